From an optimization exercise on the open Yosys and OpenROAD flow, aimed at small area, a short achievable clock period and few clock cycles; shortcuts taken in it are not production practice. Where RTL was checked, it was by simulation tests only, not by an equivalence proof against the original. Order is by start time. A run may have started before the one above it ended, and the first run may already hold edits. Not every run is shown, and edits may drop behaviour that the tests do not exercise. For run 1, only the layout was checked, not whether the RTL still works. Power figures rest on the tool's default switching activity, not on a simulated workload.

==> flow/design.v <==
module hce_sin_quarter (
    input  wire [8:0] a,
    output reg  [14:0] q
);
    always @(*) begin
        case (a)
            9'd0: q = 15'd0;
            9'd1: q = 15'd201;
            9'd2: q = 15'd402;
            9'd3: q = 15'd603;
            9'd4: q = 15'd804;
            9'd5: q = 15'd1005;
            9'd6: q = 15'd1206;
            9'd7: q = 15'd1407;
            9'd8: q = 15'd1608;
            9'd9: q = 15'd1809;
            9'd10: q = 15'd2009;
            9'd11: q = 15'd2210;
            9'd12: q = 15'd2410;
            9'd13: q = 15'd2611;
            9'd14: q = 15'd2811;
            9'd15: q = 15'd3012;
            9'd16: q = 15'd3212;
            9'd17: q = 15'd3412;
            9'd18: q = 15'd3612;
            9'd19: q = 15'd3811;
            9'd20: q = 15'd4011;
            9'd21: q = 15'd4210;
            9'd22: q = 15'd4410;
            9'd23: q = 15'd4609;
            9'd24: q = 15'd4808;
            9'd25: q = 15'd5007;
            9'd26: q = 15'd5205;
            9'd27: q = 15'd5404;
            9'd28: q = 15'd5602;
            9'd29: q = 15'd5800;
            9'd30: q = 15'd5998;
            9'd31: q = 15'd6195;
            9'd32: q = 15'd6393;
            9'd33: q = 15'd6590;
            9'd34: q = 15'd6786;
            9'd35: q = 15'd6983;
            9'd36: q = 15'd7179;
            9'd37: q = 15'd7375;
            9'd38: q = 15'd7571;
            9'd39: q = 15'd7767;
            9'd40: q = 15'd7962;
            9'd41: q = 15'd8157;
            9'd42: q = 15'd8351;
            9'd43: q = 15'd8545;
            9'd44: q = 15'd8739;
            9'd45: q = 15'd8933;
            9'd46: q = 15'd9126;
            9'd47: q = 15'd9319;
            9'd48: q = 15'd9512;
            9'd49: q = 15'd9704;
            9'd50: q = 15'd9896;
            9'd51: q = 15'd10087;
            9'd52: q = 15'd10278;
            9'd53: q = 15'd10469;
            9'd54: q = 15'd10659;
            9'd55: q = 15'd10849;
            9'd56: q = 15'd11039;
            9'd57: q = 15'd11228;
            9'd58: q = 15'd11417;
            9'd59: q = 15'd11605;
            9'd60: q = 15'd11793;
            9'd61: q = 15'd11980;
            9'd62: q = 15'd12167;
            9'd63: q = 15'd12353;
            9'd64: q = 15'd12539;
            9'd65: q = 15'd12725;
            9'd66: q = 15'd12910;
            9'd67: q = 15'd13094;
            9'd68: q = 15'd13279;
            9'd69: q = 15'd13462;
            9'd70: q = 15'd13645;
            9'd71: q = 15'd13828;
            9'd72: q = 15'd14010;
            9'd73: q = 15'd14191;
            9'd74: q = 15'd14372;
            9'd75: q = 15'd14553;
            9'd76: q = 15'd14732;
            9'd77: q = 15'd14912;
            9'd78: q = 15'd15090;
            9'd79: q = 15'd15269;
            9'd80: q = 15'd15446;
            9'd81: q = 15'd15623;
            9'd82: q = 15'd15800;
            9'd83: q = 15'd15976;
            9'd84: q = 15'd16151;
            9'd85: q = 15'd16325;
            9'd86: q = 15'd16499;
            9'd87: q = 15'd16673;
            9'd88: q = 15'd16846;
            9'd89: q = 15'd17018;
            9'd90: q = 15'd17189;
            9'd91: q = 15'd17360;
            9'd92: q = 15'd17530;
            9'd93: q = 15'd17700;
            9'd94: q = 15'd17869;
            9'd95: q = 15'd18037;
            9'd96: q = 15'd18204;
            9'd97: q = 15'd18371;
            9'd98: q = 15'd18537;
            9'd99: q = 15'd18703;
            9'd100: q = 15'd18868;
            9'd101: q = 15'd19032;
            9'd102: q = 15'd19195;
            9'd103: q = 15'd19357;
            9'd104: q = 15'd19519;
            9'd105: q = 15'd19680;
            9'd106: q = 15'd19841;
            9'd107: q = 15'd20000;
            9'd108: q = 15'd20159;
            9'd109: q = 15'd20317;
            9'd110: q = 15'd20475;
            9'd111: q = 15'd20631;
            9'd112: q = 15'd20787;
            9'd113: q = 15'd20942;
            9'd114: q = 15'd21096;
            9'd115: q = 15'd21250;
            9'd116: q = 15'd21403;
            9'd117: q = 15'd21554;
            9'd118: q = 15'd21705;
            9'd119: q = 15'd21856;
            9'd120: q = 15'd22005;
            9'd121: q = 15'd22154;
            9'd122: q = 15'd22301;
            9'd123: q = 15'd22448;
            9'd124: q = 15'd22594;
            9'd125: q = 15'd22739;
            9'd126: q = 15'd22884;
            9'd127: q = 15'd23027;
            9'd128: q = 15'd23170;
            9'd129: q = 15'd23311;
            9'd130: q = 15'd23452;
            9'd131: q = 15'd23592;
            9'd132: q = 15'd23731;
            9'd133: q = 15'd23870;
            9'd134: q = 15'd24007;
            9'd135: q = 15'd24143;
            9'd136: q = 15'd24279;
            9'd137: q = 15'd24413;
            9'd138: q = 15'd24547;
            9'd139: q = 15'd24680;
            9'd140: q = 15'd24811;
            9'd141: q = 15'd24942;
            9'd142: q = 15'd25072;
            9'd143: q = 15'd25201;
            9'd144: q = 15'd25329;
            9'd145: q = 15'd25456;
            9'd146: q = 15'd25582;
            9'd147: q = 15'd25708;
            9'd148: q = 15'd25832;
            9'd149: q = 15'd25955;
            9'd150: q = 15'd26077;
            9'd151: q = 15'd26198;
            9'd152: q = 15'd26319;
            9'd153: q = 15'd26438;
            9'd154: q = 15'd26556;
            9'd155: q = 15'd26674;
            9'd156: q = 15'd26790;
            9'd157: q = 15'd26905;
            9'd158: q = 15'd27019;
            9'd159: q = 15'd27133;
            9'd160: q = 15'd27245;
            9'd161: q = 15'd27356;
            9'd162: q = 15'd27466;
            9'd163: q = 15'd27575;
            9'd164: q = 15'd27683;
            9'd165: q = 15'd27790;
            9'd166: q = 15'd27896;
            9'd167: q = 15'd28001;
            9'd168: q = 15'd28105;
            9'd169: q = 15'd28208;
            9'd170: q = 15'd28310;
            9'd171: q = 15'd28411;
            9'd172: q = 15'd28510;
            9'd173: q = 15'd28609;
            9'd174: q = 15'd28706;
            9'd175: q = 15'd28803;
            9'd176: q = 15'd28898;
            9'd177: q = 15'd28992;
            9'd178: q = 15'd29085;
            9'd179: q = 15'd29177;
            9'd180: q = 15'd29268;
            9'd181: q = 15'd29358;
            9'd182: q = 15'd29447;
            9'd183: q = 15'd29534;
            9'd184: q = 15'd29621;
            9'd185: q = 15'd29706;
            9'd186: q = 15'd29791;
            9'd187: q = 15'd29874;
            9'd188: q = 15'd29956;
            9'd189: q = 15'd30037;
            9'd190: q = 15'd30117;
            9'd191: q = 15'd30195;
            9'd192: q = 15'd30273;
            9'd193: q = 15'd30349;
            9'd194: q = 15'd30424;
            9'd195: q = 15'd30498;
            9'd196: q = 15'd30571;
            9'd197: q = 15'd30643;
            9'd198: q = 15'd30714;
            9'd199: q = 15'd30783;
            9'd200: q = 15'd30852;
            9'd201: q = 15'd30919;
            9'd202: q = 15'd30985;
            9'd203: q = 15'd31050;
            9'd204: q = 15'd31113;
            9'd205: q = 15'd31176;
            9'd206: q = 15'd31237;
            9'd207: q = 15'd31297;
            9'd208: q = 15'd31356;
            9'd209: q = 15'd31414;
            9'd210: q = 15'd31470;
            9'd211: q = 15'd31526;
            9'd212: q = 15'd31580;
            9'd213: q = 15'd31633;
            9'd214: q = 15'd31685;
            9'd215: q = 15'd31736;
            9'd216: q = 15'd31785;
            9'd217: q = 15'd31833;
            9'd218: q = 15'd31880;
            9'd219: q = 15'd31926;
            9'd220: q = 15'd31971;
            9'd221: q = 15'd32014;
            9'd222: q = 15'd32057;
            9'd223: q = 15'd32098;
            9'd224: q = 15'd32137;
            9'd225: q = 15'd32176;
            9'd226: q = 15'd32213;
            9'd227: q = 15'd32250;
            9'd228: q = 15'd32285;
            9'd229: q = 15'd32318;
            9'd230: q = 15'd32351;
            9'd231: q = 15'd32382;
            9'd232: q = 15'd32412;
            9'd233: q = 15'd32441;
            9'd234: q = 15'd32469;
            9'd235: q = 15'd32495;
            9'd236: q = 15'd32521;
            9'd237: q = 15'd32545;
            9'd238: q = 15'd32567;
            9'd239: q = 15'd32589;
            9'd240: q = 15'd32609;
            9'd241: q = 15'd32628;
            9'd242: q = 15'd32646;
            9'd243: q = 15'd32663;
            9'd244: q = 15'd32678;
            9'd245: q = 15'd32692;
            9'd246: q = 15'd32705;
            9'd247: q = 15'd32717;
            9'd248: q = 15'd32728;
            9'd249: q = 15'd32737;
            9'd250: q = 15'd32745;
            9'd251: q = 15'd32752;
            9'd252: q = 15'd32757;
            9'd253: q = 15'd32761;
            9'd254: q = 15'd32765;
            9'd255: q = 15'd32766;
            9'd256: q = 15'd32767;
            default: q = 15'd0;
        endcase
    end
endmodule
module hce_sinq #(
    parameter W = 10
) (
    input  wire [W-1:0]      a,
    output wire signed [16:0] s
);
    localparam Q = 1 << (W - 2);
    wire [1:0]   quad = a[W-1:W-2];
    wire [W-3:0] off  = a[W-3:0];
    wire [W-2:0] idx  = quad[0] ? (Q[W-2:0] - {1'b0, off}) : {1'b0, off};
    wire [14:0]  mag;
    hce_sin_quarter u_tab (
        .a(idx),
        .q(mag)
    );
    assign s = quad[1] ? -$signed({2'b00, mag}) : $signed({2'b00, mag});
endmodule
module hce_div (
    input  wire        clk,
    input  wire        rst,
    input  wire        start,
    input  wire [63:0] num,
    input  wire [47:0] den,
    output reg         done,
    output wire [63:0] quo
);
    reg        busy;
    reg [6:0]  cnt;
    reg [47:0] rem;
    reg [63:0] q;
    reg [47:0] d;
    wire [48:0] shifted = {rem, q[63]};
    wire [49:0] trial   = {1'b0, shifted} - {2'b00, d};
    wire        fits    = ~trial[49];
    assign quo = q;
    always @(posedge clk) begin
        done <= 1'b0;
        if (rst) begin
            busy <= 1'b0;
            cnt  <= 7'd0;
        end else if (start) begin
            busy <= 1'b1;
            cnt  <= 7'd64;
            rem  <= 48'd0;
            q    <= num;
            d    <= den;
        end else if (busy) begin
            rem <= fits ? trial[47:0] : shifted[47:0];
            q   <= {q[62:0], fits};
            cnt <= cnt - 7'd1;
            if (cnt == 7'd1) begin
                busy <= 1'b0;
                done <= 1'b1;
            end
        end
    end
endmodule
module hce (
    input  wire        clk,
    input  wire        rst,
    input  wire        bus_wr,
    input  wire        bus_rd,
    input  wire [7:0]  bus_addr,
    input  wire [31:0] bus_wdata,
    output reg  [31:0] bus_rdata,
    output wire        bus_err,
    output wire        out_valid,
    input  wire        out_ready,
    output wire [15:0] out_data,
    output wire        out_last,
    output wire        irq
);
    localparam [31:0] FE   = 32'd16;
    localparam [31:0] BW   = 32'd4;
    localparam [31:0] T    = 32'd8;
    localparam        LOGT = 3;
    localparam        NW   = 6 * 8;             
    localparam        SW   = 10;                
    localparam [31:0] LF   = 32 * T;            
    localparam [5:0]  A_LOW  = 4 * 8;           
    localparam [5:0]  A_HIGH = 5 * 8;           
    localparam [2:0] S_IDLE = 3'd0, S_BUSY = 3'd1, S_STREAM = 3'd2, S_DONE = 3'd3, S_ERROR = 3'd4;
    localparam [3:0] OP_NOP = 4'd0, OP_ENCODE = 4'd1, OP_SYNTH = 4'd2, OP_START = 4'd3,
                     OP_ABORT = 4'd4, OP_CLEAR = 4'd5;
    localparam [2:0] P_ENC = 3'd0, P_SYN = 3'd1, P_CHK = 3'd2, P_GDIV = 3'd3, P_GWAIT = 3'd4,
                     P_NDIV = 3'd5, P_NWAIT = 3'd6;
    reg [2:0]  state;
    reg [3:0]  lastcmd;
    reg        code_valid, wave_valid, rej, aborted;
    reg [7:0]  errcode;
    reg [3:0]  errcmd;
    reg [1:0]  ien;
    reg [31:0] mode, fc, interval, duration, volume, waddr;
    reg [19:0] msg;
    reg [26:0] code;
    reg [31:0] nrep, nsamp, pos;
    reg [31:0] peak_sync, peak_low, peak_high;
    reg [31:0] wram [0:NW-1];
    reg [2:0]  phase;
    reg [5:0]  widx;               
    reg [SW-1:0] acc;              
    reg [31:0] pk_sync, pk_low, pk_high;
    reg [31:0] gap;                
    reg [31:0] jj;                 
    reg        smp_valid, smp_busy;
    reg [15:0] smp_data;
    reg        smp_neg;
    function [26:0] ham20;
        input [19:0] d;
        reg [24:0] c;
        integer p, k, i;
        begin
            k = 0;
            c = 25'd0;
            for (p = 1; p <= 25; p = p + 1) begin
                if (p != 1 && p != 2 && p != 4 && p != 8 && p != 16) begin
                    c[p-1] = d[k];
                    k = k + 1;
                end
            end
            for (i = 0; i < 5; i = i + 1) begin
                for (p = 1; p <= 25; p = p + 1) begin
                    if (((p >> i) & 1) == 1 && p != (1 << i))
                        c[(1 << i) - 1] = c[(1 << i) - 1] ^ c[p-1];
                end
            end
            ham20 = {c[0] ^ c[8] ^ c[16] ^ c[24],
                     c[0] ^ c[4] ^ c[8] ^ c[12] ^ c[16] ^ c[20] ^ c[24],
                     c};
        end
    endfunction
    wire [26:0] code_calc = ham20(msg);
    wire        in_sync = (widx < 4 * T);
    wire        in_low  = !in_sync && (widx < 5 * T);
    wire [5:0]  si      = in_sync ? widx : (in_low ? widx - 4 * T : widx - 5 * T);
    wire [31:0] dlen    = in_sync ? 4 * T : T;           
    wire [31:0] lt      = dlen >> 2;                     
    wire [31:0] sweep   = BW * ({26'd0, si, 1'b0} + 32'd1 - dlen);
    wire [31:0] carrier = in_sync ? {fc[25:0], 6'd0} : {fc[27:0], 4'd0};    
    wire [31:0] delta   = (in_low ? -sweep : sweep) + carrier;
    wire [SW-1:0] dstep = in_sync ? delta[SW-1:0] : {delta[SW-3:0], 2'b00};
    wire [SW-1:0] acc_n = (si == 6'd0 ? {SW{1'b0}} : acc) + dstep;
    wire        w_head  = ({26'd0, si} < lt);
    wire        w_tail  = ({26'd0, si} >= dlen - lt);
    wire [31:0] wk      = w_head ? {26'd0, si} : (dlen - 32'd1 - {26'd0, si});
    wire [31:0] wph     = in_sync ? {(2 * wk + lt), 5'd0} : {(2 * wk + lt), 7'd0};
    wire signed [16:0] raw, wsin;
    hce_sinq #(.W(SW)) u_sin_raw (.a(acc_n),         .s(raw));
    hce_sinq #(.W(SW)) u_sin_win (.a(wph[SW-1:0]),   .s(wsin));
    wire [16:0] rise   = 17'sd32767 - wsin;
    wire [16:0] w16    = (w_head || w_tail) ? rise : 17'd65534;
    wire signed [33:0] sh_full = raw * $signed({1'b0, w16});
    wire [31:0] sh     = sh_full[31:0];
    wire [31:0] sh_abs = sh[31] ? -sh : sh;
    reg         div_start;
    reg  [63:0] div_num;
    reg  [47:0] div_den;
    wire        div_done;
    wire [63:0] div_quo;
    hce_div u_div (
        .clk(clk), .rst(rst), .start(div_start), .num(div_num), .den(div_den),
        .done(div_done), .quo(div_quo)
    );
    wire        a_silent = (jj < T) || (jj >= LF);
    wire        a_sync   = (jj < 5 * T);
    wire [31:0] a_off    = jj - 5 * T;
    wire [4:0]  a_bit    = a_off[LOGT+4:LOGT];
    wire [LOGT-1:0] a_i  = a_off[LOGT-1:0];
    wire        a_one    = code[a_bit];
    wire [5:0]  a_addr   = a_sync ? (jj[5:0] - T[5:0]) :
                           (a_one ? A_HIGH + {3'd0, a_i} : A_LOW + {3'd0, a_i});
    wire [31:0] a_pk     = a_sync ? peak_sync : (a_one ? peak_high : peak_low);
    wire [31:0] a_sh     = wram[a_addr];
    wire [31:0] a_abs    = a_sh[31] ? -a_sh : a_sh;
    wire [30:0] q_vk     = volume[15:0] * 15'd32767;
    wire [61:0] q_n      = q_vk * a_abs[30:0];
    wire [47:0] q_d      = {a_pk, 16'd0} - {16'd0, a_pk};
    assign bus_err = (bus_wr || bus_rd) && ((bus_addr[1:0] != 2'b00) || (bus_addr > 8'h54));
    wire   wr_ok   = bus_wr && !bus_err;
    wire   emit    = out_valid && out_ready;
    wire   emit_last = emit && out_last;
    assign out_valid = (state == S_STREAM) && smp_valid;
    assign out_data  = smp_data;
    assign out_last  = (pos == nsamp - 32'd1);
    assign irq       = (ien[0] && state == S_DONE) || (ien[1] && state == S_ERROR);
    always @(*) begin
        case (bus_addr)
            8'h04:   bus_rdata = {20'd0, lastcmd, aborted, rej, wave_valid, code_valid, 1'b0, state};
            8'h08:   bus_rdata = {20'd0, errcmd, errcode};
            8'h0C:   bus_rdata = {30'd0, ien};
            8'h10:   bus_rdata = mode;
            8'h14:   bus_rdata = {12'd0, msg};
            8'h18:   bus_rdata = fc;
            8'h1C:   bus_rdata = interval;
            8'h20:   bus_rdata = duration;
            8'h24:   bus_rdata = volume;
            8'h28:   bus_rdata = {5'd0, code};
            8'h2C:   bus_rdata = nrep;
            8'h30:   bus_rdata = nsamp;
            8'h34:   bus_rdata = pos;
            8'h38:   bus_rdata = peak_sync;
            8'h3C:   bus_rdata = peak_low;
            8'h40:   bus_rdata = peak_high;
            8'h44:   bus_rdata = waddr;
            8'h48:   bus_rdata = (wave_valid && waddr < NW) ? wram[waddr[5:0]] : 32'd0;
            8'h4C:   bus_rdata = FE;
            8'h50:   bus_rdata = BW;
            8'h54:   bus_rdata = T;
            default: bus_rdata = 32'd0;
        endcase
    end
    reg [2:0] st;        
    reg [3:0] op;
    always @(posedge clk) begin
        if (rst) begin
            state      <= S_IDLE;
            lastcmd    <= 4'd0;
            code_valid <= 1'b0;
            wave_valid <= 1'b0;
            rej        <= 1'b0;
            aborted    <= 1'b0;
            errcode    <= 8'd0;
            errcmd     <= 4'd0;
            ien        <= 2'd0;
            mode       <= 32'd0;
            msg        <= 20'd0;
            fc         <= 32'd19500;
            interval   <= 32'd500;
            duration   <= 32'd30000;
            volume     <= 32'd52428;
            waddr      <= 32'd0;
            code       <= 27'd0;
            nrep       <= 32'd0;
            nsamp      <= 32'd0;
            pos        <= 32'd0;
            peak_sync  <= 32'd0;
            peak_low   <= 32'd0;
            peak_high  <= 32'd0;
            phase      <= P_ENC;
            widx       <= 6'd0;
            smp_valid  <= 1'b0;
            smp_busy   <= 1'b0;
            div_start  <= 1'b0;
        end else begin
            st = state;
            div_start <= 1'b0;
            case (state)
            S_BUSY: begin
                case (phase)
                P_ENC: begin                           
                    code       <= code_calc;
                    code_valid <= 1'b1;
                    st = S_DONE;
                end
                P_SYN: begin                           
                    wram[widx] <= sh;
                    acc        <= acc_n;
                    if (in_sync) begin
                        if (si == 6'd0 || sh_abs > pk_sync) pk_sync <= sh_abs;
                    end else if (in_low) begin
                        if (si == 6'd0 || sh_abs > pk_low) pk_low <= sh_abs;
                    end else begin
                        if (si == 6'd0 || sh_abs > pk_high) pk_high <= sh_abs;
                    end
                    widx <= widx + 6'd1;
                    if (widx == NW - 1) phase <= P_CHK;
                end
                P_CHK: begin
                    if (pk_sync == 32'd0 || pk_low == 32'd0 || pk_high == 32'd0) begin
                        errcode <= 8'h22;
                        errcmd  <= lastcmd;
                        st = S_ERROR;
                    end else if (lastcmd == OP_SYNTH) begin
                        peak_sync  <= pk_sync;
                        peak_low   <= pk_low;
                        peak_high  <= pk_high;
                        wave_valid <= 1'b1;
                        st = S_DONE;
                    end else begin
                        phase <= P_GDIV;
                    end
                end
                P_GDIV: begin                          
                    div_num   <= {28'd0, interval, 4'd0};
                    div_den   <= 48'd1000;
                    div_start <= 1'b1;
                    phase     <= P_GWAIT;
                end
                P_GWAIT: begin
                    if (div_done) begin
                        gap   <= div_quo[31:0];
                        phase <= P_NDIV;
                    end
                end
                P_NDIV: begin                          
                    div_num   <= {28'd0, duration, 4'd0};
                    div_den   <= 48'd1000 * LF + {12'd0, interval, 4'd0};
                    div_start <= 1'b1;
                    phase     <= P_NWAIT;
                end
                P_NWAIT: begin
                    if (div_done) begin
                        if (div_quo == 64'd0) begin
                            errcode <= 8'h23;
                            errcmd  <= lastcmd;
                            st = S_ERROR;
                        end else begin
                            code       <= code_calc;
                            code_valid <= 1'b1;
                            peak_sync  <= pk_sync;
                            peak_low   <= pk_low;
                            peak_high  <= pk_high;
                            wave_valid <= 1'b1;
                            nrep       <= div_quo[31:0];
                            nsamp      <= div_quo[17:0] * (LF[27:0] + gap[27:0]);
                            pos        <= 32'd0;
                            jj         <= 32'd0;
                            smp_valid  <= 1'b0;
                            smp_busy   <= 1'b0;
                            st = S_STREAM;
                        end
                    end
                end
                default: ;
                endcase
            end
            S_STREAM: begin
                if (emit) begin
                    pos       <= pos + 32'd1;
                    jj        <= (jj + 32'd1 == LF + gap) ? 32'd0 : jj + 32'd1;
                    smp_valid <= 1'b0;
                    if (out_last) st = S_DONE;
                end else if (!smp_valid && !smp_busy) begin
                    if (a_silent) begin
                        smp_data  <= 16'd0;
                        smp_valid <= 1'b1;
                    end else begin
                        div_num   <= {1'b0, q_n, 1'b0} + {16'd0, q_d};
                        div_den   <= {q_d[46:0], 1'b0};
                        div_start <= 1'b1;
                        smp_neg   <= a_sh[31];
                        smp_busy  <= 1'b1;
                    end
                end else if (smp_busy && div_done) begin
                    smp_data  <= smp_neg ? -div_quo[15:0] : div_quo[15:0];
                    smp_valid <= 1'b1;
                    smp_busy  <= 1'b0;
                end
            end
            default: ;
            endcase
            if (wr_ok) begin
                case (bus_addr)
                8'h00: begin
                    op = bus_wdata[3:0];
                    if (bus_wdata[31:4] != 28'd0 || op > OP_CLEAR) begin
                        rej <= 1'b1;                               
                    end else if (op == OP_ENCODE || op == OP_SYNTH || op == OP_START) begin
                        if (st == S_IDLE || st == S_DONE) begin
                            code       <= 27'd0;
                            nrep       <= 32'd0;
                            nsamp      <= 32'd0;
                            pos        <= 32'd0;
                            peak_sync  <= 32'd0;
                            peak_low   <= 32'd0;
                            peak_high  <= 32'd0;
                            code_valid <= 1'b0;
                            wave_valid <= 1'b0;
                            aborted    <= 1'b0;
                            lastcmd    <= op;
                            if (mode != 32'd0) begin
                                errcode <= 8'h12;
                                errcmd  <= op;
                                st = S_ERROR;
                            end else if (op == OP_START && volume > 32'd65535) begin
                                errcode <= 8'h11;
                                errcmd  <= op;
                                st = S_ERROR;
                            end else begin
                                phase <= (op == OP_ENCODE) ? P_ENC : P_SYN;
                                widx  <= 6'd0;
                                st = S_BUSY;
                            end
                        end else begin
                            rej <= 1'b1;
                        end
                    end else if (op == OP_ABORT) begin
                        if (st == S_BUSY || st == S_STREAM) begin
                            aborted    <= 1'b1;
                            code       <= 27'd0;
                            nrep       <= 32'd0;
                            nsamp      <= 32'd0;
                            pos        <= 32'd0;
                            peak_sync  <= 32'd0;
                            peak_low   <= 32'd0;
                            peak_high  <= 32'd0;
                            code_valid <= 1'b0;
                            wave_valid <= 1'b0;
                            st = S_IDLE;
                        end
                    end else if (op == OP_CLEAR) begin
                        if (st == S_BUSY || st == S_STREAM) begin
                            rej <= 1'b1;
                        end else begin
                            errcode <= 8'd0;
                            errcmd  <= 4'd0;
                            rej     <= 1'b0;
                            aborted <= 1'b0;
                            st = S_IDLE;
                        end
                    end
                end
                8'h0C: ien   <= bus_wdata[1:0];
                8'h44: waddr <= bus_wdata;
                8'h10, 8'h14, 8'h18, 8'h1C, 8'h20, 8'h24: begin
                    if (st == S_BUSY || st == S_STREAM) begin
                        rej <= 1'b1;
                    end else begin
                        case (bus_addr)
                        8'h10: mode     <= bus_wdata;
                        8'h14: msg      <= bus_wdata[19:0];
                        8'h18: fc       <= bus_wdata;
                        8'h1C: interval <= bus_wdata;
                        8'h20: duration <= bus_wdata;
                        default: volume <= bus_wdata;
                        endcase
                    end
                end
                default: ;
                endcase
            end
            state <= st;
        end
    end
endmodule
==> flow/run.sh <==
#!/bin/bash
# synth_recipe.tcl (not shown) runs the flow's synth.tcl, then flattens the netlist and writes it again
# the make line also repeats each setting of config.mk as NAME=value (left out here)
make -C /OpenROAD-flow-scripts/flow DESIGN_CONFIG=/design/flow/config.mk WORK_HOME=/design/flow/orfs CLKGATE_MAP_FILE= SYNTH_SCRIPT=/design/flow/synth_recipe.tcl finish
==> flow/config.mk <==
export PLATFORM = sky130hd
export DESIGN_NAME = hce
export DESIGN_NICKNAME = hce
export VERILOG_FILES = /design/flow/design.v
export SDC_FILE = /design/flow/constraint.sdc
export NUM_CORES = 4
export LEC_CHECK = 0
export CAP_MARGIN = 20
export CORE_MARGIN = 2
export CORE_UTILIZATION = 40
export PLACE_DENSITY = 0.6
export SLEW_MARGIN = 20
export SYNTH_MEMORY_MAX_BITS = 16384
==> flow/constraint.sdc <==
create_clock -name core_clock -period 20.0 [get_ports {clk}]
set_input_delay 4.0000 -clock core_clock [delete_from_list [all_inputs] [get_ports {clk}]]
set_output_delay 4.0000 -clock core_clock [all_outputs]
set_load 0.01 [all_outputs]
==> results_dict.tcl, run 1 <==
set metrics [dict create \
    worst_path_largest_cell_delay_ns 0.99 \
    cp.arrival_ns 19.47 \
    crit_family "adder cells" \
    clock_path_buffers 4 \
    reg2reg_slack_ns 1.08 \
    fmax_mhz 52.86 \
    viasPerCell 5.986 \
    fin_nets 18798 \
    yosysSeqAreaShare 0.3712 \
    dieArea_um2 473500 \
    vdd_drop_max_v 0.0006424 \
    slew_headroom 0.1059 \
    drc_errors 0 \
    vias 136953 \
    postSynthCellCount 16634 \
    drt_iter0_markers 16527 \
    synth_area_leaders "edfxtp_1 (32%), fa_1 (16%), mux4_2 (11%), ha_1 (5.3%), dfxtp_1 (5.2%)" \
    syn_area_um2 187200 \
    cpMostUsedCell "ha_1" \
    path_class "flip-flop to flip-flop" \
    end_kind "flip-flop" \
    globalRouteOverflowTotal 0 \
    areaGrowthSynthToFinish_pct 9.886 \
    post-route-period-util 0.9459 \
    critPathMaxFanout 26 \
    worstPathRequired_ns 20.55 \
    final.setup.tns_ns 0 \
    post_cts_buffers 0 \
    rsz0062_at_grt "false" \
    fp.dieW_um 688.1 \
    crit_buf_inv 12 \
    synth.top_cell.area_share 0.3195 \
    ant_nets 0 \
    yosysTopAreaCell "edfxtp_1" \
    fin_ws_ns 1.082 \
    io_pins 97 \
    hpwl_um 453400 \
    synth-edff-count 1992 \
    antenna_found_initial 47 \
    cts_tree "built" \
    synth_cell_types 129 \
    h-tree-depth 5 \
    slowest_stage "a2111oi_0" \
    grt_max_degree 118 \
    first_global_vias 134861 \
    coreArea_um2 466700 \
    holdWs_ns 0.4112 \
    skew_ns 0.09630 \
    dp_slack_ns 0.6215 \
    worst_hold_path_type "flip-flop to flip-flop" \
    cts_buffers 274 \
    cts-root-buf "clkbuf_16" \
    drive_gt1_frac 0.1330 \
    clkTransAtPathRegs_ns 0.06 \
    yosysWarningCount 3 \
    min_period_ns 18.92 \
    cts_resized 0 \
    rows 251 \
    drt_wl_total_um 654000 \
    leakagePower_uw 0.07899 \
    start_util 0.4012 \
    hold_buffers 0 \
    clkLatencyLatePin_ns 0.97 \
    grt_usage 0.2729 \
    gp_congestion 0.9956 \
    setup-violations-final 0 \
    tightest_slew_ns 1.327 \
    slew_violations 0 \
    ys.flop_type "edfxtp_1" \
    die_h_um 688.1 \
    async_reset_ff_frac 0 \
    port_buffers 96 \
    avgSynthCellArea_um2 11.25 \
    post_drt_wl_per_cell_um 28.59 \
    power_uw 25980 \
    powerDensity_nw_per_um2 126.3 \
    firstDrtPassIters 6 \
    outcome "no timing/DRC/antenna violations" \
    synth-seq-cells 2475 \
    grt_pass1_wl_um 949800 \
    critPathLaunchType "flip-flop" \
    hold_violations 0 \
    clkSinkCount 2475 \
    max_cap_viol_count 0 \
]
-- per-layer routing --
layer,track usage,up-vias,wire [um]
met5,0,-,139
met1,0.3734,70118,259600
met4,0.1215,22,34910
met2,0.4193,7591,291300
li1,-,57720,-
met3,0.05666,1502,67940
-- power breakdown --
part	switching (uW)	leakage (uW)	total [uW]	internal, uW
Clock	2180	0.00425	5060	2880
Combinational	9650	0.0524	15400	5780
Sequential	0.155	0.0223	5480	5480
Total	11800	0.0790	26000	14100
-- metrics by stage --
step | util | std cells | cell area (um2)
6_report | 0.4408 | 22877 | 205700
5_1_grt | 0.4408 | 22866 | 205700
4_1_cts | 0.4405 | 22860 | 205600
3_5_place_dp | 0.4217 | 22379 | 196800
3_3_place_gp | 0.4216 | 22376 | 196800
2_1_floorplan | - | 16634 | 187200
-- worst paths after layout --
path              cells after the start         from     endpoint
setup / recovery                     65      widx[3]  pk_sync[19]
hold / removal                        0  div_den[41]  u_div.d[41]
setup reg to reg                     65      widx[3]  pk_sync[19]
hold reg to reg                       0  div_den[41]  u_div.d[41]
-- logic make-up after synthesis --
kind of cell | share of synthesized area
simple gates | 0.1147
fa+ha+maj | 0.2137
flops | 0.3712
compound gates | 0.07990
xor+xnor | 0.02993
buf+inv | 0.06150
mux | 0.1291
-- layout by cell type, fill, tap and decap left out, types with 165 or more instances in the layout --
| master | synthesis | routed |
|---|---|---|
| nand2_1 | 2414 | 2409 |
| edfxtp_1 | 1992 | 1992 |
| inv_1 | 1907 | 1907 |
| fa_1 | 1507 | 1505 |
| mux4_2 | 940 | 940 |
| a21oi_1 | 828 | 826 |
| ha_1 | 787 | 784 |
| nor2_1 | 830 | 758 |
| dfxtp_1 | 483 | 474 |
| buf_4 | 38 | 433 |
| o21ai_0 | 417 | 396 |
| xnor2_1 | 410 | 347 |
| clkbuf_16 | 0 | 283 |
| and2_1 | 268 | 268 |
| nand3_1 | 250 | 250 |
| mux2i_1 | 205 | 203 |
| xor2_1 | 214 | 189 |
| nor2b_1 | 165 | 165 |
-- sequential cells by signal, indices dropped and copies added (netlist names), 47 cells and up, named ones only --
name / flops
div_den: 47
u_div.d: 47
wram: 1536
u_div.q: 64
u_div.rem: 48
div_num: 63
-- layout make-up --
type | instances | area (um2)
Clock buffer | 355 | 7466
Tap cell | 6198 | 7755
Multi-Input combinational cell | 11236 | 107900
Inverter | 1922 | 7214
Antenna cell | 15 | 37.54
Fill cell | 43285 | 261000
Clock inverter | 126 | 1265
Timing Repair Buffer | 550 | 4601
Sequential cell | 2475 | 69520
-- Yosys cell counts (76+ instances only) --
library cell,n
nand4_1,108
a21oi_1,828
nand2b_1,148
xnor2_1,410
ha_1,787
and2_1,268
a21o_1,134
a22oi_1,134
buf_2,182
xor2_1,214
nor3_1,151
nor2_1,830
fa_1,1507
nand2_1,2414
mux4_2,940
dfxtp_1,483
mux2_2,80
a211oi_1,77
buf_1,101
inv_1,1907
mux2i_1,205
o21ai_0,417
edfxtp_1,1992
clkbuf_1,656
nor4_1,99
o211ai_1,76
nand3_1,250
nor2b_1,165
==> inputs of run 2 (changes only) <==
==> flow/design.v (replaced) <==
module hce_sin_quarter (
    input  wire [6:0]  a,
    output reg  [14:0] q
);
    always @(*) begin
        case (a)
            7'd0: q = 15'd0;
            7'd1: q = 15'd804;
            7'd2: q = 15'd1608;
            7'd3: q = 15'd2410;
            7'd4: q = 15'd3212;
            7'd5: q = 15'd4011;
            7'd6: q = 15'd4808;
            7'd7: q = 15'd5602;
            7'd8: q = 15'd6393;
            7'd9: q = 15'd7179;
            7'd10: q = 15'd7962;
            7'd11: q = 15'd8739;
            7'd12: q = 15'd9512;
            7'd13: q = 15'd10278;
            7'd14: q = 15'd11039;
            7'd15: q = 15'd11793;
            7'd16: q = 15'd12539;
            7'd17: q = 15'd13279;
            7'd18: q = 15'd14010;
            7'd19: q = 15'd14732;
            7'd20: q = 15'd15446;
            7'd21: q = 15'd16151;
            7'd22: q = 15'd16846;
            7'd23: q = 15'd17530;
            7'd24: q = 15'd18204;
            7'd25: q = 15'd18868;
            7'd26: q = 15'd19519;
            7'd27: q = 15'd20159;
            7'd28: q = 15'd20787;
            7'd29: q = 15'd21403;
            7'd30: q = 15'd22005;
            7'd31: q = 15'd22594;
            7'd32: q = 15'd23170;
            7'd33: q = 15'd23731;
            7'd34: q = 15'd24279;
            7'd35: q = 15'd24811;
            7'd36: q = 15'd25329;
            7'd37: q = 15'd25832;
            7'd38: q = 15'd26319;
            7'd39: q = 15'd26790;
            7'd40: q = 15'd27245;
            7'd41: q = 15'd27683;
            7'd42: q = 15'd28105;
            7'd43: q = 15'd28510;
            7'd44: q = 15'd28898;
            7'd45: q = 15'd29268;
            7'd46: q = 15'd29621;
            7'd47: q = 15'd29956;
            7'd48: q = 15'd30273;
            7'd49: q = 15'd30571;
            7'd50: q = 15'd30852;
            7'd51: q = 15'd31113;
            7'd52: q = 15'd31356;
            7'd53: q = 15'd31580;
            7'd54: q = 15'd31785;
            7'd55: q = 15'd31971;
            7'd56: q = 15'd32137;
            7'd57: q = 15'd32285;
            7'd58: q = 15'd32412;
            7'd59: q = 15'd32521;
            7'd60: q = 15'd32609;
            7'd61: q = 15'd32678;
            7'd62: q = 15'd32728;
            7'd63: q = 15'd32757;
            7'd64: q = 15'd32767;
            default: q = 15'd0;
        endcase
    end
endmodule
module hce_sinq (
    input  wire [1:0]  cls,      
    input  wire [4:0]  i,
    input  wire [3:0]  fc4,
    output wire [14:0] mag,
    output wire        neg,
    output reg  [3:0]  wk
);
    wire [5:0] n   = {1'b0, i} + 6'd1;
    wire [7:0] sq8 = n * n;
    wire [3:0] fn4 = fc4 * n[3:0];
    wire [7:0] ps  = sq8 - {n[2:0], 5'd0} + {fn4, 4'd0};
    wire [5:0] sw  = sq8[5:0] - {n[2:0], 3'd0};
    wire [5:0] pb  = (cls == 2'd1 ? -sw : sw) + {fn4, 2'd0};
    wire [9:0] ph  = (cls == 2'd0) ? {ps, 2'b00} : {pb, 4'b0000};
    wire [7:0] off = ph[7:0];
    wire [8:0] idx = ph[8] ? (9'd256 - {1'b0, off}) : {1'b0, off};
    assign neg = ph[9];
    hce_sin_quarter u_tab (.a(idx[8:2]), .q(mag));
    always @(*) begin
        if (cls == 2'd0) begin
            if (i < 5'd8)        wk = {1'b0, i[2:0]};
            else if (i >= 5'd24) wk = {1'b0, ~i[2:0]};
            else                 wk = 4'd8;
        end else begin
            case (i[2:0])
                3'd0, 3'd7: wk = 4'd0;
                3'd1, 3'd6: wk = 4'd4;
                default:    wk = 4'd8;
            endcase
        end
    end
endmodule
module hce_div #(
    parameter NS = 5
) (
    input  wire [16:0] d,
    input  wire [16:0] r_in,
    input  wire [14:0] z_in,
    output reg  [16:0] r_out,
    output reg  [14:0] z_out
);
    reg [17:0] sh;
    reg [18:0] t;
    integer s;
    always @(*) begin
        r_out = r_in;
        z_out = z_in;
        for (s = 0; s < NS; s = s + 1) begin
            sh    = {r_out, z_out[14]};
            t     = {1'b0, sh} - {2'b00, d};
            r_out = t[18] ? sh[16:0] : t[16:0];
            z_out = {z_out[13:0], ~t[18]};
        end
    end
endmodule
module hce (
    input  wire        clk,
    input  wire        rst,
    input  wire        bus_wr,
    input  wire        bus_rd,
    input  wire [7:0]  bus_addr,
    input  wire [31:0] bus_wdata,
    output reg  [31:0] bus_rdata,
    output wire        bus_err,
    output wire        out_valid,
    input  wire        out_ready,
    output wire [15:0] out_data,
    output wire        out_last,
    output wire        irq
);
    localparam [2:0] S_IDLE = 3'd0, S_BUSY = 3'd1, S_STREAM = 3'd2, S_DONE = 3'd3, S_ERROR = 3'd4;
    localparam [3:0] OP_ENCODE = 4'd1, OP_SYNTH = 4'd2, OP_START = 4'd3, OP_ABORT = 4'd4,
                     OP_CLEAR = 4'd5;
    reg [2:0]  state;
    reg [1:0]  lastcmd;
    reg        code_valid, wave_valid, rej, aborted;
    reg [1:0]  err_lo;             
    reg        err_1x, err_2x;
    reg [1:0]  errcmd;
    reg [1:0]  ien;
    reg [31:0] mode, fc, interval, duration, volume, waddr;
    reg [19:0] msg;
    reg [19:0] msg_l;              
    reg [3:0]  fc4;                
    reg [18:0] nrep;
    reg [31:0] nsamp, pos;
    reg [26:0] gap;                
    function [26:0] ham20;
        input [19:0] d;
        reg [24:0] c;
        integer p, k, i;
        begin
            k = 0;
            c = 25'd0;
            for (p = 1; p <= 25; p = p + 1) begin
                if (p != 1 && p != 2 && p != 4 && p != 8 && p != 16) begin
                    c[p-1] = d[k];
                    k = k + 1;
                end
            end
            for (i = 0; i < 5; i = i + 1) begin
                for (p = 1; p <= 25; p = p + 1) begin
                    if (((p >> i) & 1) == 1 && p != (1 << i))
                        c[(1 << i) - 1] = c[(1 << i) - 1] ^ c[p-1];
                end
            end
            ham20 = {c[0] ^ c[8] ^ c[16] ^ c[24],
                     c[0] ^ c[4] ^ c[8] ^ c[12] ^ c[16] ^ c[20] ^ c[24],
                     c};
        end
    endfunction
    wire [26:0] code_l = ham20(msg_l);
    function [16:0] kpk;
        input [1:0] cls;
        input [2:0] f;
        begin
            if (cls == 2'd0 || f[0] == 1'b0) kpk = 17'd65534;
            else if (f[1] != f[2])           kpk = 17'd62712;      
            else if ((f[2] == 1'b1) == (cls == 2'd1)) kpk = 17'd60546;
            else                             kpk = 17'd30892;
        end
    endfunction
    function [15:0] wval;
        input [3:0] wk;
        begin
            case (wk)
                4'd0: wval = 16'd0;
                4'd1: wval = 16'd2494;
                4'd2: wval = 16'd9597;
                4'd3: wval = 16'd20228;
                4'd4: wval = 16'd32767;
                4'd5: wval = 16'd45306;
                4'd6: wval = 16'd55937;
                4'd7: wval = 16'd63040;
                default: wval = 16'd65534;
            endcase
        end
    endfunction
    assign bus_err = (bus_wr || bus_rd) && ((bus_addr[1:0] != 2'b00) || (bus_addr > 8'h54));
    wire   wr_ok   = bus_wr && !bus_err;
    wire        waddr_wr = wr_ok && (bus_addr[6:2] == 5'h11);
    wire [31:0] waddr_n  = waddr_wr ? bus_wdata : waddr;
    wire [1:0]  wa_cls   = (waddr_n[5:0] < 6'd32) ? 2'd0 : (waddr_n[5:3] == 3'd4 ? 2'd1 : 2'd2);
    wire [14:0] wa_mag;
    wire        wa_neg;
    wire [3:0]  wa_wk;
    hce_sinq u_wsin (.cls(wa_cls), .i(waddr_n[5] ? {2'b00, waddr_n[2:0]} : waddr_n[4:0]), .fc4(fc4),
                     .mag(wa_mag), .neg(wa_neg), .wk(wa_wk));
    reg  [14:0] wd_mag;
    reg         wd_neg, wd_ok;
    reg  [3:0]  wd_wk;
    always @(posedge clk) begin
        wd_mag <= wa_mag;
        wd_neg <= wa_neg;
        wd_wk  <= wa_wk;
        wd_ok  <= (waddr_n[31:6] == 26'd0) && (waddr_n[5:4] != 2'b11);
    end
    wire [30:0] wd_abs  = wd_mag * wval(wd_wk);
    wire [31:0] wd_sh   = wd_neg ? -{1'b0, wd_abs} : {1'b0, wd_abs};
    wire [31:0] wdata   = (wave_valid && wd_ok) ? wd_sh : 32'd0;
    wire [31:0] pk_low  = wave_valid ? 32767 * kpk(2'd1, fc4[2:0]) : 32'd0;
    wire [31:0] pk_high = wave_valid ? 32767 * kpk(2'd2, fc4[2:0]) : 32'd0;
    wire [31:0] pk_sync = wave_valid ? 32'd2147352578 : 32'd0;
    reg  [7:0]  jj;                
    reg         in_gap;
    reg  [26:0] gcnt;              
    reg         t_v;               
    reg  [14:0] t_q;
    reg         t_neg;
    wire        silent   = in_gap || (jj[7:3] == 5'd0);
    assign out_valid     = (state == S_STREAM) && (silent || t_v);
    assign out_data      = silent ? 16'd0 : (t_neg ? -{1'b0, t_q} : {1'b0, t_q});
    wire [31:0] pos_inc  = pos + 32'd1;
    assign out_last      = (pos_inc == nsamp);
    wire        emit     = out_valid && out_ready;
    wire        consume  = emit && !silent;
    assign irq = (ien[0] && state == S_DONE) || (ien[1] && state == S_ERROR);
    reg         run;               
    reg  [7:0]  ic;                
    wire        adv = !t_v || consume;
    wire [1:0]  i_cls = (ic < 8'd32) ? 2'd0 : (code_l[ic[7:3] - 5'd4] ? 2'd2 : 2'd1);
    wire [4:0]  i_i   = (ic < 8'd32) ? ic[4:0] : {2'b00, ic[2:0]};
    wire [14:0] i_mag;
    wire        i_neg;
    wire [3:0]  i_wk;
    hce_sinq u_ssin (.cls(i_cls), .i(i_i), .fc4(fc4), .mag(i_mag), .neg(i_neg), .wk(i_wk));
    reg         s1_v, s2_v, s3_v, d1_v, d2_v;
    reg  [14:0] s1_mag;
    reg         s1_neg, s2_neg, s3_neg, d1_neg, d2_neg;
    reg  [3:0]  s1_wk, s2_wk;
    reg  [1:0]  s1_cls, s2_cls, s3_cls, d1_cls, d2_cls;
    reg  [30:0] s2_x;
    reg  [31:0] s3_z;
    reg  [16:0] d1_r, d2_r;
    reg  [14:0] d1_z, d2_z;
    wire [46:0] yy   = s2_x * wval(s2_wk);
    wire [47:0] y    = {yy, 1'b0};
    wire [32:0] zs   = {1'b0, y[47:16]} + {17'd0, y[15:0]};
    wire [17:0] zt   = {1'b0, zs[32:16]} + {2'b00, zs[15:0]};
    wire [1:0]  zc   = (zt >= 18'd131070) ? 2'd2 : (zt >= 18'd65535) ? 2'd1 : 2'd0;
    wire [31:0] z    = y[47:16] + {15'd0, zs[32:16]} + {30'd0, zc} + {15'd0, kpk(s2_cls, fc4[2:0])};
    wire [16:0] d3k  = {kpk(s3_cls, fc4[2:0]), 1'b0};
    wire [16:0] d1k  = {kpk(d1_cls, fc4[2:0]), 1'b0};
    wire [16:0] d2k  = {kpk(d2_cls, fc4[2:0]), 1'b0};
    wire [16:0] dv1_r, dv2_r, dv3_r;
    wire [14:0] dv1_z, dv2_z, dv3_z;
    hce_div #(.NS(5)) u_d1 (.d(d3k), .r_in(s3_z[31:15]), .z_in(s3_z[14:0]), .r_out(dv1_r), .z_out(dv1_z));
    hce_div #(.NS(5)) u_d2 (.d(d1k), .r_in(d1_r), .z_in(d1_z), .r_out(dv2_r), .z_out(dv2_z));
    hce_div #(.NS(5)) u_d3 (.d(d2k), .r_in(d2_r), .z_in(d2_z), .r_out(dv3_r), .z_out(dv3_z));
    always @(posedge clk) begin
        if (adv) begin
            s1_mag <= i_mag;
            s1_neg <= i_neg;
            s1_wk  <= i_wk;
            s1_cls <= i_cls;
            s2_x   <= volume[15:0] * s1_mag;
            s2_neg <= s1_neg;
            s2_wk  <= s1_wk;
            s2_cls <= s1_cls;
            s3_z   <= z;
            s3_neg <= s2_neg;
            s3_cls <= s2_cls;
            d1_r   <= dv1_r;
            d1_z   <= dv1_z;
            d1_neg <= s3_neg;
            d1_cls <= s3_cls;
            d2_r   <= dv2_r;
            d2_z   <= dv2_z;
            d2_neg <= d1_neg;
            d2_cls <= d1_cls;
            t_q    <= dv3_z;
            t_neg  <= d2_neg;
        end
    end
    reg         b_nrep;            
    reg         b_up;
    reg  [36:0] b_a;
    reg  [36:0] b_d;
    reg  [26:0] b_q;
    reg  [4:0]  b_k;
    reg  [31:0] b_ns;
    reg  [1:0]  b_op;              
    wire [37:0] b_sub  = b_up ? {b_d, 1'b0} : {1'b0, b_d};
    wire [38:0] b_t    = {2'b00, b_a} - {1'b0, b_sub};
    wire        b_fit  = !b_t[38];
    wire [31:0] per    = 32'd256 + {5'd0, gap};
    always @(*) begin
        case (bus_addr[6:2])
            5'h01:   bus_rdata = {20'd0, 2'b00, lastcmd, aborted, rej, wave_valid, code_valid, 1'b0, state};
            5'h02:   bus_rdata = {20'd0, 2'b00, errcmd, 2'b00, err_2x, err_1x, 2'b00, err_lo};
            5'h03:   bus_rdata = {30'd0, ien};
            5'h04:   bus_rdata = mode;
            5'h05:   bus_rdata = {12'd0, msg};
            5'h06:   bus_rdata = fc;
            5'h07:   bus_rdata = interval;
            5'h08:   bus_rdata = duration;
            5'h09:   bus_rdata = volume;
            5'h0A:   bus_rdata = code_valid ? {5'd0, code_l} : 32'd0;
            5'h0B:   bus_rdata = {13'd0, nrep};
            5'h0C:   bus_rdata = nsamp;
            5'h0D:   bus_rdata = pos;
            5'h0E:   bus_rdata = pk_sync;
            5'h0F:   bus_rdata = pk_low;
            5'h10:   bus_rdata = pk_high;
            5'h11:   bus_rdata = waddr;
            5'h12:   bus_rdata = wdata;
            5'h13:   bus_rdata = 32'd16;
            5'h14:   bus_rdata = 32'd4;
            5'h15:   bus_rdata = 32'd8;
            default: bus_rdata = 32'd0;
        endcase
    end
    reg [2:0] st;
    reg [3:0] op;
    reg       clr_res;
    always @(posedge clk) begin
        if (rst) begin
            state      <= S_IDLE;
            lastcmd    <= 2'd0;
            code_valid <= 1'b0;
            wave_valid <= 1'b0;
            rej        <= 1'b0;
            aborted    <= 1'b0;
            err_lo     <= 2'd0;
            err_1x     <= 1'b0;
            err_2x     <= 1'b0;
            errcmd     <= 2'd0;
            ien        <= 2'd0;
            mode       <= 32'd0;
            msg        <= 20'd0;
            fc         <= 32'd19500;
            interval   <= 32'd500;
            duration   <= 32'd30000;
            volume     <= 32'd52428;
            waddr      <= 32'd0;
            nrep       <= 19'd0;
            nsamp      <= 32'd0;
            pos        <= 32'd0;
            run        <= 1'b0;
            t_v        <= 1'b0;
            s1_v       <= 1'b0;
            s2_v       <= 1'b0;
            s3_v       <= 1'b0;
            d1_v       <= 1'b0;
            d2_v       <= 1'b0;
        end else begin
            st = state;
            clr_res = 1'b0;
            if (adv) begin
                s1_v <= run;
                s2_v <= s1_v;
                s3_v <= s2_v;
                d1_v <= s3_v;
                d2_v <= d1_v;
                t_v  <= d2_v;
                if (run) ic <= (ic == 8'd247) ? 8'd0 : ic + 8'd1;
            end
            case (state)
            S_BUSY: begin
                if (b_op != 2'd3) begin
                    if (b_op == 2'd1) code_valid <= 1'b1;
                    else              wave_valid <= 1'b1;
                    st = S_DONE;
                end else if (b_up) begin
                    if (b_fit) begin
                        b_d <= {b_d[35:0], 1'b0};
                        b_k <= b_k + 5'd1;
                    end else begin
                        b_up <= 1'b0;
                    end
                end else begin
                    if (b_fit) b_a <= b_t[36:0];
                    b_q  <= {b_q[25:0], b_fit};
                    b_ns <= {b_ns[30:0], 1'b0} + ((b_fit && b_k < 5'd18) ? per : 32'd0);
                    b_d  <= {1'b0, b_d[36:1]};
                    b_k  <= b_k - 5'd1;
                    if (b_k == 5'd0) begin
                        if (!b_nrep) begin
                            gap    <= {b_q[25:0], b_fit};
                            b_nrep <= 1'b1;
                            b_up   <= 1'b1;
                            b_a    <= {1'b0, duration, 4'd0};
                            b_d    <= {1'b0, interval, 4'd0} + 37'd256000;
                            b_q    <= 27'd0;
                            b_k    <= 5'd0;
                            b_ns   <= 32'd0;
                        end else if ({b_q[25:0], b_fit} == 27'd0) begin
                            err_2x <= 1'b1;
                            err_lo <= 2'd3;
                            errcmd <= lastcmd;
                            run    <= 1'b0;
                            st = S_ERROR;
                        end else begin
                            code_valid <= 1'b1;
                            wave_valid <= 1'b1;
                            nrep       <= {b_q[17:0], b_fit};
                            nsamp      <= {b_ns[30:0], 1'b0} + ((b_fit) ? per : 32'd0);
                            pos        <= 32'd0;
                            jj         <= 8'd0;
                            in_gap     <= 1'b0;
                            st = S_STREAM;
                        end
                    end
                end
            end
            S_STREAM: begin
                if (emit) begin
                    pos <= pos_inc;
                    if (in_gap) begin
                        if (gcnt == 27'd1) begin
                            in_gap <= 1'b0;
                            jj     <= 8'd0;
                        end else begin
                            gcnt <= gcnt - 27'd1;
                        end
                    end else begin
                        jj <= jj + 8'd1;
                        if (jj == 8'd255 && gap != 27'd0) begin
                            in_gap <= 1'b1;
                            gcnt   <= gap;
                        end
                    end
                    if (out_last) begin
                        run <= 1'b0;
                        st = S_DONE;
                    end
                end
            end
            default: ;
            endcase
            if (wr_ok) begin
                case (bus_addr[6:2])
                5'h00: begin
                    op = bus_wdata[3:0];
                    if (bus_wdata[31:4] != 28'd0 || op > OP_CLEAR) begin
                        rej <= 1'b1;
                    end else if (op == OP_ENCODE || op == OP_SYNTH || op == OP_START) begin
                        if (st == S_IDLE || st == S_DONE) begin
                            clr_res    = 1'b1;
                            aborted    <= 1'b0;
                            lastcmd    <= op[1:0];
                            msg_l      <= msg;
                            fc4        <= fc[3:0];
                            if (mode != 32'd0) begin
                                err_1x <= 1'b1;
                                err_2x <= 1'b0;
                                err_lo <= 2'd2;
                                errcmd <= op[1:0];
                                st = S_ERROR;
                            end else if (op == OP_START && volume[31:16] != 16'd0) begin
                                err_1x <= 1'b1;
                                err_2x <= 1'b0;
                                err_lo <= 2'd1;
                                errcmd <= op[1:0];
                                st = S_ERROR;
                            end else begin
                                b_op   <= op[1:0];
                                b_nrep <= 1'b0;
                                b_up   <= 1'b1;
                                b_a    <= {1'b0, interval, 4'd0};
                                b_d    <= 37'd1000;
                                b_q    <= 27'd0;
                                b_k    <= 5'd0;
                                if (op == OP_START) begin
                                    run  <= 1'b1;
                                    ic   <= 8'd0;
                                    t_v  <= 1'b0;
                                    s1_v <= 1'b0;
                                    s2_v <= 1'b0;
                                    s3_v <= 1'b0;
                                    d1_v <= 1'b0;
                                    d2_v <= 1'b0;
                                end
                                st = S_BUSY;
                            end
                        end else begin
                            rej <= 1'b1;
                        end
                    end else if (op == OP_ABORT) begin
                        if (st == S_BUSY || st == S_STREAM) begin
                            aborted <= 1'b1;
                            clr_res = 1'b1;
                            run     <= 1'b0;
                            st = S_IDLE;
                        end
                    end else if (op == OP_CLEAR) begin
                        if (st == S_BUSY || st == S_STREAM) begin
                            rej <= 1'b1;
                        end else begin
                            err_lo  <= 2'd0;
                            err_1x  <= 1'b0;
                            err_2x  <= 1'b0;
                            errcmd  <= 2'd0;
                            rej     <= 1'b0;
                            aborted <= 1'b0;
                            st = S_IDLE;
                        end
                    end
                end
                5'h03: ien   <= bus_wdata[1:0];
                5'h11: waddr <= bus_wdata;
                5'h04, 5'h05, 5'h06, 5'h07, 5'h08, 5'h09: begin
                    if (st == S_BUSY || st == S_STREAM) begin
                        rej <= 1'b1;
                    end else begin
                        case (bus_addr[6:2])
                        5'h04: mode     <= bus_wdata;
                        5'h05: msg      <= bus_wdata[19:0];
                        5'h06: fc       <= bus_wdata;
                        5'h07: interval <= bus_wdata;
                        5'h08: duration <= bus_wdata;
                        default: volume <= bus_wdata;
                        endcase
                    end
                end
                default: ;
                endcase
            end
            if (clr_res) begin
                code_valid <= 1'b0;
                wave_valid <= 1'b0;
                nrep       <= 19'd0;
                nsamp      <= 32'd0;
                pos        <= 32'd0;
            end
            state <= st;
        end
    end
endmodule
==> results_dict.tcl, run 2 <==
set metrics [dict create \
    clock_path_buffers 3 \
    synth_xor_area_frac 0.06587 \
    cts_tree "built" \
    grt_pass1_wl_um 500700 \
    synth-edff-count 410 \
    fp.dieW_um 495.4 \
    synth.top_cell.area_share 0.1903 \
    critPathMaxFanout 31 \
    min_period_ns 17.05 \
    grt_usage 0.2612 \
    postSynthCellCount 11500 \
    worstHoldStart "d2_z[4]" \
    holdWs_ns 0.4164 \
    viasPerCell 5.711 \
    cts_buffers 91 \
    first_global_vias 83285 \
    avgSynthCellArea_um2 8.398 \
    final.setup.tns_ns 0 \
    critPathLaunchType "flip-flop" \
    synth-compound-area-share 0.1634 \
    critPathLaunch "s2_wk[3]" \
    drt_iter0_markers 7536 \
    yosysMostFrequentCell "nand2_1" \
    antenna_found_initial 6 \
    h-tree-depth 3 \
    start_util 0.4019 \
    worst_hold_path_type "flip-flop to flip-flop" \
    cts-root-buf "clkbuf_16" \
    clkSinkCount 769 \
    worst_path_largest_cell_delay_ns 0.65 \
    cts_resized 0 \
    layout_commonest_cell "nand2_1" \
    synth_cell_types 123 \
    fmax_mhz 58.65 \
    cp.arrival_ns 17.50 \
    synth_comb_area_leader "adder cells" \
    synth-seq-cells 769 \
    globalRouteOverflowTotal 0 \
    post_drt_wl_per_cell_um 22.31 \
    drive_gt1_frac 0.04378 \
    end_kind "flip-flop" \
    rows 180 \
    slew_headroom 0.1479 \
    max_cap_viol_count 0 \
    outcome "no timing/DRC/antenna violations" \
    final_util 0.4324 \
    cpMostUsedCell "fa_1" \
    rsz0062_at_grt "false" \
    post_cts_buffers 0 \
    slowest_stage "or2_2" \
    layoutNonFillerInstCount 14541 \
    yosysTopAreaCell "fa_1" \
    layout_common_cells "nand2_1 (1558), inv_1 (1341), fa_1 (918)" \
    drc_errors 0 \
    slew_violations 0 \
    tightest_slew_ns 1.266 \
    yosys.area_share.simple 0.1736 \
    syn_area_um2 96570 \
    coreArea_um2 240300 \
    io_pins 97 \
    clkLatencyLatePin_ns 0.79 \
    synthTopCellsByCount "nand2_1 (1559), inv_1 (1342), fa_1 (918), a21oi_1 (893), ha_1 (880)" \
    top_regs "b_a x37, b_d x37" \
    worstPathRequired_ns 20.45 \
    areaGrowthSynthToFinish_pct 7.596 \
    dieArea_um2 245400 \
    placedCellCount 14366 \
    yosysWarningCount 4 \
    vias 83046 \
    async_reset_ff_frac 0 \
    port_buffers 96 \
    synth_area_leaders "fa_1 (19%), edfxtp_1 (13%), ha_1 (11%), dfxtp_1 (7.4%), nand2_1 (6.1%)" \
    yosysSeqAreaShare 0.2019 \
    path_class "flip-flop to flip-flop" \
    ant_nets 0 \
    die_h_um 495.4 \
    firstDrtPassIters 8 \
    timing.rr.start "s2_wk[3]" \
    synthAdderAreaFrac 0.3045 \
    hold_buffers 0 \
    fin_nets 13117 \
    clkTransAtPathRegs_ns 0.06 \
    gp_congestion 0.9679 \
    hpwl_um 251500 \
    setup-violations-final 0 \
    drt_wl_total_um 324400 \
    skew_ns 0.08914 \
    grt_max_degree 106 \
    hold_violations 0 \
    synthMuxAreaShare 0.01609 \
    ys.flop_type "edfxtp_1" \
    post-route-period-util 0.8525 \
]
[run 2: final timing paths]
path | end | slack (ns) | cells after the start
setup / recovery | s3_z[25] | 2.95 | 62
hold / removal | t_q[9] | 0.42 | 0
setup reg to reg | s3_z[25] | 2.95 | 62
hold reg to reg | t_q[9] | 0.42 | 0
[run 2: critical path: cells and delay by family (launching register included)]
kind | cells | cell delay [ns]
XOR/XNOR | 3 | 0.71
multiplexers | 1 | 0.35
adder cells (fa/ha/maj) | 11 | 4.81
AND/OR/NAND/NOR | 16 | 4.37
buffers and inverters | 6 | 0.39
AO/OA/AOI/OAI | 25 | 5.56
flip-flops | 1 | 0.52
[run 2: layout make-up]
type | instances | area, um2
clock buffers | 124 | 2639
inverters | 1356 | 5105
flip-flops and latches | 769 | 19500
multi-input cells | 8822 | 70090
repair buffers | 234 | 2006
well taps | 3185 | 3985
fillers | 23666 | 136400
diodes | 3 | 7.507
clock inverters | 48 | 578.1
[run 2: metrics by stage]
stage | setup slack (ns) | cell area, um2
after floorplan | 5.262 | 96580
after global placement | 3.168 | 100600
after detailed placement | 3.105 | 100700
after CTS | 3.031 | 103900
after global routing | 1.696 | 103900
final | 2.950 | 103900
[run 2: layer usage]
layer | track usage | wire length [um] | vias to the layer above | share of wire
li1 | - | - | 38471 | -
met1 | 0.3513 | 137200 | 40820 | 0.42
met2 | 0.4248 | 149500 | 3150 | 0.46
met3 | 0.03751 | 23930 | 603 | 0.074
met4 | 0.09747 | 13750 | 2 | 0.042
met5 | 0 | 13 | - | 0.000040
[run 2: logic make-up after synthesis]
kind of cell | count (synthesis)
DFF | 769
muxes | 141
and+or+nand+nor | 3663
buffers and inverters | 1911
xor gates and xnor gates | 723
AOI/OAI and AO/OA | 2491
adders and majority gates | 1800
other | 2
Testbench counts for the RTL of run 2, summed over its fixed seeds: cycles 12,189.
Power of run 2 is not shown: default switching activity piles up to over one toggle a cycle in this logic, so the estimate is an artifact.
==> inputs of run 3 (changes only) <==
--- a/flow/design.v
+++ b/flow/design.v
@@ -69,6 +69,69 @@
             7'd62: q = 15'd32728;
             7'd63: q = 15'd32757;
             7'd64: q = 15'd32767;
+            7'd65: q = 15'd32757;
+            7'd66: q = 15'd32728;
+            7'd67: q = 15'd32678;
+            7'd68: q = 15'd32609;
+            7'd69: q = 15'd32521;
+            7'd70: q = 15'd32412;
+            7'd71: q = 15'd32285;
+            7'd72: q = 15'd32137;
+            7'd73: q = 15'd31971;
+            7'd74: q = 15'd31785;
+            7'd75: q = 15'd31580;
+            7'd76: q = 15'd31356;
+            7'd77: q = 15'd31113;
+            7'd78: q = 15'd30852;
+            7'd79: q = 15'd30571;
+            7'd80: q = 15'd30273;
+            7'd81: q = 15'd29956;
+            7'd82: q = 15'd29621;
+            7'd83: q = 15'd29268;
+            7'd84: q = 15'd28898;
+            7'd85: q = 15'd28510;
+            7'd86: q = 15'd28105;
+            7'd87: q = 15'd27683;
+            7'd88: q = 15'd27245;
+            7'd89: q = 15'd26790;
+            7'd90: q = 15'd26319;
+            7'd91: q = 15'd25832;
+            7'd92: q = 15'd25329;
+            7'd93: q = 15'd24811;
+            7'd94: q = 15'd24279;
+            7'd95: q = 15'd23731;
+            7'd96: q = 15'd23170;
+            7'd97: q = 15'd22594;
+            7'd98: q = 15'd22005;
+            7'd99: q = 15'd21403;
+            7'd100: q = 15'd20787;
+            7'd101: q = 15'd20159;
+            7'd102: q = 15'd19519;
+            7'd103: q = 15'd18868;
+            7'd104: q = 15'd18204;
+            7'd105: q = 15'd17530;
+            7'd106: q = 15'd16846;
+            7'd107: q = 15'd16151;
+            7'd108: q = 15'd15446;
+            7'd109: q = 15'd14732;
+            7'd110: q = 15'd14010;
+            7'd111: q = 15'd13279;
+            7'd112: q = 15'd12539;
+            7'd113: q = 15'd11793;
+            7'd114: q = 15'd11039;
+            7'd115: q = 15'd10278;
+            7'd116: q = 15'd9512;
+            7'd117: q = 15'd8739;
+            7'd118: q = 15'd7962;
+            7'd119: q = 15'd7179;
+            7'd120: q = 15'd6393;
+            7'd121: q = 15'd5602;
+            7'd122: q = 15'd4808;
+            7'd123: q = 15'd4011;
+            7'd124: q = 15'd3212;
+            7'd125: q = 15'd2410;
+            7'd126: q = 15'd1608;
+            7'd127: q = 15'd804;
             default: q = 15'd0;
         endcase
     end
@@ -81,17 +144,318 @@
     output wire        neg,
     output reg  [3:0]  wk
 );
-    wire [5:0] n   = {1'b0, i} + 6'd1;
-    wire [7:0] sq8 = n * n;
-    wire [3:0] fn4 = fc4 * n[3:0];
-    wire [7:0] ps  = sq8 - {n[2:0], 5'd0} + {fn4, 4'd0};
-    wire [5:0] sw  = sq8[5:0] - {n[2:0], 3'd0};
-    wire [5:0] pb  = (cls == 2'd1 ? -sw : sw) + {fn4, 2'd0};
-    wire [9:0] ph  = (cls == 2'd0) ? {ps, 2'b00} : {pb, 4'b0000};
-    wire [7:0] off = ph[7:0];
-    wire [8:0] idx = ph[8] ? (9'd256 - {1'b0, off}) : {1'b0, off};
-    assign neg = ph[9];
-    hce_sin_quarter u_tab (.a(idx[8:2]), .q(mag));
+    reg [7:0] p0;                
+    reg [5:0] pq;                
+    reg [3:0] fn;                
+    always @(*) begin
+        case (i)
+            5'd0: p0 = 8'd225;
+            5'd1: p0 = 8'd196;
+            5'd2: p0 = 8'd169;
+            5'd3: p0 = 8'd144;
+            5'd4: p0 = 8'd121;
+            5'd5: p0 = 8'd100;
+            5'd6: p0 = 8'd81;
+            5'd7: p0 = 8'd64;
+            5'd8: p0 = 8'd49;
+            5'd9: p0 = 8'd36;
+            5'd10: p0 = 8'd25;
+            5'd11: p0 = 8'd16;
+            5'd12: p0 = 8'd9;
+            5'd13: p0 = 8'd4;
+            5'd14: p0 = 8'd1;
+            5'd15: p0 = 8'd0;
+            5'd16: p0 = 8'd1;
+            5'd17: p0 = 8'd4;
+            5'd18: p0 = 8'd9;
+            5'd19: p0 = 8'd16;
+            5'd20: p0 = 8'd25;
+            5'd21: p0 = 8'd36;
+            5'd22: p0 = 8'd49;
+            5'd23: p0 = 8'd64;
+            5'd24: p0 = 8'd81;
+            5'd25: p0 = 8'd100;
+            5'd26: p0 = 8'd121;
+            5'd27: p0 = 8'd144;
+            5'd28: p0 = 8'd169;
+            5'd29: p0 = 8'd196;
+            5'd30: p0 = 8'd225;
+            5'd31: p0 = 8'd0;
+        endcase
+        case (i[2:0])
+            3'd0: pq = 6'd57;
+            3'd1: pq = 6'd52;
+            3'd2: pq = 6'd49;
+            3'd3: pq = 6'd48;
+            3'd4: pq = 6'd49;
+            3'd5: pq = 6'd52;
+            3'd6: pq = 6'd57;
+            3'd7: pq = 6'd0;
+        endcase
+        case ({fc4, i[3:0]})
+            8'd0: fn = 4'd0;
+            8'd1: fn = 4'd0;
+            8'd2: fn = 4'd0;
+            8'd3: fn = 4'd0;
+            8'd4: fn = 4'd0;
+            8'd5: fn = 4'd0;
+            8'd6: fn = 4'd0;
+            8'd7: fn = 4'd0;
+            8'd8: fn = 4'd0;
+            8'd9: fn = 4'd0;
+            8'd10: fn = 4'd0;
+            8'd11: fn = 4'd0;
+            8'd12: fn = 4'd0;
+            8'd13: fn = 4'd0;
+            8'd14: fn = 4'd0;
+            8'd15: fn = 4'd0;
+            8'd16: fn = 4'd1;
+            8'd17: fn = 4'd2;
+            8'd18: fn = 4'd3;
+            8'd19: fn = 4'd4;
+            8'd20: fn = 4'd5;
+            8'd21: fn = 4'd6;
+            8'd22: fn = 4'd7;
+            8'd23: fn = 4'd8;
+            8'd24: fn = 4'd9;
+            8'd25: fn = 4'd10;
+            8'd26: fn = 4'd11;
+            8'd27: fn = 4'd12;
+            8'd28: fn = 4'd13;
+            8'd29: fn = 4'd14;
+            8'd30: fn = 4'd15;
+            8'd31: fn = 4'd0;
+            8'd32: fn = 4'd2;
+            8'd33: fn = 4'd4;
+            8'd34: fn = 4'd6;
+            8'd35: fn = 4'd8;
+            8'd36: fn = 4'd10;
+            8'd37: fn = 4'd12;
+            8'd38: fn = 4'd14;
+            8'd39: fn = 4'd0;
+            8'd40: fn = 4'd2;
+            8'd41: fn = 4'd4;
+            8'd42: fn = 4'd6;
+            8'd43: fn = 4'd8;
+            8'd44: fn = 4'd10;
+            8'd45: fn = 4'd12;
+            8'd46: fn = 4'd14;
+            8'd47: fn = 4'd0;
+            8'd48: fn = 4'd3;
+            8'd49: fn = 4'd6;
+            8'd50: fn = 4'd9;
+            8'd51: fn = 4'd12;
+            8'd52: fn = 4'd15;
+            8'd53: fn = 4'd2;
+            8'd54: fn = 4'd5;
+            8'd55: fn = 4'd8;
+            8'd56: fn = 4'd11;
+            8'd57: fn = 4'd14;
+            8'd58: fn = 4'd1;
+            8'd59: fn = 4'd4;
+            8'd60: fn = 4'd7;
+            8'd61: fn = 4'd10;
+            8'd62: fn = 4'd13;
+            8'd63: fn = 4'd0;
+            8'd64: fn = 4'd4;
+            8'd65: fn = 4'd8;
+            8'd66: fn = 4'd12;
+            8'd67: fn = 4'd0;
+            8'd68: fn = 4'd4;
+            8'd69: fn = 4'd8;
+            8'd70: fn = 4'd12;
+            8'd71: fn = 4'd0;
+            8'd72: fn = 4'd4;
+            8'd73: fn = 4'd8;
+            8'd74: fn = 4'd12;
+            8'd75: fn = 4'd0;
+            8'd76: fn = 4'd4;
+            8'd77: fn = 4'd8;
+            8'd78: fn = 4'd12;
+            8'd79: fn = 4'd0;
+            8'd80: fn = 4'd5;
+            8'd81: fn = 4'd10;
+            8'd82: fn = 4'd15;
+            8'd83: fn = 4'd4;
+            8'd84: fn = 4'd9;
+            8'd85: fn = 4'd14;
+            8'd86: fn = 4'd3;
+            8'd87: fn = 4'd8;
+            8'd88: fn = 4'd13;
+            8'd89: fn = 4'd2;
+            8'd90: fn = 4'd7;
+            8'd91: fn = 4'd12;
+            8'd92: fn = 4'd1;
+            8'd93: fn = 4'd6;
+            8'd94: fn = 4'd11;
+            8'd95: fn = 4'd0;
+            8'd96: fn = 4'd6;
+            8'd97: fn = 4'd12;
+            8'd98: fn = 4'd2;
+            8'd99: fn = 4'd8;
+            8'd100: fn = 4'd14;
+            8'd101: fn = 4'd4;
+            8'd102: fn = 4'd10;
+            8'd103: fn = 4'd0;
+            8'd104: fn = 4'd6;
+            8'd105: fn = 4'd12;
+            8'd106: fn = 4'd2;
+            8'd107: fn = 4'd8;
+            8'd108: fn = 4'd14;
+            8'd109: fn = 4'd4;
+            8'd110: fn = 4'd10;
+            8'd111: fn = 4'd0;
+            8'd112: fn = 4'd7;
+            8'd113: fn = 4'd14;
+            8'd114: fn = 4'd5;
+            8'd115: fn = 4'd12;
+            8'd116: fn = 4'd3;
+            8'd117: fn = 4'd10;
+            8'd118: fn = 4'd1;
+            8'd119: fn = 4'd8;
+            8'd120: fn = 4'd15;
+            8'd121: fn = 4'd6;
+            8'd122: fn = 4'd13;
+            8'd123: fn = 4'd4;
+            8'd124: fn = 4'd11;
+            8'd125: fn = 4'd2;
+            8'd126: fn = 4'd9;
+            8'd127: fn = 4'd0;
+            8'd128: fn = 4'd8;
+            8'd129: fn = 4'd0;
+            8'd130: fn = 4'd8;
+            8'd131: fn = 4'd0;
+            8'd132: fn = 4'd8;
+            8'd133: fn = 4'd0;
+            8'd134: fn = 4'd8;
+            8'd135: fn = 4'd0;
+            8'd136: fn = 4'd8;
+            8'd137: fn = 4'd0;
+            8'd138: fn = 4'd8;
+            8'd139: fn = 4'd0;
+            8'd140: fn = 4'd8;
+            8'd141: fn = 4'd0;
+            8'd142: fn = 4'd8;
+            8'd143: fn = 4'd0;
+            8'd144: fn = 4'd9;
+            8'd145: fn = 4'd2;
+            8'd146: fn = 4'd11;
+            8'd147: fn = 4'd4;
+            8'd148: fn = 4'd13;
+            8'd149: fn = 4'd6;
+            8'd150: fn = 4'd15;
+            8'd151: fn = 4'd8;
+            8'd152: fn = 4'd1;
+            8'd153: fn = 4'd10;
+            8'd154: fn = 4'd3;
+            8'd155: fn = 4'd12;
+            8'd156: fn = 4'd5;
+            8'd157: fn = 4'd14;
+            8'd158: fn = 4'd7;
+            8'd159: fn = 4'd0;
+            8'd160: fn = 4'd10;
+            8'd161: fn = 4'd4;
+            8'd162: fn = 4'd14;
+            8'd163: fn = 4'd8;
+            8'd164: fn = 4'd2;
+            8'd165: fn = 4'd12;
+            8'd166: fn = 4'd6;
+            8'd167: fn = 4'd0;
+            8'd168: fn = 4'd10;
+            8'd169: fn = 4'd4;
+            8'd170: fn = 4'd14;
+            8'd171: fn = 4'd8;
+            8'd172: fn = 4'd2;
+            8'd173: fn = 4'd12;
+            8'd174: fn = 4'd6;
+            8'd175: fn = 4'd0;
+            8'd176: fn = 4'd11;
+            8'd177: fn = 4'd6;
+            8'd178: fn = 4'd1;
+            8'd179: fn = 4'd12;
+            8'd180: fn = 4'd7;
+            8'd181: fn = 4'd2;
+            8'd182: fn = 4'd13;
+            8'd183: fn = 4'd8;
+            8'd184: fn = 4'd3;
+            8'd185: fn = 4'd14;
+            8'd186: fn = 4'd9;
+            8'd187: fn = 4'd4;
+            8'd188: fn = 4'd15;
+            8'd189: fn = 4'd10;
+            8'd190: fn = 4'd5;
+            8'd191: fn = 4'd0;
+            8'd192: fn = 4'd12;
+            8'd193: fn = 4'd8;
+            8'd194: fn = 4'd4;
+            8'd195: fn = 4'd0;
+            8'd196: fn = 4'd12;
+            8'd197: fn = 4'd8;
+            8'd198: fn = 4'd4;
+            8'd199: fn = 4'd0;
+            8'd200: fn = 4'd12;
+            8'd201: fn = 4'd8;
+            8'd202: fn = 4'd4;
+            8'd203: fn = 4'd0;
+            8'd204: fn = 4'd12;
+            8'd205: fn = 4'd8;
+            8'd206: fn = 4'd4;
+            8'd207: fn = 4'd0;
+            8'd208: fn = 4'd13;
+            8'd209: fn = 4'd10;
+            8'd210: fn = 4'd7;
+            8'd211: fn = 4'd4;
+            8'd212: fn = 4'd1;
+            8'd213: fn = 4'd14;
+            8'd214: fn = 4'd11;
+            8'd215: fn = 4'd8;
+            8'd216: fn = 4'd5;
+            8'd217: fn = 4'd2;
+            8'd218: fn = 4'd15;
+            8'd219: fn = 4'd12;
+            8'd220: fn = 4'd9;
+            8'd221: fn = 4'd6;
+            8'd222: fn = 4'd3;
+            8'd223: fn = 4'd0;
+            8'd224: fn = 4'd14;
+            8'd225: fn = 4'd12;
+            8'd226: fn = 4'd10;
+            8'd227: fn = 4'd8;
+            8'd228: fn = 4'd6;
+            8'd229: fn = 4'd4;
+            8'd230: fn = 4'd2;
+            8'd231: fn = 4'd0;
+            8'd232: fn = 4'd14;
+            8'd233: fn = 4'd12;
+            8'd234: fn = 4'd10;
+            8'd235: fn = 4'd8;
+            8'd236: fn = 4'd6;
+            8'd237: fn = 4'd4;
+            8'd238: fn = 4'd2;
+            8'd239: fn = 4'd0;
+            8'd240: fn = 4'd15;
+            8'd241: fn = 4'd14;
+            8'd242: fn = 4'd13;
+            8'd243: fn = 4'd12;
+            8'd244: fn = 4'd11;
+            8'd245: fn = 4'd10;
+            8'd246: fn = 4'd9;
+            8'd247: fn = 4'd8;
+            8'd248: fn = 4'd7;
+            8'd249: fn = 4'd6;
+            8'd250: fn = 4'd5;
+            8'd251: fn = 4'd4;
+            8'd252: fn = 4'd3;
+            8'd253: fn = 4'd2;
+            8'd254: fn = 4'd1;
+            8'd255: fn = 4'd0;
+        endcase
+    end
+    wire [7:0] ps  = {p0[7:4] + fn, p0[3:0]};
+    wire [5:0] pb  = {(cls == 2'd1 ? -pq : pq) + {fn, 2'b00}};
+    wire [7:0] ph  = (cls == 2'd0) ? ps : {pb, 2'b00};
+    assign neg = ph[7];
+    hce_sin_quarter u_tab (.a(ph[6:0]), .q(mag));
     always @(*) begin
         if (cls == 2'd0) begin
             if (i < 5'd8)        wk = {1'b0, i[2:0]};
@@ -129,6 +493,57 @@
         end
     end
 endmodule
+module hce_wmul (
+    input  wire [14:0] mag,
+    input  wire        neg,
+    input  wire [8:0]  wh,
+    output wire [31:0] sh
+);
+    wire [31:0] m = {17'd0, mag};
+    wire [31:0] r0 = ({32{wh[1]}} & ((neg ^ 1'b0) ? ~(m << 11) : (m << 11)))
+                    | ({32{wh[2]}} & ((neg ^ 1'b0) ? ~(m << 13) : (m << 13)))
+                    | ({32{wh[3]}} & ((neg ^ 1'b0) ? ~(m << 14) : (m << 14)))
+                    | ({32{wh[4]}} & ((neg ^ 1'b0) ? ~(m << 15) : (m << 15)))
+                    | ({32{wh[5]}} & ((neg ^ 1'b0) ? ~(m << 16) : (m << 16)))
+                    | ({32{wh[6]}} & ((neg ^ 1'b0) ? ~(m << 16) : (m << 16)))
+                    | ({32{wh[7]}} & ((neg ^ 1'b0) ? ~(m << 16) : (m << 16)))
+                    | ({32{wh[8]}} & ((neg ^ 1'b0) ? ~(m << 16) : (m << 16)));
+    wire [31:0] r1 = ({32{wh[1]}} & ((neg ^ 1'b0) ? ~(m << 9) : (m << 9)))
+                    | ({32{wh[2]}} & ((neg ^ 1'b0) ? ~(m << 11) : (m << 11)))
+                    | ({32{wh[3]}} & ((neg ^ 1'b0) ? ~(m << 12) : (m << 12)))
+                    | ({32{wh[4]}} & ((neg ^ 1'b1) ? ~(m << 0) : (m << 0)))
+                    | ({32{wh[5]}} & ((neg ^ 1'b1) ? ~(m << 14) : (m << 14)))
+                    | ({32{wh[6]}} & ((neg ^ 1'b1) ? ~(m << 13) : (m << 13)))
+                    | ({32{wh[7]}} & ((neg ^ 1'b1) ? ~(m << 11) : (m << 11)))
+                    | ({32{wh[8]}} & ((neg ^ 1'b1) ? ~(m << 1) : (m << 1)));
+    wire [31:0] r2 = ({32{wh[1]}} & ((neg ^ 1'b1) ? ~(m << 6) : (m << 6)))
+                    | ({32{wh[2]}} & ((neg ^ 1'b1) ? ~(m << 9) : (m << 9)))
+                    | ({32{wh[3]}} & ((neg ^ 1'b1) ? ~(m << 8) : (m << 8)))
+                    | ({32{wh[5]}} & ((neg ^ 1'b1) ? ~(m << 12) : (m << 12)))
+                    | ({32{wh[6]}} & ((neg ^ 1'b1) ? ~(m << 11) : (m << 11)))
+                    | ({32{wh[7]}} & ((neg ^ 1'b1) ? ~(m << 9) : (m << 9)));
+    wire [31:0] r3 = ({32{wh[1]}} & ((neg ^ 1'b1) ? ~(m << 1) : (m << 1)))
+                    | ({32{wh[2]}} & ((neg ^ 1'b1) ? ~(m << 7) : (m << 7)))
+                    | ({32{wh[3]}} & ((neg ^ 1'b0) ? ~(m << 2) : (m << 2)))
+                    | ({32{wh[5]}} & ((neg ^ 1'b0) ? ~(m << 8) : (m << 8)))
+                    | ({32{wh[6]}} & ((neg ^ 1'b0) ? ~(m << 9) : (m << 9)))
+                    | ({32{wh[7]}} & ((neg ^ 1'b0) ? ~(m << 6) : (m << 6)));
+    wire [31:0] r4 = ({32{wh[2]}} & ((neg ^ 1'b1) ? ~(m << 2) : (m << 2)))
+                    | ({32{wh[5]}} & ((neg ^ 1'b1) ? ~(m << 3) : (m << 3)))
+                    | ({32{wh[6]}} & ((neg ^ 1'b0) ? ~(m << 7) : (m << 7)));
+    wire [31:0] r5 = ({32{wh[2]}} & ((neg ^ 1'b0) ? ~(m << 0) : (m << 0)))
+                    | ({32{wh[5]}} & ((neg ^ 1'b0) ? ~(m << 1) : (m << 1)))
+                    | ({32{wh[6]}} & ((neg ^ 1'b0) ? ~(m << 0) : (m << 0)));
+    wire [2:0]  nn = ({3{wh[1]}} & (neg ? 3'd2 : 3'd2))
+                    | ({3{wh[2]}} & (neg ? 3'd3 : 3'd3))
+                    | ({3{wh[3]}} & (neg ? 3'd3 : 3'd1))
+                    | ({3{wh[4]}} & (neg ? 3'd1 : 3'd1))
+                    | ({3{wh[5]}} & (neg ? 3'd3 : 3'd3))
+                    | ({3{wh[6]}} & (neg ? 3'd4 : 3'd2))
+                    | ({3{wh[7]}} & (neg ? 3'd2 : 3'd2))
+                    | ({3{wh[8]}} & (neg ? 3'd1 : 3'd1));
+    assign sh = r0 + r1 + r2 + r3 + r4 + r5 + {29'd0, nn};
+endmodule
 module hce (
     input  wire        clk,
     input  wire        rst,
@@ -186,14 +601,36 @@
         end
     endfunction
     wire [26:0] code_l = ham20(msg_l);
-    function [16:0] kpk;
+    function [1:0] kcode;
         input [1:0] cls;
         input [2:0] f;
         begin
-            if (cls == 2'd0 || f[0] == 1'b0) kpk = 17'd65534;
-            else if (f[1] != f[2])           kpk = 17'd62712;      
-            else if ((f[2] == 1'b1) == (cls == 2'd1)) kpk = 17'd60546;
-            else                             kpk = 17'd30892;
+            if (cls == 2'd0 || f[0] == 1'b0)             kcode = 2'd0;
+            else if (f[1] != f[2])                       kcode = 2'd1;      
+            else if ((f[2] == 1'b1) == (cls == 2'd1))    kcode = 2'd2;
+            else                                         kcode = 2'd3;
+        end
+    endfunction
+    function [16:0] k2;                        
+        input [1:0] kc;
+        begin
+            case (kc)
+                2'd0:    k2 = 17'd131068;
+                2'd1:    k2 = 17'd125424;
+                2'd2:    k2 = 17'd121092;
+                default: k2 = 17'd61784;
+            endcase
+        end
+    endfunction
+    function [31:0] peakv;
+        input [1:0] kc;
+        begin
+            case (kc)
+                2'd0:    peakv = 32'd2147352578;
+                2'd1:    peakv = 32'd2054884104;
+                2'd2:    peakv = 32'd1983910782;
+                default: peakv = 32'd1012238164;
+            endcase
         end
     endfunction
     function [15:0] wval;
@@ -216,7 +653,7 @@
     wire   wr_ok   = bus_wr && !bus_err;
     wire        waddr_wr = wr_ok && (bus_addr[6:2] == 5'h11);
     wire [31:0] waddr_n  = waddr_wr ? bus_wdata : waddr;
-    wire [1:0]  wa_cls   = (waddr_n[5:0] < 6'd32) ? 2'd0 : (waddr_n[5:3] == 3'd4 ? 2'd1 : 2'd2);
+    wire [1:0]  wa_cls   = (waddr_n[5] == 1'b0) ? 2'd0 : (waddr_n[3] == 1'b0 ? 2'd1 : 2'd2);
     wire [14:0] wa_mag;
     wire        wa_neg;
     wire [3:0]  wa_wk;
@@ -224,18 +661,18 @@
                      .mag(wa_mag), .neg(wa_neg), .wk(wa_wk));
     reg  [14:0] wd_mag;
     reg         wd_neg, wd_ok;
-    reg  [3:0]  wd_wk;
+    reg  [8:0]  wd_wh;
     always @(posedge clk) begin
         wd_mag <= wa_mag;
         wd_neg <= wa_neg;
-        wd_wk  <= wa_wk;
+        wd_wh  <= 9'd1 << wa_wk;
         wd_ok  <= (waddr_n[31:6] == 26'd0) && (waddr_n[5:4] != 2'b11);
     end
-    wire [30:0] wd_abs  = wd_mag * wval(wd_wk);
-    wire [31:0] wd_sh   = wd_neg ? -{1'b0, wd_abs} : {1'b0, wd_abs};
+    wire [31:0] wd_sh;
+    hce_wmul u_wmul (.mag(wd_mag), .neg(wd_neg), .wh(wd_wh), .sh(wd_sh));
     wire [31:0] wdata   = (wave_valid && wd_ok) ? wd_sh : 32'd0;
-    wire [31:0] pk_low  = wave_valid ? 32767 * kpk(2'd1, fc4[2:0]) : 32'd0;
-    wire [31:0] pk_high = wave_valid ? 32767 * kpk(2'd2, fc4[2:0]) : 32'd0;
+    wire [31:0] pk_low  = wave_valid ? peakv(kcode(2'd1, fc4[2:0])) : 32'd0;
+    wire [31:0] pk_high = wave_valid ? peakv(kcode(2'd2, fc4[2:0])) : 32'd0;
     wire [31:0] pk_sync = wave_valid ? 32'd2147352578 : 32'd0;
     reg  [7:0]  jj;                
     reg         in_gap;
@@ -254,96 +691,112 @@
     reg         run;               
     reg  [7:0]  ic;                
     wire        adv = !t_v || consume;
-    wire [1:0]  i_cls = (ic < 8'd32) ? 2'd0 : (code_l[ic[7:3] - 5'd4] ? 2'd2 : 2'd1);
-    wire [4:0]  i_i   = (ic < 8'd32) ? ic[4:0] : {2'b00, ic[2:0]};
-    wire [14:0] i_mag;
-    wire        i_neg;
-    wire [3:0]  i_wk;
-    hce_sinq u_ssin (.cls(i_cls), .i(i_i), .fc4(fc4), .mag(i_mag), .neg(i_neg), .wk(i_wk));
-    reg         s1_v, s2_v, s3_v, d1_v, d2_v;
+    wire [1:0]  n_cls = (ic < 8'd32) ? 2'd0 : (code_l[ic[7:3] - 5'd4] ? 2'd2 : 2'd1);
+    wire [4:0]  n_i   = (ic < 8'd32) ? ic[4:0] : {2'b00, ic[2:0]};
+    reg         i0_v, s1_v, s2_v, s3_v, s4_v, d1_v, d2_v, d3_v, d4_v;
+    reg  [1:0]  i0_cls;
+    reg  [4:0]  i0_i;
+    reg  [1:0]  i0_kc, s1_kc, s2_kc, s3_kc, s4_kc, d1_kc, d2_kc, d3_kc, d4_kc;
+    reg         s1_neg, s2_neg, s3_neg, s4_neg, d1_neg, d2_neg, d3_neg, d4_neg;
     reg  [14:0] s1_mag;
-    reg         s1_neg, s2_neg, s3_neg, d1_neg, d2_neg;
     reg  [3:0]  s1_wk, s2_wk;
-    reg  [1:0]  s1_cls, s2_cls, s3_cls, d1_cls, d2_cls;
     reg  [30:0] s2_x;
-    reg  [31:0] s3_z;
-    reg  [16:0] d1_r, d2_r;
-    reg  [14:0] d1_z, d2_z;
-    wire [46:0] yy   = s2_x * wval(s2_wk);
-    wire [47:0] y    = {yy, 1'b0};
+    reg  [46:0] s3_y;
+    reg  [31:0] s4_z;
+    reg  [16:0] d1_r, d2_r, d3_r, d4_r;
+    reg  [14:0] d1_z, d2_z, d3_z, d4_z;
+    wire [14:0] i_mag;
+    wire        i_neg;
+    wire [3:0]  i_wk;
+    hce_sinq u_ssin (.cls(i0_cls), .i(i0_i), .fc4(fc4), .mag(i_mag), .neg(i_neg), .wk(i_wk));
+    wire [47:0] y    = {s3_y, 1'b0};
     wire [32:0] zs   = {1'b0, y[47:16]} + {17'd0, y[15:0]};
     wire [17:0] zt   = {1'b0, zs[32:16]} + {2'b00, zs[15:0]};
     wire [1:0]  zc   = (zt >= 18'd131070) ? 2'd2 : (zt >= 18'd65535) ? 2'd1 : 2'd0;
-    wire [31:0] z    = y[47:16] + {15'd0, zs[32:16]} + {30'd0, zc} + {15'd0, kpk(s2_cls, fc4[2:0])};
-    wire [16:0] d3k  = {kpk(s3_cls, fc4[2:0]), 1'b0};
-    wire [16:0] d1k  = {kpk(d1_cls, fc4[2:0]), 1'b0};
-    wire [16:0] d2k  = {kpk(d2_cls, fc4[2:0]), 1'b0};
-    wire [16:0] dv1_r, dv2_r, dv3_r;
-    wire [14:0] dv1_z, dv2_z, dv3_z;
-    hce_div #(.NS(5)) u_d1 (.d(d3k), .r_in(s3_z[31:15]), .z_in(s3_z[14:0]), .r_out(dv1_r), .z_out(dv1_z));
-    hce_div #(.NS(5)) u_d2 (.d(d1k), .r_in(d1_r), .z_in(d1_z), .r_out(dv2_r), .z_out(dv2_z));
-    hce_div #(.NS(5)) u_d3 (.d(d2k), .r_in(d2_r), .z_in(d2_z), .r_out(dv3_r), .z_out(dv3_z));
+    wire [16:0] s3_k2 = k2(s3_kc);
+    wire [31:0] z    = y[47:16] + {15'd0, zs[32:16]} + {30'd0, zc} + {16'd0, s3_k2[16:1]};
+    wire [16:0] dv1_r, dv2_r, dv3_r, dv4_r, dv5_r;
+    wire [14:0] dv1_z, dv2_z, dv3_z, dv4_z, dv5_z;
+    hce_div #(.NS(3)) u_d1 (.d(k2(s4_kc)), .r_in(s4_z[31:15]), .z_in(s4_z[14:0]), .r_out(dv1_r), .z_out(dv1_z));
+    hce_div #(.NS(3)) u_d2 (.d(k2(d1_kc)), .r_in(d1_r), .z_in(d1_z), .r_out(dv2_r), .z_out(dv2_z));
+    hce_div #(.NS(3)) u_d3 (.d(k2(d2_kc)), .r_in(d2_r), .z_in(d2_z), .r_out(dv3_r), .z_out(dv3_z));
+    hce_div #(.NS(3)) u_d4 (.d(k2(d3_kc)), .r_in(d3_r), .z_in(d3_z), .r_out(dv4_r), .z_out(dv4_z));
+    hce_div #(.NS(3)) u_d5 (.d(k2(d4_kc)), .r_in(d4_r), .z_in(d4_z), .r_out(dv5_r), .z_out(dv5_z));
     always @(posedge clk) begin
         if (adv) begin
+            i0_cls <= n_cls;
+            i0_i   <= n_i;
+            i0_kc  <= kcode(n_cls, fc4[2:0]);
             s1_mag <= i_mag;
             s1_neg <= i_neg;
             s1_wk  <= i_wk;
-            s1_cls <= i_cls;
+            s1_kc  <= i0_kc;
             s2_x   <= volume[15:0] * s1_mag;
             s2_neg <= s1_neg;
             s2_wk  <= s1_wk;
-            s2_cls <= s1_cls;
-            s3_z   <= z;
+            s2_kc  <= s1_kc;
+            s3_y   <= s2_x * wval(s2_wk);
             s3_neg <= s2_neg;
-            s3_cls <= s2_cls;
+            s3_kc  <= s2_kc;
+            s4_z   <= z;
+            s4_neg <= s3_neg;
+            s4_kc  <= s3_kc;
             d1_r   <= dv1_r;
             d1_z   <= dv1_z;
-            d1_neg <= s3_neg;
-            d1_cls <= s3_cls;
+            d1_neg <= s4_neg;
+            d1_kc  <= s4_kc;
             d2_r   <= dv2_r;
             d2_z   <= dv2_z;
             d2_neg <= d1_neg;
-            d2_cls <= d1_cls;
-            t_q    <= dv3_z;
-            t_neg  <= d2_neg;
+            d2_kc  <= d1_kc;
+            d3_r   <= dv3_r;
+            d3_z   <= dv3_z;
+            d3_neg <= d2_neg;
+            d3_kc  <= d2_kc;
+            d4_r   <= dv4_r;
+            d4_z   <= dv4_z;
+            d4_neg <= d3_neg;
+            d4_kc  <= d3_kc;
+            t_q    <= dv5_z;
+            t_neg  <= d4_neg;
         end
     end
     reg         b_nrep;            
     reg         b_up;
-    reg  [36:0] b_a;
-    reg  [36:0] b_d;
-    reg  [26:0] b_q;
+    reg  [32:0] b_a;
+    reg  [32:0] b_d;
     reg  [4:0]  b_k;
-    reg  [31:0] b_ns;
     reg  [1:0]  b_op;              
-    wire [37:0] b_sub  = b_up ? {b_d, 1'b0} : {1'b0, b_d};
-    wire [38:0] b_t    = {2'b00, b_a} - {1'b0, b_sub};
-    wire        b_fit  = !b_t[38];
+    wire [33:0] b_sub  = b_up ? {b_d, 1'b0} : {1'b0, b_d};
+    wire [34:0] b_t    = {2'b00, b_a} - {1'b0, b_sub};
+    wire        b_fit  = !b_t[34];
     wire [31:0] per    = 32'd256 + {5'd0, gap};
+    wire        busy   = (state == S_BUSY);
+    reg [31:0] rd_other;
+    always @(*) bus_rdata = (bus_addr[6:2] == 5'h12) ? wdata : rd_other;
     always @(*) begin
         case (bus_addr[6:2])
-            5'h01:   bus_rdata = {20'd0, 2'b00, lastcmd, aborted, rej, wave_valid, code_valid, 1'b0, state};
-            5'h02:   bus_rdata = {20'd0, 2'b00, errcmd, 2'b00, err_2x, err_1x, 2'b00, err_lo};
-            5'h03:   bus_rdata = {30'd0, ien};
-            5'h04:   bus_rdata = mode;
-            5'h05:   bus_rdata = {12'd0, msg};
-            5'h06:   bus_rdata = fc;
-            5'h07:   bus_rdata = interval;
-            5'h08:   bus_rdata = duration;
-            5'h09:   bus_rdata = volume;
-            5'h0A:   bus_rdata = code_valid ? {5'd0, code_l} : 32'd0;
-            5'h0B:   bus_rdata = {13'd0, nrep};
-            5'h0C:   bus_rdata = nsamp;
-            5'h0D:   bus_rdata = pos;
-            5'h0E:   bus_rdata = pk_sync;
-            5'h0F:   bus_rdata = pk_low;
-            5'h10:   bus_rdata = pk_high;
-            5'h11:   bus_rdata = waddr;
-            5'h12:   bus_rdata = wdata;
-            5'h13:   bus_rdata = 32'd16;
-            5'h14:   bus_rdata = 32'd4;
-            5'h15:   bus_rdata = 32'd8;
-            default: bus_rdata = 32'd0;
+            5'h01:   rd_other = {20'd0, 2'b00, lastcmd, aborted, rej, wave_valid, code_valid, 1'b0, state};
+            5'h02:   rd_other = {20'd0, 2'b00, errcmd, 2'b00, err_2x, err_1x, 2'b00, err_lo};
+            5'h03:   rd_other = {30'd0, ien};
+            5'h04:   rd_other = mode;
+            5'h05:   rd_other = {12'd0, msg};
+            5'h06:   rd_other = fc;
+            5'h07:   rd_other = interval;
+            5'h08:   rd_other = duration;
+            5'h09:   rd_other = volume;
+            5'h0A:   rd_other = code_valid ? {5'd0, code_l} : 32'd0;
+            5'h0B:   rd_other = busy ? 32'd0 : {13'd0, nrep};
+            5'h0C:   rd_other = busy ? 32'd0 : nsamp;
+            5'h0D:   rd_other = pos;
+            5'h0E:   rd_other = pk_sync;
+            5'h0F:   rd_other = pk_low;
+            5'h10:   rd_other = pk_high;
+            5'h11:   rd_other = waddr;
+            5'h13:   rd_other = 32'd16;
+            5'h14:   rd_other = 32'd4;
+            5'h15:   rd_other = 32'd8;
+            default: rd_other = 32'd0;
         endcase
     end
     reg [2:0] st;
@@ -374,21 +827,29 @@
             pos        <= 32'd0;
             run        <= 1'b0;
             t_v        <= 1'b0;
+            i0_v       <= 1'b0;
             s1_v       <= 1'b0;
             s2_v       <= 1'b0;
             s3_v       <= 1'b0;
+            s4_v       <= 1'b0;
             d1_v       <= 1'b0;
             d2_v       <= 1'b0;
+            d3_v       <= 1'b0;
+            d4_v       <= 1'b0;
         end else begin
             st = state;
             clr_res = 1'b0;
             if (adv) begin
-                s1_v <= run;
+                i0_v <= run;
+                s1_v <= i0_v;
                 s2_v <= s1_v;
                 s3_v <= s2_v;
-                d1_v <= s3_v;
+                s4_v <= s3_v;
+                d1_v <= s4_v;
                 d2_v <= d1_v;
-                t_v  <= d2_v;
+                d3_v <= d2_v;
+                d4_v <= d3_v;
+                t_v  <= d4_v;
                 if (run) ic <= (ic == 8'd247) ? 8'd0 : ic + 8'd1;
             end
             case (state)
@@ -399,28 +860,29 @@
                     st = S_DONE;
                 end else if (b_up) begin
                     if (b_fit) begin
-                        b_d <= {b_d[35:0], 1'b0};
+                        b_d <= {b_d[31:0], 1'b0};
                         b_k <= b_k + 5'd1;
                     end else begin
                         b_up <= 1'b0;
                     end
                 end else begin
-                    if (b_fit) b_a <= b_t[36:0];
-                    b_q  <= {b_q[25:0], b_fit};
-                    b_ns <= {b_ns[30:0], 1'b0} + ((b_fit && b_k < 5'd18) ? per : 32'd0);
-                    b_d  <= {1'b0, b_d[36:1]};
-                    b_k  <= b_k - 5'd1;
+                    if (b_fit) b_a <= b_t[32:0];
+                    b_d <= {1'b0, b_d[32:1]};
+                    b_k <= b_k - 5'd1;
+                    if (!b_nrep) begin
+                        gap <= {gap[25:0], b_fit};
+                    end else begin
+                        nrep  <= {nrep[17:0], b_fit};
+                        nsamp <= {nsamp[30:0], 1'b0} + ((b_fit && b_k < 5'd18) ? per : 32'd0);
+                    end
                     if (b_k == 5'd0) begin
                         if (!b_nrep) begin
-                            gap    <= {b_q[25:0], b_fit};
                             b_nrep <= 1'b1;
                             b_up   <= 1'b1;
-                            b_a    <= {1'b0, duration, 4'd0};
-                            b_d    <= {1'b0, interval, 4'd0} + 37'd256000;
-                            b_q    <= 27'd0;
+                            b_a    <= {1'b0, duration};
+                            b_d    <= {1'b0, interval} + 33'd16000;
                             b_k    <= 5'd0;
-                            b_ns   <= 32'd0;
-                        end else if ({b_q[25:0], b_fit} == 27'd0) begin
+                        end else if (nrep[17:0] == 18'd0 && !b_fit) begin
                             err_2x <= 1'b1;
                             err_lo <= 2'd3;
                             errcmd <= lastcmd;
@@ -429,8 +891,6 @@
                         end else begin
                             code_valid <= 1'b1;
                             wave_valid <= 1'b1;
-                            nrep       <= {b_q[17:0], b_fit};
-                            nsamp      <= {b_ns[30:0], 1'b0} + ((b_fit) ? per : 32'd0);
                             pos        <= 32'd0;
                             jj         <= 8'd0;
                             in_gap     <= 1'b0;
@@ -493,19 +953,23 @@
                                 b_op   <= op[1:0];
                                 b_nrep <= 1'b0;
                                 b_up   <= 1'b1;
-                                b_a    <= {1'b0, interval, 4'd0};
-                                b_d    <= 37'd1000;
-                                b_q    <= 27'd0;
+                                b_a    <= {interval, 1'b0};
+                                b_d    <= 33'd125;
                                 b_k    <= 5'd0;
+                                gap    <= 27'd0;
                                 if (op == OP_START) begin
                                     run  <= 1'b1;
                                     ic   <= 8'd0;
                                     t_v  <= 1'b0;
+                                    i0_v <= 1'b0;
                                     s1_v <= 1'b0;
                                     s2_v <= 1'b0;
                                     s3_v <= 1'b0;
+                                    s4_v <= 1'b0;
                                     d1_v <= 1'b0;
                                     d2_v <= 1'b0;
+                                    d3_v <= 1'b0;
+                                    d4_v <= 1'b0;
                                 end
                                 st = S_BUSY;
                             end
==> flow/flow/run.sh (new file) <==
#!/bin/bash
set -euo pipefail
bash standard.sh SETUP_SLACK_MARGIN=10 finish > flow_make.log 2>&1
==> flow/standard.sh (new file) <==
#!/bin/bash
# synth_recipe.tcl (not shown) runs the flow's synth.tcl, then flattens the netlist and writes it again
# the make line also repeats each setting of config.mk as NAME=value (left out here)
make -C /OpenROAD-flow-scripts/flow DESIGN_CONFIG=/design/flow/config.mk WORK_HOME=/design/flow/orfs CLKGATE_MAP_FILE= SYNTH_SCRIPT=/design/flow/synth_recipe.tcl "${@:-finish}"
==> flow/config.mk (replaced) <==
export PLATFORM = sky130hd
export DESIGN_NAME = hce
export DESIGN_NICKNAME = hce
export VERILOG_FILES = /design/flow/design.v
export SDC_FILE = /design/flow/constraint.sdc
export NUM_CORES = 4
export LEC_CHECK = 0
export ABC_AREA = 1
export CAP_MARGIN = 20
export CORE_MARGIN = 2
export CORE_UTILIZATION = 55
export PLACE_DENSITY = 0.7
export SLEW_MARGIN = 20
export SYNTH_MEMORY_MAX_BITS = 16384
removed: flow/run.sh
==> results_dict.tcl, run 3 <==
set metrics [dict create \
    fp.dieW_um 407.7 \
    dieArea_um2 166200 \
    firstDrtPassIters 7 \
    slew_violations 0 \
    synth-seq-cells 833 \
    syn_area_um2 89650 \
    die_h_um 407.7 \
    synth.top_cell.area_share 0.1635 \
    hpwl_um 258500 \
    final.setup.tns_ns 0 \
    viasPerCell 6.031 \
    path_class "flip-flop to output pin" \
    rows 148 \
    port_buffers 96 \
    dp_slack_ns 7.497 \
    coreArea_um2 162400 \
    antenna_found_initial 23 \
    slew_headroom 0.1416 \
    clkTransAtPathRegs_ns 0.06 \
    synth_area_leaders "fa_1 (16%), edfxtp_1 (16%), nand2_1 (9.6%), ha_1 (9.5%), inv_1 (8.6%)" \
    first_global_vias 83270 \
    clkSinkCount 833 \
    cts_buffers 100 \
    gp_congestion 1.059 \
    cts_tree "built" \
    start_util 0.5520 \
    post-route-period-util 0.5435 \
    worst_hold_path_type "flip-flop to flip-flop" \
    tightest_slew_ns 1.288 \
    largest_register_ff_count 47 \
    timing.rr.start "d3_kc[0]" \
    drc_errors 0 \
    worstSetupEndpoint "bus_rdata[29]" \
    h-tree-depth 3 \
    fin_ws_ns 9.129 \
    cts-root-buf "clkbuf_16" \
    max_cap_viol_count 0 \
    ant_nets 0 \
    cp.arrival_ns 6.87 \
    critPathLaunch "wd_neg" \
    worst-r2r-cell-count 41 \
    layout_common_cells "nand2_1 (2222), inv_1 (1989), nor2_1 (1104)" \
    critPathMaxFanout 8 \
    top_regs "s3_y x47, b_a x33, b_d x33" \
    postSynthCellCount 11912 \
    async_reset_ff_frac 0 \
    grt_usage 0.3965 \
    io_pins 97 \
    synth-edff-count 470 \
    layout_commonest_cell "nand2_1" \
    cpMostUsedCell "fa_1" \
    outcome "no timing/DRC/antenna violations" \
    skew_ns 0.03558 \
    avgSynthCellArea_um2 7.526 \
    worstPathRequired_ns 16.00 \
    clock_path_buffers 3 \
    drt_wl_total_um 335400 \
    min_period_ns 10.87 \
    critPathLaunchType "flip-flop" \
    ys.flop_type "edfxtp_1" \
    synthTopCellsByCount "nand2_1 (2287), inv_1 (2046), nor2_1 (1157), o21ai_0 (876), a21oi_1 (855)" \
    worst_path_largest_cell_delay_ns 0.61 \
    grt_max_degree 127 \
    yosysTopAreaCell "fa_1" \
    end_kind "output pin" \
    drt_iter0_markers 10414 \
    vias 86412 \
    hold_buffers 0 \
    post_drt_wl_per_cell_um 23.41 \
    areaGrowthSynthToFinish_pct 12.95 \
    setup-violations-final 0 \
    fin_nets 13511 \
    yosysSeqAreaShare 0.2385 \
    hold_violations 0 \
    largest-register "s3_y" \
    synth_cell_types 74 \
    globalRouteOverflowTotal 0 \
    yosysMostFrequentCell "nand2_1" \
    drive_gt1_frac 0.08970 \
    clkLatencyLatePin_ns 0.78 \
    rsz0062_at_grt "true" \
    fmax_mhz 91.99 \
    slowest_stage "fa_1" \
    yosysWarningCount 4 \
    reg2reg_slack_ns 11.05 \
    reg2reg_to "d4_r[10]" \
    grt_pass1_wl_um 506900 \
]
run 3: what timing repair did:
action | CTS | global route
resized for setup | 691 | 151
pin swaps | 131 | 94
gates cloned | 12 | 2
setup buffers | 164 | 51
endpoints found under the setup margin | 42 | 47
run 3: cells by family (layout without fill, tap and decap cells):
| family | Yosys count | in the layout | share of synthesized area |
|---|---|---|---|
| simple gates | 4261 | 4263 | 0.1951 |
| flops | 833 | 833 | 0.2385 |
| xor+xnor | 413 | 413 | 0.04050 |
| mux | 16 | 16 | 0.001828 |
| buf+inv | 2522 | 2749 | 0.1073 |
| other cells | 0 | 11 | 0 |
| compound gates | 2455 | 2455 | 0.1584 |
| fa+ha+maj | 1412 | 1412 | 0.2584 |
run 3: worst max-delay path, delay by kind of cell, from the launching register on:
family | cells | cell delay [ns]
buffers and inverters | 8 | 0.97
AND/OR/NAND/NOR | 9 | 1.15
flip-flops | 1 | 0.41
adder cells (fa/ha/maj) | 5 | 2.53
AO/OA/AOI/OAI | 7 | 1.04
run 3: cell type report:
type | instances | area [um2]
Sequential cell | 833 | 21400
Clock inverter | 67 | 820.8
Antenna cell | 11 | 27.53
Clock buffer | 122 | 2806
Timing Repair Buffer | 453 | 4189
Inverter | 2103 | 8138
Timing Repair inverter | 4 | 31.28
Multi-Input combinational cell | 8559 | 61130
Tap cell | 2175 | 2721
Fill cell | 14360 | 61140
run 3: how the worst min path moves through the flow:
stage	slack, ns	cells after the start	to	start
finish	0.41	0	d3_r[0]	d2_z[12]
global route	0.43	0	d3_r[1]	d2_z[13]
CTS	0.41	0	d4_r[0]	d3_z[12]
detailed placement	0.40	0	s4_neg	s3_neg
global placement	0.40	0	d4_z[5]	d3_z[2]
floorplan	0.40	0	d1_neg	s4_neg
run 3: per-layer routing:
metal | routed length, um | vias up | track usage
li1 | - | 39256 | -
met1 | 140900 | 41575 | 0.5588
met2 | 142300 | 4785 | 0.5895
met3 | 38420 | 780 | 0.09639
met4 | 13760 | 16 | 0.1476
met5 | 114 | - | 0
run 3: stage by stage:
step	cell area [um2]	cells	utilization	hold WS, ns
2_1_floorplan	89660	11912	-	0.4003
3_3_place_gp	92730	13897	0.5710	0.4006
3_5_place_dp	92750	13897	0.5711	0.4045
4_1_cts	100200	14262	0.6169	0.4097
5_1_grt	101200	14317	0.6234	0.4260
6_report	101300	14327	0.6235	0.4127
Testbench counts for the RTL of run 3, summed over its fixed seeds: cycles 12,189.
Power of run 3 is left out for the same reason.
==> inputs of run 4 (changes only) <==
--- a/flow/design.v
+++ b/flow/design.v
@@ -493,57 +493,192 @@
         end
     end
 endmodule
+module hce_wmul_ctl (
+    input  wire [3:0]  wk,
+    input  wire        neg,
+    output reg  [27:0] sel,
+    output reg  [5:0]  inv,
+    output reg  [2:0]  nn
+);
+    always @(*) begin
+        sel = 28'd0;
+        inv = 6'd0;
+        nn  = 3'd0;
+        case (wk)
+            4'd1: begin
+                sel[0] = 1'b1;
+                inv[0] = neg ^ 1'b0;
+                sel[7] = 1'b1;
+                inv[1] = neg ^ 1'b0;
+                sel[12] = 1'b1;
+                inv[2] = neg ^ 1'b1;
+                sel[17] = 1'b1;
+                inv[3] = neg ^ 1'b1;
+                nn = neg ? 3'd2 : 3'd2;
+            end
+            4'd2: begin
+                sel[1] = 1'b1;
+                inv[0] = neg ^ 1'b0;
+                sel[8] = 1'b1;
+                inv[1] = neg ^ 1'b0;
+                sel[14] = 1'b1;
+                inv[2] = neg ^ 1'b1;
+                sel[20] = 1'b1;
+                inv[3] = neg ^ 1'b1;
+                sel[23] = 1'b1;
+                inv[4] = neg ^ 1'b1;
+                sel[26] = 1'b1;
+                inv[5] = neg ^ 1'b0;
+                nn = neg ? 3'd3 : 3'd3;
+            end
+            4'd3: begin
+                sel[2] = 1'b1;
+                inv[0] = neg ^ 1'b0;
+                sel[9] = 1'b1;
+                inv[1] = neg ^ 1'b0;
+                sel[13] = 1'b1;
+                inv[2] = neg ^ 1'b1;
+                sel[18] = 1'b1;
+                inv[3] = neg ^ 1'b0;
+                nn = neg ? 3'd3 : 3'd1;
+            end
+            4'd4: begin
+                sel[3] = 1'b1;
+                inv[0] = neg ^ 1'b0;
+                sel[5] = 1'b1;
+                inv[1] = neg ^ 1'b1;
+                nn = neg ? 3'd1 : 3'd1;
+            end
+            4'd5: begin
+                sel[4] = 1'b1;
+                inv[0] = neg ^ 1'b0;
+                sel[11] = 1'b1;
+                inv[1] = neg ^ 1'b1;
+                sel[16] = 1'b1;
+                inv[2] = neg ^ 1'b1;
+                sel[21] = 1'b1;
+                inv[3] = neg ^ 1'b0;
+                sel[24] = 1'b1;
+                inv[4] = neg ^ 1'b1;
+                sel[27] = 1'b1;
+                inv[5] = neg ^ 1'b0;
+                nn = neg ? 3'd3 : 3'd3;
+            end
+            4'd6: begin
+                sel[4] = 1'b1;
+                inv[0] = neg ^ 1'b0;
+                sel[10] = 1'b1;
+                inv[1] = neg ^ 1'b1;
+                sel[15] = 1'b1;
+                inv[2] = neg ^ 1'b1;
+                sel[22] = 1'b1;
+                inv[3] = neg ^ 1'b0;
+                sel[25] = 1'b1;
+                inv[4] = neg ^ 1'b0;
+                sel[26] = 1'b1;
+                inv[5] = neg ^ 1'b0;
+                nn = neg ? 3'd4 : 3'd2;
+            end
+            4'd7: begin
+                sel[4] = 1'b1;
+                inv[0] = neg ^ 1'b0;
+                sel[8] = 1'b1;
+                inv[1] = neg ^ 1'b1;
+                sel[14] = 1'b1;
+                inv[2] = neg ^ 1'b1;
+                sel[19] = 1'b1;
+                inv[3] = neg ^ 1'b0;
+                nn = neg ? 3'd2 : 3'd2;
+            end
+            4'd8: begin
+                sel[4] = 1'b1;
+                inv[0] = neg ^ 1'b0;
+                sel[6] = 1'b1;
+                inv[1] = neg ^ 1'b1;
+                nn = neg ? 3'd1 : 3'd1;
+            end
+            default: ;
+        endcase
+    end
+endmodule
 module hce_wmul (
     input  wire [14:0] mag,
-    input  wire        neg,
-    input  wire [8:0]  wh,
+    input  wire [27:0] sel,
+    input  wire [5:0]  inv,
+    input  wire [2:0]  nn,
     output wire [31:0] sh
 );
     wire [31:0] m = {17'd0, mag};
-    wire [31:0] r0 = ({32{wh[1]}} & ((neg ^ 1'b0) ? ~(m << 11) : (m << 11)))
-                    | ({32{wh[2]}} & ((neg ^ 1'b0) ? ~(m << 13) : (m << 13)))
-                    | ({32{wh[3]}} & ((neg ^ 1'b0) ? ~(m << 14) : (m << 14)))
-                    | ({32{wh[4]}} & ((neg ^ 1'b0) ? ~(m << 15) : (m << 15)))
-                    | ({32{wh[5]}} & ((neg ^ 1'b0) ? ~(m << 16) : (m << 16)))
-                    | ({32{wh[6]}} & ((neg ^ 1'b0) ? ~(m << 16) : (m << 16)))
-                    | ({32{wh[7]}} & ((neg ^ 1'b0) ? ~(m << 16) : (m << 16)))
-                    | ({32{wh[8]}} & ((neg ^ 1'b0) ? ~(m << 16) : (m << 16)));
-    wire [31:0] r1 = ({32{wh[1]}} & ((neg ^ 1'b0) ? ~(m << 9) : (m << 9)))
-                    | ({32{wh[2]}} & ((neg ^ 1'b0) ? ~(m << 11) : (m << 11)))
-                    | ({32{wh[3]}} & ((neg ^ 1'b0) ? ~(m << 12) : (m << 12)))
-                    | ({32{wh[4]}} & ((neg ^ 1'b1) ? ~(m << 0) : (m << 0)))
-                    | ({32{wh[5]}} & ((neg ^ 1'b1) ? ~(m << 14) : (m << 14)))
-                    | ({32{wh[6]}} & ((neg ^ 1'b1) ? ~(m << 13) : (m << 13)))
-                    | ({32{wh[7]}} & ((neg ^ 1'b1) ? ~(m << 11) : (m << 11)))
-                    | ({32{wh[8]}} & ((neg ^ 1'b1) ? ~(m << 1) : (m << 1)));
-    wire [31:0] r2 = ({32{wh[1]}} & ((neg ^ 1'b1) ? ~(m << 6) : (m << 6)))
-                    | ({32{wh[2]}} & ((neg ^ 1'b1) ? ~(m << 9) : (m << 9)))
-                    | ({32{wh[3]}} & ((neg ^ 1'b1) ? ~(m << 8) : (m << 8)))
-                    | ({32{wh[5]}} & ((neg ^ 1'b1) ? ~(m << 12) : (m << 12)))
-                    | ({32{wh[6]}} & ((neg ^ 1'b1) ? ~(m << 11) : (m << 11)))
-                    | ({32{wh[7]}} & ((neg ^ 1'b1) ? ~(m << 9) : (m << 9)));
-    wire [31:0] r3 = ({32{wh[1]}} & ((neg ^ 1'b1) ? ~(m << 1) : (m << 1)))
-                    | ({32{wh[2]}} & ((neg ^ 1'b1) ? ~(m << 7) : (m << 7)))
-                    | ({32{wh[3]}} & ((neg ^ 1'b0) ? ~(m << 2) : (m << 2)))
-                    | ({32{wh[5]}} & ((neg ^ 1'b0) ? ~(m << 8) : (m << 8)))
-                    | ({32{wh[6]}} & ((neg ^ 1'b0) ? ~(m << 9) : (m << 9)))
-                    | ({32{wh[7]}} & ((neg ^ 1'b0) ? ~(m << 6) : (m << 6)));
-    wire [31:0] r4 = ({32{wh[2]}} & ((neg ^ 1'b1) ? ~(m << 2) : (m << 2)))
-                    | ({32{wh[5]}} & ((neg ^ 1'b1) ? ~(m << 3) : (m << 3)))
-                    | ({32{wh[6]}} & ((neg ^ 1'b0) ? ~(m << 7) : (m << 7)));
-    wire [31:0] r5 = ({32{wh[2]}} & ((neg ^ 1'b0) ? ~(m << 0) : (m << 0)))
-                    | ({32{wh[5]}} & ((neg ^ 1'b0) ? ~(m << 1) : (m << 1)))
-                    | ({32{wh[6]}} & ((neg ^ 1'b0) ? ~(m << 0) : (m << 0)));
-    wire [2:0]  nn = ({3{wh[1]}} & (neg ? 3'd2 : 3'd2))
-                    | ({3{wh[2]}} & (neg ? 3'd3 : 3'd3))
-                    | ({3{wh[3]}} & (neg ? 3'd3 : 3'd1))
-                    | ({3{wh[4]}} & (neg ? 3'd1 : 3'd1))
-                    | ({3{wh[5]}} & (neg ? 3'd3 : 3'd3))
-                    | ({3{wh[6]}} & (neg ? 3'd4 : 3'd2))
-                    | ({3{wh[7]}} & (neg ? 3'd2 : 3'd2))
-                    | ({3{wh[8]}} & (neg ? 3'd1 : 3'd1));
+    wire [31:0] r0 = {32{inv[0]}} ^ (({32{sel[0]}} & (m << 11))
+                    | ({32{sel[1]}} & (m << 13))
+                    | ({32{sel[2]}} & (m << 14))
+                    | ({32{sel[3]}} & (m << 15))
+                    | ({32{sel[4]}} & (m << 16)));
+    wire [31:0] r1 = {32{inv[1]}} ^ (({32{sel[5]}} & (m << 0))
+                    | ({32{sel[6]}} & (m << 1))
+                    | ({32{sel[7]}} & (m << 9))
+                    | ({32{sel[8]}} & (m << 11))
+                    | ({32{sel[9]}} & (m << 12))
+                    | ({32{sel[10]}} & (m << 13))
+                    | ({32{sel[11]}} & (m << 14)));
+    wire [31:0] r2 = {32{inv[2]}} ^ (({32{sel[12]}} & (m << 6))
+                    | ({32{sel[13]}} & (m << 8))
+                    | ({32{sel[14]}} & (m << 9))
+                    | ({32{sel[15]}} & (m << 11))
+                    | ({32{sel[16]}} & (m << 12)));
+    wire [31:0] r3 = {32{inv[3]}} ^ (({32{sel[17]}} & (m << 1))
+                    | ({32{sel[18]}} & (m << 2))
+                    | ({32{sel[19]}} & (m << 6))
+                    | ({32{sel[20]}} & (m << 7))
+                    | ({32{sel[21]}} & (m << 8))
+                    | ({32{sel[22]}} & (m << 9)));
+    wire [31:0] r4 = {32{inv[4]}} ^ (({32{sel[23]}} & (m << 2))
+                    | ({32{sel[24]}} & (m << 3))
+                    | ({32{sel[25]}} & (m << 7)));
+    wire [31:0] r5 = {32{inv[5]}} ^ (({32{sel[26]}} & (m << 0))
+                    | ({32{sel[27]}} & (m << 1)));
     assign sh = r0 + r1 + r2 + r3 + r4 + r5 + {29'd0, nn};
 endmodule
+module hce_ymul (
+    input  wire [30:0] x,
+    input  wire [3:0]  wk,
+    output wire [46:0] y
+);
+    wire [27:0] sel;
+    wire [5:0]  inv;
+    wire [2:0]  nn;
+    hce_wmul_ctl u_ctl (.wk(wk), .neg(1'b0), .sel(sel), .inv(inv), .nn(nn));
+    wire [46:0] m = {16'd0, x};
+    wire [46:0] r0 = {47{inv[0]}} ^ (({47{sel[0]}} & (m << 11))
+                    | ({47{sel[1]}} & (m << 13))
+                    | ({47{sel[2]}} & (m << 14))
+                    | ({47{sel[3]}} & (m << 15))
+                    | ({47{sel[4]}} & (m << 16)));
+    wire [46:0] r1 = {47{inv[1]}} ^ (({47{sel[5]}} & (m << 0))
+                    | ({47{sel[6]}} & (m << 1))
+                    | ({47{sel[7]}} & (m << 9))
+                    | ({47{sel[8]}} & (m << 11))
+                    | ({47{sel[9]}} & (m << 12))
+                    | ({47{sel[10]}} & (m << 13))
+                    | ({47{sel[11]}} & (m << 14)));
+    wire [46:0] r2 = {47{inv[2]}} ^ (({47{sel[12]}} & (m << 6))
+                    | ({47{sel[13]}} & (m << 8))
+                    | ({47{sel[14]}} & (m << 9))
+                    | ({47{sel[15]}} & (m << 11))
+                    | ({47{sel[16]}} & (m << 12)));
+    wire [46:0] r3 = {47{inv[3]}} ^ (({47{sel[17]}} & (m << 1))
+                    | ({47{sel[18]}} & (m << 2))
+                    | ({47{sel[19]}} & (m << 6))
+                    | ({47{sel[20]}} & (m << 7))
+                    | ({47{sel[21]}} & (m << 8))
+                    | ({47{sel[22]}} & (m << 9)));
+    wire [46:0] r4 = {47{inv[4]}} ^ (({47{sel[23]}} & (m << 2))
+                    | ({47{sel[24]}} & (m << 3))
+                    | ({47{sel[25]}} & (m << 7)));
+    wire [46:0] r5 = {47{inv[5]}} ^ (({47{sel[26]}} & (m << 0))
+                    | ({47{sel[27]}} & (m << 1)));
+    assign y = r0 + r1 + r2 + r3 + r4 + r5 + {44'd0, nn};
+endmodule
 module hce (
     input  wire        clk,
     input  wire        rst,
@@ -652,24 +787,36 @@
     assign bus_err = (bus_wr || bus_rd) && ((bus_addr[1:0] != 2'b00) || (bus_addr > 8'h54));
     wire   wr_ok   = bus_wr && !bus_err;
     wire        waddr_wr = wr_ok && (bus_addr[6:2] == 5'h11);
-    wire [31:0] waddr_n  = waddr_wr ? bus_wdata : waddr;
-    wire [1:0]  wa_cls   = (waddr_n[5] == 1'b0) ? 2'd0 : (waddr_n[3] == 1'b0 ? 2'd1 : 2'd2);
+    wire [31:0] wa_src   = bus_wr ? bus_wdata : waddr;
+    wire [1:0]  wa_cls   = (wa_src[5] == 1'b0) ? 2'd0 : (wa_src[3] == 1'b0 ? 2'd1 : 2'd2);
     wire [14:0] wa_mag;
     wire        wa_neg;
     wire [3:0]  wa_wk;
-    hce_sinq u_wsin (.cls(wa_cls), .i(waddr_n[5] ? {2'b00, waddr_n[2:0]} : waddr_n[4:0]), .fc4(fc4),
+    hce_sinq u_wsin (.cls(wa_cls), .i(wa_src[5] ? {2'b00, wa_src[2:0]} : wa_src[4:0]), .fc4(fc4),
                      .mag(wa_mag), .neg(wa_neg), .wk(wa_wk));
+    wire [27:0] wa_sel;
+    wire [5:0]  wa_inv;
+    wire [2:0]  wa_nn;
+    hce_wmul_ctl u_wctl (.wk(wa_wk), .neg(wa_neg), .sel(wa_sel), .inv(wa_inv), .nn(wa_nn));
+    reg         wd_stale;
+    wire        wd_en    = waddr_wr || (wd_stale && !bus_wr);
+    wire        wd_ready = !wd_stale || wd_en;
     reg  [14:0] wd_mag;
-    reg         wd_neg, wd_ok;
-    reg  [8:0]  wd_wh;
+    reg  [27:0] wd_sel;
+    reg  [5:0]  wd_inv;
+    reg  [2:0]  wd_nn;
+    reg         wd_ok;
     always @(posedge clk) begin
-        wd_mag <= wa_mag;
-        wd_neg <= wa_neg;
-        wd_wh  <= 9'd1 << wa_wk;
-        wd_ok  <= (waddr_n[31:6] == 26'd0) && (waddr_n[5:4] != 2'b11);
+        if (wd_en) begin
+            wd_mag <= wa_mag;
+            wd_sel <= wa_sel;
+            wd_inv <= wa_inv;
+            wd_nn  <= wa_nn;
+            wd_ok  <= (wa_src[31:6] == 26'd0) && (wa_src[5:4] != 2'b11);
+        end
     end
     wire [31:0] wd_sh;
-    hce_wmul u_wmul (.mag(wd_mag), .neg(wd_neg), .wh(wd_wh), .sh(wd_sh));
+    hce_wmul u_wmul (.mag(wd_mag), .sel(wd_sel), .inv(wd_inv), .nn(wd_nn), .sh(wd_sh));
     wire [31:0] wdata   = (wave_valid && wd_ok) ? wd_sh : 32'd0;
     wire [31:0] pk_low  = wave_valid ? peakv(kcode(2'd1, fc4[2:0])) : 32'd0;
     wire [31:0] pk_high = wave_valid ? peakv(kcode(2'd2, fc4[2:0])) : 32'd0;
@@ -709,6 +856,8 @@
     wire        i_neg;
     wire [3:0]  i_wk;
     hce_sinq u_ssin (.cls(i0_cls), .i(i0_i), .fc4(fc4), .mag(i_mag), .neg(i_neg), .wk(i_wk));
+    wire [46:0] s2_y;
+    hce_ymul u_ymul (.x(s2_x), .wk(s2_wk), .y(s2_y));
     wire [47:0] y    = {s3_y, 1'b0};
     wire [32:0] zs   = {1'b0, y[47:16]} + {17'd0, y[15:0]};
     wire [17:0] zt   = {1'b0, zs[32:16]} + {2'b00, zs[15:0]};
@@ -735,7 +884,7 @@
             s2_neg <= s1_neg;
             s2_wk  <= s1_wk;
             s2_kc  <= s1_kc;
-            s3_y   <= s2_x * wval(s2_wk);
+            s3_y   <= s2_y;
             s3_neg <= s2_neg;
             s3_kc  <= s2_kc;
             s4_z   <= z;
@@ -826,6 +975,7 @@
             nsamp      <= 32'd0;
             pos        <= 32'd0;
             run        <= 1'b0;
+            wd_stale   <= 1'b1;
             t_v        <= 1'b0;
             i0_v       <= 1'b0;
             s1_v       <= 1'b0;
@@ -839,6 +989,7 @@
         end else begin
             st = state;
             clr_res = 1'b0;
+            if (wd_en) wd_stale <= 1'b0;
             if (adv) begin
                 i0_v <= run;
                 s1_v <= i0_v;
@@ -854,10 +1005,15 @@
             end
             case (state)
             S_BUSY: begin
-                if (b_op != 2'd3) begin
-                    if (b_op == 2'd1) code_valid <= 1'b1;
-                    else              wave_valid <= 1'b1;
+                if (b_op == 2'd1) begin
+                    code_valid <= 1'b1;
                     st = S_DONE;
+                end else if (b_op == 2'd2) begin
+                    if (wd_ready) begin
+                        wave_valid <= 1'b1;
+                        st = S_DONE;
+                    end
+                end else if (b_nrep && !b_up && b_k == 5'd0 && !wd_ready) begin
                 end else if (b_up) begin
                     if (b_fit) begin
                         b_d <= {b_d[31:0], 1'b0};
@@ -937,6 +1093,7 @@
                             lastcmd    <= op[1:0];
                             msg_l      <= msg;
                             fc4        <= fc[3:0];
+                            wd_stale   <= 1'b1;
                             if (mode != 32'd0) begin
                                 err_1x <= 1'b1;
                                 err_2x <= 1'b0;
==> results_dict.tcl, run 4 <==
set metrics [dict create \
    areaGrowthSynthToFinish_pct 10.70 \
    gp_congestion 1.049 \
    skew_ns 0.07201 \
    clkTransAtPathRegs_ns 0.06 \
    hold_violations 0 \
    antenna_found_initial 12 \
    max_cap_viol_count 0 \
    globalRouteOverflowTotal 0 \
    die_h_um 400.5 \
    drc_errors 0 \
    synth.top_cell.area_share 0.1757 \
    fp.dieW_um 400.5 \
    layout_common_cells "nand2_1 (2354), inv_1 (1735), nor2_1 (1114)" \
    drive_gt1_frac 0.07388 \
    postSynthCellCount 11792 \
    yosysWarningCount 5 \
    hold_buffers 0 \
    clkLatencyLatePin_ns 0.74 \
    dieArea_um2 160400 \
    clkSinkCount 834 \
    vias 84776 \
    drt_wl_total_um 315200 \
    fin_nets 12978 \
    first_global_vias 80798 \
    outcome "no timing/DRC/antenna violations" \
    crit_family "compound AO/OA/AOI/OAI gates" \
    post_drt_wl_per_cell_um 22.56 \
    clock_path_buffers 3 \
    setup-violations-final 0 \
    cts_tree "built" \
    ant_nets 0 \
    hold_depth 0 \
    layout_commonest_cell "nand2_1" \
    cp.depth 15 \
    synth_cell_types 82 \
    yosysSeqAreaShare 0.2517 \
    viasPerCell 6.066 \
    synth_area_leaders "edfxtp_1 (18%), fa_1 (11%), nand2_1 (10%), ha_1 (8.9%), inv_1 (7.7%)" \
    cts_buffers 96 \
    crit_buf_inv 7 \
    grt_usage 0.3831 \
    grt_pass1_wl_um 480600 \
    largest_register_ff_count 47 \
    rows 145 \
    drt_iter0_markers 10247 \
    rsz0062_at_grt "true" \
    cts-root-buf "clkbuf_16" \
    fmax_mhz 96.83 \
    cp.arrival_ns 6.33 \
    worst-r2r-cell-count 43 \
    path_class "primary input to output pin" \
    async_reset_ff_frac 0 \
    worstPathRequired_ns 16.00 \
    hpwl_um 245000 \
    firstDrtPassIters 6 \
    worstHoldEndpoint "d3_z[13]" \
    largest-register "s3_y" \
    synthTopCellsByCount "nand2_1 (2392), inv_1 (1771), nor2_1 (1157), o21ai_0 (987), a21oi_1 (754)" \
    critPathLaunchType "primary input" \
    worst_path_largest_cell_delay_ns 0.52 \
    port_buffers 96 \
    slew_headroom 0.1532 \
    min_period_ns 10.33 \
    post-route-period-util 0.5163 \
    synth-edff-count 506 \
    start_util 0.5535 \
    ys.flop_type "edfxtp_1" \
    end_kind "output pin" \
    crit_chain "buf_12 -> nand2_2 -> nor2_2 -> inv_2 -> nor2_2 -> buf_6 -> clkinvlp_4 -> buf_12 -> o22ai_2 -> a221oi_2 -> o2111ai_2 -> a2111oi_4 -> buf_4 -> nand2_1 -> buf_6" \
    top_regs "s3_y x47, b_a x33, b_d x33" \
    synth-seq-cells 834 \
    critPathMaxFanout 7 \
    h-tree-depth 3 \
    worstHoldStart "d2_z[10]" \
    final.setup.tns_ns 0 \
    tightest_slew_ns 1.267 \
    worst_hold_path_type "flip-flop to flip-flop" \
    reg2reg_to "d4_r[16]" \
    yosysMostFrequentCell "nand2_1" \
    yosysTopAreaCell "edfxtp_1" \
    avgSynthCellArea_um2 7.333 \
    syn_area_um2 86470 \
    reg2reg_slack_ns 11.42 \
    grt_max_degree 153 \
    slew_violations 0 \
    timing.rr.start "d3_kc[0]" \
    io_pins 97 \
    coreArea_um2 156200 \
    slowest_stage "a2111oi_4" \
]
run 4: cells by family after synthesis:
kind of cell | share of synthesized area
compound gates | 0.1667
xor+xnor | 0.06209
fa+ha+maj | 0.2021
buf+inv | 0.09999
flops | 0.2517
mux | 0.0009406
simple gates | 0.2164
run 4: metal layers:
metal  vias to the layer above  share of wire  wire length [um]  GRT usage
met3                       721           0.11             35980    0.08626
met2                      4533           0.43            135800     0.5839
met5                         -        0.00021                67          0
li1                      39133              -                 -          -
met4                        10          0.042             13330     0.1434
met1                     40379           0.41            130100     0.5311
run 4: per-stage QoR:
stage	cells	util	cell area, um2	setup WS, ns	hold WS [ns]
floorplan	11792	-	86470	10.18	0.4003
global placement	13626	0.5705	89110	7.954	0.4007
detailed placement	13626	0.5705	89110	7.891	0.4045
CTS	13936	0.6072	94850	9.689	0.4030
global route	13970	0.6126	95700	9.577	0.4158
finish	13976	0.6127	95710	9.673	0.4057
run 4: final cells by class:
class / count / area [um2]
Sequential cell: 834 / 21760
Clock buffer: 121 / 2683
Tap cell: 2058 / 2575
Timing Repair Buffer: 358 / 3199
Clock inverter: 59 / 721.9
Multi-Input combinational cell: 8707 / 57770
Fill cell: 14164 / 60490
Inverter: 1830 / 6973
Antenna cell: 7 / 17.52
Timing Repair inverter: 2 / 15.01
run 4: worst max path at each step:
stage	from	to	slack, ns
3_5_place_dp	bus_addr[4]	bus_rdata[23]	7.89
5_1_grt	wd_sel[17]	bus_rdata[25]	9.58
6_report	bus_addr[3]	bus_rdata[23]	9.67
2_1_floorplan	wd_inv[3]	bus_rdata[27]	10.18
4_1_cts	wd_mag[1]	bus_rdata[25]	9.69
3_3_place_gp	bus_addr[5]	bus_rdata[17]	7.95
run 4: worst register-to-register path: cells and delay by family (launching register included):
kind / cells / cell delay (ns)
buffers and inverters: 5 / 1.37
DFF: 1 / 0.49
and+or+nand+nor: 23 / 2.72
AOI/OAI and AO/OA: 11 / 2.19
adders and majority gates: 4 / 1.58
run 4: what timing repair did:
| item | 4_1_cts | 5_1_grt |
|---|---|---|
| cloned | 5 | 0 |
| setup endpoints to repair | 32 | 39 |
| gates resized for setup | 466 | 145 |
| setup buffers | 125 | 33 |
| pin swaps | 88 | 73 |
Testbench counts for the RTL of run 4, summed over its fixed seeds: cycles 12,189.
Power of run 4 is left out for the same reason.
==> inputs of run 5 (changes only) <==
--- a/flow/design.v
+++ b/flow/design.v
@@ -788,17 +788,25 @@
     wire   wr_ok   = bus_wr && !bus_err;
     wire        waddr_wr = wr_ok && (bus_addr[6:2] == 5'h11);
     wire [31:0] wa_src   = bus_wr ? bus_wdata : waddr;
-    wire [1:0]  wa_cls   = (wa_src[5] == 1'b0) ? 2'd0 : (wa_src[3] == 1'b0 ? 2'd1 : 2'd2);
+    reg         wd_stale;
+    wire        sin_wd   = bus_wr || wd_stale;
+    reg  [1:0]  i0_cls;
+    reg  [4:0]  i0_i;
+    wire [1:0]  wb_cls   = (bus_wdata[5] == 1'b0) ? 2'd0 : (bus_wdata[3] == 1'b0 ? 2'd1 : 2'd2);
+    wire [4:0]  wb_i     = bus_wdata[5] ? {2'b00, bus_wdata[2:0]} : bus_wdata[4:0];
+    wire [1:0]  wr_cls   = (waddr[5] == 1'b0) ? 2'd0 : (waddr[3] == 1'b0 ? 2'd1 : 2'd2);
+    wire [4:0]  wr_i     = waddr[5] ? {2'b00, waddr[2:0]} : waddr[4:0];
+    wire [1:0]  alt_cls  = wd_stale ? wr_cls : i0_cls;
+    wire [4:0]  alt_i    = wd_stale ? wr_i : i0_i;
     wire [14:0] wa_mag;
     wire        wa_neg;
     wire [3:0]  wa_wk;
-    hce_sinq u_wsin (.cls(wa_cls), .i(wa_src[5] ? {2'b00, wa_src[2:0]} : wa_src[4:0]), .fc4(fc4),
-                     .mag(wa_mag), .neg(wa_neg), .wk(wa_wk));
+    hce_sinq u_sin (.cls(bus_wr ? wb_cls : alt_cls), .i(bus_wr ? wb_i : alt_i), .fc4(fc4),
+                    .mag(wa_mag), .neg(wa_neg), .wk(wa_wk));
     wire [27:0] wa_sel;
     wire [5:0]  wa_inv;
     wire [2:0]  wa_nn;
     hce_wmul_ctl u_wctl (.wk(wa_wk), .neg(wa_neg), .sel(wa_sel), .inv(wa_inv), .nn(wa_nn));
-    reg         wd_stale;
     wire        wd_en    = waddr_wr || (wd_stale && !bus_wr);
     wire        wd_ready = !wd_stale || wd_en;
     reg  [14:0] wd_mag;
@@ -841,8 +849,6 @@
     wire [1:0]  n_cls = (ic < 8'd32) ? 2'd0 : (code_l[ic[7:3] - 5'd4] ? 2'd2 : 2'd1);
     wire [4:0]  n_i   = (ic < 8'd32) ? ic[4:0] : {2'b00, ic[2:0]};
     reg         i0_v, s1_v, s2_v, s3_v, s4_v, d1_v, d2_v, d3_v, d4_v;
-    reg  [1:0]  i0_cls;
-    reg  [4:0]  i0_i;
     reg  [1:0]  i0_kc, s1_kc, s2_kc, s3_kc, s4_kc, d1_kc, d2_kc, d3_kc, d4_kc;
     reg         s1_neg, s2_neg, s3_neg, s4_neg, d1_neg, d2_neg, d3_neg, d4_neg;
     reg  [14:0] s1_mag;
@@ -852,10 +858,6 @@
     reg  [31:0] s4_z;
     reg  [16:0] d1_r, d2_r, d3_r, d4_r;
     reg  [14:0] d1_z, d2_z, d3_z, d4_z;
-    wire [14:0] i_mag;
-    wire        i_neg;
-    wire [3:0]  i_wk;
-    hce_sinq u_ssin (.cls(i0_cls), .i(i0_i), .fc4(fc4), .mag(i_mag), .neg(i_neg), .wk(i_wk));
     wire [46:0] s2_y;
     hce_ymul u_ymul (.x(s2_x), .wk(s2_wk), .y(s2_y));
     wire [47:0] y    = {s3_y, 1'b0};
@@ -872,13 +874,15 @@
     hce_div #(.NS(3)) u_d4 (.d(k2(d3_kc)), .r_in(d3_r), .z_in(d3_z), .r_out(dv4_r), .z_out(dv4_z));
     hce_div #(.NS(3)) u_d5 (.d(k2(d4_kc)), .r_in(d4_r), .z_in(d4_z), .r_out(dv5_r), .z_out(dv5_z));
     always @(posedge clk) begin
-        if (adv) begin
+        if (adv && !sin_wd) begin
             i0_cls <= n_cls;
             i0_i   <= n_i;
             i0_kc  <= kcode(n_cls, fc4[2:0]);
-            s1_mag <= i_mag;
-            s1_neg <= i_neg;
-            s1_wk  <= i_wk;
+        end
+        if (adv) begin
+            s1_mag <= wa_mag;
+            s1_neg <= wa_neg;
+            s1_wk  <= wa_wk;
             s1_kc  <= i0_kc;
             s2_x   <= volume[15:0] * s1_mag;
             s2_neg <= s1_neg;
@@ -910,7 +914,11 @@
             t_neg  <= d4_neg;
         end
     end
-    reg         b_nrep;            
+    reg  [1:0]  b_mode;            
+    reg         g_ok;              
+    reg         nrep_req;          
+    reg  [1:0]  bm;                
+    reg         gok_n, nreq_n;
     reg         b_up;
     reg  [32:0] b_a;
     reg  [32:0] b_d;
@@ -976,6 +984,10 @@
             pos        <= 32'd0;
             run        <= 1'b0;
             wd_stale   <= 1'b1;
+            b_mode     <= 2'd0;
+            g_ok       <= 1'b1;
+            nrep_req   <= 1'b0;
+            gap        <= 27'd8;               
             t_v        <= 1'b0;
             i0_v       <= 1'b0;
             s1_v       <= 1'b0;
@@ -991,8 +1003,8 @@
             clr_res = 1'b0;
             if (wd_en) wd_stale <= 1'b0;
             if (adv) begin
-                i0_v <= run;
-                s1_v <= i0_v;
+                if (!sin_wd) i0_v <= run;
+                s1_v <= i0_v && !sin_wd;
                 s2_v <= s1_v;
                 s3_v <= s2_v;
                 s4_v <= s3_v;
@@ -1001,20 +1013,13 @@
                 d3_v <= d2_v;
                 d4_v <= d3_v;
                 t_v  <= d4_v;
-                if (run) ic <= (ic == 8'd247) ? 8'd0 : ic + 8'd1;
+                if (run && !sin_wd) ic <= (ic == 8'd247) ? 8'd0 : ic + 8'd1;
             end
-            case (state)
-            S_BUSY: begin
-                if (b_op == 2'd1) begin
-                    code_valid <= 1'b1;
-                    st = S_DONE;
-                end else if (b_op == 2'd2) begin
-                    if (wd_ready) begin
-                        wave_valid <= 1'b1;
-                        st = S_DONE;
-                    end
-                end else if (b_nrep && !b_up && b_k == 5'd0 && !wd_ready) begin
-                end else if (b_up) begin
+            bm     = b_mode;
+            gok_n  = g_ok;
+            nreq_n = nrep_req;
+            if (b_mode != 2'd0 && !(b_mode == 2'd2 && !b_up && b_k == 5'd0 && !wd_ready)) begin
+                if (b_up) begin
                     if (b_fit) begin
                         b_d <= {b_d[31:0], 1'b0};
                         b_k <= b_k + 5'd1;
@@ -1025,19 +1030,16 @@
                     if (b_fit) b_a <= b_t[32:0];
                     b_d <= {1'b0, b_d[32:1]};
                     b_k <= b_k - 5'd1;
-                    if (!b_nrep) begin
+                    if (b_mode == 2'd1) begin
                         gap <= {gap[25:0], b_fit};
                     end else begin
                         nrep  <= {nrep[17:0], b_fit};
                         nsamp <= {nsamp[30:0], 1'b0} + ((b_fit && b_k < 5'd18) ? per : 32'd0);
                     end
                     if (b_k == 5'd0) begin
-                        if (!b_nrep) begin
-                            b_nrep <= 1'b1;
-                            b_up   <= 1'b1;
-                            b_a    <= {1'b0, duration};
-                            b_d    <= {1'b0, interval} + 33'd16000;
-                            b_k    <= 5'd0;
+                        bm = 2'd0;
+                        if (b_mode == 2'd1) begin
+                            gok_n = 1'b1;
                         end else if (nrep[17:0] == 18'd0 && !b_fit) begin
                             err_2x <= 1'b1;
                             err_lo <= 2'd3;
@@ -1055,6 +1057,26 @@
                     end
                 end
             end
+            if (bm == 2'd0 && gok_n && nreq_n) begin
+                bm     = 2'd2;
+                nreq_n = 1'b0;
+                b_up   <= 1'b1;
+                b_a    <= {1'b0, duration};
+                b_d    <= {1'b0, interval} + 33'd16000;
+                b_k    <= 5'd0;
+            end
+            case (state)
+            S_BUSY: begin
+                if (b_op == 2'd1) begin
+                    code_valid <= 1'b1;
+                    st = S_DONE;
+                end else if (b_op == 2'd2) begin
+                    if (wd_ready) begin
+                        wave_valid <= 1'b1;
+                        st = S_DONE;
+                    end
+                end
+            end
             S_STREAM: begin
                 if (emit) begin
                     pos <= pos_inc;
@@ -1108,13 +1130,16 @@
                                 st = S_ERROR;
                             end else begin
                                 b_op   <= op[1:0];
-                                b_nrep <= 1'b0;
-                                b_up   <= 1'b1;
-                                b_a    <= {interval, 1'b0};
-                                b_d    <= 33'd125;
-                                b_k    <= 5'd0;
-                                gap    <= 27'd0;
                                 if (op == OP_START) begin
+                                    if (bm == 2'd0 && gok_n) begin
+                                        bm   = 2'd2;
+                                        b_up <= 1'b1;
+                                        b_a  <= {1'b0, duration};
+                                        b_d  <= {1'b0, interval} + 33'd16000;
+                                        b_k  <= 5'd0;
+                                    end else begin
+                                        nreq_n = 1'b1;
+                                    end
                                     run  <= 1'b1;
                                     ic   <= 8'd0;
                                     t_v  <= 1'b0;
@@ -1138,6 +1163,8 @@
                             aborted <= 1'b1;
                             clr_res = 1'b1;
                             run     <= 1'b0;
+                            nreq_n  = 1'b0;
+                            if (bm == 2'd2) bm = 2'd0;
                             st = S_IDLE;
                         end
                     end else if (op == OP_CLEAR) begin
@@ -1164,7 +1191,16 @@
                         5'h04: mode     <= bus_wdata;
                         5'h05: msg      <= bus_wdata[19:0];
                         5'h06: fc       <= bus_wdata;
-                        5'h07: interval <= bus_wdata;
+                        5'h07: begin
+                            interval <= bus_wdata;
+                            bm    = 2'd1;
+                            gok_n = 1'b0;
+                            b_up  <= 1'b1;
+                            b_a   <= {bus_wdata, 1'b0};
+                            b_d   <= 33'd125;
+                            b_k   <= 5'd0;
+                            gap   <= 27'd0;
+                        end
                         5'h08: duration <= bus_wdata;
                         default: volume <= bus_wdata;
                         endcase
@@ -1180,7 +1216,10 @@
                 nsamp      <= 32'd0;
                 pos        <= 32'd0;
             end
-            state <= st;
+            b_mode   <= bm;
+            g_ok     <= gok_n;
+            nrep_req <= nreq_n;
+            state    <= st;
         end
     end
 endmodule
==> flow/flow/run.sh (replaced) <==
#!/bin/bash
set -euo pipefail
bash standard.sh SETUP_SLACK_MARGIN=10.5 finish > flow_make.log 2>&1
==> results_dict.tcl, run 5 <==
set metrics [dict create \
    port_buffers 96 \
    rows 144 \
    yosysMostFrequentCell "nand2_1" \
    synth_cell_types 79 \
    setup-violations-final 0 \
    die_h_um 397.9 \
    cts-root-buf "clkbuf_16" \
    fp.dieW_um 397.9 \
    worstHoldStart "d1_z[9]" \
    synth_area_leaders "edfxtp_1 (17%), fa_1 (11%), nand2_1 (10%), ha_1 (8.7%), dfxtp_1 (8.3%)" \
    hold_depth 0 \
    coreArea_um2 154000 \
    end_kind "output pin" \
    grt_max_degree 183 \
    critPathLaunchType "flip-flop" \
    areaGrowthSynthToFinish_pct 11.34 \
    yosysSeqAreaShare 0.2514 \
    largest-register "s3_y" \
    clkTransAtPathRegs_ns 0.07 \
    async_reset_ff_frac 0 \
    clkLatencyLatePin_ns 0.75 \
    vias 83401 \
    cts_buffers 97 \
    rsz0062_at_grt "true" \
    drt_wl_total_um 314300 \
    avgSynthCellArea_um2 7.371 \
    synth-edff-count 478 \
    yosysTopAreaCell "edfxtp_1" \
    firstDrtPassIters 9 \
    layout_commonest_cell "nand2_1" \
    skew_ns 0.06600 \
    ant_nets 0 \
    globalRouteOverflowTotal 0 \
    final_area_um2 95030 \
    drt_iter0_markers 9793 \
    cpMostUsedCell "buf_4" \
    hpwl_um 244100 \
    h-tree-depth 3 \
    hold_buffers 0 \
    cts_tree "built" \
    hold_violations 0 \
    slew_violations 0 \
    layout_common_cells "nand2_1 (2293), inv_1 (1795), nor2_1 (921)" \
    post_drt_wl_per_cell_um 22.78 \
    clock_path_buffers 3 \
    synthTopCellsByCount "nand2_1 (2338), inv_1 (1833), nor2_1 (961), o21ai_0 (849), a21oi_1 (825)" \
    postSynthCellCount 11579 \
    fmax_mhz 94.20 \
    drc_errors 0 \
    grt_usage 0.3884 \
    syn_area_um2 85350 \
    first_global_vias 79477 \
    viasPerCell 6.043 \
    dpl_cell_area_um2 87860 \
    synth.top_cell.area_share 0.1682 \
    start_util 0.5540 \
    slowest_stage "fa_1" \
    reg2reg_to "d1_r[7]" \
    io_pins 97 \
    holdWs_ns 0.4125 \
    grt_pass1_wl_um 474000 \
    antenna_found_initial 14 \
    drive_gt1_frac 0.08762 \
    final.setup.tns_ns 0 \
    tightest_slew_ns 1.221 \
    worst-r2r-cell-count 42 \
    synth-seq-cells 833 \
    ys.flop_type "edfxtp_1" \
    critPathMaxFanout 3 \
    clkSinkCount 833 \
    slew_headroom 0.1849 \
    largest_register_ff_count 47 \
    worstPathRequired_ns 16.00 \
    min_period_ns 10.62 \
    fin_nets 12798 \
    cp.arrival_ns 6.62 \
    worstHoldEndpoint "d2_z[12]" \
    worst_hold_path_type "flip-flop to flip-flop" \
    dieArea_um2 158300 \
    post-route-period-util 0.5308 \
    gp_congestion 1.028 \
    path_class "flip-flop to output pin" \
    outcome "no timing/DRC/antenna violations" \
    yosysWarningCount 5 \
    worst_path_largest_cell_delay_ns 0.55 \
    timing.rr.start "s4_kc[0]" \
    top_regs "s3_y x47, b_a x33, b_d x33" \
    max_cap_viol_count 0 \
    reg2reg_slack_ns 11.55 \
]
[run 5: cell types whose count changed after synthesis, sizes merged, moves of 22 or more]
cell,change
a21oi,+72
o221ai,-26
o21ai,-127
nor2,-139
ha,-25
o22ai,+64
edfxtp,-28
a22oi,-22
inv,+64
dfxtp,+27
nand2,-31
[run 5: final cells by class]
type | instances | area, um2
fill | 13719 | 59020
multi-input combinational | 8449 | 56850
sequential | 833 | 21460
inverter | 1886 | 7251
timing repair buffer | 405 | 3570
clock buffer | 137 | 2775
tap | 2044 | 2557
clock inverter | 42 | 531.8
timing repair inverter | 3 | 25.02
antenna | 2 | 5.005
[run 5: logic make-up (layout without fill, tap and decap cells)]
family | count (synthesis) | in the layout | share of synthesized area
DFF | 833 | 833 | 0.2514
muxes | 14 | 14 | 0.001671
other | 0 | 2 | 0
AOI/OAI and AO/OA | 2396 | 2396 | 0.1612
buffers and inverters | 2297 | 2473 | 0.1040
xor gates and xnor gates | 601 | 601 | 0.06167
and+or+nand+nor | 4360 | 4360 | 0.2192
adders and majority gates | 1078 | 1078 | 0.2009
[run 5: worst max path at each step]
| stage | start | endpoint | slack [ns] |
|---|---|---|---|
| 4_1_cts | wd_mag[0] | bus_rdata[25] | 9.48 |
| 3_3_place_gp | bus_addr[6] | bus_rdata[17] | 7.58 |
| 5_1_grt | wd_mag[0] | bus_rdata[31] | 9.15 |
| 6_report | wd_sel[17] | bus_rdata[4] | 9.38 |
| 3_5_place_dp | bus_addr[5] | bus_rdata[2] | 7.67 |
| 2_1_floorplan | wd_inv[4] | bus_rdata[19] | 10.44 |
[run 5: repair_timing]
item	4_1_cts	5_1_grt
pin swaps	114	62
setup buffers	175	40
endpoints found under the setup margin	56	63
gates resized for setup	577	97
gates cloned	5	0
[run 5: metal layers]
| layer | vias up | global-route usage | wire (um) |
|---|---|---|---|
| met5 | - | 0 | 68 |
| li1 | 38404 | - | - |
| met1 | 39736 | 0.5435 | 131000 |
| met4 | 8 | 0.1347 | 11920 |
| met3 | 725 | 0.08607 | 35840 |
| met2 | 4528 | 0.5910 | 135500 |
[run 5: metrics by stage]
step,utilization,instances,setup WS [ns]
6_report,0.6169,13801,9.384
5_1_grt,0.6168,13799,9.151
4_1_cts,0.6130,13759,9.476
3_5_place_dp,0.5704,13400,7.674
3_3_place_gp,0.5702,13399,7.576
2_1_floorplan,-,11579,10.44
[run 5: critical path: cells and delay by family (launching register included)]
kind / cells / cell delay (ns)
flops: 1 / 0.46
simple gates: 4 / 0.35
xor+xnor: 1 / 0.15
fa+ha+maj: 5 / 2.21
buf+inv: 18 / 2.26
compound gates: 2 / 0.43
Testbench counts for the RTL of run 5, summed over its fixed seeds: cycles 12,067.
Power of run 5 is left out for the same reason.
==> inputs of run 6 (changes only) <==
--- a/flow/design.v
+++ b/flow/design.v
@@ -136,12 +136,279 @@
         endcase
     end
 endmodule
+module hce_sin_signed (
+    input  wire [7:0]  a,
+    output reg  [15:0] s
+);
+    always @(*) begin
+        case (a)
+            8'd0: s = 16'h0000;
+            8'd1: s = 16'h0324;
+            8'd2: s = 16'h0648;
+            8'd3: s = 16'h096a;
+            8'd4: s = 16'h0c8c;
+            8'd5: s = 16'h0fab;
+            8'd6: s = 16'h12c8;
+            8'd7: s = 16'h15e2;
+            8'd8: s = 16'h18f9;
+            8'd9: s = 16'h1c0b;
+            8'd10: s = 16'h1f1a;
+            8'd11: s = 16'h2223;
+            8'd12: s = 16'h2528;
+            8'd13: s = 16'h2826;
+            8'd14: s = 16'h2b1f;
+            8'd15: s = 16'h2e11;
+            8'd16: s = 16'h30fb;
+            8'd17: s = 16'h33df;
+            8'd18: s = 16'h36ba;
+            8'd19: s = 16'h398c;
+            8'd20: s = 16'h3c56;
+            8'd21: s = 16'h3f17;
+            8'd22: s = 16'h41ce;
+            8'd23: s = 16'h447a;
+            8'd24: s = 16'h471c;
+            8'd25: s = 16'h49b4;
+            8'd26: s = 16'h4c3f;
+            8'd27: s = 16'h4ebf;
+            8'd28: s = 16'h5133;
+            8'd29: s = 16'h539b;
+            8'd30: s = 16'h55f5;
+            8'd31: s = 16'h5842;
+            8'd32: s = 16'h5a82;
+            8'd33: s = 16'h5cb3;
+            8'd34: s = 16'h5ed7;
+            8'd35: s = 16'h60eb;
+            8'd36: s = 16'h62f1;
+            8'd37: s = 16'h64e8;
+            8'd38: s = 16'h66cf;
+            8'd39: s = 16'h68a6;
+            8'd40: s = 16'h6a6d;
+            8'd41: s = 16'h6c23;
+            8'd42: s = 16'h6dc9;
+            8'd43: s = 16'h6f5e;
+            8'd44: s = 16'h70e2;
+            8'd45: s = 16'h7254;
+            8'd46: s = 16'h73b5;
+            8'd47: s = 16'h7504;
+            8'd48: s = 16'h7641;
+            8'd49: s = 16'h776b;
+            8'd50: s = 16'h7884;
+            8'd51: s = 16'h7989;
+            8'd52: s = 16'h7a7c;
+            8'd53: s = 16'h7b5c;
+            8'd54: s = 16'h7c29;
+            8'd55: s = 16'h7ce3;
+            8'd56: s = 16'h7d89;
+            8'd57: s = 16'h7e1d;
+            8'd58: s = 16'h7e9c;
+            8'd59: s = 16'h7f09;
+            8'd60: s = 16'h7f61;
+            8'd61: s = 16'h7fa6;
+            8'd62: s = 16'h7fd8;
+            8'd63: s = 16'h7ff5;
+            8'd64: s = 16'h7fff;
+            8'd65: s = 16'h7ff5;
+            8'd66: s = 16'h7fd8;
+            8'd67: s = 16'h7fa6;
+            8'd68: s = 16'h7f61;
+            8'd69: s = 16'h7f09;
+            8'd70: s = 16'h7e9c;
+            8'd71: s = 16'h7e1d;
+            8'd72: s = 16'h7d89;
+            8'd73: s = 16'h7ce3;
+            8'd74: s = 16'h7c29;
+            8'd75: s = 16'h7b5c;
+            8'd76: s = 16'h7a7c;
+            8'd77: s = 16'h7989;
+            8'd78: s = 16'h7884;
+            8'd79: s = 16'h776b;
+            8'd80: s = 16'h7641;
+            8'd81: s = 16'h7504;
+            8'd82: s = 16'h73b5;
+            8'd83: s = 16'h7254;
+            8'd84: s = 16'h70e2;
+            8'd85: s = 16'h6f5e;
+            8'd86: s = 16'h6dc9;
+            8'd87: s = 16'h6c23;
+            8'd88: s = 16'h6a6d;
+            8'd89: s = 16'h68a6;
+            8'd90: s = 16'h66cf;
+            8'd91: s = 16'h64e8;
+            8'd92: s = 16'h62f1;
+            8'd93: s = 16'h60eb;
+            8'd94: s = 16'h5ed7;
+            8'd95: s = 16'h5cb3;
+            8'd96: s = 16'h5a82;
+            8'd97: s = 16'h5842;
+            8'd98: s = 16'h55f5;
+            8'd99: s = 16'h539b;
+            8'd100: s = 16'h5133;
+            8'd101: s = 16'h4ebf;
+            8'd102: s = 16'h4c3f;
+            8'd103: s = 16'h49b4;
+            8'd104: s = 16'h471c;
+            8'd105: s = 16'h447a;
+            8'd106: s = 16'h41ce;
+            8'd107: s = 16'h3f17;
+            8'd108: s = 16'h3c56;
+            8'd109: s = 16'h398c;
+            8'd110: s = 16'h36ba;
+            8'd111: s = 16'h33df;
+            8'd112: s = 16'h30fb;
+            8'd113: s = 16'h2e11;
+            8'd114: s = 16'h2b1f;
+            8'd115: s = 16'h2826;
+            8'd116: s = 16'h2528;
+            8'd117: s = 16'h2223;
+            8'd118: s = 16'h1f1a;
+            8'd119: s = 16'h1c0b;
+            8'd120: s = 16'h18f9;
+            8'd121: s = 16'h15e2;
+            8'd122: s = 16'h12c8;
+            8'd123: s = 16'h0fab;
+            8'd124: s = 16'h0c8c;
+            8'd125: s = 16'h096a;
+            8'd126: s = 16'h0648;
+            8'd127: s = 16'h0324;
+            8'd128: s = 16'h0000;
+            8'd129: s = 16'hfcdc;
+            8'd130: s = 16'hf9b8;
+            8'd131: s = 16'hf696;
+            8'd132: s = 16'hf374;
+            8'd133: s = 16'hf055;
+            8'd134: s = 16'hed38;
+            8'd135: s = 16'hea1e;
+            8'd136: s = 16'he707;
+            8'd137: s = 16'he3f5;
+            8'd138: s = 16'he0e6;
+            8'd139: s = 16'hdddd;
+            8'd140: s = 16'hdad8;
+            8'd141: s = 16'hd7da;
+            8'd142: s = 16'hd4e1;
+            8'd143: s = 16'hd1ef;
+            8'd144: s = 16'hcf05;
+            8'd145: s = 16'hcc21;
+            8'd146: s = 16'hc946;
+            8'd147: s = 16'hc674;
+            8'd148: s = 16'hc3aa;
+            8'd149: s = 16'hc0e9;
+            8'd150: s = 16'hbe32;
+            8'd151: s = 16'hbb86;
+            8'd152: s = 16'hb8e4;
+            8'd153: s = 16'hb64c;
+            8'd154: s = 16'hb3c1;
+            8'd155: s = 16'hb141;
+            8'd156: s = 16'haecd;
+            8'd157: s = 16'hac65;
+            8'd158: s = 16'haa0b;
+            8'd159: s = 16'ha7be;
+            8'd160: s = 16'ha57e;
+            8'd161: s = 16'ha34d;
+            8'd162: s = 16'ha129;
+            8'd163: s = 16'h9f15;
+            8'd164: s = 16'h9d0f;
+            8'd165: s = 16'h9b18;
+            8'd166: s = 16'h9931;
+            8'd167: s = 16'h975a;
+            8'd168: s = 16'h9593;
+            8'd169: s = 16'h93dd;
+            8'd170: s = 16'h9237;
+            8'd171: s = 16'h90a2;
+            8'd172: s = 16'h8f1e;
+            8'd173: s = 16'h8dac;
+            8'd174: s = 16'h8c4b;
+            8'd175: s = 16'h8afc;
+            8'd176: s = 16'h89bf;
+            8'd177: s = 16'h8895;
+            8'd178: s = 16'h877c;
+            8'd179: s = 16'h8677;
+            8'd180: s = 16'h8584;
+            8'd181: s = 16'h84a4;
+            8'd182: s = 16'h83d7;
+            8'd183: s = 16'h831d;
+            8'd184: s = 16'h8277;
+            8'd185: s = 16'h81e3;
+            8'd186: s = 16'h8164;
+            8'd187: s = 16'h80f7;
+            8'd188: s = 16'h809f;
+            8'd189: s = 16'h805a;
+            8'd190: s = 16'h8028;
+            8'd191: s = 16'h800b;
+            8'd192: s = 16'h8001;
+            8'd193: s = 16'h800b;
+            8'd194: s = 16'h8028;
+            8'd195: s = 16'h805a;
+            8'd196: s = 16'h809f;
+            8'd197: s = 16'h80f7;
+            8'd198: s = 16'h8164;
+            8'd199: s = 16'h81e3;
+            8'd200: s = 16'h8277;
+            8'd201: s = 16'h831d;
+            8'd202: s = 16'h83d7;
+            8'd203: s = 16'h84a4;
+            8'd204: s = 16'h8584;
+            8'd205: s = 16'h8677;
+            8'd206: s = 16'h877c;
+            8'd207: s = 16'h8895;
+            8'd208: s = 16'h89bf;
+            8'd209: s = 16'h8afc;
+            8'd210: s = 16'h8c4b;
+            8'd211: s = 16'h8dac;
+            8'd212: s = 16'h8f1e;
+            8'd213: s = 16'h90a2;
+            8'd214: s = 16'h9237;
+            8'd215: s = 16'h93dd;
+            8'd216: s = 16'h9593;
+            8'd217: s = 16'h975a;
+            8'd218: s = 16'h9931;
+            8'd219: s = 16'h9b18;
+            8'd220: s = 16'h9d0f;
+            8'd221: s = 16'h9f15;
+            8'd222: s = 16'ha129;
+            8'd223: s = 16'ha34d;
+            8'd224: s = 16'ha57e;
+            8'd225: s = 16'ha7be;
+            8'd226: s = 16'haa0b;
+            8'd227: s = 16'hac65;
+            8'd228: s = 16'haecd;
+            8'd229: s = 16'hb141;
+            8'd230: s = 16'hb3c1;
+            8'd231: s = 16'hb64c;
+            8'd232: s = 16'hb8e4;
+            8'd233: s = 16'hbb86;
+            8'd234: s = 16'hbe32;
+            8'd235: s = 16'hc0e9;
+            8'd236: s = 16'hc3aa;
+            8'd237: s = 16'hc674;
+            8'd238: s = 16'hc946;
+            8'd239: s = 16'hcc21;
+            8'd240: s = 16'hcf05;
+            8'd241: s = 16'hd1ef;
+            8'd242: s = 16'hd4e1;
+            8'd243: s = 16'hd7da;
+            8'd244: s = 16'hdad8;
+            8'd245: s = 16'hdddd;
+            8'd246: s = 16'he0e6;
+            8'd247: s = 16'he3f5;
+            8'd248: s = 16'he707;
+            8'd249: s = 16'hea1e;
+            8'd250: s = 16'hed38;
+            8'd251: s = 16'hf055;
+            8'd252: s = 16'hf374;
+            8'd253: s = 16'hf696;
+            8'd254: s = 16'hf9b8;
+            8'd255: s = 16'hfcdc;
+            default: s = 16'd0;
+        endcase
+    end
+endmodule
 module hce_sinq (
     input  wire [1:0]  cls,      
     input  wire [4:0]  i,
     input  wire [3:0]  fc4,
     output wire [14:0] mag,
     output wire        neg,
+    output wire [15:0] raw,      
     output reg  [3:0]  wk
 );
     reg [7:0] p0;                
@@ -456,6 +723,7 @@
     wire [7:0] ph  = (cls == 2'd0) ? ps : {pb, 2'b00};
     assign neg = ph[7];
     hce_sin_quarter u_tab (.a(ph[6:0]), .q(mag));
+    hce_sin_signed  u_sgn (.a(ph), .s(raw));
     always @(*) begin
         if (cls == 2'd0) begin
             if (i < 5'd8)        wk = {1'b0, i[2:0]};
@@ -495,149 +763,124 @@
 endmodule
 module hce_wmul_ctl (
     input  wire [3:0]  wk,
-    input  wire        neg,
     output reg  [27:0] sel,
-    output reg  [5:0]  inv,
-    output reg  [2:0]  nn
+    output reg  [5:0]  inv
 );
     always @(*) begin
         sel = 28'd0;
         inv = 6'd0;
-        nn  = 3'd0;
         case (wk)
             4'd1: begin
                 sel[0] = 1'b1;
-                inv[0] = neg ^ 1'b0;
                 sel[7] = 1'b1;
-                inv[1] = neg ^ 1'b0;
                 sel[12] = 1'b1;
-                inv[2] = neg ^ 1'b1;
+                inv[2] = 1'b1;
                 sel[17] = 1'b1;
-                inv[3] = neg ^ 1'b1;
-                nn = neg ? 3'd2 : 3'd2;
+                inv[3] = 1'b1;
             end
             4'd2: begin
                 sel[1] = 1'b1;
-                inv[0] = neg ^ 1'b0;
                 sel[8] = 1'b1;
-                inv[1] = neg ^ 1'b0;
                 sel[14] = 1'b1;
-                inv[2] = neg ^ 1'b1;
+                inv[2] = 1'b1;
                 sel[20] = 1'b1;
-                inv[3] = neg ^ 1'b1;
+                inv[3] = 1'b1;
                 sel[23] = 1'b1;
-                inv[4] = neg ^ 1'b1;
+                inv[4] = 1'b1;
                 sel[26] = 1'b1;
-                inv[5] = neg ^ 1'b0;
-                nn = neg ? 3'd3 : 3'd3;
             end
             4'd3: begin
                 sel[2] = 1'b1;
-                inv[0] = neg ^ 1'b0;
                 sel[9] = 1'b1;
-                inv[1] = neg ^ 1'b0;
                 sel[13] = 1'b1;
-                inv[2] = neg ^ 1'b1;
+                inv[2] = 1'b1;
                 sel[18] = 1'b1;
-                inv[3] = neg ^ 1'b0;
-                nn = neg ? 3'd3 : 3'd1;
             end
             4'd4: begin
                 sel[3] = 1'b1;
-                inv[0] = neg ^ 1'b0;
                 sel[5] = 1'b1;
-                inv[1] = neg ^ 1'b1;
-                nn = neg ? 3'd1 : 3'd1;
+                inv[1] = 1'b1;
             end
             4'd5: begin
                 sel[4] = 1'b1;
-                inv[0] = neg ^ 1'b0;
                 sel[11] = 1'b1;
-                inv[1] = neg ^ 1'b1;
+                inv[1] = 1'b1;
                 sel[16] = 1'b1;
-                inv[2] = neg ^ 1'b1;
+                inv[2] = 1'b1;
                 sel[21] = 1'b1;
-                inv[3] = neg ^ 1'b0;
                 sel[24] = 1'b1;
-                inv[4] = neg ^ 1'b1;
+                inv[4] = 1'b1;
                 sel[27] = 1'b1;
-                inv[5] = neg ^ 1'b0;
-                nn = neg ? 3'd3 : 3'd3;
             end
             4'd6: begin
                 sel[4] = 1'b1;
-                inv[0] = neg ^ 1'b0;
                 sel[10] = 1'b1;
-                inv[1] = neg ^ 1'b1;
+                inv[1] = 1'b1;
                 sel[15] = 1'b1;
-                inv[2] = neg ^ 1'b1;
+                inv[2] = 1'b1;
                 sel[22] = 1'b1;
-                inv[3] = neg ^ 1'b0;
                 sel[25] = 1'b1;
-                inv[4] = neg ^ 1'b0;
                 sel[26] = 1'b1;
-                inv[5] = neg ^ 1'b0;
-                nn = neg ? 3'd4 : 3'd2;
             end
             4'd7: begin
                 sel[4] = 1'b1;
-                inv[0] = neg ^ 1'b0;
                 sel[8] = 1'b1;
-                inv[1] = neg ^ 1'b1;
+                inv[1] = 1'b1;
                 sel[14] = 1'b1;
-                inv[2] = neg ^ 1'b1;
+                inv[2] = 1'b1;
                 sel[19] = 1'b1;
-                inv[3] = neg ^ 1'b0;
-                nn = neg ? 3'd2 : 3'd2;
             end
             4'd8: begin
                 sel[4] = 1'b1;
-                inv[0] = neg ^ 1'b0;
                 sel[6] = 1'b1;
-                inv[1] = neg ^ 1'b1;
-                nn = neg ? 3'd1 : 3'd1;
+                inv[1] = 1'b1;
             end
             default: ;
         endcase
     end
 endmodule
 module hce_wmul (
-    input  wire [14:0] mag,
+    input  wire [15:0] raw,
     input  wire [27:0] sel,
     input  wire [5:0]  inv,
-    input  wire [2:0]  nn,
     output wire [31:0] sh
 );
-    wire [31:0] m = {17'd0, mag};
-    wire [31:0] r0 = {32{inv[0]}} ^ (({32{sel[0]}} & (m << 11))
+    wire [31:0] m = {{16{raw[15]}}, raw};
+    wire [31:0] cor = {1'b0, 1'b0, 1'b0, 1'b0, 1'b0, 1'b0, 1'b0, 1'b0, 1'b0, 1'b0, 1'b0, 1'b0, 1'b0, 1'b0, 1'b0, 1'b0, 1'b0, (inv[1] & sel[11]), (inv[1] & sel[10]), (inv[1] & sel[9]) | (inv[2] & sel[16]), (inv[1] & sel[8]) | (inv[2] & sel[15]), 1'b0, (inv[1] & sel[7]) | (inv[2] & sel[14]) | (inv[3] & sel[22]), (inv[2] & sel[13]) | (inv[3] & sel[21]), (inv[3] & sel[20]) | (inv[4] & sel[25]), (inv[2] & sel[12]) | (inv[3] & sel[19]), 1'b0, 1'b0, (inv[4] & sel[24]), (inv[3] & sel[18]) | (inv[4] & sel[23]), (inv[1] & sel[6]) | (inv[3] & sel[17]) | (inv[5] & sel[27]), (inv[1] & sel[5]) | (inv[5] & sel[26])};
+    wire [31:0] r0 = ({32{sel[0]}} & (m << 11))
                     | ({32{sel[1]}} & (m << 13))
                     | ({32{sel[2]}} & (m << 14))
                     | ({32{sel[3]}} & (m << 15))
-                    | ({32{sel[4]}} & (m << 16)));
-    wire [31:0] r1 = {32{inv[1]}} ^ (({32{sel[5]}} & (m << 0))
-                    | ({32{sel[6]}} & (m << 1))
-                    | ({32{sel[7]}} & (m << 9))
-                    | ({32{sel[8]}} & (m << 11))
-                    | ({32{sel[9]}} & (m << 12))
-                    | ({32{sel[10]}} & (m << 13))
-                    | ({32{sel[11]}} & (m << 14)));
-    wire [31:0] r2 = {32{inv[2]}} ^ (({32{sel[12]}} & (m << 6))
-                    | ({32{sel[13]}} & (m << 8))
-                    | ({32{sel[14]}} & (m << 9))
-                    | ({32{sel[15]}} & (m << 11))
-                    | ({32{sel[16]}} & (m << 12)));
-    wire [31:0] r3 = {32{inv[3]}} ^ (({32{sel[17]}} & (m << 1))
-                    | ({32{sel[18]}} & (m << 2))
-                    | ({32{sel[19]}} & (m << 6))
-                    | ({32{sel[20]}} & (m << 7))
-                    | ({32{sel[21]}} & (m << 8))
-                    | ({32{sel[22]}} & (m << 9)));
-    wire [31:0] r4 = {32{inv[4]}} ^ (({32{sel[23]}} & (m << 2))
-                    | ({32{sel[24]}} & (m << 3))
-                    | ({32{sel[25]}} & (m << 7)));
-    wire [31:0] r5 = {32{inv[5]}} ^ (({32{sel[26]}} & (m << 0))
-                    | ({32{sel[27]}} & (m << 1)));
-    assign sh = r0 + r1 + r2 + r3 + r4 + r5 + {29'd0, nn};
+                    | ({32{sel[4]}} & (m << 16)) | cor;
+    wire [31:0] mi1 = m ^ {32{inv[1]}};
+    wire [31:0] r1 = ({32{sel[5]}} & (mi1 << 0))
+                    | ({32{sel[6]}} & (mi1 << 1))
+                    | ({32{sel[7]}} & (mi1 << 9))
+                    | ({32{sel[8]}} & (mi1 << 11))
+                    | ({32{sel[9]}} & (mi1 << 12))
+                    | ({32{sel[10]}} & (mi1 << 13))
+                    | ({32{sel[11]}} & (mi1 << 14));
+    wire [31:0] mi2 = m ^ {32{inv[2]}};
+    wire [31:0] r2 = ({32{sel[12]}} & (mi2 << 6))
+                    | ({32{sel[13]}} & (mi2 << 8))
+                    | ({32{sel[14]}} & (mi2 << 9))
+                    | ({32{sel[15]}} & (mi2 << 11))
+                    | ({32{sel[16]}} & (mi2 << 12));
+    wire [31:0] mi3 = m ^ {32{inv[3]}};
+    wire [31:0] r3 = ({32{sel[17]}} & (mi3 << 1))
+                    | ({32{sel[18]}} & (mi3 << 2))
+                    | ({32{sel[19]}} & (mi3 << 6))
+                    | ({32{sel[20]}} & (mi3 << 7))
+                    | ({32{sel[21]}} & (mi3 << 8))
+                    | ({32{sel[22]}} & (mi3 << 9));
+    wire [31:0] mi4 = m ^ {32{inv[4]}};
+    wire [31:0] r4 = ({32{sel[23]}} & (mi4 << 2))
+                    | ({32{sel[24]}} & (mi4 << 3))
+                    | ({32{sel[25]}} & (mi4 << 7));
+    wire [31:0] mi5 = m ^ {32{inv[5]}};
+    wire [31:0] r5 = ({32{sel[26]}} & (mi5 << 0))
+                    | ({32{sel[27]}} & (mi5 << 1));
+    assign sh = r0 + r1 + r2 + r3 + r4 + r5;
 endmodule
 module hce_ymul (
     input  wire [30:0] x,
@@ -646,38 +889,43 @@
 );
     wire [27:0] sel;
     wire [5:0]  inv;
-    wire [2:0]  nn;
-    hce_wmul_ctl u_ctl (.wk(wk), .neg(1'b0), .sel(sel), .inv(inv), .nn(nn));
+    hce_wmul_ctl u_ctl (.wk(wk), .sel(sel), .inv(inv));
     wire [46:0] m = {16'd0, x};
-    wire [46:0] r0 = {47{inv[0]}} ^ (({47{sel[0]}} & (m << 11))
+    wire [46:0] cor = {1'b0, 1'b0, 1'b0, 1'b0, 1'b0, 1'b0, 1'b0, 1'b0, 1'b0, 1'b0, 1'b0, 1'b0, 1'b0, 1'b0, 1'b0, 1'b0, 1'b0, 1'b0, 1'b0, 1'b0, 1'b0, 1'b0, 1'b0, 1'b0, 1'b0, 1'b0, 1'b0, 1'b0, 1'b0, 1'b0, 1'b0, 1'b0, (inv[1] & sel[11]), (inv[1] & sel[10]), (inv[1] & sel[9]) | (inv[2] & sel[16]), (inv[1] & sel[8]) | (inv[2] & sel[15]), 1'b0, (inv[1] & sel[7]) | (inv[2] & sel[14]) | (inv[3] & sel[22]), (inv[2] & sel[13]) | (inv[3] & sel[21]), (inv[3] & sel[20]) | (inv[4] & sel[25]), (inv[2] & sel[12]) | (inv[3] & sel[19]), 1'b0, 1'b0, (inv[4] & sel[24]), (inv[3] & sel[18]) | (inv[4] & sel[23]), (inv[1] & sel[6]) | (inv[3] & sel[17]) | (inv[5] & sel[27]), (inv[1] & sel[5]) | (inv[5] & sel[26])};
+    wire [46:0] r0 = ({47{sel[0]}} & (m << 11))
                     | ({47{sel[1]}} & (m << 13))
                     | ({47{sel[2]}} & (m << 14))
                     | ({47{sel[3]}} & (m << 15))
-                    | ({47{sel[4]}} & (m << 16)));
-    wire [46:0] r1 = {47{inv[1]}} ^ (({47{sel[5]}} & (m << 0))
-                    | ({47{sel[6]}} & (m << 1))
-                    | ({47{sel[7]}} & (m << 9))
-                    | ({47{sel[8]}} & (m << 11))
-                    | ({47{sel[9]}} & (m << 12))
-                    | ({47{sel[10]}} & (m << 13))
-                    | ({47{sel[11]}} & (m << 14)));
-    wire [46:0] r2 = {47{inv[2]}} ^ (({47{sel[12]}} & (m << 6))
-                    | ({47{sel[13]}} & (m << 8))
-                    | ({47{sel[14]}} & (m << 9))
-                    | ({47{sel[15]}} & (m << 11))
-                    | ({47{sel[16]}} & (m << 12)));
-    wire [46:0] r3 = {47{inv[3]}} ^ (({47{sel[17]}} & (m << 1))
-                    | ({47{sel[18]}} & (m << 2))
-                    | ({47{sel[19]}} & (m << 6))
-                    | ({47{sel[20]}} & (m << 7))
-                    | ({47{sel[21]}} & (m << 8))
-                    | ({47{sel[22]}} & (m << 9)));
-    wire [46:0] r4 = {47{inv[4]}} ^ (({47{sel[23]}} & (m << 2))
-                    | ({47{sel[24]}} & (m << 3))
-                    | ({47{sel[25]}} & (m << 7)));
-    wire [46:0] r5 = {47{inv[5]}} ^ (({47{sel[26]}} & (m << 0))
-                    | ({47{sel[27]}} & (m << 1)));
-    assign y = r0 + r1 + r2 + r3 + r4 + r5 + {44'd0, nn};
+                    | ({47{sel[4]}} & (m << 16)) | cor;
+    wire [46:0] mi1 = m ^ {47{inv[1]}};
+    wire [46:0] r1 = ({47{sel[5]}} & (mi1 << 0))
+                    | ({47{sel[6]}} & (mi1 << 1))
+                    | ({47{sel[7]}} & (mi1 << 9))
+                    | ({47{sel[8]}} & (mi1 << 11))
+                    | ({47{sel[9]}} & (mi1 << 12))
+                    | ({47{sel[10]}} & (mi1 << 13))
+                    | ({47{sel[11]}} & (mi1 << 14));
+    wire [46:0] mi2 = m ^ {47{inv[2]}};
+    wire [46:0] r2 = ({47{sel[12]}} & (mi2 << 6))
+                    | ({47{sel[13]}} & (mi2 << 8))
+                    | ({47{sel[14]}} & (mi2 << 9))
+                    | ({47{sel[15]}} & (mi2 << 11))
+                    | ({47{sel[16]}} & (mi2 << 12));
+    wire [46:0] mi3 = m ^ {47{inv[3]}};
+    wire [46:0] r3 = ({47{sel[17]}} & (mi3 << 1))
+                    | ({47{sel[18]}} & (mi3 << 2))
+                    | ({47{sel[19]}} & (mi3 << 6))
+                    | ({47{sel[20]}} & (mi3 << 7))
+                    | ({47{sel[21]}} & (mi3 << 8))
+                    | ({47{sel[22]}} & (mi3 << 9));
+    wire [46:0] mi4 = m ^ {47{inv[4]}};
+    wire [46:0] r4 = ({47{sel[23]}} & (mi4 << 2))
+                    | ({47{sel[24]}} & (mi4 << 3))
+                    | ({47{sel[25]}} & (mi4 << 7));
+    wire [46:0] mi5 = m ^ {47{inv[5]}};
+    wire [46:0] r5 = ({47{sel[26]}} & (mi5 << 0))
+                    | ({47{sel[27]}} & (mi5 << 1));
+    assign y = r0 + r1 + r2 + r3 + r4 + r5;
 endmodule
 module hce (
     input  wire        clk,
@@ -800,31 +1048,29 @@
     wire [4:0]  alt_i    = wd_stale ? wr_i : i0_i;
     wire [14:0] wa_mag;
     wire        wa_neg;
+    wire [15:0] wa_raw;
     wire [3:0]  wa_wk;
     hce_sinq u_sin (.cls(bus_wr ? wb_cls : alt_cls), .i(bus_wr ? wb_i : alt_i), .fc4(fc4),
-                    .mag(wa_mag), .neg(wa_neg), .wk(wa_wk));
+                    .mag(wa_mag), .neg(wa_neg), .raw(wa_raw), .wk(wa_wk));
     wire [27:0] wa_sel;
     wire [5:0]  wa_inv;
-    wire [2:0]  wa_nn;
-    hce_wmul_ctl u_wctl (.wk(wa_wk), .neg(wa_neg), .sel(wa_sel), .inv(wa_inv), .nn(wa_nn));
+    hce_wmul_ctl u_wctl (.wk(wa_wk), .sel(wa_sel), .inv(wa_inv));
     wire        wd_en    = waddr_wr || (wd_stale && !bus_wr);
     wire        wd_ready = !wd_stale || wd_en;
-    reg  [14:0] wd_mag;
+    reg  [15:0] wd_raw;
     reg  [27:0] wd_sel;
     reg  [5:0]  wd_inv;
-    reg  [2:0]  wd_nn;
     reg         wd_ok;
     always @(posedge clk) begin
         if (wd_en) begin
-            wd_mag <= wa_mag;
+            wd_raw <= wa_raw;
             wd_sel <= wa_sel;
             wd_inv <= wa_inv;
-            wd_nn  <= wa_nn;
             wd_ok  <= (wa_src[31:6] == 26'd0) && (wa_src[5:4] != 2'b11);
         end
     end
     wire [31:0] wd_sh;
-    hce_wmul u_wmul (.mag(wd_mag), .sel(wd_sel), .inv(wd_inv), .nn(wd_nn), .sh(wd_sh));
+    hce_wmul u_wmul (.raw(wd_raw), .sel(wd_sel), .inv(wd_inv), .sh(wd_sh));
     wire [31:0] wdata   = (wave_valid && wd_ok) ? wd_sh : 32'd0;
     wire [31:0] pk_low  = wave_valid ? peakv(kcode(2'd1, fc4[2:0])) : 32'd0;
     wire [31:0] pk_high = wave_valid ? peakv(kcode(2'd2, fc4[2:0])) : 32'd0;
==> flow/flow/run.sh (replaced) <==
#!/bin/bash
# Own layout flow: the standard ORFS flow (standard.sh, unchanged synthesis), with
# - the timing repair asked to aim 10.5 ns below the 20 ns clock (SETUP_SLACK_MARGIN=10.5) so
#   that it also shortens paths that already meet the clock;
set -euo pipefail
bash standard.sh SETUP_SLACK_MARGIN=10.5 IO_CONSTRAINTS="$PWD/flow/io.tcl" finish > flow_make.log 2>&1
==> flow/flow/io.tcl (new file) <==
# All ports on the left edge, so that the bus logic sits next to them.
set_io_pin_constraint -region left:* -pin_names {clk rst bus_wr bus_rd bus_err out_valid out_ready out_last irq bus_addr[0] bus_addr[1] bus_addr[2] bus_addr[3] bus_addr[4] bus_addr[5] bus_addr[6] bus_addr[7] bus_wdata[0] bus_wdata[1] bus_wdata[2] bus_wdata[3] bus_wdata[4] bus_wdata[5] bus_wdata[6] bus_wdata[7] bus_wdata[8] bus_wdata[9] bus_wdata[10] bus_wdata[11] bus_wdata[12] bus_wdata[13] bus_wdata[14] bus_wdata[15] bus_wdata[16] bus_wdata[17] bus_wdata[18] bus_wdata[19] bus_wdata[20] bus_wdata[21] bus_wdata[22] bus_wdata[23] bus_wdata[24] bus_wdata[25] bus_wdata[26] bus_wdata[27] bus_wdata[28] bus_wdata[29] bus_wdata[30] bus_wdata[31] bus_rdata[0] bus_rdata[1] bus_rdata[2] bus_rdata[3] bus_rdata[4] bus_rdata[5] bus_rdata[6] bus_rdata[7] bus_rdata[8] bus_rdata[9] bus_rdata[10] bus_rdata[11] bus_rdata[12] bus_rdata[13] bus_rdata[14] bus_rdata[15] bus_rdata[16] bus_rdata[17] bus_rdata[18] bus_rdata[19] bus_rdata[20] bus_rdata[21] bus_rdata[22] bus_rdata[23] bus_rdata[24] bus_rdata[25] bus_rdata[26] bus_rdata[27] bus_rdata[28] bus_rdata[29] bus_rdata[30] bus_rdata[31] out_data[0] out_data[1] out_data[2] out_data[3] out_data[4] out_data[5] out_data[6] out_data[7] out_data[8] out_data[9] out_data[10] out_data[11] out_data[12] out_data[13] out_data[14] out_data[15]}
==> results_dict.tcl, run 6 <==
set metrics [dict create \
    multiInputGateArea_um2 59390 \
    drc_errors 0 \
    critPathMaxFanout 7 \
    coreArea_um2 158000 \
    slowest_stage "fa_1" \
    postSynthCellCount 12035 \
    start_util 0.5531 \
    clock_path_buffers 3 \
    gp_congestion 1.068 \
    path_class "flip-flop to output pin" \
    post-route-period-util 0.5086 \
    h-tree-depth 3 \
    min_period_ns 10.17 \
    grt_usage 0.4406 \
    clkSinkCount 844 \
    hold_buffers 0 \
    fin_nets 13229 \
    largest_register_ff_count 47 \
    end_kind "output pin" \
    worstHoldStart "s1_kc[1]" \
    clkTransAtPathRegs_ns 0.08 \
    avgSynthCellArea_um2 7.262 \
    layout_commonest_cell "nand2_1" \
    drive_gt1_frac 0.1058 \
    synth-edff-count 474 \
    fp.dieW_um 402.6 \
    synth.top_cell.area_share 0.1629 \
    yosysSeqAreaShare 0.2476 \
    rsz0062_at_grt "true" \
    ys.flop_type "edfxtp_1" \
    fillers 13838 \
    worstPathRequired_ns 16.00 \
    post_drt_wl_per_cell_um 25.74 \
    ant_nets 0 \
    clkLatencyLatePin_ns 0.84 \
    areaGrowthSynthToFinish_pct 14.05 \
    drt_wl_total_um 368200 \
    globalRouteOverflowTotal 0 \
    top_regs "s3_y x47, b_a x33, b_d x33" \
    seq_area_um2 21650 \
    layout_common_cells "nand2_1 (2553), inv_1 (1747), a21oi_1 (907)" \
    synth_area_leaders "edfxtp_1 (16%), nand2_1 (11%), fa_1 (11%), dfxtp_1 (8.5%), ha_1 (8.1%)" \
    cts_buffers 99 \
    skew_ns 0.1097 \
    cts_tree "built" \
    yosysTopAreaCell "edfxtp_1" \
    worst_hold_path_type "flip-flop to flip-flop" \
    cp.arrival_ns 6.17 \
    hold_violations 0 \
    largest-register "s3_y" \
    max_cap_viol_count 0 \
    critPathLaunch "u_wmul.inv[1]" \
    synthTopCellsByCount "nand2_1 (2629), inv_1 (1817), a21oi_1 (949), nor2_1 (825), o21ai_0 (772)" \
    port_buffers 96 \
    grt_max_degree 101 \
    die_h_um 402.6 \
    async_reset_ff_frac 0 \
    rows 146 \
    slew_headroom 0.1719 \
    tightest_slew_ns 1.240 \
    setup-violations-final 0 \
    cts-root-buf "clkbuf_16" \
    synth-seq-cells 844 \
    syn_area_um2 87400 \
    cpMostUsedCell "nand2_2" \
    firstDrtPassIters 12 \
    viasPerCell 6.392 \
    synth_cell_types 83 \
    dieArea_um2 162100 \
    first_global_vias 86572 \
    worst_path_largest_cell_delay_ns 0.54 \
    final.setup.tns_ns 0 \
    hpwl_um 275800 \
    yosysWarningCount 6 \
    io_pins 97 \
    grt_pass1_wl_um 542300 \
    vias 91428 \
    critPathLaunchType "flip-flop" \
    antenna_found_initial 11 \
    fmax_mhz 98.30 \
    yosysMostFrequentCell "nand2_1" \
    timing.rr.start "d2_kc[0]" \
    slew_violations 0 \
    drt_iter0_markers 12613 \
    outcome "no timing/DRC/antenna violations" \
]
==> run 6: cell types whose count changed after synthesis, moves of 33 or more <==
cell and change:
o22ai_1 +204, a21oi_1 +124, o21ai_0 -77, xor2_1 -131, a221oi_1 +44, buf_1 +33
nand4_1 -34, nor2_4 -36, clkbuf_1 +84, nand3_1 -42, nor2_1 -136, o221ai_1 +165
nand2_1 +291
==> run 6: path summary, 6_finish.rpt <==
| kind | end | slack [ns] | cells after the start |
|---|---|---|---|
| max | bus_rdata[31] | 9.83 | 32 |
| min | s2_kc[1] | 0.41 | 0 |
| max reg2reg | d3_r[3] | 11.20 | 39 |
| min reg2reg | s2_kc[1] | 0.41 | 0 |
==> run 6: timing repair <==
action,CTS,global route
setup endpoints to repair,211,209
gates resized for setup,758,256
setup buffers,209,90
cloned,21,4
pin swaps,137,128
==> run 6: per-stage QoR <==
| stage | util | worst slack (ns) | hold slack [ns] | std cells | cell area (um2) |
|---|---|---|---|---|---|
| final | 0.6308 | 9.827 | 0.4061 | 14304 | 99680 |
| after global routing | 0.6308 | 9.678 | 0.4208 | 14302 | 99680 |
| after CTS | 0.6195 | 9.909 | 0.3989 | 14207 | 97890 |
| after detailed placement | 0.5677 | 7.893 | 0.4054 | 13790 | 89700 |
| after global placement | 0.5677 | 7.802 | 0.4016 | 13790 | 89700 |
| after floorplan | - | 10.50 | 0.4003 | 12035 | 87440 |
==> run 6: kinds of logic (layout without fill, tap and decap cells) <==
group                    Yosys count  in the layout  share of synthesized area
AND/OR/NAND/NOR                 4316           4316                     0.2049
multiplexers                      10             10                   0.001174
flip-flops                       844            844                     0.2476
AO/OA/AOI/OAI                   2909           2909                     0.2004
adder cells (fa/ha/maj)         1040           1040                     0.1893
XOR/XNOR                         498            498                    0.05015
buffers and inverters           2418           2613                     0.1065
other                              0              2                          0
==> run 6: routing by layer <==
metal	GRT usage	routed length, um	up-vias
met5	0	79	-
met4	0.2888	31470	12
met3	0.1228	45690	1564
met2	0.6577	154000	6212
met1	0.5588	137000	42964
li1	-	-	40676
==> run 6: worst max-delay path: cells and delay by family (launching register included) <==
kind | cells | cell delay [ns]
adders and majority gates | 4 | 1.86
and+or+nand+nor | 13 | 1.25
AOI/OAI and AO/OA | 7 | 0.95
buffers and inverters | 8 | 0.77
DFF | 1 | 0.49
==> run 6: layout make-up <==
| type | count | area share |
|---|---|---|
| clock inverter | 59 | 0.008046 |
| inverter | 1885 | 0.07327 |
| multi-input combinational | 8773 | 0.5958 |
| sequential | 844 | 0.2172 |
| timing repair buffer | 531 | 0.05109 |
| antenna | 2 | 0.00005021 |
| tap | 2072 | 0.02601 |
| clock buffer | 128 | 0.02750 |
| timing repair inverter | 10 | 0.001092 |
Testbench counts for the RTL of run 6, summed over its fixed seeds: cycles 12,067.
Power of run 6 is left out for the same reason.
==> inputs of run 7 (changes only) <==
==> flow/design.v: back to that of run 5 <==
==> results_dict.tcl, run 7 <==
set metrics [dict create \
    outcome "no timing/DRC/antenna violations" \
    async_reset_ff_frac 0 \
    port_buffers 96 \
    final.setup.tns_ns 0 \
    hold_violations 0 \
    cp.arrival_ns 6.58 \
    die_h_um 397.9 \
    dr_wl_met3_um 48030 \
    io_pins 97 \
    coreArea_um2 154000 \
    timing.rr.start "s4_kc[1]" \
    yosysSeqAreaShare 0.2514 \
    firstDrtPassIters 8 \
    yosysWarningCount 5 \
    worst_path_largest_cell_delay_ns 0.62 \
    cpMostUsedCell "inv_2" \
    wl_met1_um 137100 \
    critPathMaxFanout 6 \
    antenna_found_initial 43 \
    reg2reg_to "d1_r[10]" \
    synthTopCellsByCount "nand2_1 (2338), inv_1 (1833), nor2_1 (961), o21ai_0 (849), a21oi_1 (825)" \
    clock_path_buffers 3 \
    critPathLaunch "wd_mag[0]" \
    final_area_um2 95630 \
    slew_headroom 0.06401 \
    slowest_stage "fa_2" \
    worstPathRequired_ns 16.00 \
    worstHoldStart "d4_z[0]" \
    slew_violations 0 \
    drt_iter0_markers 11793 \
    dieArea_um2 158300 \
    post-route-period-util 0.5292 \
    setup-violations-final 0 \
    largest-register "s3_y" \
    synth-edff-count 478 \
    largest_register_ff_count 47 \
    h-tree-depth 3 \
    yosysTopAreaCell "edfxtp_1" \
    clkLatencyLatePin_ns 0.77 \
    min_period_ns 10.58 \
    layout_commonest_cell "nand2_1" \
    skew_ns 0.08398 \
    ant_nets 0 \
    dr.max_layer_used "met5" \
    grt_usage 0.4475 \
    grt_max_degree 179 \
    yosysMostFrequentCell "nand2_1" \
    cts-root-buf "clkbuf_16" \
    ys.flop_type "edfxtp_1" \
    max_cap_viol_count 0 \
    layout_common_cells "nand2_1 (2290), inv_1 (1790), nor2_1 (904)" \
    postSynthCellCount 11579 \
    synth_cell_types 79 \
    worstSetupEndpoint "bus_rdata[25]" \
    areaGrowthSynthToFinish_pct 12.05 \
    worst_hold_path_type "flip-flop to flip-flop" \
    vias 86557 \
    grt_pass1_wl_um 528600 \
    hpwl_um 279500 \
    tightest_slew_ns 1.400 \
    first_global_vias 83142 \
    drc_errors 0 \
    clkTransAtPathRegs_ns 0.06 \
    dpl_cell_area_um2 88050 \
    end_kind "output pin" \
    synth.top_cell.area_share 0.1682 \
    path_class "flip-flop to output pin" \
    drive_gt1_frac 0.09195 \
    gp_congestion 1.056 \
    fin_nets 12794 \
    worst-r2r-cell-count 42 \
    drt_wl_total_um 362500 \
    top_regs "s3_y x47, b_a x33, b_d x33" \
    fp.dieW_um 397.9 \
    viasPerCell 6.266 \
    clkSinkCount 833 \
    syn_area_um2 85350 \
    cts_buffers 98 \
    start_util 0.5540 \
    globalRouteOverflowTotal 0 \
    post_drt_wl_per_cell_um 26.24 \
    holdWs_ns 0.4138 \
    fmax_mhz 94.48 \
    rows 144 \
    hold_depth 0 \
    rsz0062_at_grt "true" \
    final_util 0.6208 \
    reg2reg_slack_ns 11.27 \
    dr_wl_met2_um 151900 \
    hold_buffers 0 \
    synth_area_leaders "edfxtp_1 (17%), fa_1 (11%), nand2_1 (10%), ha_1 (8.7%), dfxtp_1 (8.3%)" \
    cts_tree "built" \
    critPathLaunchType "flip-flop" \
    synth-seq-cells 833 \
    avgSynthCellArea_um2 7.371 \
]
-- run 7: critical path: cells and delay by family, from the launching register on --
kind            cells  cell delay (ns)
flops               1             0.54
compound gates      8             1.22
fa+ha+maj           5             2.52
simple gates        7             0.71
xor+xnor            1             0.19
buf+inv             7             0.62
-- run 7: worst min-delay path by stage --
stage | slack, ns | end
CTS | 0.41 | msg_l[7]
finish | 0.41 | t_q[3]
global placement | 0.40 | s2_neg
global route | 0.42 | d3_z[12]
detailed placement | 0.40 | d3_z[12]
floorplan | 0.40 | d1_neg
-- run 7: what timing repair did --
item / in CTS / in global routing
cloned: 4 / 0
pin swaps: 109 / 97
endpoints found under the setup margin: 36 / 54
gates resized for setup: 662 / 161
setup buffers: 165 / 24
-- run 7: cell families (layout without fill, tap and decap cells) --
| logic type | Yosys count | in the layout | share of synthesized area |
|---|---|---|---|
| simple gates | 4360 | 4360 | 0.2192 |
| compound gates | 2396 | 2396 | 0.1612 |
| buf+inv | 2297 | 2474 | 0.1040 |
| fa+ha+maj | 1078 | 1078 | 0.2009 |
| flops | 833 | 833 | 0.2514 |
| xor+xnor | 601 | 601 | 0.06167 |
| mux | 14 | 14 | 0.001671 |
| other cells | 0 | 14 | 0 |
-- run 7: final cells by class --
cell class | count | area [um2]
well taps | 2044 | 2557
fillers | 13451 | 58420
inverters | 1886 | 7253
repair inverters | 1 | 8.758
repair buffers | 402 | 3835
flip-flops and latches | 833 | 21460
multi-input cells | 8449 | 57030
clock buffers | 123 | 2668
clock inverters | 62 | 782.0
diodes | 14 | 35.03
-- run 7: per-layer routing --
metal | track usage | up-vias
li1 | - | 38415
met1 | 0.5702 | 41099
met2 | 0.6662 | 5660
met3 | 0.1501 | 1333
met4 | 0.2466 | 50
met5 | 0 | -
-- run 7: through the flow --
step	std cells	setup slack, ns
final	13814	9.416
after global placement	13422	7.347
after CTS	13776	9.461
after detailed placement	13422	7.325
after global routing	13801	9.266
after floorplan	11579	10.44
Testbench counts for the RTL of run 7, summed over its fixed seeds: cycles 12,067.
Power of run 7 is left out for the same reason.

-- static timing again, ports no longer ideal --
In the flow no input, the clock included, has a driving cell. The finished layouts below were timed again as built, in two steps. Step 1 sets driving cells, clkbuf_16 on the clock port and buf_2 on the other inputs (assumed; they add their load-dependent delay and slew). Step 2, shift: input delay + t, output delay - t, t = (earliest + latest rising clock arrival at the registers) / 2. This alone moves slack from input paths to output paths. a / b / c = ideal / step 1 / step 2; a / b = the first two.
run | shift t [ns] | setup slack, ns | hold WS [ns] | worst setup path at the end | cell pins on the clock port's net
run 1 | 1.034 | 1.082 / 1.082 / 1.082 | 0.411 / 0.411 / 0.411 | register to register | 1
run 2 | 0.840 | 2.950 / 2.950 / 2.950 | 0.416 / 0.416 / 0.416 | register to register | 1
run 3 | 0.863 | 9.129 / 9.030 / 9.486 | 0.413 / 0.413 / 0.413 | input to output | 1
run 4 | 0.792 | 9.673 / 9.620 / 9.620 | 0.406 / 0.406 / 0.406 | input to output | 1
run 5 | 0.792 | 9.384 / 9.307 / 9.438 | 0.413 / 0.413 / 0.413 | input to output | 1
run 6 | 0.877 | 9.827 / 9.735 / 9.711 | 0.406 / 0.406 / 0.406 | input to register | 1
run 7 | 0.826 | 9.416 / 9.325 / 9.788 | 0.414 / 0.414 / 0.414 | input to output | 1
After both steps setup and hold are still met in every run listed. The setup slack of run 6, which loses most, moves by -0.092 ns with the drivers and by -0.116 ns with both steps.
